Background: an optimization exercise with open tools, aiming at small area, a short achievable clock period and few clock cycles per item. Do not read the settings as production practice. RTL that was checked went through simulation tests only; none was proved equivalent to the original. Order is by start time. A run may have started before the one above it ended, and the first run may already hold edits. Some runs may be left out. An edit can pass the tests and still lose a function that they never use. Only the layout flow was run in runs 3 and 5; the RTL was not checked for function there.

[flow/run.sh]
#!/bin/bash
# synth_recipe.tcl (not shown) runs the flow's synth.tcl, then flattens the netlist and writes it again
# the make line also repeats each setting of config.mk as NAME=value (left out here)
make -C /OpenROAD-flow-scripts/flow DESIGN_CONFIG=/design/flow/config.mk WORK_HOME=/design/flow/orfs CLKGATE_MAP_FILE= SYNTH_SCRIPT=/design/flow/synth_recipe.tcl finish
[flow/config.mk]
export PLATFORM = sky130hd
export DESIGN_NAME = bfc_bitbuf
export DESIGN_NICKNAME = bfc_bitbuf
export VERILOG_FILES = /design/flow/design.v
export SDC_FILE = /design/flow/constraint.sdc
export NUM_CORES = 4
export LEC_CHECK = 0
export CAP_MARGIN = 20
export CORE_MARGIN = 2
export CORE_UTILIZATION = 40
export SLEW_MARGIN = 20
[flow/constraint.sdc]
create_clock -name core_clock -period 12.0 [get_ports {clk}]
set_input_delay 2.4000 -clock core_clock [delete_from_list [all_inputs] [get_ports {clk}]]
set_output_delay 2.4000 -clock core_clock [all_outputs]
set_load 0.01 [all_outputs]
[flow/design.v]
module bfc_bitbuf (
    input  wire        clk,
    input  wire        rst,           
    input  wire        cmd_valid,
    output wire        cmd_ready,
    input  wire [31:0] cmd_hdr,
    input  wire [63:0] cmd_a0,
    output wire        rsp_valid,
    input  wire        rsp_ready,
    output wire [7:0]  rsp_status,
    output wire [63:0] rsp_r0
);
    localparam integer NBUF      = 2;
    localparam integer CAP_BYTES = 32;
    localparam integer CAP_BITS  = 8 * CAP_BYTES;           
    localparam integer NBYTES    = NBUF * CAP_BYTES;
    localparam [7:0] ST_OK       = 8'h00;
    localparam [7:0] ST_ABSENT   = 8'h11;
    localparam [7:0] ST_WIDTH    = 8'h12;
    localparam [7:0] ST_GRAN     = 8'h14;
    localparam [7:0] ST_BELOW    = 8'h15;
    localparam [7:0] ST_INUSE    = 8'h17;
    localparam [7:0] ST_CAPACITY = 8'h20;
    localparam [7:0] ST_ALLOC    = 8'h30;
    localparam [7:0] ST_ILLEGAL  = 8'h61;
    localparam [7:0] OP_CREATE  = 8'h01;
    localparam [7:0] OP_DESTROY = 8'h02;
    localparam [7:0] OP_BITLEN  = 8'h03;
    localparam [7:0] OP_POS     = 8'h04;
    localparam [7:0] OP_ISALIGN = 8'h05;
    localparam [7:0] OP_ALIGN   = 8'h06;
    localparam [7:0] OP_SKIP    = 8'h07;
    localparam [7:0] OP_PEEK    = 8'h10;
    localparam [7:0] OP_READ    = 8'h11;
    localparam [7:0] OP_WRITE   = 8'h12;
    localparam [1:0] S_IDLE = 2'd0;
    localparam [1:0] S_LOOP = 2'd1;
    localparam [1:0] S_RESP = 2'd2;
    reg [NBUF-1:0] valid;
    reg [8:0]      bit_count [0:NBUF-1];
    reg [8:0]      cursor    [0:NBUF-1];
    reg [7:0]      store     [0:NBYTES-1];    
    reg [1:0]  state;
    reg [7:0]  status;
    reg [63:0] r0;
    reg        lp_slot;        
    reg        lp_write;
    reg        lp_read;        
    reg        lp_msbyte;
    reg        lp_msbit;
    reg [6:0]  lp_w;
    reg [6:0]  lp_done;
    reg [8:0]  lp_pos;
    reg [63:0] lp_val;         
    wire [7:0] opc      = cmd_hdr[7:0];
    wire [3:0] buf_n    = cmd_hdr[11:8];
    wire       hdr_lsby = cmd_hdr[12];
    wire       hdr_lsbi = cmd_hdr[13];
    wire [6:0] width    = cmd_hdr[22:16];
    wire is_bufcmd = (opc >= OP_CREATE && opc <= OP_SKIP) &&
                     ((cmd_hdr & 32'hFFFF_F0FF) == {24'd0, opc});
    wire is_codec  = (opc >= OP_PEEK && opc <= OP_WRITE) &&
                     ((cmd_hdr & 32'hFF80_C0FF) == {24'd0, opc});
    wire legal     = is_bufcmd || is_codec;
    wire       b_in_range = (buf_n < NBUF);
    wire       b          = buf_n[0];
    wire       present    = b_in_range && valid[b];
    wire [8:0] bc         = bit_count[b];
    wire [8:0] cur        = cursor[b];
    wire width_ok = (width != 7'd0) && (width <= 7'd64);
    wire        g_pow2   = (cmd_a0 != 64'd0) && ((cmd_a0 & (cmd_a0 - 64'd1)) == 64'd0);
    wire [66:0] g8_mask  = {cmd_a0, 3'b000} - 67'd1;
    wire        is_alnd  = (({58'd0, cur} & g8_mask) == 67'd0);
    wire [66:0] align_t  = ({58'd0, cur} + g8_mask) & ~g8_mask;
    wire signed [65:0] skip_t = $signed({57'd0, cur}) + $signed({{2{cmd_a0[63]}}, cmd_a0});
    wire [9:0] write_t = {1'b0, cur} + {3'd0, width};
    reg        zf_en;
    reg [5:0]  zf_lo, zf_hi;     
    function [5:0] bytes_of;     
        input [9:0] bits;
        bytes_of = bits[8:3] + {5'd0, (bits[2:0] != 3'd0)};
    endfunction
    wire [2:0] lp_o    = lp_pos[2:0];
    wire [4:0] lp_idx  = lp_pos[7:3];
    wire [6:0] lp_left = lp_w - lp_done;
    wire [3:0] lp_n    = (lp_left < 7'd8 - {4'd0, lp_o}) ? lp_left[3:0] : (4'd8 - {1'b0, lp_o});
    wire [3:0] lp_sh   = lp_msbit ? (4'd8 - {1'b0, lp_o} - lp_n) : {1'b0, lp_o};
    wire [7:0] lp_mask = (8'd1 << lp_n) - 8'd1;    
    wire [7:0] lp_old  = store[{lp_slot, lp_idx}];
    wire [7:0]  rd_chunk = (lp_old >> lp_sh) & lp_mask;
    wire [63:0] rd_next  = lp_msbyte ? ((lp_val << lp_n) | {56'd0, rd_chunk})
                                     : (lp_val | ({56'd0, rd_chunk} << lp_done));
    wire [63:0] wr_src   = lp_msbyte ? (lp_val >> (lp_left - {3'd0, lp_n})) : (lp_val >> lp_done);
    wire [7:0]  wr_chunk = wr_src[7:0] & lp_mask;
    wire [7:0]  wr_byte  = (lp_old & ~(lp_mask << lp_sh)) | (wr_chunk << lp_sh);
    wire lp_last = ({3'd0, lp_n} == lp_left);
    assign cmd_ready  = (state == S_IDLE);
    assign rsp_valid  = (state == S_RESP);
    assign rsp_status = status;
    assign rsp_r0     = r0;
    integer i;
    always @(posedge clk) begin
        zf_en = 1'b0;
        zf_lo = 6'd0;
        zf_hi = 6'd0;
        if (rst) begin
            state <= S_IDLE;
            valid <= {NBUF{1'b0}};
            for (i = 0; i < NBUF; i = i + 1) begin
                bit_count[i] <= 9'd0;
                cursor[i]    <= 9'd0;
            end
        end else begin
            case (state)
                S_IDLE: if (cmd_valid) begin
                    status <= ST_OK;
                    r0     <= 64'd0;
                    state  <= S_RESP;
                    if (!legal) begin
                        status <= ST_ILLEGAL;
                    end else if (opc == OP_CREATE) begin
                        if (!b_in_range)
                            status <= ST_ABSENT;
                        else if (valid[b])
                            status <= ST_INUSE;
                        else if (cmd_a0 > CAP_BYTES)
                            status <= ST_ALLOC;
                        else begin
                            zf_en = 1'b1;
                            zf_lo = 6'd0;
                            zf_hi = cmd_a0[5:0];
                            valid[b]     <= 1'b1;
                            bit_count[b] <= {cmd_a0[5:0], 3'b000};
                            cursor[b]    <= 9'd0;
                        end
                    end else if (!present) begin
                        status <= ST_ABSENT;
                    end else begin
                        case (opc)
                            OP_DESTROY: begin
                                valid[b]     <= 1'b0;
                                bit_count[b] <= 9'd0;
                                cursor[b]    <= 9'd0;
                            end
                            OP_BITLEN: r0 <= {55'd0, bc};
                            OP_POS:    r0 <= {55'd0, cur};
                            OP_ISALIGN: begin
                                if (!g_pow2) status <= ST_GRAN;
                                else         r0 <= {63'd0, is_alnd};
                            end
                            OP_ALIGN: begin
                                if (!g_pow2)
                                    status <= ST_GRAN;
                                else if (align_t > CAP_BITS)
                                    status <= ST_ALLOC;
                                else begin
                                    if (align_t[8:0] > bc) begin
                                        zf_en = 1'b1;
                                        zf_lo = bytes_of({1'b0, bc});
                                        zf_hi = bytes_of(align_t[9:0]);
                                        bit_count[b] <= align_t[8:0];
                                    end
                                    cursor[b] <= align_t[8:0];
                                end
                            end
                            OP_SKIP: begin
                                if (skip_t < 0)
                                    status <= ST_BELOW;
                                else if (skip_t > CAP_BITS)
                                    status <= ST_ALLOC;
                                else begin
                                    if (skip_t[8:0] > bc) begin
                                        zf_en = 1'b1;
                                        zf_lo = bytes_of({1'b0, bc});
                                        zf_hi = bytes_of(skip_t[9:0]);
                                        bit_count[b] <= skip_t[8:0];
                                    end
                                    cursor[b] <= skip_t[8:0];
                                end
                            end
                            default: begin    
                                if (!width_ok)
                                    status <= ST_WIDTH;
                                else if (opc != OP_WRITE && {2'd0, width} > bc - cur)
                                    status <= ST_CAPACITY;
                                else if (opc == OP_WRITE && write_t > CAP_BITS)
                                    status <= ST_ALLOC;
                                else begin
                                    if (opc == OP_WRITE && write_t[8:0] > bc) begin
                                        zf_en = 1'b1;
                                        zf_lo = bytes_of({1'b0, bc});
                                        zf_hi = bytes_of(write_t);
                                        bit_count[b] <= write_t[8:0];
                                    end
                                    lp_slot   <= b;
                                    lp_write  <= (opc == OP_WRITE);
                                    lp_read   <= (opc == OP_READ);
                                    lp_msbyte <= !hdr_lsby;
                                    lp_msbit  <= !hdr_lsbi;
                                    lp_w      <= width;
                                    lp_done   <= 7'd0;
                                    lp_pos    <= cur;
                                    lp_val    <= (opc == OP_WRITE) ?
                                                 (width == 7'd64 ? cmd_a0 :
                                                  cmd_a0 & ~({64{1'b1}} << width)) : 64'd0;
                                    state     <= S_LOOP;
                                end
                            end
                        endcase
                    end
                end
                S_LOOP: begin
                    if (lp_write)
                        store[{lp_slot, lp_idx}] <= wr_byte;
                    else
                        lp_val <= rd_next;
                    lp_done <= lp_done + {3'd0, lp_n};
                    lp_pos  <= lp_pos + {5'd0, lp_n};
                    if (lp_last) begin
                        state <= S_RESP;
                        if (!lp_write)
                            r0 <= rd_next;
                        if (lp_write || lp_read)
                            cursor[lp_slot] <= lp_pos + {5'd0, lp_n};
                    end
                end
                S_RESP: begin
                    if (rsp_ready)
                        state <= S_IDLE;
                end
                default: state <= S_IDLE;
            endcase
        end
        if (zf_en) begin
            for (i = 0; i < CAP_BYTES; i = i + 1)
                if (i >= zf_lo && i < zf_hi)
                    store[b * CAP_BYTES + i] <= 8'h00;
        end
    end
endmodule
==> metrics.md, run 1 <==
| Metric | Value |
|---|---|
| Status | complete, no violations |
| Reg clk slew, reported paths | 0.06 ns |
| CP Capture Type | flop |
| Most area-hungry cell type in the Yosys netlist | dfxtp_1 |
| Multi-input logic area | 33000 sq um |
| Primary FF master, synth | dfxtp_1 |
| Netlist cell types | about 110 |
| Post-Route WL | about 220000 um |
| Die width | 362 um |
| Hold-fix buffers, CTS | 0 |
| Total grt overflow | 0 |
| Slowest stage cell, crit path | a2111oi_4 |
| Post-synthesis instance area | ~50000 sq um |
| Critical path data arrival time | roughly 11 ns |
| Number of placed I/O pins | ~170 |
| Root Driver | clkbuf_16 |
| CP startpoint kind | input port |
| Core box area | between 100000 and 150000 sq um |
| Clock sinks | just over 700 |
| Initial Util | 0.402 |
| Cts repair resizes | 0 |
| Avg WL per Cell | between 20 and 30 um |
| Placed Cells incl. Taps | 7335 |
| Worst-skew pair later-pin latency | just over 0.7 ns |
| Final period utilization | 0.902 |
| Number of standard cells after synthesis | about 5.7k |
| Vias post-DR | between 40k and 50k |
| FFs w/ async S/R, synth | 0 |
| Clock Skews | 0.0472 ns |
| Post-Layout Cell Count | 7482 |
| Vias/cell | roughly 6.6 |
| Most frequent cells in the layout | 717 x nor2_1, 708 x mux2i_1, 500 x dfxtp_1 |
| Seq/Total Area, Yosys | 0.321 |
| Max cap viols | 0 |
| Largest net degree at the start of global routing | ~110 |
| Commonest non-fill, non-tap cell in the layout | nor2_1 |
| CP bufs+invs | 3 |
| Fraction of layout cells with a size suffix above 1 | 0.114 |
| Slew @ Worst Pin | about 1.2 ns |
| Yosys top cell area share | 0.195 |
| CTS tree | built |
| Placer Congestion | around 1.0 |
| Final setup violation count | 0 |
| Max Fclk | between 90 and 100 MHz |
| First-pass GRT wire length | about 320000 um |
| Crit path time final | around 11 ns |
| Post-CTS setup buffer count | 0 |
| Nets | 6021 |
| 1st-pass router iterations | 6 |
| Area grow syn2layout | 12.6% |
| IO Port Bufs | between 150 and 200 |
| Slowest stage delay, CP | roughly 0.75 ns |
| Hold Fails Final Rpt | 0 |
| Num CTS Buffers | slightly above 80 |
| # rows | 131 |
| Clk buf depth | 3 |
| Ys Warns | 1 |
| GRT Util Overall | 0.320 |
| Number of flops mapped to enable cells by yosys | roughly 210 |
| Max FO, Critical Path | 12 |
| Register Area | between 15000 and 20000 sq um |
| Fill count | approximately 12k |
| FF+latch count, synth | approximately 710 |
| Worst slew margin | 0.193 |
| Number of DRC markers in iteration 0 | between 6k and 7k |
| Worst path required time | about 13 ns |
| Top delay family on crit path | simple AND/OR/NAND/NOR gates |
| Synth Area per Inst | between 8 and 9 sq um |
| Remaining antenna violation count | 0 |
| Slew Limit Fails | 0 |
| Die Ht | between 300 and 400 um |
| Setup TNS | 0 ns |
| Die area | approximately 130000 sq um |
| Largest cells by area after synthesis | dfxtp_1 20%, mux2i_1 14%, edfxtp_1 13% |
| Vias in the first global route | 45.9k |
| CP Class | input port to flop |
| Hold Crit Class | flop to flop |
| Initial antenna violation count | 9 |
| RSZ-0062 raised after global routing | no |
| CTS HTree Levels | 3 |
| Dpl hpwl | 162000 um |
| DRC violations left | 0 |
-- flip-flops by register name, indices dropped and copies added, names as in the netlist, 2 cells and up, named ones only --
register,cells
cursor,18
lp_done,7
state,2
lp_pos,9
r0,64
lp_w,7
bit_count,18
status,6
lp_val,64
store,512
-- metal layers --
metal / up-vias / GRT usage / part of all wire
met5: - / 0 / 0.00039
met2: 2826 / 0.500 / 0.44
met4: 12 / 0.174 / 0.065
li1: 21800 / - / -
met3: 659 / 0.0627 / 0.094
met1: 23800 / 0.416 / 0.40
-- cells in the mapped netlist, types with 23 or more instances --
library cell / instances
buf_1: 43
o221ai_1: 23
a2bb2o_1: 26
clkbuf_1: 242
a211oi_1: 89
o211ai_1: 55
o22ai_1: 41
nor4_1: 79
or3_1: 63
nand2_1: 384
o21ai_1: 33
o31ai_1: 35
and3_1: 68
a21oi_1: 239
nor2_1: 718
buf_2: 59
a31oi_1: 32
a311oi_1: 24
nand2b_1: 42
nor3_1: 153
a211o_1: 31
a21o_1: 55
mux2i_1: 712
or4_1: 36
nand4_1: 58
a221oi_1: 29
o21a_1: 31
o21ai_0: 203
or2_2: 26
xor2_1: 24
nand3_1: 275
ha_1: 157
mux2_2: 57
nor2b_1: 34
mux4_2: 120
xnor2_1: 43
dfxtp_1: 500
and2_1: 43
inv_1: 118
a22oi_1: 43
a31o_2: 35
edfxtp_1: 214
-- cell families after synthesis --
group / synth area share
AO/OA/AOI/OAI: 0.184
XOR/XNOR: 0.0119
adder cells (fa/ha/maj): 0.0415
buffers and inverters: 0.0387
flip-flops: 0.321
multiplexers: 0.204
other: 0.0000732
AND/OR/NAND/NOR: 0.199
-- stage by stage --
stage	area, sq um	hold WS, ns	utilization	setup WS, ns
global route	57700	0.466	0.453	0.706
floorplan	51200	0.429	-	1.47
finish	57700	0.454	0.453	1.18
global placement	55000	0.436	0.432	0.746
CTS	57700	0.454	0.453	1.49
detailed placement	55000	0.443	0.432	0.833
-- worst paths after layout --
kind,from,to,slack (ns),cells past startpoint
max,cmd_a0[3],store[60][7]$_SDFFE_PP0P_,1.18,26
min,store[19][0]$_SDFFE_PP0P_,store[19][0]$_SDFFE_PP0P_,0.45,2
min reg2reg,store[19][0]$_SDFFE_PP0P_,store[19][0]$_SDFFE_PP0P_,0.45,2
max reg2reg,lp_done[2]$_SDFFCE_PN0P_,store[63][4]$_SDFFE_PP0P_,1.95,32
-- area by class of cell --
cell class	count	area share
Timing Repair Buffer	338	0.0520
Inverter	126	0.00820
Clock buffer	107	0.0386
Antenna cell	3	0.000130
Multi-Input combinational cell	4495	0.572
Clock inverter	37	0.00792
Tap cell	1662	0.0361
Sequential cell	714	0.285
-- worst reg2reg max path, delay by kind of cell (launching register included) --
family | cells | cell delay (ns)
mux | 4 | 1.33
compound gates | 10 | 2.96
buf+inv | 7 | 2.18
fa+ha+maj | 4 | 1.59
xor+xnor | 1 | 0.18
flops | 1 | 0.32
simple gates | 6 | 1.36
Testbench counts, summed over its fixed seeds: cycles 15,222, commands 3,200.
Power of run 1 is not shown: the default activity estimate is doubtful for this run.
==> run 2, diff against run 1 <==
==> flow/design.v (replaced) <==
module bfc_bitbuf (
    input  wire        clk,
    input  wire        rst,           
    input  wire        cmd_valid,
    output wire        cmd_ready,
    input  wire [31:0] cmd_hdr,
    input  wire [63:0] cmd_a0,
    output wire        rsp_valid,
    input  wire        rsp_ready,
    output wire [7:0]  rsp_status,
    output wire [63:0] rsp_r0
);
    localparam [7:0] ST_OK       = 8'h00;
    localparam [7:0] ST_ABSENT   = 8'h11;
    localparam [7:0] ST_WIDTH    = 8'h12;
    localparam [7:0] ST_GRAN     = 8'h14;
    localparam [7:0] ST_BELOW    = 8'h15;
    localparam [7:0] ST_INUSE    = 8'h17;
    localparam [7:0] ST_CAPACITY = 8'h20;
    localparam [7:0] ST_ALLOC    = 8'h30;
    localparam [7:0] ST_ILLEGAL  = 8'h61;
    reg  [1:0]   valid;
    reg  [8:0]   bc0, bc1;
    reg  [8:0]   cur0, cur1;
    reg  [255:0] mem0, mem1;         
    reg          s1_valid;
    reg  [7:0]   s1_st;
    reg  [8:0]   s1_r0s;             
    reg          s1_rd;              
    reg          s1_wr;              
    reg          s1_se;              
    reg          s1_slot;
    reg          s1_msby;
    reg          s1_msbi;
    reg          s1_fix;             
    reg  [2:0]   s1_o;               
    reg  [2:0]   s1_l;               
    reg  [6:0]   s1_w;
    reg  [63:0]  s1_x;               
    reg  [4:0]   s1_start;           
    reg  [2:0]   s1_s;               
    reg  [2:0]   s1_d;               
    reg  [8:0]   s1_koh;             
    reg  [7:0]   s1_nbm;             
    reg  [8:0]   s1_zfw;             
    reg  [5:0]   s1_elo, s1_ehi;     
    reg          out_valid;
    reg  [7:0]   out_st;
    reg  [63:0]  out_r0;
    wire out_free = !out_valid || rsp_ready;
    wire s1_adv   = s1_valid && out_free;
    wire take     = cmd_valid && out_free;
    assign cmd_ready  = out_free;
    assign rsp_valid  = out_valid;
    assign rsp_status = out_st;
    assign rsp_r0     = out_r0;
    wire [7:0] opc      = cmd_hdr[7:0];
    wire [3:0] buf_n    = cmd_hdr[11:8];
    wire       hdr_lsby = cmd_hdr[12];
    wire       hdr_lsbi = cmd_hdr[13];
    wire [6:0] width    = cmd_hdr[22:16];
    wire bufhdr = (cmd_hdr[31:12] == 20'd0);
    wire codhdr = (cmd_hdr[31:23] == 9'd0) && (cmd_hdr[15:14] == 2'd0);
    wire op_create  = bufhdr && opc == 8'h01;
    wire op_destroy = bufhdr && opc == 8'h02;
    wire op_bitlen  = bufhdr && opc == 8'h03;
    wire op_pos     = bufhdr && opc == 8'h04;
    wire op_isalign = bufhdr && opc == 8'h05;
    wire op_align   = bufhdr && opc == 8'h06;
    wire op_skip    = bufhdr && opc == 8'h07;
    wire op_peek    = codhdr && opc == 8'h10;
    wire op_read    = codhdr && opc == 8'h11;
    wire op_write   = codhdr && opc == 8'h12;
    wire op_field   = op_peek || op_read || op_write;
    wire legal      = op_create || op_destroy || op_bitlen || op_pos || op_isalign ||
                      op_align || op_skip || op_field;
    wire       b       = buf_n[0];
    wire       inrange = (buf_n[3:1] == 3'd0);
    wire       present = inrange && valid[b];
    wire [8:0] bcur    = b ? bc1 : bc0;
    wire [8:0] cur     = b ? cur1 : cur0;
    reg  any_r, two_r;
    integer gi;
    always @* begin
        any_r = 1'b0;
        two_r = 1'b0;
        for (gi = 0; gi < 64; gi = gi + 1) begin
            two_r = two_r | (any_r & cmd_a0[gi]);
            any_r = any_r | cmd_a0[gi];
        end
    end
    wire g_pow2 = any_r && !two_r;
    wire [8:0] m9 = {|cmd_a0[63:6], |cmd_a0[63:5], |cmd_a0[63:4], |cmd_a0[63:3],
                     |cmd_a0[63:2], |cmd_a0[63:1], 3'b111};
    wire       is_alnd = ((cur & m9) == 9'd0);
    wire [9:0] align_t = is_alnd ? {1'b0, cur} : ({1'b0, cur | m9} + 10'd1);
    wire       align_big = (align_t > 10'd256);
    wire       d_neg   = cmd_a0[63];
    wire       d_small = d_neg ? (&cmd_a0[63:9]) : ~(|cmd_a0[63:9]);
    wire [10:0] skip_s = {2'b00, cur} + {cmd_a0[9], cmd_a0[9:0]};
    wire       skip_below = d_small ? skip_s[10] : d_neg;
    wire       skip_big   = d_small ? (!skip_s[10] && skip_s[9:0] > 10'd256) : !d_neg;
    wire [8:0] skip_t = skip_s[8:0];
    wire cap_big = (|cmd_a0[63:6]) || (cmd_a0[5] && (|cmd_a0[4:0]));
    wire       width_ok = (width != 7'd0) && (!width[6] || width[5:0] == 6'd0);
    wire [9:0] fld_t    = {1'b0, cur} + {3'd0, width};
    wire       fld_big  = (fld_t > 10'd256);
    wire       fld_cap  = (fld_t > {1'b0, bcur});
    function [5:0] bytes_of;     
        input [9:0] bits;
        bytes_of = bits[8:3] + {5'd0, (bits[2:0] != 3'd0)};
    endfunction
    reg  [7:0] n_st;
    reg  [8:0] n_r0s;
    reg        n_rd, n_wr, n_se;
    reg        n_setv, n_clrv;
    reg        n_setbc, n_setcur;
    reg  [8:0] n_bc, n_cur;
    reg  [5:0] n_elo, n_ehi;
    reg        grow;
    reg  [9:0] gt;                
    always @* begin
        n_st = ST_OK; n_r0s = 9'd0;
        n_rd = 1'b0; n_wr = 1'b0; n_se = 1'b0;
        n_setv = 1'b0; n_clrv = 1'b0; n_setbc = 1'b0; n_setcur = 1'b0;
        n_bc = 9'd0; n_cur = 9'd0;
        n_elo = bytes_of({1'b0, bcur});
        n_ehi = 6'd0;
        grow = 1'b0;
        gt = 10'd0;
        if (!legal) begin
            n_st = ST_ILLEGAL;
        end else if (op_create) begin
            if (!inrange)        n_st = ST_ABSENT;
            else if (valid[b])   n_st = ST_INUSE;
            else if (cap_big)    n_st = ST_ALLOC;
            else begin
                n_setv = 1'b1; n_setbc = 1'b1; n_setcur = 1'b1;
                n_bc = {cmd_a0[5:0], 3'b000};
                n_cur = 9'd0;
                n_se = 1'b1;
                n_elo = 6'd0;
                n_ehi = cmd_a0[5:0];
            end
        end else if (!present) begin
            n_st = ST_ABSENT;
        end else if (op_destroy) begin
            n_clrv = 1'b1; n_setbc = 1'b1; n_setcur = 1'b1;
        end else if (op_bitlen) begin
            n_r0s = bcur;
        end else if (op_pos) begin
            n_r0s = cur;
        end else if (op_isalign) begin
            if (!g_pow2) n_st = ST_GRAN;
            else         n_r0s = {8'd0, is_alnd};
        end else if (op_align) begin
            if (!g_pow2)        n_st = ST_GRAN;
            else if (align_big) n_st = ST_ALLOC;
            else begin
                n_setcur = 1'b1; n_cur = align_t[8:0];
                gt = align_t; grow = (align_t[8:0] > bcur);
            end
        end else if (op_skip) begin
            if (skip_below)    n_st = ST_BELOW;
            else if (skip_big) n_st = ST_ALLOC;
            else begin
                n_setcur = 1'b1; n_cur = skip_t;
                gt = {1'b0, skip_t}; grow = (skip_t > bcur);
            end
        end else begin
            if (!width_ok)                   n_st = ST_WIDTH;
            else if (!op_write && fld_cap)   n_st = ST_CAPACITY;
            else if (op_write && fld_big)    n_st = ST_ALLOC;
            else begin
                n_rd = !op_write;
                n_wr = op_write;
                if (!op_peek) begin
                    n_setcur = 1'b1; n_cur = fld_t[8:0];
                end
                if (op_write) begin
                    gt = fld_t; grow = fld_cap;
                end
            end
        end
        if (grow) begin
            n_setbc = 1'b1; n_bc = gt[8:0];
            n_se = 1'b1;
            n_ehi = bytes_of(gt);
        end
        if (n_wr) begin
            n_se = 1'b1;
        end
    end
    wire [8:0] tm1    = fld_t[8:0] - 9'd1;
    wire [4:0] i0     = cur[7:3];
    wire [4:0] il     = tm1[7:3];
    wire [3:0] kk     = {1'b0, il} - {1'b0, i0};           
    wire       msby   = !hdr_lsby;
    wire       msbi   = !hdr_lsbi;
    wire [2:0] f_o    = cur[2:0];
    wire [2:0] f_b    = 3'd7 - tm1[2:0];                   
    wire [5:0] dz     = bytes_of({1'b0, bcur}) - {1'b0, i0};   
    wire [5:0] zk     = msby ? (dz + 6'd8 - {2'd0, kk}) : dz;
    function [71:0] rev9;
        input [71:0] v;
        integer k;
        begin
            for (k = 0; k < 9; k = k + 1)
                rev9[8*k +: 8] = v[8*(8-k) +: 8];
        end
    endfunction
    wire [255:0] msel = s1_slot ? mem1 : mem0;
    wire [511:0] mdbl = {msel, msel};
    wire [511:0] msh  = mdbl >> {s1_start, 3'b000};
    wire [71:0]  pold = msh[71:0];
    wire [71:0]  q    = s1_msby ? rev9(pold) : pold;
    reg  [7:0] bk_r, bkw_r;
    integer k2;
    reg  [71:0] rx;          
    always @* begin
        bk_r  = 8'd0;
        bkw_r = 8'd0;
        for (k2 = 0; k2 < 9; k2 = k2 + 1) begin
            if (s1_koh[k2]) begin
                bk_r  = bk_r  | q[8*k2 +: 8];
                bkw_r = bkw_r | rx[8*k2 +: 8];
            end
        end
    end
    reg  [71:0] qf;
    wire [7:0]  bk_fix = bk_r >> s1_d;
    integer k3;
    always @* begin
        qf = q;
        for (k3 = 0; k3 < 9; k3 = k3 + 1)
            if (s1_fix && s1_koh[k3]) qf[8*k3 +: 8] = bk_fix;
    end
    wire [71:0] rsh = qf >> s1_s;
    wire [7:0]  vlo = s1_fix ? ((qf[7:0] & s1_nbm) | (rsh[7:0] & ~s1_nbm)) : rsh[7:0];
    wire [63:0] wmask = (s1_w[6]) ? {64{1'b1}} : ~({64{1'b1}} << s1_w[5:0]);
    wire [63:0] rd_v  = {rsh[63:8], vlo} & wmask;
    wire [71:0] xsh = {8'd0, s1_x} << s1_s;
    always @* begin
        rx = xsh;
        if (s1_fix) rx[7:0] = s1_x[7:0] & s1_nbm;
    end
    reg  [71:0] rxf;
    wire [7:0]  bkw_fix = bkw_r << s1_d;
    integer k4;
    always @* begin
        rxf = rx;
        for (k4 = 0; k4 < 9; k4 = k4 + 1)
            if (s1_fix && s1_koh[k4]) rxf[8*k4 +: 8] = bkw_fix;
    end
    wire [71:0] pw = s1_msby ? rev9(rxf) : rxf;
    wire [8:0] kf_oh = s1_msby ? {s1_koh[0], s1_koh[1], s1_koh[2], s1_koh[3], s1_koh[4],
                                  s1_koh[5], s1_koh[6], s1_koh[7], s1_koh[8]} : 9'd1;
    wire [8:0] kl_oh = s1_msby ? 9'h100 : s1_koh;
    wire [7:0] m0 = s1_msbi ? (8'hFF >> s1_o) : (8'hFF << s1_o);
    wire [7:0] m1 = s1_msbi ? (8'hFF << (3'd7 - s1_l)) : (8'hFF >> (3'd7 - s1_l));
    reg  [71:0] fmask;
    reg         inw;
    integer k5;
    always @* begin
        inw = 1'b0;
        for (k5 = 0; k5 < 9; k5 = k5 + 1) begin
            inw = inw | kf_oh[k5];
            fmask[8*k5 +: 8] = (inw ? 8'hFF : 8'h00) & (kf_oh[k5] ? m0 : 8'hFF) &
                               (kl_oh[k5] ? m1 : 8'hFF);
            inw = inw & !kl_oh[k5];
        end
    end
    reg  [71:0] merged;
    integer k6;
    always @* begin
        for (k6 = 0; k6 < 72; k6 = k6 + 1)
            merged[k6] = fmask[k6] ? pw[k6] : (pold[k6] & !s1_zfw[k6/8]);
    end
    wire [71:0]  wdat = s1_wr ? merged : 72'd0;
    wire [511:0] wsh  = {440'd0, wdat} << {s1_start, 3'b000};
    wire [255:0] wd   = wsh[255:0] | wsh[511:256];
    reg [31:0] ben;
    integer k7;
    always @* begin
        for (k7 = 0; k7 < 32; k7 = k7 + 1)
            ben[k7] = s1_adv && s1_se && (k7 >= s1_elo) && (k7 < s1_ehi);
    end
    integer k8;
    always @(posedge clk) begin
        for (k8 = 0; k8 < 32; k8 = k8 + 1) begin
            if (ben[k8] && !s1_slot) mem0[8*k8 +: 8] <= wd[8*k8 +: 8];
            if (ben[k8] &&  s1_slot) mem1[8*k8 +: 8] <= wd[8*k8 +: 8];
        end
    end
    always @(posedge clk) begin
        if (rst) begin
            valid     <= 2'b00;
            bc0       <= 9'd0;
            bc1       <= 9'd0;
            cur0      <= 9'd0;
            cur1      <= 9'd0;
            s1_valid  <= 1'b0;
            out_valid <= 1'b0;
        end else begin
            if (take) begin
                if (n_setv) valid[b] <= 1'b1;
                if (n_clrv) valid[b] <= 1'b0;
                if (n_setbc) begin
                    if (b) bc1 <= n_bc; else bc0 <= n_bc;
                end
                if (n_setcur) begin
                    if (b) cur1 <= n_cur; else cur0 <= n_cur;
                end
            end
            if (take)
                s1_valid <= 1'b1;
            else if (s1_adv)
                s1_valid <= 1'b0;
            if (s1_adv)
                out_valid <= 1'b1;
            else if (rsp_ready)
                out_valid <= 1'b0;
        end
    end
    integer k9;
    always @(posedge clk) begin
        if (take) begin
            s1_st    <= n_st;
            s1_r0s   <= n_r0s;
            s1_rd    <= n_rd;
            s1_wr    <= n_wr;
            s1_se    <= n_se;
            s1_slot  <= b;
            s1_msby  <= msby;
            s1_msbi  <= msbi;
            s1_fix   <= msby ^ msbi;
            s1_o     <= f_o;
            s1_l     <= tm1[2:0];
            s1_w     <= width;
            s1_x     <= cmd_a0;
            s1_start <= msby ? (il - 5'd8) : i0;
            s1_s     <= msby ? f_b : f_o;
            s1_d     <= msby ? f_o : f_b;
            for (k9 = 0; k9 < 9; k9 = k9 + 1) begin
                s1_koh[k9] <= (kk == k9);
                s1_zfw[k9] <= ({2'b0, zk} <= k9);
            end
            s1_nbm   <= msby ? ~(8'hFE << tm1[2:0]) : (8'hFF >> f_o);
            s1_elo   <= n_wr ? {1'b0, i0} : n_elo;
            s1_ehi   <= n_wr ? ({1'b0, il} + 6'd1) : n_ehi;
        end
        if (s1_adv) begin
            out_st <= s1_st;
            out_r0 <= s1_rd ? rd_v : {55'd0, s1_r0s};
        end
    end
endmodule
==> metrics.md, run 2 <==
| Metric | Value |
|---|---|
| Status | complete, no violations |
| Largest regs | mem0 x256, mem1 x256 |
| Slew Limit Fails | 0 |
| Most numerous cell in the Yosys netlist | edfxtp_1 |
| Slew @ Worst Pin | 1.41 ns |
| Post-synthesis instance area | between 60000 and 70000 sq um |
| Die area | between 150000 and 200000 sq um |
| CP bufs+invs | 5 |
| Final core utilization | 0.455 |
| Slowest stage delay, CP | ~0.55 ns |
| Post-CTS setup buffer count | 0 |
| Clock Skews | 0.101 ns |
| Worst slew margin | 0.0579 |
| Cts repair resizes | 0 |
| Number of standard cells after synthesis | approximately 6.3k |
| Top delay family on crit path | adder cells |
| Seq/Total Area, Yosys | 0.361 |
| Number of flops mapped to enable cells by yosys | ~730 |
| Root Driver | clkbuf_16 |
| First-pass GRT wire length | between 500000 and 600000 um |
| FF+latch count, synth | just under 800 |
| Post-synth top cells | 729 x edfxtp_1, 595 x nand2_1, 564 x nor2_1 |
| Critical path data arrival time | between 9 and 10 ns |
| # rows | around 150 |
| Post-Route WL | 413000 um |
| CP Class | input port to flop |
| Yosys top cell area share | 0.349 |
| Final setup violation count | 0 |
| Reg clk slew, reported paths | roughly 0.080 ns |
| Worst-skew pair later-pin latency | about 0.8 ns |
| CP Capture Type | flop |
| Number of placed I/O pins | 174 |
| 1st-pass router iterations | 10 |
| Slowest stage cell, crit path | mux2i_1 |
| Max FO, Critical Path | 25 |
| GRT Util Overall | 0.499 |
| DRC violations left | 0 |
| FFs w/ async S/R, synth | 0 |
| Largest cells by area after synthesis | edfxtp_1 35%, mux4_2 11%, mux2i_1 6.0% |
| Avg WL per Cell | 48.5 um |
| Final period utilization | 0.749 |
| IO Port Bufs | 171 |
| Synth Area per Inst | 10.0 sq um |
| Most frequent cells in the layout | 729 x edfxtp_1, 591 x nand2_1, 515 x nor2_1 |
| Max cap viols | 0 |
| Hold Fails Final Rpt | 0 |
| Num CTS Buffers | 90 |
| Core box area | between 150000 and 200000 sq um |
| Fraction of layout cells with a size suffix above 1 | 0.187 |
| Initial Util | 0.402 |
| Clock sinks | just under 800 |
| Initial antenna violation count | 48 |
| Dpl hpwl | 313000 um |
| Die width | around 400 um |
| Number of DRC markers in iteration 0 | ~13k |
| Vias in the first global route | between 50k and 60k |
| Worst path required time | roughly 13 ns |
| CTS tree | built |
| Primary FF master, synth | edfxtp_1 |
| Vias/cell | ~7.8 |
| CP startpoint kind | input port |
| Setup TNS | 0 ns |
| Placer Congestion | 1.15 |
| RSZ-0062 raised after global routing | no |
| Reg2reg setup slack | between 3 and 4 ns |
| Most area-hungry cell type in the Yosys netlist | edfxtp_1 |
| CTS HTree Levels | 3 |
| Crit path time final | 8.99 ns |
| Netlist cell types | around 110 |
| Nets | between 6k and 7k |
| Clk buf depth | 3 |
| Ys Warns | 1 |
| Vias post-DR | 66.5k |
| Largest net degree at the start of global routing | roughly 140 |
| Total grt overflow | 0 |
| Commonest non-fill, non-tap cell in the layout | edfxtp_1 |
| Remaining antenna violation count | 0 |
| Max Fclk | about 110 MHz |
| Fill count | 14.7k |
| Die Ht | 400 um |
| Area grow syn2layout | 13.1% |
| Hold-fix buffers, CTS | 0 |
| Hold Crit Class | flop to flop |
-- run 2: cell count changes in the layout (fill, tap and decap cells not counted), moves of 137 or more --
cell      delta
buf_4      +147
dfxtp_1    -460
edfxtp_1   +515
mux2_2     +158
mux2i_1    -336
mux4_2     +198
nand2_1    +208
nand3_1    -137
nor2_1     -202
o22ai_1    +191
-- run 2: stage by stage --
step | setup slack [ns] | cells | area [sq um] | hold slack (ns)
global route | 2.40 | 8449 | 70900 | 0.430
detailed placement | 2.35 | 8275 | 67700 | 0.408
floorplan | 2.98 | 6257 | 62800 | 0.400
finish | 3.01 | 8502 | 71000 | 0.418
CTS | 3.09 | 8442 | 70800 | 0.422
global placement | 2.47 | 8274 | 67700 | 0.401
-- run 2: cell type report --
type                            count  area, sq um  share of cell area
Clock buffer                      113         2410              0.0339
Multi-Input combinational cell   4841        37800               0.532
Sequential cell                   769        22700               0.320
Timing Repair Buffer              496         4290              0.0604
Antenna cell                       56          140             0.00197
Inverter                          115          449             0.00633
Tap cell                         2058         2570              0.0363
Clock inverter                     54          678             0.00955
-- run 2: final timing paths --
path | startpoint | endpoint | cells after the start
hold / removal | s1_st[2]$_SDFFCE_PP0P_ | out_st[2]$_DFFE_PP_ | 0
setup / recovery | cmd_hdr[8] | s1_zfw[0]$_DFFE_PP_ | 29
hold reg to reg | s1_st[2]$_SDFFCE_PP0P_ | out_st[2]$_DFFE_PP_ | 0
setup reg to reg | s1_slot$_DFFE_PP_ | out_r0[35]$_SDFFCE_PN0P_ | 13
-- run 2: layer usage --
metal / up-vias / track usage / wire (um)
met1: 33400 / 0.651 / 156000
li1: 25200 / - / -
met5: - / 0.0675 / 1690
met4: 32 / 0.264 / 26300
met3: 1271 / 0.292 / 74800
met2: 6547 / 0.630 / 153000
-- run 2: kinds of logic (layout without fill, tap and decap cells) --
| family | count (synthesis) | count (layout) | share of synthesized area |
|---|---|---|---|
| other | 2 | 61 | 0.000120 |
| adder cells (fa/ha/maj) | 80 | 80 | 0.0164 |
| flip-flops | 769 | 769 | 0.361 |
| AO/OA/AOI/OAI | 1899 | 1899 | 0.215 |
| buffers and inverters | 647 | 778 | 0.0451 |
| multiplexers | 935 | 935 | 0.218 |
| XOR/XNOR | 34 | 34 | 0.00474 |
| AND/OR/NAND/NOR | 1888 | 1888 | 0.139 |
-- run 2: worst register-to-register path, stage by stage, from the launching register on --
cell and delay (ns):
edfxtp_1 0.96, buf_12 0.55, mux4_2 1.01, mux2i_1 0.41, o22ai_1 0.13, a211oi_1 1.08, nand2_1 0.61, a222oi_1 0.51
o2111ai_1 0.24, o21ai_1 0.21, nand4_1 0.72, o311ai_0 1.33, mux2_2 0.35, a211oi_1 0.11
Testbench counts for the RTL of run 2, summed over its fixed seeds: cycles 3,216, commands 3,200.
Power of run 2 is not shown: the default activity estimate is doubtful for this run.
==> run 3, diff against run 2 <==
==> flow/design.v (replaced) <==
module bfc_bitbuf (
    input  wire        clk,
    input  wire        rst,           
    input  wire        cmd_valid,
    output wire        cmd_ready,
    input  wire [31:0] cmd_hdr,
    input  wire [63:0] cmd_a0,
    output wire        rsp_valid,
    input  wire        rsp_ready,
    output wire [7:0]  rsp_status,
    output wire [63:0] rsp_r0
);
    localparam [7:0] ST_OK       = 8'h00;
    localparam [7:0] ST_ABSENT   = 8'h11;
    localparam [7:0] ST_WIDTH    = 8'h12;
    localparam [7:0] ST_GRAN     = 8'h14;
    localparam [7:0] ST_BELOW    = 8'h15;
    localparam [7:0] ST_INUSE    = 8'h17;
    localparam [7:0] ST_CAPACITY = 8'h20;
    localparam [7:0] ST_ALLOC    = 8'h30;
    localparam [7:0] ST_ILLEGAL  = 8'h61;
    reg  [1:0]   valid;
    reg  [8:0]   bc0, bc1;
    reg  [8:0]   cur0, cur1;
    reg  [255:0] mem0, mem1;         
    reg          s1_valid;
    reg  [7:0]   s1_st;
    reg  [8:0]   s1_r0s;             
    reg          s1_rd;              
    reg          s1_wr;              
    reg          s1_se;              
    reg          s1_slot;
    reg          s1_msby;
    reg          s1_msbi;
    reg  [7:0]   s1_c;               
    reg  [7:0]   s1_e;               
    reg  [6:0]   s1_w;
    reg  [63:0]  s1_x;               
    reg  [4:0]   s1_start;           
    reg  [5:0]   s1_zlo;             
    reg  [5:0]   s1_lo;              
    reg  [4:0]   s1_hi;
    reg          out_valid;
    reg  [7:0]   out_st;
    reg  [63:0]  out_r0;
    wire out_free = !out_valid || rsp_ready;
    wire s1_adv   = s1_valid && out_free;
    wire take     = cmd_valid && out_free;
    assign cmd_ready  = out_free;
    assign rsp_valid  = out_valid;
    assign rsp_status = out_st;
    assign rsp_r0     = out_r0;
    wire [7:0] opc      = cmd_hdr[7:0];
    wire [3:0] buf_n    = cmd_hdr[11:8];
    wire       msby     = !cmd_hdr[12];
    wire       msbi     = !cmd_hdr[13];
    wire [6:0] width    = cmd_hdr[22:16];
    wire bufhdr = (cmd_hdr[31:12] == 20'd0) && (opc[7:3] == 5'd0);
    wire codhdr = (cmd_hdr[31:23] == 9'd0) && (cmd_hdr[15:14] == 2'd0) && (opc[7:2] == 6'b000100);
    wire op_create  = bufhdr && opc[2:0] == 3'd1;
    wire op_destroy = bufhdr && opc[2:0] == 3'd2;
    wire op_bitlen  = bufhdr && opc[2:0] == 3'd3;
    wire op_pos     = bufhdr && opc[2:0] == 3'd4;
    wire op_isalign = bufhdr && opc[2:0] == 3'd5;
    wire op_align   = bufhdr && opc[2:0] == 3'd6;
    wire op_skip    = bufhdr && opc[2:0] == 3'd7;
    wire op_peek    = codhdr && opc[1:0] == 2'd0;
    wire op_read    = codhdr && opc[1:0] == 2'd1;
    wire op_write   = codhdr && opc[1:0] == 2'd2;
    wire op_field   = op_peek || op_read || op_write;
    wire legal      = op_create || op_destroy || op_bitlen || op_pos || op_isalign ||
                      op_align || op_skip || op_field;
    wire       b       = buf_n[0];
    wire       inrange = (buf_n[3:1] == 3'd0);
    wire       present = inrange && valid[b];
    function [5:0] bytes_of;     
        input [8:0] bits;
        bytes_of = {1'b0, bits[8:3]} + {5'd0, (bits[2:0] != 3'd0)};
    endfunction
    wire [8:0] rem0  = bc0 - cur0;
    wire [8:0] rem1  = bc1 - cur1;
    wire [5:0] zlo0  = bytes_of(bc0);
    wire [5:0] zlo1  = bytes_of(bc1);
    wire [8:0] bcur  = b ? bc1 : bc0;
    wire [8:0] cur   = b ? cur1 : cur0;
    wire [8:0] rem   = b ? rem1 : rem0;           
    wire [5:0] zlo   = b ? zlo1 : zlo0;
    reg  any_r, two_r;
    integer gi;
    always @* begin
        any_r = 1'b0;
        two_r = 1'b0;
        for (gi = 0; gi < 64; gi = gi + 1) begin
            two_r = two_r | (any_r & cmd_a0[gi]);
            any_r = any_r | cmd_a0[gi];
        end
    end
    wire g_pow2 = any_r && !two_r;
    wire [8:0] m9 = {|cmd_a0[63:6], |cmd_a0[63:5], |cmd_a0[63:4], |cmd_a0[63:3],
                     |cmd_a0[63:2], |cmd_a0[63:1], 3'b111};
    wire [8:0] cm       = cur | m9;               
    wire       is_alnd  = ((cur & m9) == 9'd0);
    wire [8:0] align_t  = is_alnd ? cur : (cm + 9'd1);
    wire       align_big  = !is_alnd && cm[8];
    wire       align_grow = !is_alnd && (cm >= bcur);
    wire       d_neg   = cmd_a0[63];
    wire       d_small = d_neg ? (&cmd_a0[63:9]) : ~(|cmd_a0[63:9]);
    wire [10:0] skip_s = {2'b00, cur} + {cmd_a0[9], cmd_a0[9:0]};
    wire       skip_below = d_small ? skip_s[10] : d_neg;
    wire       skip_big   = d_small ? (!skip_s[10] && skip_s[9:0] > 10'd256) : !d_neg;
    wire [8:0] skip_t   = skip_s[8:0];
    wire [8:0] skip_tm1 = cur + cmd_a0[8:0] - 9'd1;
    wire       skip_grow  = !d_neg && ({1'b0, cmd_a0[8:0]} > {1'b0, rem});
    wire cap_big = (|cmd_a0[63:6]) || (cmd_a0[5] && (|cmd_a0[4:0]));
    wire       width_ok = (width != 7'd0) && (!width[6] || width[5:0] == 6'd0);
    wire [8:0] fld_t    = cur + {2'd0, width};
    wire [8:0] fld_tm1  = cur + {2'd0, width} - 9'd1;
    wire       fld_cap  = ({2'd0, width} > rem);              
    wire       fld_big  = ({2'd0, width} > (9'd256 - cur));   
    wire create_ok  = op_create && inrange && !valid[b] && !cap_big;
    wire destroy_ok = op_destroy && present;
    wire align_ok   = op_align && present && g_pow2 && !align_big;
    wire skip_ok    = op_skip && present && !skip_below && !skip_big;
    wire rd_ok      = (op_peek || op_read) && present && width_ok && !fld_cap;
    wire wr_ok      = op_write && present && width_ok && !fld_big;
    reg [7:0] n_st;
    always @* begin
        n_st = ST_OK;
        if (!legal)
            n_st = ST_ILLEGAL;
        else if (op_create) begin
            if (!inrange)        n_st = ST_ABSENT;
            else if (valid[b])   n_st = ST_INUSE;
            else if (cap_big)    n_st = ST_ALLOC;
        end else if (!present)
            n_st = ST_ABSENT;
        else if (op_isalign || op_align) begin
            if (!g_pow2)         n_st = ST_GRAN;
            else if (op_align && align_big) n_st = ST_ALLOC;
        end else if (op_skip) begin
            if (skip_below)      n_st = ST_BELOW;
            else if (skip_big)   n_st = ST_ALLOC;
        end else if (op_field) begin
            if (!width_ok)       n_st = ST_WIDTH;
            else if (!op_write && fld_cap) n_st = ST_CAPACITY;
            else if (op_write && fld_big)  n_st = ST_ALLOC;
        end
    end
    wire [8:0] n_r0s = ({9{op_bitlen && present}} & bcur) |
                       ({9{op_pos && present}} & cur) |
                       {8'd0, op_isalign && present && g_pow2 && is_alnd};
    wire [8:0] tgt = ({9{op_align}} & align_t) | ({9{op_skip}} & skip_t) |
                     ({9{op_read || op_write}} & fld_t);
    wire cur_we = create_ok || destroy_ok || align_ok || skip_ok ||
                  ((op_read || op_write) && (rd_ok || wr_ok));
    wire grow_a = align_ok && align_grow;
    wire grow_s = skip_ok && skip_grow;
    wire grow_w = wr_ok && fld_cap;
    wire bc_we  = create_ok || destroy_ok || grow_a || grow_s || grow_w;
    wire [8:0] bc_nv = op_create ? {cmd_a0[5:0], 3'b000} : tgt;
    wire       n_se = (create_ok && cmd_a0[5:0] != 6'd0) || grow_a || grow_s || wr_ok;
    wire [5:0] n_lo = op_create ? 6'd0 : op_write ? {1'b0, cur[7:3]} : zlo;
    wire [4:0] n_hi = op_create ? (cmd_a0[4:0] - 5'd1) :
                      op_write  ? fld_tm1[7:3] :
                      op_align  ? cm[7:3] : skip_tm1[7:3];
    function [71:0] rev9;
        input [71:0] v;
        integer k;
        begin
            for (k = 0; k < 9; k = k + 1)
                rev9[8*k +: 8] = v[8*(8-k) +: 8];
        end
    endfunction
    wire [2:0] f_o  = s1_c[2:0];
    wire [2:0] f_b  = ~s1_e[2:0];                         
    wire [3:0] kk   = {1'b0, s1_e[7:3]} - {1'b0, s1_c[7:3]};
    wire       fix  = s1_msby ^ s1_msbi;
    wire [2:0] sh_s = s1_msby ? f_b : f_o;
    wire [2:0] sh_d = s1_msby ? f_o : f_b;
    wire [7:0] nbm  = s1_msby ? ~(8'hFE << s1_e[2:0]) : (8'hFF >> f_o);
    reg  [8:0] koh;
    integer kq;
    always @*
        for (kq = 0; kq < 9; kq = kq + 1)
            koh[kq] = (kk == kq);
    wire [255:0] msel = s1_slot ? mem1 : mem0;
    wire [511:0] mdbl = {msel, msel};
    wire [511:0] msh  = mdbl >> {s1_start, 3'b000};
    wire [71:0]  pold = msh[71:0];
    wire [71:0]  q    = s1_msby ? rev9(pold) : pold;
    reg  [7:0] bk_r, bkw_r;
    integer k2;
    reg  [71:0] rx;          
    always @* begin
        bk_r  = 8'd0;
        bkw_r = 8'd0;
        for (k2 = 0; k2 < 9; k2 = k2 + 1) begin
            if (koh[k2]) begin
                bk_r  = bk_r  | q[8*k2 +: 8];
                bkw_r = bkw_r | rx[8*k2 +: 8];
            end
        end
    end
    reg  [71:0] qf;
    wire [7:0]  bk_fix = bk_r >> sh_d;
    integer k3;
    always @* begin
        qf = q;
        for (k3 = 0; k3 < 9; k3 = k3 + 1)
            if (fix && koh[k3]) qf[8*k3 +: 8] = bk_fix;
    end
    wire [71:0] rsh = qf >> sh_s;
    wire [7:0]  vlo = fix ? ((qf[7:0] & nbm) | (rsh[7:0] & ~nbm)) : rsh[7:0];
    wire [63:0] wmask = (s1_w[6]) ? {64{1'b1}} : ~({64{1'b1}} << s1_w[5:0]);
    wire [63:0] rd_v  = {rsh[63:8], vlo} & wmask;
    wire [71:0] xsh = {8'd0, s1_x} << sh_s;
    always @* begin
        rx = xsh;
        if (fix) rx[7:0] = s1_x[7:0] & nbm;
    end
    reg  [71:0] rxf;
    wire [7:0]  bkw_fix = bkw_r << sh_d;
    integer k4;
    always @* begin
        rxf = rx;
        for (k4 = 0; k4 < 9; k4 = k4 + 1)
            if (fix && koh[k4]) rxf[8*k4 +: 8] = bkw_fix;
    end
    wire [71:0] pw = s1_msby ? rev9(rxf) : rxf;
    wire [8:0] kf_oh = s1_msby ? {koh[0], koh[1], koh[2], koh[3], koh[4],
                                  koh[5], koh[6], koh[7], koh[8]} : 9'd1;
    wire [8:0] kl_oh = s1_msby ? 9'h100 : koh;
    wire [7:0] m0 = s1_msbi ? (8'hFF >> f_o) : (8'hFF << f_o);
    wire [7:0] m1 = s1_msbi ? (8'hFF << f_b) : (8'hFF >> f_b);
    wire signed [6:0] zk = $signed({1'b0, s1_zlo}) -
                           (s1_msby ? ($signed({2'b0, s1_e[7:3]}) - 7'sd8) : $signed({2'b0, s1_c[7:3]}));
    reg  [71:0] fmask;
    reg  [8:0]  zfw;
    reg         inw;
    integer k5;
    always @* begin
        inw = 1'b0;
        for (k5 = 0; k5 < 9; k5 = k5 + 1) begin
            inw = inw | kf_oh[k5];
            fmask[8*k5 +: 8] = (inw ? 8'hFF : 8'h00) & (kf_oh[k5] ? m0 : 8'hFF) &
                               (kl_oh[k5] ? m1 : 8'hFF);
            inw = inw & !kl_oh[k5];
            zfw[k5] = (zk <= k5);
        end
    end
    reg  [71:0] merged;
    integer k6;
    always @* begin
        for (k6 = 0; k6 < 72; k6 = k6 + 1)
            merged[k6] = fmask[k6] ? pw[k6] : (pold[k6] & !zfw[k6/8]);
    end
    wire [71:0]  wdat = s1_wr ? merged : 72'd0;
    wire [511:0] wsh  = {440'd0, wdat} << {s1_start, 3'b000};
    wire [255:0] wd   = wsh[255:0] | wsh[511:256];
    reg [31:0] ben;
    integer k7;
    always @* begin
        for (k7 = 0; k7 < 32; k7 = k7 + 1)
            ben[k7] = s1_valid && s1_se && (k7 >= s1_lo) && (k7 <= s1_hi);
    end
    integer k8;
    always @(posedge clk) begin
        for (k8 = 0; k8 < 32; k8 = k8 + 1) begin
            if (ben[k8] && !s1_slot) mem0[8*k8 +: 8] <= wd[8*k8 +: 8];
            if (ben[k8] &&  s1_slot) mem1[8*k8 +: 8] <= wd[8*k8 +: 8];
        end
    end
    always @(posedge clk) begin
        if (rst) begin
            valid     <= 2'b00;
            bc0       <= 9'd0;
            bc1       <= 9'd0;
            cur0      <= 9'd0;
            cur1      <= 9'd0;
            s1_valid  <= 1'b0;
            out_valid <= 1'b0;
        end else begin
            if (take) begin
                if (create_ok)  valid[b] <= 1'b1;
                if (destroy_ok) valid[b] <= 1'b0;
                if (bc_we) begin
                    if (b) bc1 <= bc_nv; else bc0 <= bc_nv;
                end
                if (cur_we) begin
                    if (b) cur1 <= tgt; else cur0 <= tgt;
                end
            end
            if (take)
                s1_valid <= 1'b1;
            else if (s1_adv)
                s1_valid <= 1'b0;
            if (s1_adv)
                out_valid <= 1'b1;
            else if (rsp_ready)
                out_valid <= 1'b0;
        end
    end
    always @(posedge clk) begin
        if (take) begin
            s1_st    <= n_st;
            s1_r0s   <= n_r0s;
            s1_rd    <= rd_ok;
            s1_wr    <= wr_ok;
            s1_se    <= n_se;
            s1_slot  <= b;
            s1_msby  <= msby;
            s1_msbi  <= msbi;
            s1_c     <= cur[7:0];
            s1_e     <= fld_tm1[7:0];
            s1_w     <= width;
            s1_x     <= cmd_a0;
            s1_start <= msby ? (fld_tm1[7:3] - 5'd8) : cur[7:3];
            s1_zlo   <= zlo;
            s1_lo    <= n_lo;
            s1_hi    <= n_hi;
        end
        if (s1_adv) begin
            out_st <= s1_st;
            out_r0 <= s1_rd ? rd_v : {55'd0, s1_r0s};
        end
    end
endmodule
--- a/flow/config.mk
+++ b/flow/config.mk
@@ -6,4 +6,5 @@
 export NUM_CORES = 4
 export LEC_CHECK = 0
+export ABC_AREA = 1
 export CAP_MARGIN = 20
 export CORE_MARGIN = 2
==> metrics.md, run 3 <==
| Metric | Value |
|---|---|
| CP startpoint kind | flop |
| Ys Warns | 1 |
| Die width | between 400 and 500 um |
| Worst path required time | approximately 13 ns |
| Placer Congestion | between 1 and 1.5 |
| Number of flops mapped to enable cells by yosys | a little over 700 |
| Placed Area | between 60000 and 70000 sq um |
| Most numerous cell in the Yosys netlist | nand3_1 |
| Most frequent cells in the layout | 2949 x nand3_1, 2802 x nand2_1, 712 x edfxtp_1 |
| Initial antenna violation count | 22 |
| Primary FF master, synth | edfxtp_1 |
| Hold Crit Class | flop to flop |
| CTS HTree Levels | 3 |
| FFs w/ async S/R, synth | 0 |
| CTS tree | built |
| Initial Util | 0.402 |
| Worst slew margin | 0.119 |
| Die Ht | around 400 um |
| RSZ-0062 raised after global routing | no |
| Post-Route WL | between 300000 and 400000 um |
| CP dominant cell by count | nand2_1 |
| Register Area | approximately 22000 sq um |
| Vias in the first global route | 66.7k |
| Seq/Total Area, Yosys | 0.349 |
| Number of placed I/O pins | 174 |
| Slowest stage cell, crit path | buf_4 |
| Slew Limit Fails | 0 |
| Die area | approximately 160000 sq um |
| Number of DRC markers in iteration 0 | roughly 11k |
| Number of standard cells after synthesis | a little under 10k |
| Num CTS Buffers | between 80 and 90 |
| Largest cells by area after synthesis | edfxtp_1 34%, nand3_1 23%, nand2_1 17% |
| First-pass GRT wire length | 486000 um |
| Hold Fails Final Rpt | 0 |
| Largest regs | mem0 x256, mem1 x256 |
| FF+latch count, synth | ~750 |
| Final instance area | ~70000 sq um |
| Slew @ Worst Pin | between 1 and 1.5 ns |
| Worst-skew pair later-pin latency | 0.78 ns |
| Slowest stage delay, CP | between 0.8 and 0.9 ns |
| Core box area | 158000 sq um |
| IO Port Bufs | 171 |
| Yosys top cell area share | 0.336 |
| Most area-hungry cell type in the Yosys netlist | edfxtp_1 |
| DRC violations left | 0 |
| Largest net degree at the start of global routing | approximately 200 |
| Avg WL per Cell | approximately 30 um |
| Total grt overflow | 0 |
| Critical path data arrival time | about 7.9 ns |
| CP Class | flop to flop |
| Vias/cell | between 6 and 7 |
| Clk buf depth | 3 |
| Crit path time final | approximately 7.3 ns |
| Hold-fix buffers, CTS | 0 |
| Netlist cell types | 69 |
| Root Driver | clkbuf_16 |
| Setup TNS | 0 ns |
| 1st-pass router iterations | 9 |
| Max Fclk | around 140 MHz |
| Nets | between 9k and 10k |
| Dpl hpwl | between 200000 and 300000 um |
| Max FO, Critical Path | 65 |
| Cts repair resizes | 0 |
| Post-synth top cells | 2949 x nand3_1, 2803 x nand2_1, 712 x edfxtp_1 |
| GRT Util Overall | 0.415 |
| Synth Area per Inst | ~6.6 sq um |
| Clock sinks | roughly 750 |
| Clock Skews | between 0.07 and 0.08 ns |
| Remaining antenna violation count | 0 |
| Fraction of layout cells with a size suffix above 1 | 0.0517 |
| Commonest non-fill, non-tap cell in the layout | nand3_1 |
| Vias post-DR | between 70k and 80k |
| Final setup violation count | 0 |
| Post-synthesis instance area | between 60000 and 70000 sq um |
| Final period utilization | 0.607 |
| CP Capture Type | flop |
| Post-CTS setup buffer count | 0 |
| Status | complete, no violations |
| Fill count | about 17k |
| Final core utilization | 0.442 |
| Area grow syn2layout | 9.87% |
| Max cap viols | 0 |
| # rows | roughly 150 |
| Reg clk slew, reported paths | roughly 0.06 ns |
| Multi-input logic area | 37400 sq um |
-- run 3: changes by cell type after synthesis, moves of 111 or more --
cell     before   now
buf_1        68   206
inv_1       108   401
mux2_2      215     0
mux2i_1     377     6
mux4_2      318     0
nand2_1     595  2803
nand3_1     138  2949
nor2_1      564   675
o21ai_1      18   230
o22ai_1     235    24
-- run 3: per-stage QoR --
step	hold slack [ns]	worst slack, ns	instances
4_1_cts	0.420	5.02	11600
3_5_place_dp	0.406	4.49	11400
6_report	0.421	4.72	11600
2_1_floorplan	0.400	6.11	9689
3_3_place_gp	0.402	4.66	11400
5_1_grt	0.427	4.32	11600
-- run 3: metal layers --
metal	global-route usage	vias up	wire, um
met1	0.529	34900	135000
met4	0.267	16	26200
li1	-	33000	-
met3	0.108	1027	38200
met5	0	-	116
met2	0.622	4423	149000
-- run 3: worst max-delay path: cells and delay by family (launching register included) --
family,cells,cell delay (ns)
buffers and inverters,5,3.03
flip-flops,1,0.45
AND/OR/NAND/NOR,16,2.32
AO/OA/AOI/OAI,5,1.11
-- run 3: layout make-up --
cell class,count,area share
Clock buffer,101,0.0325
Antenna cell,11,0.000394
Inverter,463,0.0256
Multi-Input combinational cell,7837,0.535
Clock inverter,59,0.0103
Timing Repair Buffer,315,0.0418
Sequential cell,752,0.317
Tap cell,2072,0.0371
-- run 3: kinds of logic (layout without fill, tap and decap cells) --
kind of cell | after synthesis | count (layout) | synth area share
other | 1 | 13 | 0.0000589
AO/OA/AOI/OAI | 895 | 895 | 0.0792
AND/OR/NAND/NOR | 6778 | 6778 | 0.474
adder cells (fa/ha/maj) | 106 | 106 | 0.0216
XOR/XNOR | 50 | 50 | 0.00700
flip-flops | 752 | 752 | 0.349
buffers and inverters | 1100 | 938 | 0.0689
multiplexers | 6 | 6 | 0.000944
-- run 3: path summary, 6_finish.rpt --
| kind | end | depth (start not counted) | slack (ns) | from |
|---|---|---|---|---|
| setup reg to reg | out_r0[62]$_SDFFCE_PN0P_ | 26 | 4.72 | s1_slot$_DFFE_PP_ |
| hold reg to reg | out_st[6]$_DFFE_PP_ | 0 | 0.42 | s1_st[6]$_SDFFCE_PN1P_ |
| hold / removal | out_st[6]$_DFFE_PP_ | 0 | 0.42 | s1_st[6]$_SDFFCE_PN1P_ |
| setup / recovery | out_r0[62]$_SDFFCE_PN0P_ | 26 | 4.72 | s1_slot$_DFFE_PP_ |
Power of run 3 is not shown: the default activity estimate is doubtful for this run.
==> run 4, diff against run 3 <==
==> flow/design.v (replaced) <==
module bfc_bitbuf (
    input  wire        clk,
    input  wire        rst,           
    input  wire        cmd_valid,
    output wire        cmd_ready,
    input  wire [31:0] cmd_hdr,
    input  wire [63:0] cmd_a0,
    output wire        rsp_valid,
    input  wire        rsp_ready,
    output wire [7:0]  rsp_status,
    output wire [63:0] rsp_r0
);
    localparam [7:0] ST_OK       = 8'h00;
    localparam [7:0] ST_ABSENT   = 8'h11;
    localparam [7:0] ST_WIDTH    = 8'h12;
    localparam [7:0] ST_GRAN     = 8'h14;
    localparam [7:0] ST_BELOW    = 8'h15;
    localparam [7:0] ST_INUSE    = 8'h17;
    localparam [7:0] ST_CAPACITY = 8'h20;
    localparam [7:0] ST_ALLOC    = 8'h30;
    localparam [7:0] ST_ILLEGAL  = 8'h61;
    reg  [1:0]   valid;
    reg  [8:0]   bc0, bc1;
    reg  [8:0]   cur0, cur1;
    reg  [255:0] mem0, mem1;         
    reg          o_valid, k_valid;   
    reg  [7:0]   o_st, k_st;
    reg  [63:0]  o_r0, k_r0;
    reg          rdy;                
    wire stall = o_valid && k_valid;
    wire adv   = !stall;
    wire take  = cmd_valid && rdy;
    wire pop   = o_valid && rsp_ready;
    assign cmd_ready  = rdy;
    assign rsp_valid  = o_valid;
    assign rsp_status = o_st;
    assign rsp_r0     = o_r0;
    wire [7:0] opc    = cmd_hdr[7:0];
    wire [6:0] width  = cmd_hdr[22:16];
    wire bufhdr = (cmd_hdr[31:12] == 20'd0) && (opc[7:3] == 5'd0);
    wire codhdr = (cmd_hdr[31:23] == 9'd0) && (cmd_hdr[15:14] == 2'd0) && (opc[7:2] == 6'b000100);
    reg  [63:0] any_t, two_t;
    integer gi, gl;
    always @* begin
        any_t = cmd_a0;
        two_t = 64'd0;
        for (gl = 1; gl < 64; gl = gl * 2)
            for (gi = 0; gi < 64; gi = gi + 2 * gl) begin
                two_t[gi] = two_t[gi] | two_t[gi + gl] | (any_t[gi] & any_t[gi + gl]);
                any_t[gi] = any_t[gi] | any_t[gi + gl];
            end
    end
    wire any_r = any_t[0];
    wire two_r = two_t[0];
    reg          r_valid;
    reg          r_create, r_destroy, r_bitlen, r_pos, r_isalign, r_align, r_skip;
    reg          r_peek, r_read, r_write;
    reg          r_b, r_inr, r_msby, r_msbi;
    reg  [6:0]   r_w;
    reg          r_wok;
    reg  [63:0]  r_a0;
    reg          r_gp2;              
    reg  [5:0]   r_m9h;              
    reg          r_dsm, r_dneg;      
    reg          r_capbig;           
    always @(posedge clk) begin
        if (adv) begin
            r_create  <= bufhdr && opc[2:0] == 3'd1;
            r_destroy <= bufhdr && opc[2:0] == 3'd2;
            r_bitlen  <= bufhdr && opc[2:0] == 3'd3;
            r_pos     <= bufhdr && opc[2:0] == 3'd4;
            r_isalign <= bufhdr && opc[2:0] == 3'd5;
            r_align   <= bufhdr && opc[2:0] == 3'd6;
            r_skip    <= bufhdr && opc[2:0] == 3'd7;
            r_peek    <= codhdr && opc[1:0] == 2'd0;
            r_read    <= codhdr && opc[1:0] == 2'd1;
            r_write   <= codhdr && opc[1:0] == 2'd2;
            r_b       <= cmd_hdr[8];
            r_inr     <= (cmd_hdr[11:9] == 3'd0);
            r_msby    <= !cmd_hdr[12];
            r_msbi    <= !cmd_hdr[13];
            r_w       <= width;
            r_wok     <= (width != 7'd0) && (!width[6] || width[5:0] == 6'd0);
            r_a0      <= cmd_a0;
            r_gp2     <= any_r && !two_r;
            r_m9h     <= {|cmd_a0[63:6], |cmd_a0[63:5], |cmd_a0[63:4], |cmd_a0[63:3],
                          |cmd_a0[63:2], |cmd_a0[63:1]};
            r_dsm     <= cmd_a0[63] ? (&cmd_a0[63:9]) : ~(|cmd_a0[63:9]);
            r_dneg    <= cmd_a0[63];
            r_capbig  <= (|cmd_a0[63:6]) || (cmd_a0[5] && (|cmd_a0[4:0]));
        end
    end
    wire r_field = r_peek || r_read || r_write;
    wire r_legal = r_create || r_destroy || r_bitlen || r_pos || r_isalign ||
                   r_align || r_skip || r_field;
    wire b       = r_b;
    wire present = r_inr && valid[b];
    function [5:0] bytes_of;     
        input [8:0] bits;
        bytes_of = {1'b0, bits[8:3]} + {5'd0, (bits[2:0] != 3'd0)};
    endfunction
    wire [8:0] rem0 = bc0 - cur0;
    wire [8:0] rem1 = bc1 - cur1;
    wire [5:0] zlo0 = bytes_of(bc0);
    wire [5:0] zlo1 = bytes_of(bc1);
    wire [8:0] bcur = b ? bc1 : bc0;
    wire [8:0] cur  = b ? cur1 : cur0;
    wire [8:0] rem  = b ? rem1 : rem0;            
    wire [5:0] zlo  = b ? zlo1 : zlo0;            
    function [5:0] dm9;              
        input [4:0] x;
        reg   [4:0] r;
        begin
            r = x - ((x >= 5'd27) ? 5'd27 : (x >= 5'd18) ? 5'd18 : (x >= 5'd9) ? 5'd9 : 5'd0);
            dm9 = {(x >= 5'd27) ? 2'd3 : (x >= 5'd18) ? 2'd2 : (x >= 5'd9) ? 2'd1 : 2'd0, r[3:0]};
        end
    endfunction
    wire [5:0] dmi0 = dm9(cur0[7:3]);
    wire [5:0] dmi1 = dm9(cur1[7:3]);
    wire [5:0] dmi  = b ? dmi1 : dmi0;            
    wire [5:0] dz0  = zlo0 - {1'b0, cur0[7:3]};
    wire [5:0] dz1  = zlo1 - {1'b0, cur1[7:3]};
    wire [5:0] dz   = b ? dz1 : dz0;              
    wire [8:0] m9         = {r_m9h, 3'b111};
    wire [8:0] cm         = cur | m9;             
    wire       is_alnd    = ((cur & m9) == 9'd0);
    wire [8:0] align_t    = is_alnd ? cur : (cm + 9'd1);
    wire       align_big  = !is_alnd && cm[8];
    wire       align_grow = !is_alnd && (cm >= bcur);
    wire [10:0] skip_s    = {2'b00, cur} + {r_a0[9], r_a0[9:0]};
    wire        skip_below = r_dsm ? skip_s[10] : r_dneg;
    wire        skip_big   = r_dsm ? (!skip_s[10] && skip_s[9:0] > 10'd256) : !r_dneg;
    wire [8:0]  skip_t    = skip_s[8:0];
    wire [8:0]  skip_tm1  = cur + r_a0[8:0] - 9'd1;
    wire        skip_grow = !r_dneg && ({1'b0, r_a0[8:0]} > {1'b0, rem});
    wire [8:0] fld_t   = cur + {2'd0, r_w};
    wire [8:0] fld_tm1 = cur + {2'd0, r_w} - 9'd1;
    wire       fld_cap = ({2'd0, r_w} > rem);                
    wire       fld_big = ({2'd0, r_w} > (9'd256 - cur));     
    wire create_ok  = r_create && r_inr && !valid[b] && !r_capbig;
    wire destroy_ok = r_destroy && present;
    wire align_ok   = r_align && present && r_gp2 && !align_big;
    wire skip_ok    = r_skip && present && !skip_below && !skip_big;
    wire rd_ok      = (r_peek || r_read) && present && r_wok && !fld_cap;
    wire wr_ok      = r_write && present && r_wok && !fld_big;
    reg [7:0] n_st;
    always @* begin
        n_st = ST_OK;
        if (!r_legal)
            n_st = ST_ILLEGAL;
        else if (r_create) begin
            if (!r_inr)          n_st = ST_ABSENT;
            else if (valid[b])   n_st = ST_INUSE;
            else if (r_capbig)   n_st = ST_ALLOC;
        end else if (!present)
            n_st = ST_ABSENT;
        else if (r_isalign || r_align) begin
            if (!r_gp2)          n_st = ST_GRAN;
            else if (r_align && align_big) n_st = ST_ALLOC;
        end else if (r_skip) begin
            if (skip_below)      n_st = ST_BELOW;
            else if (skip_big)   n_st = ST_ALLOC;
        end else if (r_field) begin
            if (!r_wok)          n_st = ST_WIDTH;
            else if (!r_write && fld_cap) n_st = ST_CAPACITY;
            else if (r_write && fld_big)  n_st = ST_ALLOC;
        end
    end
    wire [8:0] n_r0s = ({9{r_bitlen && present}} & bcur) |
                       ({9{r_pos && present}} & cur) |
                       {8'd0, r_isalign && present && r_gp2 && is_alnd};
    wire [8:0] tgt = ({9{r_align}} & align_t) | ({9{r_skip}} & skip_t) |
                     ({9{r_read || r_write}} & fld_t);
    wire cur_we = create_ok || destroy_ok || align_ok || skip_ok ||
                  (r_read && rd_ok) || wr_ok;
    wire grow_a = align_ok && align_grow;
    wire grow_s = skip_ok && skip_grow;
    wire grow_w = wr_ok && fld_cap;
    wire bc_we  = create_ok || destroy_ok || grow_a || grow_s || grow_w;
    wire [8:0] bc_nv = r_create ? {r_a0[5:0], 3'b000} : tgt;
    wire       n_se = (create_ok && r_a0[5:0] != 6'd0) || grow_a || grow_s || wr_ok;
    wire [5:0] n_lo = r_create ? 6'd0 : r_write ? {1'b0, cur[7:3]} : zlo;
    wire [4:0] n_hi = r_create ? (r_a0[4:0] - 5'd1) :
                      r_write  ? il :
                      r_align  ? cm[7:3] : skip_tm1[7:3];
    wire [2:0] f_o  = cur[2:0];
    wire [6:0] ow   = {4'd0, f_o} + r_w - 7'd1;       
    wire [2:0] f_l  = ow[2:0];
    wire [2:0] f_b  = ~f_l;                           
    wire [4:0] i0   = cur[7:3];
    wire [3:0] kk   = ow[6:3];
    wire [4:0] il   = i0 + {1'b0, kk};
    wire       fix  = r_msby ^ r_msbi;
    wire [2:0] sh_s = r_msby ? f_b : f_o;
    wire [2:0] sh_d = r_msby ? f_o : f_b;
    wire [7:0] nbm  = r_msby ? ~(8'hFE << f_l) : (8'hFF >> f_o);
    reg  [8:0] koh;
    integer kq;
    always @*
        for (kq = 0; kq < 9; kq = kq + 1)
            koh[kq] = (kk == kq);
    wire [71:0] xsh = {8'd0, r_a0} << sh_s;
    reg  [71:0] rx;
    always @* begin
        rx = xsh;
        if (fix) rx[7:0] = r_a0[7:0] & nbm;
    end
    reg  [71:0] rxf;
    integer k3;
    always @* begin
        rxf = rx;
        for (k3 = 0; k3 < 9; k3 = k3 + 1)
            if (fix && koh[k3]) rxf[8*k3 +: 8] = rx[8*k3 +: 8] << sh_d;
    end
    wire [5:0] zl_l   = dz;                          
    wire [5:0] zl_m   = {2'b0, kk} - dz;             
    wire       zm_neg = (dz > {2'b0, kk});
    reg  [8:0] n_zf;
    integer k4;
    always @*
        for (k4 = 0; k4 < 9; k4 = k4 + 1)
            n_zf[k4] = r_msby ? (!zm_neg && k4 <= zl_m) : (k4 >= zl_l);
    wire [4:0] rk   = {1'b0, dmi[3:0]} + {1'b0, kk} + 5'd1;        
    wire       rk9  = (rk >= 5'd9);
    wire [3:0] wr   = r_msby ? (rk9 ? rk[3:0] - 4'd9 : rk[3:0]) : dmi[3:0];
    wire [1:0] wq   = r_msby ? (rk9 ? dmi[5:4] : dmi[5:4] - 2'd1) : dmi[5:4];
    wire [3:0] il9  = rk9 ? rk[3:0] - 4'd10 : rk[3:0] - 4'd1;
    wire [3:0] rho  = r_msby ? ((il9 == 4'd0) ? 4'd0 : 4'd9 - il9) : dmi[3:0];
    reg  [17:0] n_bsel;              
    integer k5;
    always @*
        for (k5 = 0; k5 < 9; k5 = k5 + 1)
            n_bsel[2*k5 +: 2] = wq + ((k5 < wr) ? 2'd1 : 2'd0);
    reg          p_valid;
    reg  [7:0]   p_st;
    reg  [8:0]   p_r0s;
    reg          p_rd, p_wr, p_se, p_slot, p_msby, p_msbi;
    reg  [2:0]   p_o, p_l;
    reg  [6:0]   p_w;
    reg  [8:0]   p_koh;
    reg  [71:0]  p_x;                
    reg  [8:0]   p_zf;
    reg  [17:0]  p_bsel;
    reg  [3:0]   p_rho;
    reg  [5:0]   p_lo;
    reg  [4:0]   p_hi;
    always @(posedge clk) begin
        if (adv) begin
            p_st   <= n_st;
            p_r0s  <= n_r0s;
            p_rd   <= rd_ok;
            p_wr   <= wr_ok;
            p_se   <= n_se;
            p_slot <= b;
            p_msby <= r_msby;
            p_msbi <= r_msbi;
            p_o    <= f_o;
            p_l    <= f_l;
            p_w    <= r_w;
            p_koh  <= koh;
            p_x    <= rxf;
            p_zf   <= n_zf;
            p_bsel <= n_bsel;
            p_rho  <= rho;
            p_lo   <= n_lo;
            p_hi   <= n_hi;
        end
    end
    function [71:0] rotr9;           
        input [71:0] v;
        input [3:0]  n;
        reg   [71:0] t1, t2, t4;
        integer k;
        begin
            for (k = 0; k < 9; k = k + 1) t1[8*k +: 8] = n[0] ? v[8*((k+1)%9) +: 8]  : v[8*k +: 8];
            for (k = 0; k < 9; k = k + 1) t2[8*k +: 8] = n[1] ? t1[8*((k+2)%9) +: 8] : t1[8*k +: 8];
            for (k = 0; k < 9; k = k + 1) t4[8*k +: 8] = n[2] ? t2[8*((k+4)%9) +: 8] : t2[8*k +: 8];
            for (k = 0; k < 9; k = k + 1) rotr9[8*k +: 8] = n[3] ? t4[8*((k+8)%9) +: 8] : t4[8*k +: 8];
        end
    endfunction
    function [71:0] rotl9;           
        input [71:0] v;
        input [3:0]  n;
        reg   [71:0] t1, t2, t4;
        integer k;
        begin
            for (k = 0; k < 9; k = k + 1) t1[8*k +: 8] = n[0] ? v[8*((k+8)%9) +: 8]  : v[8*k +: 8];
            for (k = 0; k < 9; k = k + 1) t2[8*k +: 8] = n[1] ? t1[8*((k+7)%9) +: 8] : t1[8*k +: 8];
            for (k = 0; k < 9; k = k + 1) t4[8*k +: 8] = n[2] ? t2[8*((k+5)%9) +: 8] : t2[8*k +: 8];
            for (k = 0; k < 9; k = k + 1) rotl9[8*k +: 8] = n[3] ? t4[8*((k+1)%9) +: 8] : t4[8*k +: 8];
        end
    endfunction
    function [8:0] rotl9b;           
        input [8:0] v;
        input [3:0] n;
        reg   [8:0] t1, t2, t4;
        integer k;
        begin
            for (k = 0; k < 9; k = k + 1) t1[k] = n[0] ? v[(k+8)%9]  : v[k];
            for (k = 0; k < 9; k = k + 1) t2[k] = n[1] ? t1[(k+7)%9] : t1[k];
            for (k = 0; k < 9; k = k + 1) t4[k] = n[2] ? t2[(k+5)%9] : t2[k];
            for (k = 0; k < 9; k = k + 1) rotl9b[k] = n[3] ? t4[(k+1)%9] : t4[k];
        end
    endfunction
    function [71:0] refl9;           
        input [71:0] v;
        integer k;
        begin
            for (k = 0; k < 9; k = k + 1) refl9[8*k +: 8] = v[8*((9-k)%9) +: 8];
        end
    endfunction
    function [8:0] refl9b;
        input [8:0] v;
        integer k;
        begin
            for (k = 0; k < 9; k = k + 1) refl9b[k] = v[(9-k)%9];
        end
    endfunction
    reg [71:0] bnk;
    integer j1;
    always @* begin
        for (j1 = 0; j1 < 9; j1 = j1 + 1) begin
            case (p_bsel[2*j1 +: 2])
                2'd0: bnk[8*j1 +: 8] = p_slot ? mem1[8*j1 +: 8]      : mem0[8*j1 +: 8];
                2'd1: bnk[8*j1 +: 8] = p_slot ? mem1[8*(j1+9) +: 8]  : mem0[8*(j1+9) +: 8];
                2'd2: bnk[8*j1 +: 8] = p_slot ? mem1[8*(j1+18) +: 8] : mem0[8*(j1+18) +: 8];
                default: bnk[8*j1 +: 8] = (j1 + 27 < 32) ?
                                 (p_slot ? mem1[8*((j1+27)%32) +: 8] : mem0[8*((j1+27)%32) +: 8]) :
                                 (p_slot ? mem1[8*(j1+18) +: 8]      : mem0[8*(j1+18) +: 8]);
            endcase
        end
    end
    wire [71:0] q = rotr9(p_msby ? refl9(bnk) : bnk, p_rho);
    wire [2:0] p_b = ~p_l;
    wire [7:0] m0  = p_msbi ? (8'hFF >> p_o) : (8'hFF << p_o);    
    wire [7:0] m1  = p_msbi ? (8'hFF << p_b) : (8'hFF >> p_b);    
    wire [7:0] ma  = p_msby ? m1 : m0;                             
    wire [7:0] mb  = p_msby ? m0 : m1;                             
    reg  [8:0] f_in;
    reg        inq;
    integer k6;
    always @* begin
        inq = 1'b1;
        for (k6 = 0; k6 < 9; k6 = k6 + 1) begin
            f_in[k6] = inq;
            inq = inq & !p_koh[k6];
        end
    end
    wire [71:0] bw_r  = rotl9(p_x, p_rho);
    wire [8:0]  bin_r = rotl9b(f_in, p_rho);
    wire [8:0]  bfi_r = rotl9b(9'd1, p_rho);
    wire [8:0]  bla_r = rotl9b(p_koh, p_rho);
    wire [8:0]  bzf_r = rotl9b(p_zf, p_rho);
    wire [71:0] bw    = p_msby ? refl9(bw_r)   : bw_r;
    wire [8:0]  bin   = p_msby ? refl9b(bin_r) : bin_r;
    wire [8:0]  bfi   = p_msby ? refl9b(bfi_r) : bfi_r;
    wire [8:0]  bla   = p_msby ? refl9b(bla_r) : bla_r;
    wire [8:0]  bzf   = p_msby ? refl9b(bzf_r) : bzf_r;
    reg  [71:0] bdat;
    reg  [7:0]  bmsk;
    integer j2;
    always @* begin
        for (j2 = 0; j2 < 9; j2 = j2 + 1) begin
            bmsk = (bin[j2] ? 8'hFF : 8'h00) & (bfi[j2] ? ma : 8'hFF) & (bla[j2] ? mb : 8'hFF);
            bdat[8*j2 +: 8] = p_wr ? ((bmsk & bw[8*j2 +: 8]) |
                                      (~bmsk & bnk[8*j2 +: 8] & {8{!bzf[j2]}})) : 8'h00;
        end
    end
    reg [31:0] ben;
    integer k7;
    always @* begin
        for (k7 = 0; k7 < 32; k7 = k7 + 1)
            ben[k7] = p_valid && p_se && (k7 >= p_lo) && (k7 <= p_hi);
    end
    integer k8;
    always @(posedge clk) begin
        for (k8 = 0; k8 < 32; k8 = k8 + 1) begin
            if (ben[k8] && !p_slot) mem0[8*k8 +: 8] <= bdat[8*(k8%9) +: 8];
            if (ben[k8] &&  p_slot) mem1[8*k8 +: 8] <= bdat[8*(k8%9) +: 8];
        end
    end
    reg          t_valid;
    reg  [7:0]   t_st;
    reg  [8:0]   t_r0s;
    reg          t_rd, t_msby, t_msbi;
    reg  [2:0]   t_o, t_l;
    reg  [6:0]   t_w;
    reg  [8:0]   t_koh;
    reg  [71:0]  t_q;
    always @(posedge clk) begin
        if (adv) begin
            t_st   <= p_st;
            t_r0s  <= p_r0s;
            t_rd   <= p_rd;
            t_msby <= p_msby;
            t_msbi <= p_msbi;
            t_o    <= p_o;
            t_l    <= p_l;
            t_w    <= p_w;
            t_koh  <= p_koh;
            t_q    <= q;
        end
    end
    wire       t_fix = t_msby ^ t_msbi;
    wire [2:0] t_b   = ~t_l;
    wire [2:0] t_s   = t_msby ? t_b : t_o;
    wire [2:0] t_d   = t_msby ? t_o : t_b;
    wire [7:0] t_nbm = t_msby ? ~(8'hFE << t_l) : (8'hFF >> t_o);
    reg  [7:0] bk;
    integer k9;
    always @* begin
        bk = 8'd0;
        for (k9 = 0; k9 < 9; k9 = k9 + 1)
            if (t_koh[k9]) bk = bk | t_q[8*k9 +: 8];
    end
    wire [7:0]  bk_fix = bk >> t_d;
    reg  [71:0] qf;
    integer k10;
    always @* begin
        qf = t_q;
        for (k10 = 0; k10 < 9; k10 = k10 + 1)
            if (t_fix && t_koh[k10]) qf[8*k10 +: 8] = bk_fix;
    end
    wire [71:0] rsh   = qf >> t_s;
    wire [7:0]  vlo   = t_fix ? ((qf[7:0] & t_nbm) | (rsh[7:0] & ~t_nbm)) : rsh[7:0];
    wire [63:0] wmask = t_w[6] ? {64{1'b1}} : ~({64{1'b1}} << t_w[5:0]);
    wire [63:0] rd_v  = {rsh[63:8], vlo} & wmask;
    wire [63:0] n_r0  = t_rd ? rd_v : {55'd0, t_r0s};
    wire        push  = t_valid && adv;
    wire        o_valid_n = pop ? (k_valid || push) : (o_valid || push);
    wire        k_valid_n = pop ? (k_valid && push) : (k_valid || (push && o_valid));
    always @(posedge clk) begin
        if (rst) begin
            valid   <= 2'b00;
            bc0     <= 9'd0;
            bc1     <= 9'd0;
            cur0    <= 9'd0;
            cur1    <= 9'd0;
            r_valid <= 1'b0;
            p_valid <= 1'b0;
            t_valid <= 1'b0;
            o_valid <= 1'b0;
            k_valid <= 1'b0;
            rdy     <= 1'b1;
        end else begin
            if (adv) begin
                r_valid <= take;
                p_valid <= r_valid;
                t_valid <= p_valid;
                if (r_valid) begin
                    if (create_ok)  valid[b] <= 1'b1;
                    if (destroy_ok) valid[b] <= 1'b0;
                    if (bc_we) begin
                        if (b) bc1 <= bc_nv; else bc0 <= bc_nv;
                    end
                    if (cur_we) begin
                        if (b) cur1 <= tgt; else cur0 <= tgt;
                    end
                end
            end
            o_valid <= o_valid_n;
            k_valid <= k_valid_n;
            rdy     <= !(o_valid_n && k_valid_n);
        end
    end
    always @(posedge clk) begin
        if (pop ? (k_valid || push) : (push && !o_valid)) begin
            o_st <= (pop && k_valid) ? k_st : t_st;
            o_r0 <= (pop && k_valid) ? k_r0 : n_r0;
        end
        if (push && (pop ? k_valid : o_valid)) begin
            k_st <= t_st;
            k_r0 <= n_r0;
        end
    end
endmodule
==> metrics.md, run 4 <==
| Metric | Value |
|---|---|
| Vias in the first global route | 55.5k |
| Post-CTS setup buffer count | 0 |
| Clk buf depth | 3 |
| Number of placed I/O pins | roughly 170 |
| Cts repair resizes | 0 |
| Dpl hpwl | roughly 180000 um |
| Post-synth top cells | 2301 x nand2_1, 1129 x o21ai_0, 1016 x edfxtp_1 |
| Worst-skew pair later-pin latency | about 0.77 ns |
| Seq/Total Area, Yosys | 0.465 |
| Worst path required time | 12.47 ns |
| Hold Crit Class | flop to flop |
| Critical path data arrival time | 7.23 ns |
| CP startpoint kind | flop |
| Largest regs | mem0 x256, mem1 x256 |
| Crit path time final | about 6.8 ns |
| Yosys top cell area share | 0.452 |
| Core box area | roughly 170000 sq um |
| Number of standard cells after synthesis | about 8.6k |
| Post-Route WL | about 240000 um |
| CTS HTree Levels | 3 |
| # rows | 150 |
| Setup WS pre-CTS | 5.39 ns |
| Final period utilization | 0.563 |
| Reg2reg end | p_bsel[17]$_DFFE_PN_ |
| FF+latch count, synth | ~1.1k |
| Diodes inserted | 0 |
| DRC violations left | 0 |
| Worst slew margin | 0.121 |
| Setup TNS | 0 ns |
| GRT Util Overall | 0.268 |
| Largest cells by area after synthesis | edfxtp_1 45%, nand2_1 13%, o21ai_0 8.4% |
| Placer Congestion | ~1.1 |
| Area grow syn2layout | 10.5% |
| FFs w/ async S/R, synth | 0 |
| Synth Area per Inst | about 8 sq um |
| Final setup violation count | 0 |
| Vias post-DR | ~61k |
| Reg clk slew, reported paths | 0.07 ns |
| Commonest non-fill, non-tap cell in the layout | nand2_1 |
| FF-to-FF Start | r_b$_DFFE_PN_ |
| Largest net degree at the start of global routing | around 150 |
| Most numerous cell in the Yosys netlist | nand2_1 |
| Hold-fix buffers, CTS | 0 |
| Die area | ~170000 sq um |
| Area share of fa/ha/maj cells after synthesis | 0.0282 |
| Status | complete, no violations |
| Fraction of layout cells with a size suffix above 1 | 0.0490 |
| CP Class | flop to flop |
| Remaining antenna violation count | 0 |
| Max cap viols | 0 |
| Num CTS Buffers | around 120 |
| Hold Fails Final Rpt | 0 |
| Final core utilization | 0.446 |
| Max Fclk | 148 MHz |
| Multiplexer share of the synthesized area | 0.0307 |
| Hold endpoint | t_st[6]$_DFFE_PN_ |
| Primary FF master, synth | edfxtp_1 |
| Most frequent cells in the layout | 2300 x nand2_1, 1123 x o21ai_0, 1016 x edfxtp_1 |
| Initial Util | 0.403 |
| Hold Crit Start | p_st[6]$_SDFFCE_PN1N_ |
| Vias/cell | around 5.6 |
| Ys Warns | 1 |
| 1st-pass router iterations | 6 |
| Fill count | roughly 17k |
| Max FO, Critical Path | 14 |
| Slew @ Worst Pin | 1.31 ns |
| IO Port Bufs | 171 |
| Post-synthesis share of cell area spent on xor and xnor gates | 0.00777 |
| RSZ-0062 raised after global routing | no |
| Total grt overflow | 0 |
| Clock Skews | roughly 0.047 ns |
| Number of DRC markers in iteration 0 | a little under 7k |
| Initial antenna violation count | 10 |
| Main combinational cell family by area after synthesis | simple AND/OR/NAND/NOR gates |
| Netlist cell types | 67 |
| R2R cell count | 25 |
| Nets | 8724 |
| Reg2reg setup slack | about 5.2 ns |
| Simple-gate portion of the synthesized area | 0.257 |
| Crit path setup slack, layout | roughly 5.2 ns |
| Die Ht | between 400 and 500 um |
| Slew Limit Fails | 0 |
| Number of flops mapped to enable cells by yosys | 1016 |
| Hold depth | 0 |
| Clock sinks | about 1.1k |
| Avg WL per Cell | approximately 22 um |
| Die width | 415 um |
| First-pass GRT wire length | around 350000 um |
| CTS tree | built |
| Post-synthesis instance area | 67500 sq um |
| Compound-Gate Fraction of Synth Area | 0.148 |
| CP Capture Type | flop |
| Most area-hungry cell type in the Yosys netlist | edfxtp_1 |
| Root Driver | clkbuf_16 |
-- run 4: cell types whose count changed after synthesis, moves of 131 or more --
cell,before,now
nand3_1,2949,736
o21ai_0,212,1129
nand2_1,2803,2301
edfxtp_1,712,1016
inv_1,401,616
mux2i_1,6,207
nor2_1,675,823
o21ai_1,230,99
-- run 4: cells by family after synthesis --
logic type      count (synthesis)
simple gates                 4162
other cells                     1
xor+xnor                       59
buf+inv                      1099
compound gates               1830
mux                           207
fa+ha+maj                     145
flops                        1060
-- run 4: worst max-delay path: stages, from the launching register on --
cell and delay [ns]:
edfxtp_1 0.54, o21ai_2 0.62, inv_1 0.30, ha_1 0.36, inv_1 0.06, ha_1 0.16, inv_1 0.05, fa_1 0.40
xnor2_1 0.38, inv_1 0.18, ha_1 0.26, fa_1 0.41, xnor2_1 0.34, inv_1 0.12, ha_1 0.21, a21oi_1 0.23
o21ai_0 0.14, nand2_1 0.09, nand2_1 0.24, o21ai_0 0.16, o21ai_0 0.09, o21ai_0 0.50, inv_1 0.16, a21oi_1 0.18
ha_1 0.19, xor2_1 0.07
-- run 4: final cells by class --
class	count	area, sq um	area share
Multi-Input combinational cell	6405	31900	0.428
Sequential cell	1060	31400	0.421
Clock buffer	133	2970	0.0398
Tap cell	2204	2760	0.0370
Inverter	653	2480	0.0332
Timing Repair Buffer	244	2290	0.0307
Clock inverter	81	795	0.0107
-- run 4: per-layer routing --
| layer | vias to the layer above | GRT usage | wire length [um] |
|---|---|---|---|
| met3 | 419 | 0.0506 | 20500 |
| met4 | 10 | 0.0956 | 8740 |
| met1 | 28700 | 0.362 | 101000 |
| met2 | 2471 | 0.430 | 109000 |
| met5 | - | 0 | 59 |
| li1 | 29200 | - | - |
-- run 4: per-stage QoR --
step | hold slack [ns] | std cells | cell area (sq um)
5_1_grt | 0.422 | 10800 | 74600
6_report | 0.419 | 10800 | 74600
4_1_cts | 0.418 | 10800 | 74600
3_5_place_dp | 0.405 | 10600 | 70800
3_3_place_gp | 0.401 | 10600 | 70800
2_1_floorplan | 0.400 | 8564 | 67500
-- run 4: worst max-delay path by stage --
stage	start	end	depth (start not counted)
global placement	r_b$_DFFE_PN_	p_bsel[17]$_DFFE_PN_	25
finish	r_b$_DFFE_PN_	p_bsel[17]$_DFFE_PN_	25
global route	r_b$_DFFE_PN_	p_bsel[17]$_DFFE_PN_	25
CTS	r_b$_DFFE_PN_	p_bsel[17]$_DFFE_PN_	25
detailed placement	r_b$_DFFE_PN_	p_bsel[17]$_DFFE_PN_	25
floorplan	o_valid$_SDFF_PP0_	k_r0[0]$_DFFE_PP_	3
Testbench counts for the RTL of run 4, summed over its fixed seeds: cycles 3,232, commands 3,200.
Power of run 4 is not shown: the default activity estimate is doubtful for this run.
==> run 5, diff against run 4 <==
--- a/flow/design.v
+++ b/flow/design.v
@@ -38,4 +38,5 @@
     wire [7:0] opc    = cmd_hdr[7:0];
     wire [6:0] width  = cmd_hdr[22:16];
+    wire [6:0] wm1    = width - 7'd1;
     wire bufhdr = (cmd_hdr[31:12] == 20'd0) && (opc[7:3] == 5'd0);
     wire codhdr = (cmd_hdr[31:23] == 9'd0) && (cmd_hdr[15:14] == 2'd0) && (opc[7:2] == 6'b000100);
@@ -58,4 +59,6 @@
     reg          r_b, r_inr, r_msby, r_msbi;
     reg  [6:0]   r_w;
+    reg  [6:0]   r_wm1;              
+    reg  [8:0]   r_k0, r_k1;         
     reg          r_wok;
     reg  [63:0]  r_a0;
@@ -81,4 +84,7 @@
             r_msbi    <= !cmd_hdr[13];
             r_w       <= width;
+            r_wm1     <= width - 7'd1;
+            r_k0      <= 9'd1 << wm1[6:3];
+            r_k1      <= 9'd2 << wm1[6:3];
             r_wok     <= (width != 7'd0) && (!width[6] || width[5:0] == 6'd0);
             r_a0      <= cmd_a0;
@@ -185,9 +191,10 @@
                       r_align  ? cm[7:3] : skip_tm1[7:3];
     wire [2:0] f_o  = cur[2:0];
-    wire [6:0] ow   = {4'd0, f_o} + r_w - 7'd1;       
-    wire [2:0] f_l  = ow[2:0];
+    wire [3:0] ol   = {1'b0, f_o} + {1'b0, r_wm1[2:0]};
+    wire       c3   = ol[3];                          
+    wire [2:0] f_l  = ol[2:0];
     wire [2:0] f_b  = ~f_l;                           
     wire [4:0] i0   = cur[7:3];
-    wire [3:0] kk   = ow[6:3];
+    wire [3:0] kk   = r_wm1[6:3] + {3'd0, c3};
     wire [4:0] il   = i0 + {1'b0, kk};
     wire       fix  = r_msby ^ r_msbi;
@@ -195,9 +202,5 @@
     wire [2:0] sh_d = r_msby ? f_o : f_b;
     wire [7:0] nbm  = r_msby ? ~(8'hFE << f_l) : (8'hFF >> f_o);
-    reg  [8:0] koh;
-    integer kq;
-    always @*
-        for (kq = 0; kq < 9; kq = kq + 1)
-            koh[kq] = (kk == kq);
+    wire [8:0] koh  = c3 ? r_k1 : r_k0;              
     wire [71:0] xsh = {8'd0, r_a0} << sh_s;
     reg  [71:0] rx;
@@ -213,23 +216,65 @@
             if (fix && koh[k3]) rxf[8*k3 +: 8] = rx[8*k3 +: 8] << sh_d;
     end
-    wire [5:0] zl_l   = dz;                          
-    wire [5:0] zl_m   = {2'b0, kk} - dz;             
-    wire       zm_neg = (dz > {2'b0, kk});
+    reg  [8:0] kth;                  
     reg  [8:0] n_zf;
-    integer k4;
-    always @*
-        for (k4 = 0; k4 < 9; k4 = k4 + 1)
-            n_zf[k4] = r_msby ? (!zm_neg && k4 <= zl_m) : (k4 >= zl_l);
-    wire [4:0] rk   = {1'b0, dmi[3:0]} + {1'b0, kk} + 5'd1;        
-    wire       rk9  = (rk >= 5'd9);
-    wire [3:0] wr   = r_msby ? (rk9 ? rk[3:0] - 4'd9 : rk[3:0]) : dmi[3:0];
-    wire [1:0] wq   = r_msby ? (rk9 ? dmi[5:4] : dmi[5:4] - 2'd1) : dmi[5:4];
-    wire [3:0] il9  = rk9 ? rk[3:0] - 4'd10 : rk[3:0] - 4'd1;
-    wire [3:0] rho  = r_msby ? ((il9 == 4'd0) ? 4'd0 : 4'd9 - il9) : dmi[3:0];
+    reg        kacc;
+    integer k4, k4d;
+    always @* begin
+        kacc = 1'b0;
+        for (k4 = 8; k4 >= 0; k4 = k4 - 1) begin
+            kacc = kacc | koh[k4];
+            kth[k4] = kacc;
+        end
+        for (k4 = 0; k4 < 9; k4 = k4 + 1) begin
+            n_zf[k4] = 1'b0;
+            if (r_msby) begin
+                for (k4d = 0; k4d + k4 < 9; k4d = k4d + 1)
+                    if (dz == k4d) n_zf[k4] = n_zf[k4] | kth[k4 + k4d];
+            end else
+                n_zf[k4] = (k4 >= dz);
+        end
+    end
+    wire [1:0] q9 = dmi[5:4];
+    wire [3:0] r9 = dmi[3:0];
+    reg  [8:0] rh, rph;              
+    reg        rcar;                 
+    integer ka, kb;
+    always @* begin
+        for (ka = 0; ka < 9; ka = ka + 1)
+            rh[ka] = (r9 == ka);
+        rph  = 9'd0;
+        rcar = 1'b0;
+        for (ka = 0; ka < 9; ka = ka + 1)
+            for (kb = 0; kb < 9; kb = kb + 1) begin
+                rph[(ka + kb) % 9] = rph[(ka + kb) % 9] | (rh[ka] & koh[kb]);
+                if (ka + kb >= 9) rcar = rcar | (rh[ka] & koh[kb]);
+            end
+    end
     reg  [17:0] n_bsel;              
-    integer k5;
-    always @*
-        for (k5 = 0; k5 < 9; k5 = k5 + 1)
-            n_bsel[2*k5 +: 2] = wq + ((k5 < wr) ? 2'd1 : 2'd0);
+    reg         lt_r, gt_rp;
+    integer k5, k5b;
+    always @* begin
+        for (k5 = 0; k5 < 9; k5 = k5 + 1) begin
+            lt_r  = 1'b0;            
+            gt_rp = 1'b0;            
+            for (k5b = 0; k5b < 9; k5b = k5b + 1) begin
+                if (k5b > k5) lt_r  = lt_r  | rh[k5b];
+                if (k5b < k5) gt_rp = gt_rp | rph[k5b];
+            end
+            if (r_msby)
+                n_bsel[2*k5 +: 2] = (rcar && !gt_rp) ? q9 + 2'd1 :
+                                    (!rcar && gt_rp) ? q9 - 2'd1 : q9;
+            else
+                n_bsel[2*k5 +: 2] = lt_r ? q9 + 2'd1 : q9;
+        end
+    end
+    reg  [3:0] rho;
+    integer k6p;
+    always @* begin
+        rho = 4'd0;
+        for (k6p = 0; k6p < 9; k6p = k6p + 1)
+            if (r_msby ? rph[k6p] : rh[k6p])
+                rho = rho | (r_msby ? ((9 - k6p) % 9) : k6p);
+    end
     reg          p_valid;
     reg  [7:0]   p_st;
==> flow/flow/run.sh (new file) <==
#!/bin/bash
# Standard layout (standard.sh: standard synthesis, floorplan, place, CTS, route),
# with timing repair aiming below the clock period: repair_timing's setup margin is raised
# so that it keeps shortening the critical paths after the 12 ns constraint is met.
set -euo pipefail
export SETUP_SLACK_MARGIN=$(cat flow/margin.txt)
bash standard.sh > flow_standard.log 2>&1
==> flow/flow/margin.txt (new file) <==
7.0
==> flow/standard.sh (new file) <==
#!/bin/bash
# synth_recipe.tcl (not shown) runs the flow's synth.tcl, then flattens the netlist and writes it again
# the make line also repeats each setting of config.mk as NAME=value (left out here)
make -C /OpenROAD-flow-scripts/flow DESIGN_CONFIG=/design/flow/config.mk WORK_HOME=/design/flow/orfs CLKGATE_MAP_FILE= SYNTH_SCRIPT=/design/flow/synth_recipe.tcl "${@:-finish}"
removed: flow/run.sh
==> metrics.md, run 5 <==
| Metric | Value |
|---|---|
| Final period utilization | 0.405 |
| Slew Limit Fails | 0 |
| Most area-hungry cell type in the Yosys netlist | edfxtp_1 |
| Placed Cells incl. Taps | 10.4k |
| RSZ-0062 raised after global routing | yes |
| Total grt overflow | 0 |
| R2R cell count | 9 |
| Worst path required time | about 13 ns |
| Most numerous cell in the Yosys netlist | nand2_1 |
| Max cap viols | 0 |
| CP Capture Type | flop |
| 1st-pass router iterations | 8 |
| Clk buf depth | 3 |
| Netlist cell types | 77 |
| CP dominant cell by count | o21ai_0 |
| Most frequent cells in the layout | 2199 x nand2_1, 1109 x o21ai_0, 1032 x edfxtp_1 |
| Critical path data arrival time | ~5.4 ns |
| Number of standard cells after synthesis | ~8.4k |
| Initial Util | 0.402 |
| Slowest stage delay, CP | between 1 and 1.5 ns |
| CP Class | flop to flop |
| Placer Congestion | ~1.0 |
| Slowest stage cell, crit path | o21ai_0 |
| Final setup violation count | 0 |
| Avg WL per Cell | 23.0 um |
| Worst slew margin | 0.0564 |
| Hold Fails Final Rpt | 0 |
| Hold WS | between 0.4 and 0.5 ns |
| Post-synthesis instance area | between 60000 and 70000 sq um |
| First-pass GRT wire length | roughly 360000 um |
| Remaining antenna violation count | 0 |
| Multi-input logic area | ~32000 sq um |
| DRC violations left | 0 |
| Reg2reg setup slack | 7.14 ns |
| Setup TNS | 0 ns |
| Vias in the first global route | between 50k and 60k |
| Ys Warns | 1 |
| Commonest non-fill, non-tap cell in the layout | nand2_1 |
| Slew @ Worst Pin | 1.40 ns |
| Die Ht | about 420 um |
| Dpl hpwl | roughly 190000 um |
| Status | complete, no violations |
| Vias post-DR | around 60k |
| CP startpoint kind | flop |
| Worst-skew pair later-pin latency | between 0.8 and 0.9 ns |
| Nets | 8558 |
| Post-Layout Cell Count | approximately 11k |
| Clock sinks | 1076 |
| Vias/cell | about 5.6 |
| Number of flops mapped to enable cells by yosys | 1032 |
| Area grow syn2layout | 11.4% |
| Largest net degree at the start of global routing | ~160 |
| Die area | around 170000 sq um |
| Root Driver | clkbuf_16 |
| FFs w/ async S/R, synth | 0 |
| # rows | 151 |
| Die width | 416 um |
| Initial antenna violation count | 8 |
| Post-synth top cells | 2202 x nand2_1, 1123 x o21ai_0, 1032 x edfxtp_1 |
| Max FO, Critical Path | just under 100 |
| Max Fclk | 206 MHz |
| CTS tree | built |
| Synth Area per Inst | slightly above 8 sq um |
| Largest cells by area after synthesis | edfxtp_1 46%, nand2_1 12%, o21ai_0 8.3% |
| FF+latch count, synth | 1076 |
| Register Area | between 30000 and 40000 sq um |
| Fill count | approximately 17k |
| Reg clk slew, reported paths | roughly 0.060 ns |
| Seq/Total Area, Yosys | 0.469 |
| Clock Skews | approximately 0.062 ns |
| Primary FF master, synth | edfxtp_1 |
| Largest regs | mem0 x256, mem1 x256 |
| Hold depth | 0 |
| Core box area | between 150000 and 200000 sq um |
| Hold Crit Class | flop to flop |
| Fraction of layout cells with a size suffix above 1 | 0.0598 |
| Post-Route WL | around 250000 um |
| Number of placed I/O pins | around 170 |
| GRT Util Overall | 0.275 |
| Worst path cell trace | buf_4 -> inv_6 -> buf_6 -> o21ai_0 -> mux2i_1 -> inv_1 -> o21ai_0 -> o21ai_0 -> nor2_1 |
| Number of DRC markers in iteration 0 | roughly 6.7k |
| Yosys top cell area share | 0.456 |
| Crit path time final | just under 5 ns |
| Num CTS Buffers | 118 |
| CTS HTree Levels | 3 |
| IO Port Bufs | ~170 |
-- run 5: cell types whose count changed in the layout (fill, tap and decap cells not counted), moves of 18 or more --
cell,change
ha_1,-25
or2_2,-26
nor2_1,-24
mux2i_1,+90
o22ai_1,+37
a21oi_1,-43
o221ai_1,+22
nand4_1,-44
a31oi_1,+18
nand2_1,-101
nand3_1,-231
-- run 5: worst paths after layout --
check,startpoint,end
hold / removal,p_r0s[2]$_DFFE_PN_,t_r0s[2]$_DFFE_PN_
hold reg to reg,p_r0s[2]$_DFFE_PN_,t_r0s[2]$_DFFE_PN_
setup / recovery,p_rho[1]$_SDFFCE_PP1N_,mem1[76]$_DFFE_PP_
setup reg to reg,p_rho[1]$_SDFFCE_PP1N_,mem1[76]$_DFFE_PP_
-- run 5: metal layers --
metal | up-vias | wire, um | global-route usage | share of wire
met3 | 358 | 17800 | 0.0430 | 0.073
li1 | 28900 | - | - | -
met4 | 8 | 8560 | 0.0914 | 0.035
met2 | 2139 | 111000 | 0.438 | 0.45
met5 | - | 46 | 0 | 0.00019
met1 | 28800 | 107000 | 0.380 | 0.44
-- run 5: timing repair --
action,in CTS,in global routing
setup buffers,0,3
pin swaps,0,2
resized for setup,12,34
endpoints found under the setup margin,127,440
hold buffers,0,0
cloned,0,2
-- run 5: stage by stage --
stage | utilization | area, sq um | worst slack (ns)
6_report | 0.447 | 75700 | 7.14
5_1_grt | 0.447 | 75700 | 6.96
4_1_cts | 0.446 | 75400 | 6.98
3_5_place_dp | 0.423 | 71500 | 6.29
3_3_place_gp | 0.423 | 71500 | 6.27
2_1_floorplan | - | 68000 | 7.23
-- run 5: critical path, delay by kind of cell (launching register included) --
kind,cells,cell delay (ns)
buffers and inverters,4,1.58
flip-flops,1,0.37
AO/OA/AOI/OAI,3,1.76
AND/OR/NAND/NOR,1,0.46
multiplexers,1,0.20
-- run 5: cell type report --
cell class | count | share of cell area
diodes | 2 | 0.0000661
clock buffers | 139 | 0.0401
clock inverters | 82 | 0.0108
inverters | 672 | 0.0339
multi-input cells | 6196 | 0.422
flip-flops and latches | 1076 | 0.421
well taps | 2218 | 0.0367
repair buffers | 276 | 0.0348
-- run 5: cell families (layout without fill, tap and decap cells) --
family | Yosys count | in the layout | share of synthesized area
other | 1 | 4 | 0.0000552
xor gates and xnor gates | 52 | 52 | 0.00670
and+or+nand+nor | 3772 | 3772 | 0.230
DFF | 1076 | 1076 | 0.469
buffers and inverters | 1094 | 1169 | 0.0629
AOI/OAI and AO/OA | 1955 | 1955 | 0.165
muxes | 297 | 297 | 0.0438
adders and majority gates | 118 | 118 | 0.0228
Power of run 5 is not shown: the default activity estimate is doubtful for this run.
==> run 6, diff against run 5 <==
--- a/flow/design.v
+++ b/flow/design.v
@@ -58,5 +58,5 @@
     reg          r_peek, r_read, r_write;
     reg          r_b, r_inr, r_msby, r_msbi;
-    reg  [6:0]   r_w;
+    reg          r_bx;               
     reg  [6:0]   r_wm1;              
     reg  [8:0]   r_k0, r_k1;         
@@ -67,4 +67,7 @@
     reg          r_dsm, r_dneg;      
     reg          r_capbig;           
+    always @(posedge clk)
+        if (take)
+            r_bx <= cmd_hdr[8];
     always @(posedge clk) begin
         if (adv) begin
@@ -83,5 +86,4 @@
             r_msby    <= !cmd_hdr[12];
             r_msbi    <= !cmd_hdr[13];
-            r_w       <= width;
             r_wm1     <= width - 7'd1;
             r_k0      <= 9'd1 << wm1[6:3];
@@ -140,8 +142,8 @@
     wire [8:0]  skip_tm1  = cur + r_a0[8:0] - 9'd1;
     wire        skip_grow = !r_dneg && ({1'b0, r_a0[8:0]} > {1'b0, rem});
-    wire [8:0] fld_t   = cur + {2'd0, r_w};
-    wire [8:0] fld_tm1 = cur + {2'd0, r_w} - 9'd1;
-    wire       fld_cap = ({2'd0, r_w} > rem);                
-    wire       fld_big = ({2'd0, r_w} > (9'd256 - cur));     
+    wire [8:0] fld_tm1 = cur + {2'd0, r_wm1};
+    wire [8:0] fld_t   = fld_tm1 + 9'd1;
+    wire       fld_cap = ({2'd0, r_wm1} >= rem);             
+    wire       fld_big = ({2'd0, r_wm1} >= (9'd256 - cur));  
     wire create_ok  = r_create && r_inr && !valid[b] && !r_capbig;
     wire destroy_ok = r_destroy && present;
@@ -190,6 +192,8 @@
                       r_write  ? il :
                       r_align  ? cm[7:3] : skip_tm1[7:3];
-    wire [2:0] f_o  = cur[2:0];
-    wire [3:0] ol   = {1'b0, f_o} + {1'b0, r_wm1[2:0]};
+    wire [3:0] ol0  = {1'b0, cur0[2:0]} + {1'b0, r_wm1[2:0]};
+    wire [3:0] ol1  = {1'b0, cur1[2:0]} + {1'b0, r_wm1[2:0]};
+    wire [2:0] f_o  = r_bx ? cur1[2:0] : cur0[2:0];
+    wire [3:0] ol   = r_bx ? ol1 : ol0;
     wire       c3   = ol[3];                          
     wire [2:0] f_l  = ol[2:0];
@@ -282,5 +286,5 @@
     reg          p_rd, p_wr, p_se, p_slot, p_msby, p_msbi;
     reg  [2:0]   p_o, p_l;
-    reg  [6:0]   p_w;
+    reg  [5:0]   p_wm1;
     reg  [8:0]   p_koh;
     reg  [71:0]  p_x;                
@@ -288,6 +292,16 @@
     reg  [17:0]  p_bsel;
     reg  [3:0]   p_rho;
+    reg          p_slot_r, p_msby_r;   
+    reg  [3:0]   p_amt;              
+    reg          p_wr_r;
     reg  [5:0]   p_lo;
     reg  [4:0]   p_hi;
+    always @(posedge clk)
+        if (adv && r_valid) begin
+            p_slot_r <= b;
+            p_msby_r <= r_msby;
+            p_amt    <= (wr_ok && !r_msby && rho != 4'd0) ? 4'd9 - rho : rho;
+            p_wr_r   <= wr_ok;
+        end
     always @(posedge clk) begin
         if (adv) begin
@@ -302,5 +316,5 @@
             p_o    <= f_o;
             p_l    <= f_l;
-            p_w    <= r_w;
+            p_wm1  <= r_wm1[5:0];
             p_koh  <= koh;
             p_x    <= rxf;
@@ -367,14 +381,15 @@
         for (j1 = 0; j1 < 9; j1 = j1 + 1) begin
             case (p_bsel[2*j1 +: 2])
-                2'd0: bnk[8*j1 +: 8] = p_slot ? mem1[8*j1 +: 8]      : mem0[8*j1 +: 8];
-                2'd1: bnk[8*j1 +: 8] = p_slot ? mem1[8*(j1+9) +: 8]  : mem0[8*(j1+9) +: 8];
-                2'd2: bnk[8*j1 +: 8] = p_slot ? mem1[8*(j1+18) +: 8] : mem0[8*(j1+18) +: 8];
+                2'd0: bnk[8*j1 +: 8] = p_slot_r ? mem1[8*j1 +: 8]      : mem0[8*j1 +: 8];
+                2'd1: bnk[8*j1 +: 8] = p_slot_r ? mem1[8*(j1+9) +: 8]  : mem0[8*(j1+9) +: 8];
+                2'd2: bnk[8*j1 +: 8] = p_slot_r ? mem1[8*(j1+18) +: 8] : mem0[8*(j1+18) +: 8];
                 default: bnk[8*j1 +: 8] = (j1 + 27 < 32) ?
-                                 (p_slot ? mem1[8*((j1+27)%32) +: 8] : mem0[8*((j1+27)%32) +: 8]) :
-                                 (p_slot ? mem1[8*(j1+18) +: 8]      : mem0[8*(j1+18) +: 8]);
+                                 (p_slot_r ? mem1[8*((j1+27)%32) +: 8] : mem0[8*((j1+27)%32) +: 8]) :
+                                 (p_slot_r ? mem1[8*(j1+18) +: 8]      : mem0[8*(j1+18) +: 8]);
             endcase
         end
     end
-    wire [71:0] q = rotr9(p_msby ? refl9(bnk) : bnk, p_rho);
+    wire [71:0] rot_in = p_wr_r ? p_x : bnk;
+    wire [71:0] q      = rotr9(p_msby_r ? refl9(rot_in) : rot_in, p_amt);
     wire [2:0] p_b = ~p_l;
     wire [7:0] m0  = p_msbi ? (8'hFF >> p_o) : (8'hFF << p_o);    
@@ -392,10 +407,9 @@
         end
     end
-    wire [71:0] bw_r  = rotl9(p_x, p_rho);
     wire [8:0]  bin_r = rotl9b(f_in, p_rho);
     wire [8:0]  bfi_r = rotl9b(9'd1, p_rho);
     wire [8:0]  bla_r = rotl9b(p_koh, p_rho);
     wire [8:0]  bzf_r = rotl9b(p_zf, p_rho);
-    wire [71:0] bw    = p_msby ? refl9(bw_r)   : bw_r;
+    wire [71:0] bw    = q;
     wire [8:0]  bin   = p_msby ? refl9b(bin_r) : bin_r;
     wire [8:0]  bfi   = p_msby ? refl9b(bfi_r) : bfi_r;
@@ -430,5 +444,5 @@
     reg          t_rd, t_msby, t_msbi;
     reg  [2:0]   t_o, t_l;
-    reg  [6:0]   t_w;
+    reg  [5:0]   t_wm1;
     reg  [8:0]   t_koh;
     reg  [71:0]  t_q;
@@ -442,5 +456,5 @@
             t_o    <= p_o;
             t_l    <= p_l;
-            t_w    <= p_w;
+            t_wm1  <= p_wm1;
             t_koh  <= p_koh;
             t_q    <= q;
@@ -452,12 +466,4 @@
     wire [2:0] t_d   = t_msby ? t_o : t_b;
     wire [7:0] t_nbm = t_msby ? ~(8'hFE << t_l) : (8'hFF >> t_o);
-    reg  [7:0] bk;
-    integer k9;
-    always @* begin
-        bk = 8'd0;
-        for (k9 = 0; k9 < 9; k9 = k9 + 1)
-            if (t_koh[k9]) bk = bk | t_q[8*k9 +: 8];
-    end
-    wire [7:0]  bk_fix = bk >> t_d;
     reg  [71:0] qf;
     integer k10;
@@ -465,9 +471,9 @@
         qf = t_q;
         for (k10 = 0; k10 < 9; k10 = k10 + 1)
-            if (t_fix && t_koh[k10]) qf[8*k10 +: 8] = bk_fix;
+            if (t_fix && t_koh[k10]) qf[8*k10 +: 8] = t_q[8*k10 +: 8] >> t_d;
     end
     wire [71:0] rsh   = qf >> t_s;
     wire [7:0]  vlo   = t_fix ? ((qf[7:0] & t_nbm) | (rsh[7:0] & ~t_nbm)) : rsh[7:0];
-    wire [63:0] wmask = t_w[6] ? {64{1'b1}} : ~({64{1'b1}} << t_w[5:0]);
+    wire [63:0] wmask = ~({{63{1'b1}}, 1'b0} << t_wm1);      
     wire [63:0] rd_v  = {rsh[63:8], vlo} & wmask;
     wire [63:0] n_r0  = t_rd ? rd_v : {55'd0, t_r0s};
==> flow/flow/margin.txt (replaced) <==
8.0
==> metrics.md, run 6 <==
| Metric | Value |
|---|---|
| Reg2reg setup slack | ~8.0 ns |
| Largest regs | mem0 x256, mem1 x256 |
| Hold Crit Start | p_wm1[1]$_DFFE_PN_ |
| Top delay family on crit path | compound AO/OA/AOI/OAI gates |
| Vias in the first global route | roughly 55k |
| Area grow syn2layout | 17.5% |
| GRT Util Overall | 0.301 |
| Max FO, Critical Path | 12 |
| Clock sinks | about 1.1k |
| Placer Congestion | approximately 1.0 |
| Initial Util | 0.402 |
| Crit path time final | approximately 4.0 ns |
| First-pass GRT wire length | ~380000 um |
| Slowest stage cell, crit path | o21ai_1 |
| Number of DRC markers in iteration 0 | ~7.7k |
| Post-synth top cells | 2349 x nand2_1, 1031 x edfxtp_1, 1010 x o21ai_0 |
| Avg WL per Cell | roughly 25 um |
| Ys Warns | 1 |
| # rows | 149 |
| Number of placed I/O pins | 174 |
| Most numerous cell in the Yosys netlist | nand2_1 |
| Seq/Total Area, Yosys | 0.482 |
| CP startpoint kind | flop |
| Number of flops mapped to enable cells by yosys | roughly 1.0k |
| Number of standard cells after synthesis | between 8k and 9k |
| Core box area | 164000 sq um |
| Fraction of layout cells with a size suffix above 1 | 0.114 |
| Fill count | 16.0k |
| R2R cell count | 12 |
| Initial antenna violation count | 21 |
| Die area | 168000 sq um |
| 1st-pass router iterations | 7 |
| Reg clk slew, reported paths | 0.06 ns |
| Num CTS Buffers | 114 |
| Hold Fails Final Rpt | 0 |
| RSZ-0062 raised after global routing | yes |
| DRC violations left | 0 |
| FF-to-FF Start | p_rho[0]$_DFFE_PN_ |
| Die width | 410 um |
| Worst path required time | roughly 12 ns |
| Commonest non-fill, non-tap cell in the layout | nand2_1 |
| IO Port Bufs | roughly 170 |
| Reg2reg end | mem0[18]$_DFFE_PP_ |
| CTS tree | built |
| Vias/cell | just under 6 |
| CTS HTree Levels | 3 |
| Hold depth | 0 |
| CP Capture Type | flop |
| Clock Skews | roughly 0.034 ns |
| Largest net degree at the start of global routing | 100 |
| Slowest stage delay, CP | 0.88 ns |
| Hold Crit Class | flop to flop |
| Yosys top cell area share | 0.469 |
| Root Driver | clkbuf_16 |
| Slew @ Worst Pin | approximately 1.3 ns |
| Post-synthesis instance area | 66100 sq um |
| Setup TNS | 0 ns |
| Status | complete, no violations |
| Post-Route WL | about 260000 um |
| Worst slew margin | 0.149 |
| Placed Cells incl. Taps | between 10k and 15k |
| Nets | ~8.5k |
| Hold-fix buffers, CTS | 0 |
| Largest cells by area after synthesis | edfxtp_1 47%, nand2_1 13%, o21ai_0 7.7% |
| Dpl hpwl | between 150000 and 200000 um |
| Final setup violation count | 0 |
| CP bufs+invs | 3 |
| Setup WS pre-CTS | roughly 6.6 ns |
| Hold endpoint | t_wm1[1]$_DFFE_PN_ |
| Post-Layout Cell Count | ~11k |
| Die Ht | a little over 400 um |
| Critical path data arrival time | 4.50 ns |
| Synth Area per Inst | 8.06 sq um |
| Worst-skew pair later-pin latency | between 0.7 and 0.8 ns |
| Final period utilization | 0.337 |
| Most frequent cells in the layout | 2327 x nand2_1, 1031 x edfxtp_1, 827 x o21ai_0 |
| CP dominant cell by count | o21ai_0 |
| Remaining antenna violation count | 0 |
| FF+latch count, synth | 1075 |
| Netlist cell types | between 80 and 90 |
| Worst path cell trace | buf_4 -> buf_12 -> nor2_1 -> a21oi_1 -> o21ai_0 -> o21ai_0 -> nand2_1 -> o21ai_0 -> o21ai_1 -> a221oi_1 -> o211ai_1 -> inv_2 |
| Crit path setup slack, layout | 7.96 ns |
| Total grt overflow | 0 |
| Vias post-DR | between 60k and 70k |
| Slew Limit Fails | 0 |
| Max cap viols | 0 |
| Max Fclk | roughly 250 MHz |
| Clk buf depth | 3 |
| FFs w/ async S/R, synth | 0 |
| Primary FF master, synth | edfxtp_1 |
| Most area-hungry cell type in the Yosys netlist | edfxtp_1 |
| CP Class | flop to flop |
-- run 6: cell types whose count changed after synthesis, sizes merged, moves of 29 or more --
cell	change
nand3	-38
inv	+30
mux2i	-196
nand2	+139
o21ai	-136
o21a	-29
a221oi	+33
-- run 6: layer usage --
layer	vias up	global-route usage	routed length [um]
met5	-	0	47
met4	6	0.124	12400
met3	509	0.0533	23800
li1	28600	-	-
met1	29600	0.415	111000
met2	2847	0.465	117000
-- run 6: cell type report --
cell class                 instances  area, sq um  share of cell area
tap                             2189         2740              0.0353
timing repair inverter             3         23.8            0.000306
clock buffer                     131         3000              0.0387
inverter                         707         2820              0.0363
sequential                      1075        31900               0.410
timing repair buffer             408         4360              0.0561
antenna                            4         10.0            0.000129
multi-input combinational       6020        31800               0.409
clock inverter                    76         1040              0.0134
-- run 6: worst max-delay path by stage --
stage	depth (start not counted)	endpoint	start
2_1_floorplan	3	k_r0[0]$_DFFE_PP_	rsp_ready
3_3_place_gp	21	mem1[24]$_DFFE_PP_	p_slot_r$_DFFE_PP_
3_5_place_dp	21	mem0[96]$_DFFE_PP_	p_slot_r$_DFFE_PP_
4_1_cts	22	p_amt[3]$_DFFE_PP_	cur0[5]$_SDFFE_PP0P_
5_1_grt	20	bc0[6]$_SDFFE_PP0P_	r_b$_DFFE_PN_
6_report	12	mem0[18]$_DFFE_PP_	p_rho[0]$_DFFE_PN_
-- run 6: cell families after synthesis --
kind of cell               synth area share
muxes                                0.0153
other                             0.0000568
xor gates and xnor gates            0.00689
and+or+nand+nor                       0.241
AOI/OAI and AO/OA                     0.165
DFF                                   0.482
buffers and inverters                0.0663
adders and majority gates            0.0226
-- run 6: worst reg2reg max path, delay by kind of cell, from the launching register on --
kind	cells	cell delay, ns
AO/OA/AOI/OAI	7	2.61
buffers and inverters	3	0.50
flip-flops	1	0.43
AND/OR/NAND/NOR	2	0.22
-- run 6: metrics by stage --
step / area (sq um) / util / hold slack, ns
4_1_cts: 75500 / 0.459 / 0.416
3_3_place_gp: 69500 / 0.423 / 0.403
2_1_floorplan: 66100 / - / 0.400
6_report: 77600 / 0.472 / 0.411
5_1_grt: 77600 / 0.472 / 0.424
3_5_place_dp: 69500 / 0.423 / 0.405
-- run 6: repair_timing --
item                                    in CTS  in global routing
gates cloned                                20                 12
endpoints found under the hold margin        0                  0
pin swaps                                   31                 70
endpoints found under the setup margin     896                776
resized for setup                          371                418
setup buffers                               56                 76
Testbench counts for the RTL of run 6, summed over its fixed seeds: cycles 3,232, commands 3,200.
Power of run 6 is not shown: the default activity estimate is doubtful for this run.
==> run 7, diff against run 6 <==
--- a/flow/design.v
+++ b/flow/design.v
@@ -118,8 +118,9 @@
     function [5:0] dm9;              
         input [4:0] x;
-        reg   [4:0] r;
+        integer v;
         begin
-            r = x - ((x >= 5'd27) ? 5'd27 : (x >= 5'd18) ? 5'd18 : (x >= 5'd9) ? 5'd9 : 5'd0);
-            dm9 = {(x >= 5'd27) ? 2'd3 : (x >= 5'd18) ? 2'd2 : (x >= 5'd9) ? 2'd1 : 2'd0, r[3:0]};
+            dm9 = 6'd0;
+            for (v = 0; v < 32; v = v + 1)
+                if (x == v) dm9 = dm9 | ((v / 9) << 4) | (v % 9);
         end
     endfunction
@@ -273,11 +274,15 @@
         end
     end
-    reg  [3:0] rho;
+    reg  [3:0] rho, amt;
     integer k6p;
     always @* begin
         rho = 4'd0;
-        for (k6p = 0; k6p < 9; k6p = k6p + 1)
+        amt = 4'd0;
+        for (k6p = 0; k6p < 9; k6p = k6p + 1) begin
             if (r_msby ? rph[k6p] : rh[k6p])
                 rho = rho | (r_msby ? ((9 - k6p) % 9) : k6p);
+            if (r_msby ? rph[k6p] : rh[k6p])
+                amt = amt | ((r_msby || r_write) ? ((9 - k6p) % 9) : k6p);
+        end
     end
     reg          p_valid;
@@ -301,6 +306,6 @@
             p_slot_r <= b;
             p_msby_r <= r_msby;
-            p_amt    <= (wr_ok && !r_msby && rho != 4'd0) ? 4'd9 - rho : rho;
-            p_wr_r   <= wr_ok;
+            p_amt    <= amt;
+            p_wr_r   <= r_write;
         end
     always @(posedge clk) begin
==> flow/flow/run.sh (replaced) <==
#!/bin/bash
# Standard layout (standard.sh: standard synthesis, floorplan, place, CTS, route),
# with two changes in how the layout is made:
#  - timing repair aims below the clock period: repair_timing's setup margin is raised so
#    that it keeps shortening the critical paths after the 12 ns constraint is met;
#  - clock tree: larger sink clusters and no dummy loads (fewer clock buffers).
set -euo pipefail
export SETUP_SLACK_MARGIN=$(cat flow/margin.txt)
export CTS_ARGS="-sink_clustering_enable -repair_clock_nets -dont_use_dummy_load -sink_clustering_size 24 -sink_clustering_max_diameter 80"
bash standard.sh > flow_standard.log 2>&1
==> metrics.md, run 7 <==
| Metric | Value |
|---|---|
| Post-synthesis instance area | between 60000 and 70000 sq um |
| Avg WL per Cell | 25.0 um |
| Slew @ Worst Pin | 1.17 ns |
| Fill count | 16.3k |
| Main combinational cell family by area after synthesis | simple AND/OR/NAND/NOR gates |
| FFs w/ async S/R, synth | 0 |
| Final period utilization | 0.334 |
| Hold Fails Final Rpt | 0 |
| Most frequent cells in the layout | 2238 x nand2_1, 1031 x edfxtp_1, 913 x o21ai_0 |
| Commonest non-fill, non-tap cell in the layout | nand2_1 |
| Hold Crit Class | flop to flop |
| Num CTS Buffers | 70 |
| Critical path data arrival time | 4.39 ns |
| Worst path required time | 12.37 ns |
| Nets | 8591 |
| Number of placed I/O pins | roughly 170 |
| Area share of fa/ha/maj cells after synthesis | 0.0216 |
| Crit path time final | ~4 ns |
| Dpl hpwl | about 190000 um |
| Placer Congestion | between 1 and 1.5 |
| Worst slew margin | 0.215 |
| 1st-pass router iterations | 9 |
| Grt met2 use | 0.455 |
| Most used routing layer | met2 |
| Status | complete, no violations |
| Ys Warns | 1 |
| Largest net degree at the start of global routing | approximately 170 |
| CP Capture Type | flop |
| Initial antenna violation count | 13 |
| Worst path cell trace | buf_4 -> buf_4 -> buf_4 -> inv_16 -> nor2_1 -> nor2_1 -> o21ai_0 -> o2111ai_1 -> mux2i_1 -> o21ai_0 -> nand2_1 -> nand3_1 -> nand3_1 -> nand3_1 -> o211ai_1 -> inv_2 |
| # rows | 149 |
| Die area | around 170000 sq um |
| Vias post-DR | slightly above 60k |
| Slowest stage delay, CP | about 0.51 ns |
| Max Fclk | about 250 MHz |
| Area grow syn2layout | 13.2% |
| Compound-Gate Fraction of Synth Area | 0.168 |
| CTS HTree Levels | 3 |
| Vias in the first global route | roughly 56k |
| Yosys top cell area share | 0.466 |
| Final setup violation count | 0 |
| Total grt overflow | 0 |
| Die Ht | roughly 410 um |
| Multiplexer share of the synthesized area | 0.0164 |
| Clock sinks | about 1.1k |
| Clock Skews | approximately 0.09 ns |
| CTS tree | built |
| GRT Util Overall | 0.297 |
| Max FO, Critical Path | between 40 and 50 |
| DRC violations left | 0 |
| Primary FF master, synth | edfxtp_1 |
| Simple-gate portion of the synthesized area | 0.242 |
| Post-synthesis share of cell area spent on xor and xnor gates | 0.00632 |
| Post-Route WL | roughly 260000 um |
| Vias/cell | approximately 5.9 |
| Number of DRC markers in iteration 0 | between 7k and 8k |
| Slowest stage cell, crit path | edfxtp_1 |
| RSZ-0062 raised after global routing | yes |
| Setup TNS | 0 ns |
| Core box area | approximately 160000 sq um |
| CP startpoint kind | flop |
| Post-synth top cells | 2276 x nand2_1, 1051 x o21ai_0, 1031 x edfxtp_1 |
| Number of standard cells after synthesis | between 8k and 9k |
| Slew Limit Fails | 0 |
| Seq/Total Area, Yosys | 0.479 |
| Hold-fix buffers, CTS | 0 |
| Most area-hungry cell type in the Yosys netlist | edfxtp_1 |
| Die width | between 400 and 500 um |
| Initial Util | 0.403 |
| CP Class | flop to flop |
| First-pass GRT wire length | 374000 um |
| Largest regs | mem0 x256, mem1 x256 |
| Post-Layout Cell Count | ~11k |
| Reg clk slew, reported paths | approximately 0.090 ns |
| Number of flops mapped to enable cells by yosys | between 1k and 1.5k |
| M3 GR Usage | 0.0557 |
| FF+latch count, synth | approximately 1.1k |
| Grt met1 use | 0.401 |
| Placed Cells incl. Taps | 10.3k |
| Fraction of layout cells with a size suffix above 1 | 0.0981 |
| IO Port Bufs | about 170 |
| Largest cells by area after synthesis | edfxtp_1 47%, nand2_1 13%, o21ai_0 7.9% |
| Netlist cell types | 83 |
| Remaining antenna violation count | 0 |
| Max cap viols | 0 |
| Most numerous cell in the Yosys netlist | nand2_1 |
| Clk buf depth | 3 |
| Synth Area per Inst | between 8 and 9 sq um |
| Worst-skew pair later-pin latency | around 0.72 ns |
| Root Driver | clkbuf_16 |
-- run 7: cell types whose count changed in the layout (fill, tap and decap cells not counted), sizes merged, moves of 22 or more --
cell	delta
clkbuf	-56
o21ai	+38
clkinv	-42
bufinv	-22
a21oi	+89
nand3	+56
nand2	-62
a221oi	-32
-- run 7: area by class of cell --
type	instances	area (sq um)	share of cell area
inverters	690	2700	0.0359
multi-input cells	6123	31800	0.423
repair inverters	6	58.8	0.000781
clock buffers	70	1750	0.0233
diodes	2	5.00	0.0000665
flip-flops and latches	1075	31900	0.423
well taps	2189	2740	0.0364
repair buffers	415	4330	0.0575
-- run 7: metal layers --
metal,wire length (um),vias up
li1,-,28800
met1,108000,29600
met2,116000,3053
met3,24700,502
met4,14900,0
met5,0,-
-- run 7: final timing paths --
check,from,endpoint,slack [ns],cells past startpoint
setup reg to reg,p_slot_r$_DFFE_PP_,mem1[235]$_DFFE_PP_,7.99,16
setup / recovery,p_slot_r$_DFFE_PP_,mem1[235]$_DFFE_PP_,7.99,16
hold reg to reg,p_st[0]$_SDFFCE_PN1N_,t_st[0]$_DFFE_PN_,0.41,0
hold / removal,p_st[0]$_SDFFCE_PN1N_,t_st[0]$_DFFE_PN_,0.41,0
-- run 7: logic make-up after synthesis --
| logic type | after synthesis |
|---|---|
| compound gates | 1968 |
| buf+inv | 1105 |
| other cells | 1 |
| fa+ha+maj | 110 |
| xor+xnor | 48 |
| flops | 1075 |
| simple gates | 3885 |
| mux | 109 |
-- run 7: repair_timing --
action / CTS / global route
gates cloned: 14 / 18
hold endpoints to repair: 0 / 0
gates resized for setup: 248 / 399
setup endpoints to repair: 902 / 820
pin swaps: 18 / 91
setup buffers: 50 / 84
-- run 7: metrics by stage --
step,utilization,area [sq um],worst slack (ns),hold slack (ns)
2_1_floorplan,-,66500,7.34,0.400
3_3_place_gp,0.424,70000,6.88,0.402
3_5_place_dp,0.424,70000,6.73,0.405
4_1_cts,0.443,73100,7.96,0.413
5_1_grt,0.456,75300,7.84,0.430
6_report,0.456,75300,7.99,0.414
-- run 7: worst max-delay path: cells and delay by family (launching register included) --
kind	cells	cell delay (ns)
AOI/OAI and AO/OA	4	1.07
buffers and inverters	5	0.91
DFF	1	0.51
muxes	1	0.46
and+or+nand+nor	6	0.72
Testbench counts for the RTL of run 7, summed over its fixed seeds: cycles 3,232, commands 3,200.
Power of run 7 is not shown: the default activity estimate is doubtful for this run.
==> run 8, diff against run 7 <==
==> flow/flow/run.sh (replaced) <==
#!/bin/bash
# Standard layout (standard.sh: standard synthesis, floorplan, place, CTS, route),
# with these changes in how the layout is made:
#  - timing repair aims below the clock period: repair_timing's setup margin is raised so
#    that it keeps shortening the critical paths after the 12 ns constraint is met;
#  - clock tree: larger sink clusters and no dummy loads (fewer clock buffers);
#  - port buffers are plain buffers (buf_2) instead of the delay cells buffer_ports picks.
set -euo pipefail
export SETUP_SLACK_MARGIN=$(cat flow/margin.txt)
export CTS_ARGS="-sink_clustering_enable -repair_clock_nets -dont_use_dummy_load -sink_clustering_size 24 -sink_clustering_max_diameter 80"
export BUFFER_PORTS_ARGS="-buffer_cell sky130_fd_sc_hd__buf_2"
bash standard.sh > flow_standard.log 2>&1
==> metrics.md, run 8 <==
| Metric | Value |
|---|---|
| Status | complete, no violations |
| FFs w/ async S/R, synth | 0 |
| Root Driver | clkbuf_16 |
| Ys Warns | 1 |
| Crit path time final | a little over 4 ns |
| Placer Congestion | 1.08 |
| Max Fclk | 245 MHz |
| Primary FF master, synth | edfxtp_1 |
| Max FO, Critical Path | just under 80 |
| Die area | 169000 sq um |
| Setup TNS | 0 ns |
| Die Ht | approximately 400 um |
| Vias post-DR | just over 60k |
| IO Port Bufs | 171 |
| Most numerous cell in the Yosys netlist | nand2_1 |
| Synth Area per Inst | between 8 and 9 sq um |
| Yosys top cell area share | 0.466 |
| First-pass GRT wire length | approximately 370000 um |
| Fraction of layout cells with a size suffix above 1 | 0.113 |
| Most area-hungry cell type in the Yosys netlist | edfxtp_1 |
| DRC violations left | 0 |
| # rows | between 100 and 150 |
| R2R cell count | 18 |
| Clock Skews | just under 0.1 ns |
| CTS HTree Levels | 3 |
| Post-synthesis instance area | about 66000 sq um |
| Post-synth top cells | 2276 x nand2_1, 1051 x o21ai_0, 1031 x edfxtp_1 |
| Largest net degree at the start of global routing | between 100 and 150 |
| Reg clk slew, reported paths | about 0.090 ns |
| RSZ-0062 raised after global routing | yes |
| Nets | roughly 8.6k |
| Hold Crit Class | flop to flop |
| Reg2reg setup slack | approximately 7.9 ns |
| CP Capture Type | flop |
| CP Class | flop to flop |
| Netlist cell types | 83 |
| Reg2reg end | mem0[44]$_DFFE_PP_ |
| Core box area | roughly 160000 sq um |
| Final period utilization | 0.341 |
| FF+latch count, synth | 1075 |
| Number of standard cells after synthesis | between 8k and 9k |
| Worst slew margin | 0.0549 |
| CP dominant cell by count | nand2_1 |
| Initial Util | 0.403 |
| Worst path required time | about 12 ns |
| Total grt overflow | 0 |
| 1st-pass router iterations | 7 |
| Worst-skew pair later-pin latency | slightly above 0.7 ns |
| Num CTS Buffers | 69 |
| Commonest non-fill, non-tap cell in the layout | nand2_1 |
| GRT Util Overall | 0.292 |
| Crit path from | p_slot_r$_DFFE_PP_ |
| Avg WL per Cell | roughly 25 um |
| Clk buf depth | 3 |
| Max cap viols | 0 |
| Most frequent cells in the layout | 2258 x nand2_1, 1031 x edfxtp_1, 921 x o21ai_0 |
| Final setup violation count | 0 |
| Worst path cell trace | buf_12 -> buf_16 -> or2_2 -> o211ai_1 -> o2111ai_1 -> nand2_1 -> nand2_1 -> nand2_1 -> o21ai_0 -> nand2_1 -> o21ai_0 -> o21ai_0 -> o21ai_0 -> nand2_1 -> nand2_1 -> o21ai_0 -> nor2_2 -> buf_4 |
| Seq/Total Area, Yosys | 0.479 |
| Hold Fails Final Rpt | 0 |
| Clock sinks | 1075 |
| Area grow syn2layout | 11.4% |
| Die width | 412 um |
| Slowest stage delay, CP | roughly 0.47 ns |
| CTS tree | built |
| Largest regs | mem0 x256, mem1 x256 |
| Critical path data arrival time | ~4.6 ns |
| Initial antenna violation count | 11 |
| Number of placed I/O pins | about 170 |
| Post-Route WL | roughly 260000 um |
| Largest cells by area after synthesis | edfxtp_1 47%, nand2_1 13%, o21ai_0 7.9% |
| Number of flops mapped to enable cells by yosys | approximately 1.0k |
| Slowest stage cell, crit path | edfxtp_1 |
| Fill count | about 16k |
| Vias/cell | between 5 and 6 |
| Number of DRC markers in iteration 0 | ~8.2k |
| CP startpoint kind | flop |
| Dpl hpwl | between 150000 and 200000 um |
| Remaining antenna violation count | 0 |
| Slew @ Worst Pin | 1.41 ns |
| Slew Limit Fails | 0 |
| Worst Setup EP | mem0[44]$_DFFE_PP_ |
| FF-to-FF Start | p_slot_r$_DFFE_PP_ |
| Vias in the first global route | between 50k and 60k |
[run 8: logic make-up after synthesis]
family / after synthesis / synth area share
other: 1 / 0.0000564
XOR/XNOR: 48 / 0.00632
AND/OR/NAND/NOR: 3885 / 0.242
adder cells (fa/ha/maj): 110 / 0.0216
AO/OA/AOI/OAI: 1968 / 0.168
flip-flops: 1075 / 0.479
buffers and inverters: 1105 / 0.0657
multiplexers: 109 / 0.0164
[run 8: worst max-delay path, delay by kind of cell (launching register included)]
kind / cells / cell delay (ns)
simple gates: 8 / 1.28
flops: 1 / 0.47
buf+inv: 3 / 0.64
compound gates: 7 / 1.32
[run 8: area by class of cell]
type                       instances  area [sq um]  area share
clock buffer                      69          1730      0.0233
inverter                         690          2690      0.0363
tap                             2189          2740      0.0370
multi-input combinational       6127         31700       0.428
timing repair inverter             3          21.3    0.000287
sequential                      1075         31900       0.430
timing repair buffer             409          3330      0.0449
antenna                            3          7.51    0.000101
[run 8: timing repair]
item                                    in CTS  in global routing
cloned                                      13                 13
setup buffers                               72                 68
pin swaps                                   30                 78
hold buffers                                 0                  0
endpoints found under the setup margin     729                699
gates resized for setup                    152                363
[run 8: how the worst min path moves through the flow]
stage	startpoint	endpoint	slack [ns]	depth (start not counted)
global placement	p_st[6]$_SDFFCE_PN1N_	t_st[6]$_DFFE_PN_	0.40	0
floorplan	p_r0s[0]$_DFFE_PN_	t_r0s[0]$_DFFE_PN_	0.40	0
CTS	p_wm1[2]$_DFFE_PN_	t_wm1[2]$_DFFE_PN_	0.38	0
detailed placement	p_r0s[2]$_DFFE_PN_	t_r0s[2]$_DFFE_PN_	0.40	0
global route	p_r0s[4]$_DFFE_PN_	t_r0s[4]$_DFFE_PN_	0.38	0
finish	p_r0s[4]$_DFFE_PN_	t_r0s[4]$_DFFE_PN_	0.38	0
[run 8: through the flow]
step	hold slack [ns]	cells	utilization	setup WS [ns]	instance area (sq um)
2_1_floorplan	0.400	8302	-	7.34	66500
3_3_place_gp	0.401	10300	0.419	6.94	69100
3_5_place_dp	0.405	10300	0.419	6.86	69100
4_1_cts	0.376	10500	0.438	8.00	72200
5_1_grt	0.383	10600	0.449	7.82	74100
6_report	0.378	10600	0.449	7.91	74100
[run 8: per-layer routing]
metal / wire (um) / track usage / up-vias
met1: 106000 / 0.393 / 29400
li1: - / - / 28800
met5: 41 / 0 / -
met3: 24700 / 0.0565 / 593
met2: 113000 / 0.444 / 3149
met4: 16000 / 0.153 / 6
Power of run 8 is not shown: the default activity estimate is doubtful for this run.
==> run 9, diff against run 8 <==
--- a/flow/flow/run.sh
+++ b/flow/flow/run.sh
@@ -5,8 +5,9 @@
 #    that it keeps shortening the critical paths after the 12 ns constraint is met;
 #  - clock tree: larger sink clusters and no dummy loads (fewer clock buffers);
-#  - port buffers are plain buffers (buf_2) instead of the delay cells buffer_ports picks.
+#  - port buffers are plain buffers (buf_2) instead of the delay cells buffer_ports picks;
+#  - the resizer may swap a cell for one of another footprint (MATCH_CELL_FOOTPRINT=0).
 set -euo pipefail
 export SETUP_SLACK_MARGIN=$(cat flow/margin.txt)
 export CTS_ARGS="-sink_clustering_enable -repair_clock_nets -dont_use_dummy_load -sink_clustering_size 24 -sink_clustering_max_diameter 80"
 export BUFFER_PORTS_ARGS="-buffer_cell sky130_fd_sc_hd__buf_2"
-bash standard.sh > flow_standard.log 2>&1
+bash standard.sh MATCH_CELL_FOOTPRINT=0 finish > flow_standard.log 2>&1
==> metrics.md, run 9 <==
| Metric | Value |
|---|---|
| Hold Fails Final Rpt | 0 |
| DRC violations left | 0 |
| Most area-hungry cell type in the Yosys netlist | edfxtp_1 |
| Final setup violation count | 0 |
| Clock sinks | 1075 |
| Number of DRC markers in iteration 0 | between 7k and 8k |
| Nets | 8598 |
| Avg WL per Cell | ~24 um |
| Seq/Total Area, Yosys | 0.479 |
| Setup TNS | 0 ns |
| Clk buf depth | 3 |
| # rows | 149 |
| Num CTS Buffers | slightly above 70 |
| Fraction of layout cells with a size suffix above 1 | 0.114 |
| GRT Util Overall | 0.291 |
| Die area | ~170000 sq um |
| Max FO, Critical Path | 3 |
| Slowest stage cell, crit path | fa_2 |
| Largest net degree at the start of global routing | between 150 and 200 |
| FF+latch count, synth | 1075 |
| Placed Area | 69100 sq um |
| Worst-skew pair later-pin latency | slightly above 0.7 ns |
| RSZ-0062 raised after global routing | yes |
| Placer Congestion | ~1.1 |
| Most frequent cells in the layout | 2258 x nand2_1, 1031 x edfxtp_1, 941 x o21ai_0 |
| R2R cell count | 23 |
| Max Fclk | roughly 250 MHz |
| First-pass GRT wire length | 367000 um |
| Core box area | around 160000 sq um |
| Slowest stage delay, CP | ~0.4 ns |
| Critical path data arrival time | between 4 and 5 ns |
| IO Port Bufs | between 150 and 200 |
| Yosys top cell area share | 0.466 |
| Largest cells by area after synthesis | edfxtp_1 47%, nand2_1 13%, o21ai_0 7.9% |
| Netlist cell types | 83 |
| FFs w/ async S/R, synth | 0 |
| Status | complete, no violations |
| Reg2reg setup slack | between 7 and 8 ns |
| Clock Skews | between 0.1 and 0.15 ns |
| Vias in the first global route | between 50k and 60k |
| Vias/cell | around 6 |
| Die width | about 400 um |
| Synth Area per Inst | about 8 sq um |
| CP Class | flop to flop |
| Commonest non-fill, non-tap cell in the layout | nand2_1 |
| Number of flops mapped to enable cells by yosys | about 1.0k |
| Worst path required time | about 12 ns |
| Post-Route WL | 259000 um |
| Largest regs | mem0 x256, mem1 x256 |
| Dpl hpwl | approximately 190000 um |
| Slew Limit Fails | 0 |
| 1st-pass router iterations | 10 |
| Number of standard cells after synthesis | 8301 |
| Root Driver | clkbuf_16 |
| Initial antenna violation count | 16 |
| Reg clk slew, reported paths | around 0.09 ns |
| Final instance area | around 74000 sq um |
| Critical path depth | 23 |
| Primary FF master, synth | edfxtp_1 |
| Slew @ Worst Pin | 1.28 ns |
| CTS HTree Levels | 3 |
| Remaining antenna violation count | 0 |
| CP bufs+invs | 3 |
| Die Ht | just over 400 um |
| Post-synth top cells | 2276 x nand2_1, 1051 x o21ai_0, 1031 x edfxtp_1 |
| CP Capture Type | flop |
| Area grow syn2layout | 11.6% |
| Register Area | about 32000 sq um |
| Top delay family on crit path | simple AND/OR/NAND/NOR gates |
| Worst slew margin | 0.138 |
| Fill count | 16.3k |
| Final period utilization | 0.337 |
| Max cap viols | 0 |
| Initial Util | 0.403 |
| Hold-fix buffers, CTS | 0 |
| Ys Warns | 1 |
| CP startpoint kind | flop |
| Final core utilization | 0.450 |
| CTS tree | built |
| Total grt overflow | 0 |
| Hold Crit Class | flop to flop |
| Vias post-DR | around 62k |
| Number of placed I/O pins | between 150 and 200 |
| Multi-input logic area | 31600 sq um |
| Worst path cell trace | inv_4 -> ha_4 -> inv_2 -> fa_2 -> nand3_2 -> nand3_2 -> nand2_2 -> nand2_2 -> a21oi_4 -> nor2_2 -> nor2_1 -> a22oi_2 -> ha_1 -> nand2_1 -> nor2_1 -> a41o_1 -> a221oi_2 -> nand3b_1 -> buf_6 -> o21ai_2 -> nand2_1 -> a21oi_1 -> nand3b_1 |
| Hold depth | 0 |
| Post-synthesis instance area | 66500 sq um |
| Crit path time final | between 4 and 5 ns |
| Most numerous cell in the Yosys netlist | nand2_1 |
==> run 9: cell counts after synthesis <==
No cell type changed its count.
==> run 9: cell type report <==
cell class | instances | share of cell area
Tap cell | 2189 | 0.0369
Timing Repair Buffer | 420 | 0.0450
Timing Repair inverter | 5 | 0.000574
Multi-Input combinational cell | 6124 | 0.426
Clock buffer | 72 | 0.0243
Inverter | 690 | 0.0368
Antenna cell | 8 | 0.000270
Sequential cell | 1075 | 0.430
==> run 9: metal layers <==
layer | share of wire | GRT usage | vias to the layer above
met5 | 0.00022 | 0 | -
met4 | 0.061 | 0.157 | 8
met3 | 0.093 | 0.0530 | 549
met2 | 0.44 | 0.447 | 3047
met1 | 0.40 | 0.389 | 29600
li1 | - | - | 28800
==> run 9: path summary, 6_finish.rpt <==
check,startpoint,to
worst min-delay path,p_st[0]$_SDFFCE_PN1N_,t_st[0]$_DFFE_PN_
worst min register to register,p_st[0]$_SDFFCE_PN1N_,t_st[0]$_DFFE_PN_
worst max register to register,bc1[0]$_SDFFE_PP0P_,p_st[5]$_SDFFCE_PN1N_
worst max-delay path,bc1[0]$_SDFFE_PP0P_,p_st[5]$_SDFFCE_PN1N_
==> run 9: worst register-to-register path, cell delays in order (launching register included) <==
cell and delay (ns):
dfxtp_2 0.35, inv_4 0.08, ha_4 0.13, inv_2 0.04, fa_2 0.40, nand3_2 0.07, nand3_2 0.08, nand2_2 0.09
nand2_2 0.06, a21oi_4 0.16, nor2_2 0.07, nor2_1 0.13, a22oi_2 0.12, ha_1 0.32, nand2_1 0.10, nor2_1 0.06
a41o_1 0.19, a221oi_2 0.22, nand3b_1 0.28, buf_6 0.16, o21ai_2 0.05, nand2_1 0.09, a21oi_1 0.06, nand3b_1 0.38
==> run 9: cells by family (layout without fill, tap and decap cells) <==
| kind of cell | count (synthesis) | count (layout) | synth area share |
|---|---|---|---|
| simple gates | 3885 | 3885 | 0.242 |
| buf+inv | 1105 | 1187 | 0.0657 |
| xor+xnor | 48 | 48 | 0.00632 |
| compound gates | 1968 | 1970 | 0.168 |
| mux | 109 | 109 | 0.0164 |
| other cells | 1 | 10 | 0.0000564 |
| fa+ha+maj | 110 | 110 | 0.0216 |
| flops | 1075 | 1075 | 0.479 |
==> run 9: metrics by stage <==
step           hold WS [ns]  worst slack [ns]  instances
6_report              0.430              7.96      10600
5_1_grt               0.415              7.89      10600
4_1_cts               0.414              7.94      10500
3_5_place_dp          0.405              6.18      10300
3_3_place_gp          0.402              6.25      10300
2_1_floorplan         0.400              7.35       8302
==> run 9: timing repair <==
action / in CTS / in global routing
resized for setup: 194 / 343
pin swaps: 15 / 73
setup endpoints to repair: 845 / 730
gates cloned: 13 / 13
setup buffers: 58 / 93
Power of run 9 is not shown: the default activity estimate is doubtful for this run.
==> run 10, diff against run 9 <==
--- a/flow/design.v
+++ b/flow/design.v
@@ -60,5 +60,4 @@
     reg          r_bx;               
     reg  [6:0]   r_wm1;              
-    reg  [8:0]   r_k0, r_k1;         
     reg          r_wok;
     reg  [63:0]  r_a0;
@@ -87,6 +86,4 @@
             r_msbi    <= !cmd_hdr[13];
             r_wm1     <= width - 7'd1;
-            r_k0      <= 9'd1 << wm1[6:3];
-            r_k1      <= 9'd2 << wm1[6:3];
             r_wok     <= (width != 7'd0) && (!width[6] || width[5:0] == 6'd0);
             r_a0      <= cmd_a0;
@@ -207,5 +204,6 @@
     wire [2:0] sh_d = r_msby ? f_o : f_b;
     wire [7:0] nbm  = r_msby ? ~(8'hFE << f_l) : (8'hFF >> f_o);
-    wire [8:0] koh  = c3 ? r_k1 : r_k0;              
+    wire [8:0] k0oh = 9'd1 << r_wm1[6:3];            
+    wire [8:0] koh  = c3 ? {k0oh[7:0], 1'b0} : k0oh;  
     wire [71:0] xsh = {8'd0, r_a0} << sh_s;
     reg  [71:0] rx;
@@ -292,5 +290,5 @@
     reg  [2:0]   p_o, p_l;
     reg  [5:0]   p_wm1;
-    reg  [8:0]   p_koh;
+    reg  [3:0]   p_k;
     reg  [71:0]  p_x;                
     reg  [8:0]   p_zf;
@@ -322,5 +320,5 @@
             p_l    <= f_l;
             p_wm1  <= r_wm1[5:0];
-            p_koh  <= koh;
+            p_k    <= kk;
             p_x    <= rxf;
             p_zf   <= n_zf;
@@ -402,4 +400,5 @@
     wire [7:0] ma  = p_msby ? m1 : m0;                             
     wire [7:0] mb  = p_msby ? m0 : m1;                             
+    wire [8:0] p_koh = 9'd1 << p_k;
     reg  [8:0] f_in;
     reg        inq;
@@ -450,5 +449,5 @@
     reg  [2:0]   t_o, t_l;
     reg  [5:0]   t_wm1;
-    reg  [8:0]   t_koh;
+    reg  [3:0]   t_k;
     reg  [71:0]  t_q;
     always @(posedge clk) begin
@@ -462,9 +461,10 @@
             t_l    <= p_l;
             t_wm1  <= p_wm1;
-            t_koh  <= p_koh;
+            t_k    <= p_k;
             t_q    <= q;
         end
     end
     wire       t_fix = t_msby ^ t_msbi;
+    wire [8:0] t_koh = 9'd1 << t_k;
     wire [2:0] t_b   = ~t_l;
     wire [2:0] t_s   = t_msby ? t_b : t_o;
==> flow/flow/run.sh (replaced) <==
#!/bin/bash
# Standard layout (standard.sh: standard synthesis, floorplan, place, CTS, route),
# with these changes in how the layout is made:
#  - timing repair aims below the clock period: repair_timing's setup margin is raised so
#    that it keeps shortening the critical paths after the 12 ns constraint is met;
#  - clock tree: larger sink clusters and no dummy loads (fewer clock buffers);
#  - port buffers are plain buffers (buf_2) instead of the delay cells buffer_ports picks.
set -euo pipefail
export SETUP_SLACK_MARGIN=$(cat flow/margin.txt)
export CTS_ARGS="-sink_clustering_enable -repair_clock_nets -dont_use_dummy_load -sink_clustering_size 24 -sink_clustering_max_diameter 80"
export BUFFER_PORTS_ARGS="-buffer_cell sky130_fd_sc_hd__buf_2"
bash standard.sh > flow_standard.log 2>&1
==> metrics.md, run 10 <==
| Metric | Value |
|---|---|
| Worst path cell trace | buf_4 -> inv_1 -> buf_4 -> o21ai_1 -> inv_1 -> nor2_1 -> nor3_1 -> o211ai_1 -> inv_1 |
| Number of standard cells after synthesis | 8405 |
| Clock Skews | just over 0.1 ns |
| Vias/cell | slightly below 6 |
| Hold Crit Start | p_wm1[5]$_DFFE_PN_ |
| Area grow syn2layout | 11.6% |
| Commonest non-fill, non-tap cell in the layout | nand2_1 |
| Crit path time final | between 4 and 5 ns |
| RSZ-0062 raised after global routing | yes |
| Top delay family on crit path | buffers and inverters |
| Largest regs | mem0 x256, mem1 x256 |
| Clock sinks | 1056 |
| Worst slew margin | 0.270 |
| CP dominant cell by count | inv_1 |
| Max cap viols | 0 |
| DRC violations left | 0 |
| Final period utilization | 0.334 |
| Primary FF master, synth | edfxtp_1 |
| Dpl hpwl | ~190000 um |
| Ys Warns | 1 |
| Slowest stage delay, CP | approximately 0.68 ns |
| Yosys top cell area share | 0.459 |
| # rows | 149 |
| Fraction of layout cells with a size suffix above 1 | 0.113 |
| Setup TNS | 0 ns |
| CTS HTree Levels | 3 |
| Post-synth top cells | 2294 x nand2_1, 1028 x o21ai_0, 1012 x edfxtp_1 |
| Final instance area | about 74000 sq um |
| Seq/Total Area, Yosys | 0.472 |
| Max Fclk | around 250 MHz |
| Max FO, Critical Path | between 40 and 50 |
| Final setup violation count | 0 |
| CP Capture Type | flop |
| Vias in the first global route | about 55k |
| Most area-hungry cell type in the Yosys netlist | edfxtp_1 |
| Initial Util | 0.402 |
| Clk buf depth | 3 |
| FF+latch count, synth | approximately 1.1k |
| Slew @ Worst Pin | 1.09 ns |
| Worst-skew pair later-pin latency | ~0.75 ns |
| Initial antenna violation count | 14 |
| Placer Congestion | between 1 and 1.5 |
| Most frequent cells in the layout | 2263 x nand2_1, 1012 x edfxtp_1, 918 x nor2_1 |
| Remaining antenna violation count | 0 |
| FF-to-FF Start | p_msby$_DFFE_PN_ |
| Critical path data arrival time | roughly 4.4 ns |
| Hold Fails Final Rpt | 0 |
| Largest net degree at the start of global routing | between 100 and 150 |
| Hold-fix buffers, CTS | 0 |
| Avg WL per Cell | about 25 um |
| Hold Crit Class | flop to flop |
| CP startpoint kind | flop |
| CTS tree | built |
| Post-Route WL | roughly 260000 um |
| GRT Util Overall | 0.300 |
| Multi-input logic area | approximately 32000 sq um |
| IO Port Bufs | about 170 |
| Slew Limit Fails | 0 |
| 1st-pass router iterations | 8 |
| Total grt overflow | 0 |
| Most numerous cell in the Yosys netlist | nand2_1 |
| Die area | about 170000 sq um |
| FFs w/ async S/R, synth | 0 |
| CP bufs+invs | 5 |
| Die width | roughly 410 um |
| CP Class | flop to flop |
| Crit path from | p_msby$_DFFE_PN_ |
| Slowest stage cell, crit path | o21ai_1 |
| Reg clk slew, reported paths | about 0.090 ns |
| Core box area | 165000 sq um |
| Post-synthesis instance area | between 60000 and 70000 sq um |
| First-pass GRT wire length | 376000 um |
| Number of DRC markers in iteration 0 | 7526 |
| Placed Area | a little under 70000 sq um |
| Root Driver | clkbuf_16 |
| Nets | 8665 |
| Fill count | approximately 16k |
| Die Ht | 411 um |
| Largest cells by area after synthesis | edfxtp_1 46%, nand2_1 13%, o21ai_0 7.8% |
| Vias post-DR | ~62k |
| Status | complete, no violations |
| Netlist cell types | between 70 and 80 |
| Register Area | between 30000 and 40000 sq um |
| Number of placed I/O pins | around 170 |
| Number of flops mapped to enable cells by yosys | ~1.0k |
| Synth Area per Inst | between 7 and 8 sq um |
| Worst path required time | 12.41 ns |
| Num CTS Buffers | 73 |
==> run 10: cell types whose count changed in the layout (fill, tap and decap cells not counted), moves of 21 or more <==
| cell | delta |
|---|---|
| a21oi_1 | -95 |
| buf_4 | -27 |
| inv_1 | +44 |
| nor2_1 | +160 |
| nor2_2 | -22 |
| nor3_1 | +27 |
| o211ai_1 | -28 |
| o21ai_0 | -94 |
| o21ai_1 | +51 |
| o221ai_1 | +21 |
==> run 10: stage by stage <==
stage / util / hold slack [ns] / instances / setup WS, ns
floorplan: - / 0.400 / 8406 / 7.33
global placement: 0.419 / 0.404 / 10400 / 6.34
detailed placement: 0.419 / 0.405 / 10400 / 6.30
CTS: 0.440 / 0.420 / 10600 / 7.95
global route: 0.448 / 0.432 / 10600 / 7.93
finish: 0.449 / 0.422 / 10600 / 7.99
==> run 10: final timing paths <==
path                               to  slack [ns]  cells after the start
setup reg to reg  mem0[143]$_DFFE_PP_        7.99                      9
hold reg to reg    t_wm1[5]$_DFFE_PN_        0.42                      0
hold / removal     t_wm1[5]$_DFFE_PN_        0.42                      0
setup / recovery  mem0[143]$_DFFE_PP_        7.99                      9
==> run 10: metal layers <==
| metal | GRT usage | up-vias | routed length [um] |
|---|---|---|---|
| met5 | 0 | - | 88 |
| li1 | - | 28900 | - |
| met2 | 0.454 | 3003 | 115000 |
| met3 | 0.0552 | 494 | 24700 |
| met1 | 0.412 | 29200 | 109000 |
| met4 | 0.148 | 12 | 14400 |
==> run 10: logic make-up after synthesis <==
family | share of synthesized area
other | 0.0000566
adder cells (fa/ha/maj) | 0.0213
buffers and inverters | 0.0677
flip-flops | 0.472
XOR/XNOR | 0.00697
multiplexers | 0.0148
AO/OA/AOI/OAI | 0.165
AND/OR/NAND/NOR | 0.253
==> run 10: final cells by class <==
type                    instances  area share
repair inverters                5    0.000508
well taps                    2189      0.0370
inverters                     735      0.0388
flip-flops and latches       1056       0.423
clock buffers                  73      0.0247
repair buffers                381      0.0424
multi-input cells            6205       0.433
diodes                          5    0.000169
==> run 10: what timing repair did <==
item | in CTS | in global routing
endpoints found under the setup margin | 762 | 647
pin swaps | 24 | 43
setup buffers | 51 | 50
gates cloned | 22 | 5
resized for setup | 237 | 347
Testbench counts for the RTL of run 10, summed over its fixed seeds: cycles 3,232, commands 3,200.
Power of run 10 is not shown: the default activity estimate is doubtful for this run.
==> run 11, diff against run 10 <==
--- a/flow/flow/run.sh
+++ b/flow/flow/run.sh
@@ -8,5 +8,5 @@
 set -euo pipefail
 export SETUP_SLACK_MARGIN=$(cat flow/margin.txt)
-export CTS_ARGS="-sink_clustering_enable -repair_clock_nets -dont_use_dummy_load -sink_clustering_size 24 -sink_clustering_max_diameter 80"
+export CTS_ARGS="-sink_clustering_enable -repair_clock_nets -dont_use_dummy_load -sink_clustering_size 28 -sink_clustering_max_diameter 90"
 export BUFFER_PORTS_ARGS="-buffer_cell sky130_fd_sc_hd__buf_2"
 bash standard.sh > flow_standard.log 2>&1
==> metrics.md, run 11 <==
| Metric | Value |
|---|---|
| Status | complete, no violations |
| Reg2reg setup slack | 7.98 ns |
| Post-synth top cells | 2294 x nand2_1, 1028 x o21ai_0, 1012 x edfxtp_1 |
| Clock sinks | between 1k and 1.5k |
| IO Port Bufs | about 170 |
| Die Ht | roughly 400 um |
| Hold Crit Class | flop to flop |
| CTS HTree Levels | 2 |
| Most frequent cells in the layout | 2261 x nand2_1, 1012 x edfxtp_1, 914 x nor2_1 |
| FFs w/ async S/R, synth | 0 |
| Max Fclk | roughly 250 MHz |
| Post-Route WL | approximately 260000 um |
| Worst slew margin | 0.198 |
| CTS tree | built |
| Hold-fix buffers, CTS | 0 |
| Avg WL per Cell | 24.7 um |
| M3 GR Usage | 0.0475 |
| Hold depth | 0 |
| Vias in the first global route | roughly 55k |
| Hold endpoint | t_wm1[5]$_DFFE_PN_ |
| Commonest non-fill, non-tap cell in the layout | nand2_1 |
| CP startpoint kind | flop |
| GRT Util Overall | 0.298 |
| First-pass GRT wire length | around 380000 um |
| Reg2reg end | mem1[42]$_DFFE_PP_ |
| Hold Crit Start | p_wm1[5]$_DFFE_PN_ |
| FF-to-FF Start | p_slot_r$_DFFE_PP_ |
| Final core utilization | 0.447 |
| Fraction of layout cells with a size suffix above 1 | 0.113 |
| Seq/Total Area, Yosys | 0.472 |
| RSZ-0062 raised after global routing | yes |
| Netlist cell types | 75 |
| Yosys top cell area share | 0.459 |
| Clock Skews | between 0.09 and 0.1 ns |
| Nets | roughly 8.7k |
| Post-synthesis instance area | roughly 66000 sq um |
| Synth Area per Inst | about 7.9 sq um |
| Initial Util | 0.402 |
| Root Driver | clkbuf_16 |
| Slew Limit Fails | 0 |
| Vias/cell | approximately 5.8 |
| Num CTS Buffers | 56 |
| Worst path required time | about 12 ns |
| Worst-skew pair later-pin latency | around 0.74 ns |
| R2R cell count | 17 |
| Max FO, Critical Path | 56 |
| Setup TNS | 0 ns |
| Placer Congestion | 1.05 |
| FF+latch count, synth | 1056 |
| Primary FF master, synth | edfxtp_1 |
| Number of flops mapped to enable cells by yosys | a little over 1k |
| Number of standard cells after synthesis | about 8.4k |
| Slowest stage cell, crit path | edfxtp_1 |
| Fill count | approximately 16k |
| Most numerous cell in the Yosys netlist | nand2_1 |
| Most area-hungry cell type in the Yosys netlist | edfxtp_1 |
| Core box area | approximately 160000 sq um |
| 1st-pass router iterations | 6 |
| Number of DRC markers in iteration 0 | about 7.4k |
| Vias post-DR | approximately 61k |
| # rows | about 150 |
| Crit path time final | 4.02 ns |
| Clk buf depth | 3 |
| Largest cells by area after synthesis | edfxtp_1 46%, nand2_1 13%, o21ai_0 7.8% |
| Total grt overflow | 0 |
| Final period utilization | 0.335 |
| Ys Warns | 1 |
| Critical path data arrival time | 4.44 ns |
| Multi-input logic area | between 30000 and 40000 sq um |
| Slowest stage delay, CP | about 0.44 ns |
| CP Class | flop to flop |
| Register Area | ~31000 sq um |
| Hold Fails Final Rpt | 0 |
| Slew @ Worst Pin | 1.19 ns |
| Remaining antenna violation count | 0 |
| Final setup violation count | 0 |
| Dpl hpwl | 194000 um |
| Largest net degree at the start of global routing | 110 |
| Most used routing layer | met2 |
| Die area | about 170000 sq um |
| Number of placed I/O pins | around 170 |
| Die width | between 400 and 500 um |
| Grt met2 use | 0.455 |
| Grt met1 use | 0.416 |
| Worst path cell trace | clkbuf_16 -> buf_8 -> or2_2 -> o211ai_1 -> nand3_1 -> a21oi_4 -> nand2_1 -> o21ai_0 -> nand2_1 -> o21ai_0 -> o21ai_0 -> o21ai_1 -> nand2_1 -> nand3_1 -> nand2_1 -> o21ai_0 -> inv_1 |
| Area grow syn2layout | 11.2% |
| CP Capture Type | flop |
| Largest regs | mem0 x256, mem1 x256 |
| Reg clk slew, reported paths | approximately 0.1 ns |
| DRC violations left | 0 |
| Max cap viols | 0 |
| Initial antenna violation count | 10 |
## run 11: cell counts after synthesis
Identical to the previous run, type by type.
## run 11: through the flow
stage	instances	hold WS, ns	instance area, sq um	setup WS, ns
after detailed placement	10400	0.405	69000	6.30
after CTS	10600	0.430	72000	7.94
final	10600	0.429	73700	7.98
after global placement	10400	0.404	69000	6.34
after global routing	10600	0.438	73700	7.84
after floorplan	8406	0.400	66300	7.33
## run 11: critical path: cells and delay by family (launching register included)
| family | cells | cell delay [ns] |
|---|---|---|
| DFF | 1 | 0.44 |
| AOI/OAI and AO/OA | 7 | 1.44 |
| and+or+nand+nor | 7 | 1.20 |
| buffers and inverters | 3 | 0.63 |
## run 11: per-layer routing
| layer | part of all wire | vias to the layer above | wire length [um] |
|---|---|---|---|
| li1 | - | 28900 | - |
| met1 | 0.42 | 29100 | 109000 |
| met2 | 0.44 | 2958 | 115000 |
| met3 | 0.091 | 469 | 23900 |
| met4 | 0.055 | 10 | 14500 |
| met5 | 0.00026 | - | 68 |
## run 11: cell type report
class / count / share of cell area
flip-flops and latches: 1056 / 0.425
diodes: 2 / 0.0000679
inverters: 735 / 0.0390
well taps: 2189 / 0.0372
repair inverters: 5 / 0.000509
repair buffers: 401 / 0.0453
clock buffers: 56 / 0.0190
multi-input cells: 6205 / 0.434
## run 11: logic make-up after synthesis
group / Yosys count / share of synthesized area
AOI/OAI and AO/OA: 1890 / 0.165
xor gates and xnor gates: 51 / 0.00697
adders and majority gates: 108 / 0.0213
buffers and inverters: 1150 / 0.0677
DFF: 1056 / 0.472
muxes: 98 / 0.0148
other: 1 / 0.0000566
and+or+nand+nor: 4051 / 0.253
## run 11: worst max path at each step
stage	start	end	slack, ns
after floorplan	rsp_ready	k_r0[0]$_DFFE_PP_	7.33
after global placement	p_slot_r$_DFFE_PP_	mem0[173]$_DFFE_PP_	6.34
after detailed placement	r_bx$_DFFE_PP_	p_x[37]$_DFFE_PN_	6.30
after CTS	r_bx$_DFFE_PP_	p_x[6]$_DFFE_PN_	7.94
after global routing	r_bx$_DFFE_PP_	p_bsel[4]$_DFFE_PN_	7.84
final	p_slot_r$_DFFE_PP_	mem1[42]$_DFFE_PP_	7.98
## run 11: what timing repair did
action                     4_1_cts  5_1_grt
pin swaps                       20       39
setup endpoints to repair      775      664
gates resized for setup        241      325
setup buffers                   46       72
cloned                          21        9
Power of run 11 is not shown: the default activity estimate is doubtful for this run.
==> run 12, diff against run 11 <==
--- a/flow/flow/run.sh
+++ b/flow/flow/run.sh
@@ -5,8 +5,9 @@
 #    that it keeps shortening the critical paths after the 12 ns constraint is met;
 #  - clock tree: larger sink clusters and no dummy loads (fewer clock buffers);
-#  - port buffers are plain buffers (buf_2) instead of the delay cells buffer_ports picks.
+#  - port buffers are plain buffers (buf_2) instead of the delay cells buffer_ports picks;
+#  - the resizer may swap a cell for one of another footprint (MATCH_CELL_FOOTPRINT=0).
 set -euo pipefail
 export SETUP_SLACK_MARGIN=$(cat flow/margin.txt)
 export CTS_ARGS="-sink_clustering_enable -repair_clock_nets -dont_use_dummy_load -sink_clustering_size 28 -sink_clustering_max_diameter 90"
 export BUFFER_PORTS_ARGS="-buffer_cell sky130_fd_sc_hd__buf_2"
-bash standard.sh > flow_standard.log 2>&1
+bash standard.sh MATCH_CELL_FOOTPRINT=0 finish > flow_standard.log 2>&1
==> metrics.md, run 12 <==
| Metric | Value |
|---|---|
| Critical path data arrival time | 4.38 ns |
| CP Capture Type | flop |
| Hold Fails Final Rpt | 0 |
| FFs w/ async S/R, synth | 0 |
| RSZ-0062 raised after global routing | yes |
| Crit path time final | ~4.0 ns |
| Root Driver | clkbuf_16 |
| Post-Route WL | 267000 um |
| 1st-pass router iterations | 6 |
| Main combinational cell family by area after synthesis | simple AND/OR/NAND/NOR gates |
| Setup TNS | 0 ns |
| # rows | 149 |
| Die area | roughly 170000 sq um |
| Vias in the first global route | between 50k and 60k |
| Max cap viols | 0 |
| Reg clk slew, reported paths | ~0.1 ns |
| CTS tree | built |
| Yosys top cell area share | 0.459 |
| CP Class | input port to flop |
| Vias/cell | between 5 and 6 |
| Worst path required time | between 10 and 15 ns |
| Remaining antenna violation count | 0 |
| Netlist cell types | 75 |
| Largest regs | mem0 x256, mem1 x256 |
| Dpl hpwl | a little under 200000 um |
| Initial antenna violation count | 13 |
| Final instance area | ~73000 sq um |
| Placed Area | roughly 70000 sq um |
| Number of placed I/O pins | between 150 and 200 |
| Post-synthesis share of cell area spent on xor and xnor gates | 0.00697 |
| Multiplexer share of the synthesized area | 0.0148 |
| Initial Util | 0.402 |
| Final period utilization | 0.335 |
| Max Fclk | roughly 250 MHz |
| Seq/Total Area, Yosys | 0.472 |
| Compound-Gate Fraction of Synth Area | 0.165 |
| Clk buf depth | 3 |
| Slew @ Worst Pin | between 1 and 1.5 ns |
| Post-synth top cells | 2294 x nand2_1, 1028 x o21ai_0, 1012 x edfxtp_1 |
| Number of standard cells after synthesis | about 8.4k |
| Nets | between 8k and 9k |
| Area share of fa/ha/maj cells after synthesis | 0.0213 |
| Primary FF master, synth | edfxtp_1 |
| Area grow syn2layout | 10.9% |
| Simple-gate portion of the synthesized area | 0.253 |
| Slew Limit Fails | 0 |
| Largest cells by area after synthesis | edfxtp_1 46%, nand2_1 13%, o21ai_0 7.8% |
| IO Port Bufs | about 170 |
| Die Ht | ~410 um |
| Hold Crit Class | flop to flop |
| CP startpoint kind | input port |
| Clock sinks | 1056 |
| Largest net degree at the start of global routing | around 120 |
| Avg WL per Cell | 25.0 um |
| Commonest non-fill, non-tap cell in the layout | nand2_1 |
| Worst slew margin | 0.169 |
| Synth Area per Inst | approximately 7.9 sq um |
| Total grt overflow | 0 |
| Clock Skews | 0.0918 ns |
| Fraction of layout cells with a size suffix above 1 | 0.113 |
| Status | complete, no violations |
| Die width | roughly 410 um |
| Final setup violation count | 0 |
| Vias post-DR | ~62k |
| DRC violations left | 0 |
| Max FO, Critical Path | 3 |
| Placer Congestion | ~1.0 |
| Number of DRC markers in iteration 0 | between 7k and 8k |
| FF+latch count, synth | 1056 |
| Most area-hungry cell type in the Yosys netlist | edfxtp_1 |
| Diodes inserted | 0 |
| Num CTS Buffers | between 50 and 60 |
| Post-synthesis instance area | about 66000 sq um |
| First-pass GRT wire length | 376000 um |
| GRT Util Overall | 0.299 |
| Most numerous cell in the Yosys netlist | nand2_1 |
| CTS HTree Levels | 2 |
| Most frequent cells in the layout | 2260 x nand2_1, 1012 x edfxtp_1, 909 x nor2_1 |
| Worst-skew pair later-pin latency | 0.73 ns |
| Number of flops mapped to enable cells by yosys | 1012 |
| Core box area | between 150000 and 200000 sq um |
| Ys Warns | 1 |
run 12: path summary, 6_finish.rpt:
check | end | startpoint | cells past startpoint | slack, ns
setup / recovery | r_dsm$_DFFE_PN_ | cmd_a0[35] | 8 | 7.98
hold / removal | t_r0s[4]$_DFFE_PN_ | p_r0s[4]$_DFFE_PN_ | 0 | 0.39
setup reg to reg | p_x[31]$_DFFE_PN_ | r_bx$_DFFE_PP_ | 19 | 8.04
hold reg to reg | t_r0s[4]$_DFFE_PN_ | p_r0s[4]$_DFFE_PN_ | 0 | 0.39
run 12: what timing repair did:
action / 4_1_cts / 5_1_grt
hold buffers: 0 / 0
resized for setup: 191 / 346
pin swaps: 12 / 62
setup buffers: 38 / 84
gates cloned: 15 / 17
endpoints found under the setup margin: 769 / 737
run 12: per-stage QoR:
step / utilization / hold WS (ns) / worst slack (ns) / cells
2_1_floorplan: - / 0.400 / 7.33 / 8406
3_3_place_gp: 0.419 / 0.406 / 6.52 / 10400
3_5_place_dp: 0.419 / 0.405 / 6.50 / 10400
4_1_cts: 0.434 / 0.390 / 7.92 / 10600
5_1_grt: 0.446 / 0.393 / 7.85 / 10700
6_report: 0.446 / 0.392 / 7.98 / 10700
run 12: logic make-up (layout without fill, tap and decap cells):
group,count (synthesis),after routing
other,1,2
muxes,98,98
adders and majority gates,108,108
buffers and inverters,1150,1202
DFF,1056,1056
and+or+nand+nor,4051,4054
AOI/OAI and AO/OA,1890,1893
xor gates and xnor gates,51,51
run 12: area by class of cell:
class                           instances  area, sq um
Clock buffer                           53         1330
Sequential cell                      1056        31300
Timing Repair Buffer                  409         3250
Inverter                              735         2900
Multi-Input combinational cell       6206        31900
Tap cell                             2189         2740
Fill cell                           16500        91300
Timing Repair inverter                  5         41.3
run 12: worst max-delay path, stage by stage:
cell     delay, ns
buf_2         0.12
nor2_1        0.22
inv_1         0.07
nor3_1        0.69
nand3_1       0.21
nor2_1        0.20
nand2_1       0.19
o31ai_1       0.27
run 12: routing by layer:
layer	global-route usage	wire (um)	vias to the layer above
li1	-	-	28900
met1	0.408	111000	29600
met2	0.470	119000	2748
met3	0.0466	22400	501
met4	0.131	14400	4
met5	0	27	-
Power of run 12 is not shown: the default activity estimate is doubtful for this run.

## afterwards: timing with drivers on the ports
Ports are ideal in the flow. The routed layouts listed here were re-timed in OpenROAD. Step 1 sets driving cells, clkbuf_16 on the clock port and buf_2 on the other inputs (assumed; they add their load-dependent delay and slew). Step 2 also shifts input and output timing later by t, the mid clock arrival at the registers, as if the neighbouring blocks saw the same clock. a / b / c = no drivers / after step 1 / after step 2; a / b = the first two.
run	shift t [ns]	setup slack, ns	pins driven straight from the clock port
run 1	0.761	1.176 / 1.223 / 0.462	1
run 2	0.816	3.010 / 3.073 / 2.257	1
run 3	0.835	4.719 / 4.719 / 4.420	1
run 4	0.833	5.240 / 5.240 / 5.240	1
run 5	0.876	7.145 / 7.145 / 7.145	1
run 6	0.841	7.958 / 7.958 / 7.272	1
run 7	0.762	7.987 / 7.976 / 7.314	1
run 8	0.762	7.911 / 7.911 / 7.482	1
run 9	0.753	7.956 / 7.956 / 7.473	1
run 10	0.791	7.990 / 7.990 / 7.382	1
run 11	0.773	7.985 / 7.985 / 7.481	1
run 12	0.764	7.976 / 8.021 / 7.273	1
After both steps every run listed still meets setup and hold. For run 2, which loses most, drivers alone change the setup slack by +0.063 ns; drivers and shift together by -0.753 ns.
